Background: an optimization exercise with open tools, aiming at small area. Do not read the settings as production practice. Only simulation tests tie the RTL to the original design; equivalence was not proved. Order is by start time. A run may have started before the one above it ended, and the first run may already hold edits. Some runs may be left out. An edit can pass the tests and still lose a function that they never use. Power figures rest on the tool's default switching activity, not on a simulated workload.

### design.v
module pcal64_rte (
    input  wire        clk,
    input  wire        rst,             
    input  wire        addr_sel,        
    input  wire        cmd_valid,
    input  wire [63:0] cmd_word,
    output reg         resp_accepted,
    output reg  [1:0]  resp_reason,
    output reg         bus_req_valid,
    output reg         bus_req_rw,
    output wire [6:0]  bus_req_addr,
    output reg  [7:0]  bus_req_reg,
    output wire [1:0]  bus_req_len,
    output reg  [15:0] bus_req_wdata,
    input  wire        bus_done,
    input  wire        bus_ok,
    input  wire [15:0] bus_rdata,
    input  wire        irq_edge,
    output wire        done_valid,
    output wire [7:0]  done_tag,
    output wire        done_status,
    output wire [15:0] done_value,
    output wire        irq_valid,
    output wire [7:0]  irq_tag,
    output wire        irq_status,
    output wire [15:0] irq_changed,
    output wire [15:0] irq_values
);
    localparam [6:0] DEV_ADDR_0  = 7'h20;
    localparam [6:0] DEV_ADDR_1  = 7'h21;
    localparam [7:0] REG_INPUT   = 8'h00;
    localparam [7:0] REG_OUTPUT  = 8'h02;
    localparam [7:0] REG_CONFIG  = 8'h06;
    localparam [7:0] REG_INTMASK = 8'h4A;
    localparam [7:0] REG_INTSTAT = 8'h4C;
    localparam [4:0] S_IDLE          = 5'd0;
    localparam [4:0] S_RD_DIR        = 5'd1;
    localparam [4:0] S_WR_DIR        = 5'd2;
    localparam [4:0] S_RD_OUT_WR     = 5'd3;
    localparam [4:0] S_WR_OUT_WR     = 5'd4;
    localparam [4:0] S_RD_OUT_TGL    = 5'd5;
    localparam [4:0] S_WR_OUT_TGL    = 5'd6;
    localparam [4:0] S_RD_OUT_BULK   = 5'd7;
    localparam [4:0] S_WR_OUT_BULK   = 5'd8;
    localparam [4:0] S_RD_DIR_BULK   = 5'd9;
    localparam [4:0] S_WR_DIR_BULK   = 5'd10;
    localparam [4:0] S_RD_INT_DIR    = 5'd11;
    localparam [4:0] S_WR_INT_DIR    = 5'd12;
    localparam [4:0] S_RD_INT_MASK   = 5'd13;
    localparam [4:0] S_WR_INT_MASK   = 5'd14;
    localparam [4:0] S_RD_INPUT      = 5'd15;
    localparam [4:0] S_RD_INT_STAT   = 5'd16;
    localparam [4:0] S_SIGNAL_DONE   = 5'd17;
    localparam [3:0] K_NONE        = 4'd0;
    localparam [3:0] K_MODE        = 4'd1;
    localparam [3:0] K_WRITE       = 4'd2;
    localparam [3:0] K_TOGGLE      = 4'd3;
    localparam [3:0] K_BULKWRITE   = 4'd4;
    localparam [3:0] K_BULKTOGGLE  = 4'd5;
    localparam [3:0] K_BULKSETINT  = 4'd6;
    localparam [3:0] K_BULKREAD    = 4'd7;
    localparam [3:0] K_SERVICE     = 4'd8;
    localparam [3:0] OP_MODE       = 4'h1;
    localparam [3:0] OP_WRITE      = 4'h2;
    localparam [3:0] OP_TOGGLE     = 4'h3;
    localparam [3:0] OP_BULKWRITE  = 4'h4;
    localparam [3:0] OP_BULKTOGGLE = 4'h5;
    localparam [3:0] OP_BULKSETINT = 4'h6;
    localparam [3:0] OP_BULKREAD   = 4'h7;
    localparam [3:0] OP_SETIH      = 4'h8;
    localparam [3:0] OP_CLRIH      = 4'h9;
    localparam [1:0] R_NONE        = 2'd0;
    localparam [1:0] R_BUSY        = 2'd1;
    localparam [1:0] R_INVALID_PIN = 2'd2;
    localparam [1:0] R_INVALID_CMD = 2'd3;
    reg [4:0]  state;
    reg [3:0]  kind;
    reg [15:0] pins;
    reg [15:0] pa;
    reg [15:0] pb;
    reg        cb_valid;
    reg [7:0]  cb_tag;
    reg        res_status;
    reg [15:0] res_value;
    reg [15:0] in_snapshot;
    reg        ih_valid;
    reg [7:0]  ih_tag;
    reg        irq_pending;
    reg [6:0]  dev_addr;
    reg [4:0]  state_n;
    reg [3:0]  kind_n;
    reg [15:0] pins_n;
    reg [15:0] pa_n;
    reg [15:0] pb_n;
    reg        cb_valid_n;
    reg [7:0]  cb_tag_n;
    reg        res_status_n;
    reg [15:0] res_value_n;
    reg [15:0] in_snapshot_n;
    reg        ih_valid_n;
    reg [7:0]  ih_tag_n;
    reg        irq_pending_n;
    wire [3:0]  cmd_op   = cmd_word[63:60];
    wire [2:0]  cmd_zero = cmd_word[59:57];
    wire        cmd_cbv  = cmd_word[56];
    wire [7:0]  cmd_tag  = cmd_word[55:48];
    wire [15:0] cmd_c    = cmd_word[47:32];
    wire [15:0] cmd_b    = cmd_word[31:16];
    wire [15:0] cmd_a    = cmd_word[15:0];
    wire cmd_op_legal   = (cmd_op >= OP_MODE) && (cmd_op <= OP_CLRIH);
    wire cmd_invalid    = !cmd_op_legal || (cmd_zero != 3'b000);
    wire cmd_single_pin = (cmd_op == OP_MODE) || (cmd_op == OP_WRITE) ||
                          (cmd_op == OP_TOGGLE);
    wire cmd_bad_pin    = cmd_single_pin && (cmd_a >= 16'd16);
    wire [15:0] cmd_onehot = 16'd1 << cmd_a[3:0];
    function [15:0] merge;
        input [15:0] old;
        input [15:0] mask;
        input [15:0] desired;
        begin
            merge = (old & ~mask) | (mask & desired);
        end
    endfunction
    wire notify = (state == S_SIGNAL_DONE) && !rst;
    assign done_valid  = notify && (kind != K_SERVICE) && cb_valid;
    assign done_tag    = cb_tag;
    assign done_status = res_status;
    assign done_value  = res_value;
    assign irq_valid   = notify && (kind == K_SERVICE) && ih_valid;
    assign irq_tag     = ih_tag;
    assign irq_status  = res_status;
    assign irq_changed = res_status ? 16'h0000 : res_value;
    assign irq_values  = res_status ? 16'h0000 : in_snapshot;
    assign bus_req_addr = dev_addr;
    assign bus_req_len  = 2'd2;
    reg [15:0] merged;
    always @(*) begin
        state_n       = state;
        kind_n        = kind;
        pins_n        = pins;
        pa_n          = pa;
        pb_n          = pb;
        cb_valid_n    = cb_valid;
        cb_tag_n      = cb_tag;
        res_status_n  = res_status;
        res_value_n   = res_value;
        in_snapshot_n = in_snapshot;
        ih_valid_n    = ih_valid;
        ih_tag_n      = ih_tag;
        irq_pending_n = irq_pending;
        bus_req_valid = 1'b0;
        bus_req_rw    = 1'b0;
        bus_req_reg   = 8'h00;
        bus_req_wdata = 16'h0000;
        resp_accepted = 1'b0;
        resp_reason   = R_NONE;
        merged = 16'h0000;
        if (bus_done && (state != S_IDLE) && (state != S_SIGNAL_DONE)) begin
            if (!bus_ok) begin
                res_status_n = 1'b1;
                res_value_n  = 16'h0000;
                state_n      = S_SIGNAL_DONE;
            end else begin
                case (state)
                    S_RD_DIR: begin
                        merged = merge(bus_rdata, pins, pa);
                        if (merged == bus_rdata) begin
                            res_status_n = 1'b0;
                            res_value_n  = 16'h0000;
                            state_n      = S_SIGNAL_DONE;
                        end else begin
                            bus_req_valid = 1'b1;
                            bus_req_rw    = 1'b1;
                            bus_req_reg   = REG_CONFIG;
                            bus_req_wdata = merged;
                            state_n       = S_WR_DIR;
                        end
                    end
                    S_RD_OUT_WR: begin
                        merged = merge(bus_rdata, pins, pa);
                        if (merged == bus_rdata) begin
                            res_status_n = 1'b0;
                            res_value_n  = 16'h0000;
                            state_n      = S_SIGNAL_DONE;
                        end else begin
                            bus_req_valid = 1'b1;
                            bus_req_rw    = 1'b1;
                            bus_req_reg   = REG_OUTPUT;
                            bus_req_wdata = merged;
                            state_n       = S_WR_OUT_WR;
                        end
                    end
                    S_RD_OUT_TGL: begin
                        bus_req_valid = 1'b1;
                        bus_req_rw    = 1'b1;
                        bus_req_reg   = REG_OUTPUT;
                        bus_req_wdata = bus_rdata ^ pins;
                        state_n       = S_WR_OUT_TGL;
                    end
                    S_RD_DIR_BULK: begin
                        bus_req_valid = 1'b1;
                        bus_req_rw    = 1'b1;
                        bus_req_reg   = REG_CONFIG;
                        bus_req_wdata = merge(bus_rdata, pins, pa);
                        state_n       = S_WR_DIR_BULK;
                    end
                    S_WR_DIR_BULK: begin
                        bus_req_valid = 1'b1;
                        bus_req_rw    = 1'b0;
                        bus_req_reg   = REG_OUTPUT;
                        state_n       = S_RD_OUT_BULK;
                    end
                    S_RD_OUT_BULK: begin
                        bus_req_valid = 1'b1;
                        bus_req_rw    = 1'b1;
                        bus_req_reg   = REG_OUTPUT;
                        bus_req_wdata = merge(bus_rdata, pins, pb);
                        state_n       = S_WR_OUT_BULK;
                    end
                    S_RD_INT_DIR: begin
                        bus_req_valid = 1'b1;
                        bus_req_rw    = 1'b1;
                        bus_req_reg   = REG_CONFIG;
                        bus_req_wdata = merge(bus_rdata, pins, pa);
                        state_n       = S_WR_INT_DIR;
                    end
                    S_WR_INT_DIR: begin
                        bus_req_valid = 1'b1;
                        bus_req_rw    = 1'b0;
                        bus_req_reg   = REG_INTMASK;
                        state_n       = S_RD_INT_MASK;
                    end
                    S_RD_INT_MASK: begin
                        bus_req_valid = 1'b1;
                        bus_req_rw    = 1'b1;
                        bus_req_reg   = REG_INTMASK;
                        bus_req_wdata = merge(bus_rdata, pins, pb);
                        state_n       = S_WR_INT_MASK;
                    end
                    S_RD_INPUT: begin
                        in_snapshot_n = bus_rdata;
                        if (kind == K_SERVICE) begin
                            bus_req_valid = 1'b1;
                            bus_req_rw    = 1'b0;
                            bus_req_reg   = REG_INTSTAT;
                            state_n       = S_RD_INT_STAT;
                        end else begin
                            res_status_n = 1'b0;
                            res_value_n  = bus_rdata;
                            state_n      = S_SIGNAL_DONE;
                        end
                    end
                    S_RD_INT_STAT: begin
                        res_status_n = 1'b0;
                        res_value_n  = bus_rdata;
                        state_n      = S_SIGNAL_DONE;
                    end
                    default: begin
                        res_status_n = 1'b0;
                        res_value_n  = 16'h0000;
                        state_n      = S_SIGNAL_DONE;
                    end
                endcase
            end
        end
        if (state == S_SIGNAL_DONE) begin
            cb_valid_n = 1'b0;
            kind_n     = K_NONE;
            state_n    = S_IDLE;
            if (irq_pending) begin
                irq_pending_n = 1'b0;
                kind_n        = K_SERVICE;
                cb_valid_n    = 1'b0;
                bus_req_valid = 1'b1;
                bus_req_rw    = 1'b0;
                bus_req_reg   = REG_INPUT;
                state_n       = S_RD_INPUT;
            end
        end
        if (irq_edge) begin
            irq_pending_n = 1'b1;
            if (state_n == S_IDLE) begin
                irq_pending_n = 1'b0;
                kind_n        = K_SERVICE;
                cb_valid_n    = 1'b0;
                bus_req_valid = 1'b1;
                bus_req_rw    = 1'b0;
                bus_req_reg   = REG_INPUT;
                state_n       = S_RD_INPUT;
            end
        end
        if (cmd_valid) begin
            if (cmd_invalid) begin
                resp_reason = R_INVALID_CMD;
            end else if (cmd_bad_pin) begin
                resp_reason = R_INVALID_PIN;
            end else if (state_n != S_IDLE) begin
                resp_reason = R_BUSY;
            end else begin
                resp_accepted = 1'b1;
                resp_reason   = R_NONE;
                if (cmd_op == OP_SETIH) begin
                    ih_valid_n = 1'b1;
                    ih_tag_n   = cmd_tag;
                end else if (cmd_op == OP_CLRIH) begin
                    ih_valid_n = 1'b0;
                end else begin
                    kind_n     = cmd_op;
                    cb_valid_n = cmd_cbv;
                    if (cmd_cbv)
                        cb_tag_n = cmd_tag;
                    bus_req_valid = 1'b1;
                    bus_req_rw    = 1'b0;
                    case (cmd_op)
                        OP_MODE: begin
                            pins_n      = cmd_onehot;
                            pa_n        = cmd_b[0] ? 16'h0000 : cmd_onehot;
                            bus_req_reg = REG_CONFIG;
                            state_n     = S_RD_DIR;
                        end
                        OP_WRITE: begin
                            pins_n      = cmd_onehot;
                            pa_n        = cmd_b[0] ? cmd_onehot : 16'h0000;
                            bus_req_reg = REG_OUTPUT;
                            state_n     = S_RD_OUT_WR;
                        end
                        OP_TOGGLE: begin
                            pins_n      = cmd_onehot;
                            bus_req_reg = REG_OUTPUT;
                            state_n     = S_RD_OUT_TGL;
                        end
                        OP_BULKWRITE: begin
                            pins_n      = cmd_a;
                            pa_n        = ~cmd_b;
                            pb_n        = cmd_c;
                            bus_req_reg = REG_CONFIG;
                            state_n     = S_RD_DIR_BULK;
                        end
                        OP_BULKTOGGLE: begin
                            pins_n      = cmd_a;
                            bus_req_reg = REG_OUTPUT;
                            state_n     = S_RD_OUT_TGL;
                        end
                        OP_BULKSETINT: begin
                            pins_n      = cmd_a;
                            pa_n        = cmd_a;
                            pb_n        = cmd_b;
                            bus_req_reg = REG_CONFIG;
                            state_n     = S_RD_INT_DIR;
                        end
                        default: begin  
                            bus_req_reg = REG_INPUT;
                            state_n     = S_RD_INPUT;
                        end
                    endcase
                end
            end
        end
        if (rst) begin
            bus_req_valid = 1'b0;
            resp_accepted = 1'b0;
            resp_reason   = R_NONE;
        end
    end
    always @(posedge clk) begin
        if (rst) begin
            state       <= S_IDLE;
            kind        <= K_NONE;
            cb_valid    <= 1'b0;
            ih_valid    <= 1'b0;
            irq_pending <= 1'b0;
            dev_addr    <= addr_sel ? DEV_ADDR_1 : DEV_ADDR_0;
        end else begin
            state       <= state_n;
            kind        <= kind_n;
            cb_valid    <= cb_valid_n;
            ih_valid    <= ih_valid_n;
            irq_pending <= irq_pending_n;
        end
    end
    always @(posedge clk) begin
        if (!rst) begin
            pins        <= pins_n;
            pa          <= pa_n;
            pb          <= pb_n;
            cb_tag      <= cb_tag_n;
            res_status  <= res_status_n;
            res_value   <= res_value_n;
            in_snapshot <= in_snapshot_n;
            ih_tag      <= ih_tag_n;
        end
    end
endmodule
### run.sh
#!/bin/bash
# synth_recipe.tcl (not shown) runs the flow's synth.tcl, then flattens the netlist and writes it again
# the make line also repeats each setting of config.mk as NAME=value (left out here)
make -C /OpenROAD-flow-scripts/flow DESIGN_CONFIG=/design/flow/config.mk WORK_HOME=/design/flow/orfs CLKGATE_MAP_FILE= SYNTH_SCRIPT=/design/flow/synth_recipe.tcl finish
### config.mk
export PLATFORM = sky130hd
export DESIGN_NAME = pcal64_rte
export DESIGN_NICKNAME = pcal64_rte
export VERILOG_FILES = /design/flow/design.v
export SDC_FILE = /design/flow/constraint.sdc
export NUM_CORES = 4
export LEC_CHECK = 0
export CAP_MARGIN = 20
export CORE_MARGIN = 2
export CORE_UTILIZATION = 40
export PLACE_DENSITY = 0.6
export SLEW_MARGIN = 20
### constraint.sdc
create_clock -name core_clock -period 10.0 [get_ports {clk}]
set_input_delay 2.0000 -clock core_clock [delete_from_list [all_inputs] [get_ports {clk}]]
set_output_delay 2.0000 -clock core_clock [all_outputs]
set_load 0.01 [all_outputs]
==> Flow_metrics.wiki, run 1 <==
{| class="wikitable"
! Metric !! Value
|-
| Critical Path Source Type || primary input
|-
| Most common cell after layout, fill and taps aside || sky130_fd_sc_hd__clkdlybuf4s50_1
|-
| Adder and majority gate portion of the synthesized area || 0
|-
| Endpoint of the most critical register-to-register path || ih_tag[7]
|-
| Die Wd || 130 um
|-
| Number of levels in the clock H-tree || 3
|-
| Die area || around 17000 sq um
|-
| Post-synthesis mux area share || 0.0317
|-
| Pin count of the biggest net entering global routing || 35
|-
| Share of cells above drive strength 1 || 0.0804
|-
| Hold Path Cell Cnt || 2
|-
| Path class of the lowest-slack min-delay path || reg -> reg
|-
| Final Setup Violations || 0
|-
| Fraction of post-synthesis cell area in the top cell type by area || 0.464
|-
| Most used cells in the layout excluding fill and tap cells || sky130_fd_sc_hd__clkdlybuf4s50_1 (180), sky130_fd_sc_hd__edfxtp_1 (98), sky130_fd_sc_hd__nand2_1 (68)
|-
| Fin. max-slew vios || 0
|-
| All-Layer GR Usage || 0.224
|-
| Cell area after synthesis || 6340 sq um
|-
| Clock Power Share || 0.262
|-
| Hold buffers post-CTS || 0
|-
| Internal || just under 0.9 mW
|-
| # IOs || around 190
|-
| Number of cell instances on the worst register-to-register path || 7
|-
| Period Utilization, post-route || 0.754
|-
| Number of warnings printed during yosys synthesis || 1
|-
| Slack of the worst reg-to-reg path || 6.00 ns
|-
| Synthesized-area fraction occupied by ao, oa, aoi and oai cells || 0.181
|-
| Num rows || 46
|-
| Total DRC errors in the routed layout || 0
|-
| Final min period || around 7.5 ns
|-
| Area of the multi-input gates || roughly 2900 sq um
|-
| Number of setup buffers added after CTS || 0
|-
| Total number of clock tree sinks || between 100 and 150
|-
| Start point of the worst min-delay path || kind[2]
|-
| Net switching power figure || approximately 0.43 mW
|-
| Number of optimization iterations in the first detailed-route pass || 7
|-
| Clock slew at reported path FFs || around 0.08 ns
|-
| Basic-gate share of the synthesized area counting and, or, nand and nor cells || 0.217
|-
| Number of global-route vias before repair || 5124
|-
| Worst VDD drop || roughly 0.086 mV
|-
| Critical path buffers and inverters || 2
|-
| CORE AREA || around 16000 sq um
|-
| Top cells by area, synth || sky130_fd_sc_hd__edfxtp_1 (46%), sky130_fd_sc_hd__nor2b_1 (5.2%), sky130_fd_sc_hd__nand2_1 (4.0%)
|-
| Slew Limit Headroom || 0.319
|-
| RD Place Congestion || 0.900
|-
| Final Hold Fails || 0
|-
| Pre-CTS WS || 2.44 ns
|-
| Delay of the slowest cell on the worst path || between 0.6 and 0.7 ns
|-
| Combinational share of power || 0.304
|-
| Share of flip-flops with an asynchronous set or reset || 0
|-
| Part of the Yosys area used for sequential elements || 0.502
|-
| Actual slew at the worst max-slew pin || between 1 and 1.5 ns
|-
| Number of DRC violations after detailed-routing iteration 0 || 605
|-
| Final net count || roughly 870
|-
| Antenna violations before repair || 0
|-
| Number of antenna repair diodes || 0
|-
| Placed inst area || just over 8000 sq um
|-
| Slack of the critical path || 2.46 ns
|-
| Capturing element type of the critical path || primary output
|-
| Synthesis-to-layout area growth || 35.1%
|-
| Sequential share of power || 0.435
|-
| Static leakage || a little under 3 nW
|-
| Count of distinct cell types in the synthesized netlist || between 60 and 70
|-
| Post-route standard cell area excluding fillers || about 8600 sq um
|-
| Root Buffer Master || sky130_fd_sc_hd__clkbuf_16
|-
| Via count || roughly 5400
|-
| TritonCTS clock tree || done
|-
| Most instantiated flip-flop cell in the synthesis netlist || sky130_fd_sc_hd__edfxtp_1
|-
| Net switching fraction of the power || 0.327
|-
| Final setup skew || approximately 0.016 ns
|-
| Max stage delay cell, worst path || sky130_fd_sc_hd__nand3_1
|-
| Syn avg cell area || around 10 sq um
|-
| Clock buffer depth || 2
|-
| Largest family of logic cells by synthesized area || simple AND/OR/NAND/NOR gates
|-
| Dpl hpwl || approximately 14000 um
|-
| Clock buffer count from CTS || 9
|-
| Post-placement cell count || around 980
|-
| Final Non-Filler Cells || 1000
|-
| Via density per instance || approximately 5.4
|-
| Effective utilization at floorplan || 0.404
|-
| Arr. time, crit path || between 5 and 6 ns
|-
| Fill cell count || around 1400
|-
| Type of the worst setup path || in -> out
|-
| RSZ-0062 raised after global routing || false
|-
| Sequential cell area || between 3000 and 4000 sq um
|-
| Share of the synthesized netlist area taken by xor and xnor gates || 0.0152
|-
| First-pass GRT wire length || between 20000 and 30000 um
|-
| Worst-skew pair later-pin latency || around 0.36 ns
|-
| Pwr Density || around 150 nW/um^2
|-
| Number of enable flip-flop cells after synthesis || 98
|-
| Critical path, cell by cell || clkdlybuf4s50_1, and2_0, nand3_1, nand3_1, nand4_2, nor3_1, nand3b_1, o31ai_1, clkdlybuf4s50_1
|-
| Post-synthesis sequential element count || between 100 and 150
|-
| CTS resizes || 0
|-
| Number of input and output port buffers inserted || 180
|-
| Mean routed wirelength per cell || 18.9 um
|-
| Launching point of the worst reg2reg path || state[0]
|-
| Destination of the worst hold path || kind[2]
|-
| Synth area leader || sky130_fd_sc_hd__edfxtp_1
|-
| Gate count of the mapped netlist || 620
|-
| Required @ worst endpoint || 8.00 ns
|-
| Grt total ovfl || 0
|-
| Chip height || around 130 um
|-
| Result of the run || finished clean
|-
| Crit path max-delay family || simple AND/OR/NAND/NOR gates
|-
| Final-layout setup total negative slack || 0 ns
|-
| Highest fanout seen on the critical path || 18
|-
| Wire length reported by the detailed router || ~19000 um
|-
| Post-DRT Antenna Nets || 0
|-
| Maximum clock rate || 133 MHz
|-
| Max-Cap Viols || 0
|}
[sequential cells by signal, indices dropped and copies added, names as in the netlist, 4 cells and up]
signal and flops:
cb_tag 8, res_value 16, pb 16, ih_tag 8, kind 4, state 5, in_snapshot 16, pins 16
pa 16
[cells in the mapped netlist, types with 3 or more instances]
master	n
sky130_fd_sc_hd__edfxtp_1	98
sky130_fd_sc_hd__nand2_1	68
sky130_fd_sc_hd__nor2b_1	53
sky130_fd_sc_hd__nor2_1	37
sky130_fd_sc_hd__o21ai_0	30
sky130_fd_sc_hd__clkbuf_1	24
sky130_fd_sc_hd__a21oi_1	22
sky130_fd_sc_hd__inv_1	18
sky130_fd_sc_hd__mux2_2	17
sky130_fd_sc_hd__a21o_1	16
sky130_fd_sc_hd__a222oi_1	16
sky130_fd_sc_hd__and2_1	16
sky130_fd_sc_hd__nand3_1	16
sky130_fd_sc_hd__buf_4	15
sky130_fd_sc_hd__nor3_1	15
sky130_fd_sc_hd__o221ai_1	15
sky130_fd_sc_hd__nand2b_1	13
sky130_fd_sc_hd__o31ai_1	13
sky130_fd_sc_hd__dfxtp_1	12
sky130_fd_sc_hd__xor2_1	10
sky130_fd_sc_hd__nand3b_1	7
sky130_fd_sc_hd__buf_2	6
sky130_fd_sc_hd__nor4_1	6
sky130_fd_sc_hd__a211oi_1	5
sky130_fd_sc_hd__o22ai_1	5
sky130_fd_sc_hd__a22oi_1	4
sky130_fd_sc_hd__nand4_1	4
sky130_fd_sc_hd__a31oi_1	3
sky130_fd_sc_hd__and3b_1	3
sky130_fd_sc_hd__buf_1	3
sky130_fd_sc_hd__o211ai_1	3
sky130_fd_sc_hd__o41ai_1	3
[cell families (layout without fill, tap and decap cells)]
group,after synthesis,in the layout
simple gates,255,255
compound gates,156,156
flops,110,110
buf+inv,68,222
mux,18,18
xor+xnor,11,11
other cells,2,12
[worst register-to-register path, cell delays in order (launching register included)]
cell,delay (ns)
sky130_fd_sc_hd__dfxtp_1,0.61
sky130_fd_sc_hd__nor2b_1,0.30
sky130_fd_sc_hd__nand3_1,0.60
sky130_fd_sc_hd__nand3_1,0.33
sky130_fd_sc_hd__nand4_2,0.18
sky130_fd_sc_hd__nor4_4,0.42
sky130_fd_sc_hd__nand3_2,0.28
sky130_fd_sc_hd__nor4_2,0.91
[worst max-delay path by stage]
stage | startpoint | endpoint | slack [ns] | cells after the start
2_1_floorplan | bus_rdata[10] | bus_req_wdata[8] | 4.20 | 8
3_3_place_gp | bus_done | bus_req_reg[2] | 2.58 | 9
3_5_place_dp | bus_done | bus_req_reg[2] | 2.44 | 9
4_1_cts | bus_done | bus_req_reg[2] | 2.43 | 9
5_1_grt | bus_done | bus_req_reg[2] | 2.08 | 9
6_report | bus_done | bus_req_reg[2] | 2.46 | 9
[through the flow]
stage	util	power [mW]	hold slack, ns
final	0.546	1.32	0.468
after global routing	0.546	1.38	0.493
after CTS	0.545	1.33	0.472
after detailed placement	0.527	0.982	0.461
after global placement	0.527	0.982	0.457
after floorplan	-	0.821	0.439
[power by group through the flow]
stage	sequential [mW]	clock (mW)	combinational, mW
5_1_grt	0.579	0.371	0.435
3_5_place_dp	0.584	0	0.398
6_report	0.574	0.345	0.401
4_1_cts	0.573	0.354	0.400
2_1_floorplan	0.556	0	0.265
3_3_place_gp	0.584	0	0.398
[final cells by class]
cell class / instances / share of cell area
Sequential cell: 110 / 0.371
Clock buffer: 10 / 0.0267
Clock inverter: 6 / 0.00628
Timing Repair Buffer: 188 / 0.217
Inverter: 18 / 0.00788
Multi-Input combinational cell: 452 / 0.339
Tap cell: 216 / 0.0315
[metal layers]
layer	GRT usage	part of all wire	wire (um)
met5	0	0	0
met4	0.0614	0.012	231
met3	0.0447	0.072	1360
met2	0.321	0.44	8250
met1	0.345	0.48	9100
==> run 2, diff against run 1 <==
==> design.v (replaced) <==
module pcal64_rte (
    input  wire        clk,
    input  wire        rst,             
    input  wire        addr_sel,        
    input  wire        cmd_valid,
    input  wire [63:0] cmd_word,
    output wire        resp_accepted,
    output wire [1:0]  resp_reason,
    output wire        bus_req_valid,
    output wire        bus_req_rw,
    output wire [6:0]  bus_req_addr,
    output wire [7:0]  bus_req_reg,
    output wire [1:0]  bus_req_len,
    output wire [15:0] bus_req_wdata,
    input  wire        bus_done,
    input  wire        bus_ok,
    input  wire [15:0] bus_rdata,
    input  wire        irq_edge,
    output wire        done_valid,
    output wire [7:0]  done_tag,
    output wire        done_status,
    output wire [15:0] done_value,
    output wire        irq_valid,
    output wire [7:0]  irq_tag,
    output wire        irq_status,
    output wire [15:0] irq_changed,
    output wire [15:0] irq_values
);
    localparam [3:0] S_IDLE    = 4'd0;
    localparam [3:0] S_DONE_C  = 4'd1;    
    localparam [3:0] S_DONE_S  = 4'd2;    
    localparam [3:0] S_RC_COND = 4'd3;    
    localparam [3:0] S_RO_COND = 4'd4;    
    localparam [3:0] S_RO      = 4'd5;    
    localparam [3:0] S_RC_BW   = 4'd6;    
    localparam [3:0] S_WC_BW   = 4'd7;    
    localparam [3:0] S_RC_SI   = 4'd8;    
    localparam [3:0] S_WC_SI   = 4'd9;    
    localparam [3:0] S_RM      = 4'd10;   
    localparam [3:0] S_RI_BR   = 4'd11;   
    localparam [3:0] S_RI_SV   = 4'd12;   
    localparam [3:0] S_RS_SV   = 4'd13;   
    localparam [3:0] S_WLAST   = 4'd14;   
    localparam [7:0] REG_INPUT   = 8'h00;
    localparam [7:0] REG_OUTPUT  = 8'h02;
    localparam [7:0] REG_CONFIG  = 8'h06;
    localparam [7:0] REG_INTMASK = 8'h4A;
    localparam [7:0] REG_INTSTAT = 8'h4C;
    reg [3:0]  st;
    reg [15:0] ra, rb, rc;
    reg        cbv;
    reg [7:0]  tag;
    reg        ihv;
    reg [7:0]  iht;
    reg        pend;
    reg        asel;
    reg        okq;       
    wire [3:0]  op  = cmd_word[63:60];
    wire [15:0] ca  = cmd_word[15:0];
    wire [15:0] cb  = cmd_word[31:16];
    wire [15:0] cc  = cmd_word[47:32];
    wire op_mode = (op == 4'd1);
    wire op_wr   = (op == 4'd2);
    wire op_tgl  = (op == 4'd3);
    wire op_bw   = (op == 4'd4);
    wire op_btgl = (op == 4'd5);
    wire op_si   = (op == 4'd6);
    wire op_br   = (op == 4'd7);
    wire op_set  = (op == 4'd8);
    wire op_clr  = (op == 4'd9);
    wire single  = op_mode | op_wr | op_tgl;
    wire invalid = (op == 4'd0) || (op > 4'd9) || (cmd_word[59:57] != 3'b000);
    wire badpin  = single && (ca[15:4] != 12'd0);
    wire [15:0] onehot = 16'd1 << ca[3:0];
    wire s_done = (st == S_DONE_C) || (st == S_DONE_S);
    wire s_idle = (st == S_IDLE);
    wire outst  = !s_idle && !s_done;
    wire comp   = bus_done && outst;
    wire ok     = bus_ok;
    wire idle_n   = s_idle || (s_done && !pend);
    wire svc      = (s_done && pend) || (idle_n && irq_edge);
    wire cmd_idle = idle_n && !irq_edge;
    wire acc      = cmd_valid && !invalid && !badpin && cmd_idle;
    wire acc_seq  = acc && !op_set && !op_clr;
    wire [15:0] X     = bus_rdata;
    wire [15:0] wdata = (X & ~ra) ^ rb;
    wire diff = (|(X & ra)) ^ (|rb);
    reg [3:0] st_n;
    reg       issue_c;    
    reg       rw_c;
    reg [7:0] reg_c;
    always @(*) begin
        issue_c = 1'b0;
        rw_c    = 1'b1;
        reg_c   = REG_OUTPUT;
        st_n    = st;
        if (comp) begin
            if (!ok) begin
                st_n = (st == S_RI_SV || st == S_RS_SV) ? S_DONE_S : S_DONE_C;
            end else begin
                case (st)
                    S_RC_COND: begin
                        issue_c = diff; reg_c = REG_CONFIG;
                        st_n = diff ? S_WLAST : S_DONE_C;
                    end
                    S_RO_COND: begin
                        issue_c = diff; reg_c = REG_OUTPUT;
                        st_n = diff ? S_WLAST : S_DONE_C;
                    end
                    S_RO: begin
                        issue_c = 1'b1; reg_c = REG_OUTPUT; st_n = S_WLAST;
                    end
                    S_RC_BW: begin
                        issue_c = 1'b1; reg_c = REG_CONFIG; st_n = S_WC_BW;
                    end
                    S_WC_BW: begin
                        issue_c = 1'b1; rw_c = 1'b0; reg_c = REG_OUTPUT; st_n = S_RO;
                    end
                    S_RC_SI: begin
                        issue_c = 1'b1; reg_c = REG_CONFIG; st_n = S_WC_SI;
                    end
                    S_WC_SI: begin
                        issue_c = 1'b1; rw_c = 1'b0; reg_c = REG_INTMASK; st_n = S_RM;
                    end
                    S_RM: begin
                        issue_c = 1'b1; reg_c = REG_INTMASK; st_n = S_WLAST;
                    end
                    S_RI_SV: begin
                        issue_c = 1'b1; rw_c = 1'b0; reg_c = REG_INTSTAT; st_n = S_RS_SV;
                    end
                    S_RS_SV: st_n = S_DONE_S;
                    default: st_n = S_DONE_C;    
                endcase
            end
        end else if (svc) begin
            st_n = S_RI_SV;
        end else if (s_done) begin
            st_n = S_IDLE;
        end
        if (acc_seq) begin
            case (op)
                4'd1:    st_n = S_RC_COND;
                4'd2:    st_n = S_RO_COND;
                4'd4:    st_n = S_RC_BW;
                4'd6:    st_n = S_RC_SI;
                4'd7:    st_n = S_RI_BR;
                default: st_n = S_RO;        
            endcase
        end
    end
    wire [7:0] reg_a = op_br ? REG_INPUT :
                       (op_mode | op_bw | op_si) ? REG_CONFIG : REG_OUTPUT;
    assign bus_req_valid = !rst && (issue_c || svc || acc_seq);
    assign bus_req_rw    = outst && rw_c;
    assign bus_req_reg   = outst ? reg_c : ((svc) ? REG_INPUT : reg_a);
    assign bus_req_addr  = {6'b010000, asel};
    assign bus_req_len   = 2'd2;
    assign bus_req_wdata = wdata;
    assign resp_accepted = !invalid && !badpin && cmd_idle;
    assign resp_reason   = invalid ? 2'd3 : badpin ? 2'd2 : cmd_idle ? 2'd0 : 2'd1;
    wire [15:0] pins  = single ? onehot : ca;
    wire [15:0] ld_a  = (op_tgl | op_btgl) ? 16'h0000 : pins;
    wire [15:0] val1  = op_mode ? {16{~cb[0]}} :
                        op_wr   ? {16{cb[0]}} :
                        op_bw   ? ~cb : 16'hFFFF;
    wire [15:0] ld_b  = pins & val1;
    wire [15:0] ld_c  = op_bw ? cc : cb;
    wire en_a = acc || (comp && (st == S_RI_SV || (st == S_RS_SV && !ok)));
    wire en_b = acc || (comp && (st == S_WC_BW || st == S_WC_SI));
    wire en_c = acc || (comp && (!ok || (st != S_RC_BW && st != S_RC_SI)));
    wire keep_c = ok && (st == S_RI_BR || st == S_RS_SV);
    always @(posedge clk) begin
        if (en_a) ra <= acc ? ld_a : (X & {16{ok}});
        if (en_b) rb <= acc ? ld_b : (rc & ra);
        if (en_c) rc <= acc ? ld_c : (X & {16{keep_c}});
        if (acc) begin
            cbv <= cmd_word[56];
            tag <= cmd_word[55:48];
        end
        if (acc && op_set) iht <= cmd_word[55:48];
        okq <= ok;
    end
    always @(posedge clk) begin
        if (rst) begin
            st   <= S_IDLE;
            ihv  <= 1'b0;
            pend <= 1'b0;
            asel <= addr_sel;
        end else begin
            st   <= st_n;
            if (acc && op_set) ihv <= 1'b1;
            if (acc && op_clr) ihv <= 1'b0;
            pend <= irq_edge ? !idle_n : (pend && !s_done);
        end
    end
    assign done_valid  = !rst && (st == S_DONE_C) && cbv;
    assign done_tag    = tag;
    assign done_status = !okq;
    assign done_value  = rc;
    assign irq_valid   = !rst && (st == S_DONE_S) && ihv;
    assign irq_tag     = iht;
    assign irq_status  = !okq;
    assign irq_changed = rc;
    assign irq_values  = ra;
endmodule
--- a/config.mk
+++ b/config.mk
@@ -9,4 +9,4 @@
 export CORE_MARGIN = 2
-export CORE_UTILIZATION = 40
-export PLACE_DENSITY = 0.6
+export CORE_UTILIZATION = 70
+export PLACE_DENSITY = 0.8
 export SLEW_MARGIN = 20
==> Flow_metrics.wiki, run 2 <==
{| class="wikitable"
! Metric !! Value
|-
| Result of the run || aborted with a tool error
|-
| Exit stage || global placement
|-
| First error line in the log || [ERROR GPL-0301] Utilization 104.848 % exceeds 100%.
|-
| # IOs || 193 (unchanged)
|-
| Share of flip-flops with an asynchronous set or reset || 0 (unchanged)
|-
| Post-synthesis sequential element count || 73 (-34%)
|-
| Syn avg cell area || 9.48 sq um (-7.4%)
|-
| Top cells by area, synth || sky130_fd_sc_hd__edfxtp_1 (41%), sky130_fd_sc_hd__buf_4 (4.8%), sky130_fd_sc_hd__o21ai_0 (4.0%)
|-
| Part of the Yosys area used for sequential elements || 0.440 (-0.0617)
|-
| Most instantiated flip-flop cell in the synthesis netlist || sky130_fd_sc_hd__edfxtp_1
|-
| Gate count of the mapped netlist || 509 (-18%)
|-
| Chip height || 87.0 um (-33%)
|-
| Count of distinct cell types in the synthesized netlist || 60 (-10%)
|-
| Number of enable flip-flop cells after synthesis || 66 (-33%)
|-
| Effective utilization at floorplan || 0.718 (+0.314)
|-
| Fraction of post-synthesis cell area in the top cell type by area || 0.411 (-0.0529)
|-
| Number of warnings printed during yosys synthesis || 1 (unchanged)
|-
| Cell area after synthesis || 4820 sq um (-24%)
|-
| Num rows || 30 (-35%)
|-
| Die Wd || 87.0 um (-33%)
|-
| Top-count cell post-synth || sky130_fd_sc_hd__edfxtp_1
|-
| Synth area leader || sky130_fd_sc_hd__edfxtp_1
|-
| Most used standard cells in the synthesized netlist || sky130_fd_sc_hd__edfxtp_1 (66), sky130_fd_sc_hd__nand2_1 (47), sky130_fd_sc_hd__o21ai_0 (39)
|-
| Number of input and output port buffers inserted || 180 (unchanged)
|}
==> run 2: changes by cell type after synthesis, sizes merged, moves of 15 or more <==
cell | previous run | this run
nor2b | 53 | 7
edfxtp | 98 | 66
o21ai | 32 | 50
mux2 | 17 | 0
xnor2 | 1 | 18
a222oi | 16 | 0
mux2i | 1 | 17
a21o | 17 | 2
a21oi | 22 | 37
a31o | 1 | 16
nand2b | 13 | 28
==> run 2: cells by family after synthesis <==
kind of cell	share of synthesized area
compound gates	0.215
simple gates	0.186
buf+inv	0.0835
fa+ha+maj	0.00233
mux	0.0353
xor+xnor	0.0363
other cells	0.00156
flops	0.440
==> run 3, diff against run 2 <==
==> design.v (replaced) <==
module pcal64_rte (
    input  wire        clk,
    input  wire        rst,             
    input  wire        addr_sel,        
    input  wire        cmd_valid,
    input  wire [63:0] cmd_word,
    output wire        resp_accepted,
    output wire [1:0]  resp_reason,
    output wire        bus_req_valid,
    output wire        bus_req_rw,
    output wire [6:0]  bus_req_addr,
    output wire [7:0]  bus_req_reg,
    output wire [1:0]  bus_req_len,
    output wire [15:0] bus_req_wdata,
    input  wire        bus_done,
    input  wire        bus_ok,
    input  wire [15:0] bus_rdata,
    input  wire        irq_edge,
    output wire        done_valid,
    output wire [7:0]  done_tag,
    output wire        done_status,
    output wire [15:0] done_value,
    output wire        irq_valid,
    output wire [7:0]  irq_tag,
    output wire        irq_status,
    output wire [15:0] irq_changed,
    output wire [15:0] irq_values
);
    localparam [3:0] S_IDLE    = 4'b0000;
    localparam [3:0] S_DONE_C  = 4'b0010;   
    localparam [3:0] S_DONE_S  = 4'b0011;   
    localparam [3:0] S_WC_BW   = 4'b0100;   
    localparam [3:0] S_WC_SI   = 4'b0101;   
    localparam [3:0] S_RI_SV   = 4'b0110;   
    localparam [3:0] S_RS_SV   = 4'b0111;   
    localparam [3:0] S_RO      = 4'b1000;   
    localparam [3:0] S_RI_BR   = 4'b1001;   
    localparam [3:0] S_RO_COND = 4'b1010;   
    localparam [3:0] S_RM      = 4'b1011;   
    localparam [3:0] S_RC_BW   = 4'b1100;   
    localparam [3:0] S_RC_SI   = 4'b1101;   
    localparam [3:0] S_RC_COND = 4'b1110;   
    localparam [3:0] S_WLAST   = 4'b1111;   
    reg [3:0]  st;
    reg [15:0] ra, rb, rc;
    reg        cbv;
    reg [7:0]  tag;
    reg        ihv;
    reg [7:0]  iht;
    reg        pend;
    reg        asel;
    reg        okq;       
    wire [3:0]  op  = cmd_word[63:60];
    wire [15:0] ca  = cmd_word[15:0];
    wire [15:0] cb  = cmd_word[31:16];
    wire [15:0] cc  = cmd_word[47:32];
    wire op_mode = (op == 4'd1);
    wire op_wr   = (op == 4'd2);
    wire op_tgl  = (op == 4'd3);
    wire op_bw   = (op == 4'd4);
    wire op_btgl = (op == 4'd5);
    wire op_si   = (op == 4'd6);
    wire op_br   = (op == 4'd7);
    wire op_set  = (op == 4'd8);
    wire op_clr  = (op == 4'd9);
    wire single  = op_mode | op_wr | op_tgl;
    wire invalid = (op == 4'd0) || (op > 4'd9) || (cmd_word[59:57] != 3'b000);
    wire badpin  = single && (ca[15:4] != 12'd0);
    wire legal   = !invalid && !badpin;
    wire outst  = st[3] | st[2];
    wire s_done = !outst && st[1];
    wire comp   = bus_done && outst;
    wire ok     = bus_ok;
    wire idle_n   = !outst && !(st[1] && pend);
    wire svc      = (s_done && pend) || (idle_n && irq_edge);
    wire cmd_idle = idle_n && !irq_edge;
    wire acc      = cmd_valid && legal && cmd_idle;
    wire acc_seq  = acc && !op[3];
    wire [15:0] X     = bus_rdata;
    wire [15:0] wdata = (X & ~ra) ^ rb;
    wire diff = (|(X & ra)) ^ (|rb);
    reg [3:0] st_n;
    reg       issue_c;    
    always @(*) begin
        issue_c = 1'b0;
        st_n    = st;
        if (comp) begin
            if (!ok) begin
                st_n = (st[3:1] == 3'b011) ? S_DONE_S : S_DONE_C;
            end else begin
                case (st)
                    S_RO:      begin issue_c = 1'b1; st_n = S_WLAST; end
                    S_RM:      begin issue_c = 1'b1; st_n = S_WLAST; end
                    S_RO_COND,
                    S_RC_COND: begin issue_c = diff; st_n = diff ? S_WLAST : S_DONE_C; end
                    S_RC_BW:   begin issue_c = 1'b1; st_n = S_WC_BW; end
                    S_RC_SI:   begin issue_c = 1'b1; st_n = S_WC_SI; end
                    S_WC_BW:   begin issue_c = 1'b1; st_n = S_RO; end
                    S_WC_SI:   begin issue_c = 1'b1; st_n = S_RM; end
                    S_RI_SV:   begin issue_c = 1'b1; st_n = S_RS_SV; end
                    S_RS_SV:   st_n = S_DONE_S;
                    default:   st_n = S_DONE_C;    
                endcase
            end
        end else if (svc) begin
            st_n = S_RI_SV;
        end else if (s_done) begin
            st_n = S_IDLE;
        end
        if (acc_seq) begin
            case (op[2:0])
                3'd1:    st_n = S_RC_COND;
                3'd2:    st_n = S_RO_COND;
                3'd4:    st_n = S_RC_BW;
                3'd6:    st_n = S_RC_SI;
                3'd7:    st_n = S_RI_BR;
                default: st_n = S_RO;        
            endcase
        end
    end
    wire r1_c = st[3] | ~st[1];
    wire r2_c = st[3] ? st[2] : st[1];
    wire r3_c = st[3] ? (st[1] & st[0]) : (st[1] | st[0]);
    wire r1_a = ~svc & ~op_br;
    wire r2_a = ~svc & (op_mode | op_bw | op_si);
    wire r1   = outst ? r1_c : r1_a;
    wire r2   = outst ? r2_c : r2_a;
    wire r3   = outst & r3_c;
    assign bus_req_valid = !rst && (issue_c || svc || acc_seq);
    assign bus_req_rw    = st[3];
    assign bus_req_reg   = {1'b0, r3, 2'b00, r3, r2, r1, 1'b0};
    assign bus_req_addr  = {6'b010000, asel};
    assign bus_req_len   = 2'd2;
    assign bus_req_wdata = wdata;
    assign resp_accepted = legal && cmd_idle;
    assign resp_reason   = invalid ? 2'd3 : badpin ? 2'd2 : cmd_idle ? 2'd0 : 2'd1;
    wire [3:0] lo = 4'd1 << ca[1:0];
    wire [3:0] hi = 4'd1 << ca[3:2];
    wire       ld = !outst;
    wire [3:0] hi_a = hi & {4{ld & (op_mode | op_wr)}};
    wire [3:0] hi_b = hi & {4{ld & ((op_mode & ~cb[0]) | (op_wr & cb[0]) | op_tgl)}};
    wire       a_a  = ld & (op_bw | op_si);
    wire       a_bw = ld & op_bw;
    wire       a_bt = ld & (op_btgl | op_si);
    wire       x_a  = outst & ok;
    wire       c_c  = ld & op_bw;
    wire       b_c  = ld & ~op_bw;
    wire       t_b  = outst;
    wire       keep = ok & ((st == S_RI_BR) | (st == S_RS_SV));
    wire [15:0] d_a, d_b, d_c;
    genvar i;
    generate
        for (i = 0; i < 16; i = i + 1) begin : g_bit
            assign d_a[i] = (lo[i % 4] & hi_a[i / 4]) | (ca[i] & a_a) | (X[i] & x_a);
            assign d_b[i] = (lo[i % 4] & hi_b[i / 4]) | (ca[i] & ((~cb[i] & a_bw) | a_bt)) |
                            (rc[i] & ra[i] & t_b);
            assign d_c[i] = (cc[i] & c_c) | (cb[i] & b_c) | (X[i] & keep);
        end
    endgenerate
    wire en_a = acc || (comp && (st == S_RI_SV || (st == S_RS_SV && !ok)));
    wire en_b = acc || (comp && st[3:1] == 3'b010);
    wire en_c = acc || (comp && (!ok || st[3:1] != 3'b110));
    always @(posedge clk) begin
        if (en_a) ra <= d_a;
        if (en_b) rb <= d_b;
        if (en_c) rc <= d_c;
        if (acc) begin
            cbv <= cmd_word[56];
            tag <= cmd_word[55:48];
        end
        if (acc && op_set) iht <= cmd_word[55:48];
        okq <= ok;
    end
    always @(posedge clk) begin
        if (rst) begin
            st   <= S_IDLE;
            ihv  <= 1'b0;
            pend <= 1'b0;
            asel <= addr_sel;
        end else begin
            st   <= st_n;
            if (acc && op_set) ihv <= 1'b1;
            if (acc && op_clr) ihv <= 1'b0;
            pend <= irq_edge ? !idle_n : (pend && !s_done);
        end
    end
    assign done_valid  = !rst && s_done && !st[0] && cbv;
    assign done_tag    = tag;
    assign done_status = !okq;
    assign done_value  = rc;
    assign irq_valid   = !rst && s_done && st[0] && ihv;
    assign irq_tag     = iht;
    assign irq_status  = !okq;
    assign irq_changed = rc;
    assign irq_values  = ra;
endmodule
--- a/config.mk
+++ b/config.mk
@@ -9,4 +9,4 @@
 export CORE_MARGIN = 2
-export CORE_UTILIZATION = 70
-export PLACE_DENSITY = 0.8
+export CORE_UTILIZATION = 40
+export PLACE_DENSITY = 0.6
 export SLEW_MARGIN = 20
==> Flow_metrics.wiki, run 3 <==
{| class="wikitable"
! Metric !! Value
|-
| Actual slew at the worst max-slew pin || around 1.1 ns
|-
| Endpoint of the most critical register-to-register path || rc[9]
|-
| First-pass GRT wire length || between 20000 and 25000 um
|-
| Path class of the lowest-slack min-delay path || reg -> reg
|-
| Die Wd || 108 um (+25%)
|-
| Critical path buffers and inverters || 2
|-
| RSZ-0062 raised after global routing || false
|-
| Result of the run || finished clean
|-
| Worst-skew pair later-pin latency || 0.35 ns
|-
| Chip height || 108 um (+25%)
|-
| Count of distinct cell types in the synthesized netlist || 50 (-17%)
|-
| RD Place Congestion || between 0.9 and 1
|-
| Number of DRC violations after detailed-routing iteration 0 || 485
|-
| Final-layout setup total negative slack || 0 ns
|-
| Max stage delay cell, worst path || sky130_fd_sc_hd__or4_1
|-
| Placed inst area || approximately 6100 sq um
|-
| Critical path, cell by cell || clkdlybuf4s50_1, or4_1, o41a_1, o32a_1, a21oi_1, clkdlybuf4s50_1
|-
| Total DRC errors in the routed layout || 0
|-
| Fill cell count || ~1000
|-
| Min Hold Slack || slightly above 0.5 ns
|-
| Synthesized-area fraction occupied by ao, oa, aoi and oai cells || 0.207 (-0.00817)
|-
| Clock Power Share || 0.295
|-
| Via count || approximately 4200
|-
| Sequential cell area || about 2100 sq um
|-
| Pwr Density || around 110 nW/um^2
|-
| Clock slew at reported path FFs || ~0.080 ns
|-
| Max-Cap Viols || 0
|-
| Final setup skew || 0.00726 ns
|-
| Registers with the highest flip-flop counts || ra (16), rb (16), rc (16)
|-
| Gate count of the mapped netlist || 444 (-13%)
|-
| Fraction of post-synthesis cell area in the top cell type by area || 0.454 (+0.0430)
|-
| Period Utilization, post-route || 0.673
|-
| Net switching power figure || between 0.2 and 0.25 mW
|-
| Share of flip-flops with an asynchronous set or reset || 0 (unchanged)
|-
| Top cells by area, synth || sky130_fd_sc_hd__edfxtp_1 (45%), sky130_fd_sc_hd__buf_4 (5.8%), sky130_fd_sc_hd__o21ai_0 (4.8%)
|-
| CTS resizes || 0
|-
| Net switching fraction of the power || 0.285
|-
| Number of antenna repair diodes || 0
|-
| Final net count || slightly below 700
|-
| Clock buffer depth || 2
|-
| Dpl hpwl || ~11000 um
|-
| Pin count of the biggest net entering global routing || 24
|-
| # IOs || 193 (unchanged)
|-
| Number of input and output port buffers inserted || 180 (unchanged)
|-
| Clock buffer count from CTS || 9
|-
| Static leakage || approximately 2.1 nW
|-
| Final min period || between 6 and 7 ns
|-
| Type of the worst setup path || in -> out
|-
| Critical Path Source Type || primary input
|-
| Antenna violations before repair || 0
|-
| Top-count cell post-synth || sky130_fd_sc_hd__edfxtp_1
|-
| Maximum clock rate || 149 MHz
|-
| Arr. time, crit path || 4.73 ns
|-
| Post-synthesis sequential element count || 73 (unchanged)
|-
| Number of setup buffers added after CTS || 0
|-
| Cell area after synthesis || 4370 sq um (-9.5%)
|-
| Number of global-route vias before repair || ~4000
|-
| Fin. max-slew vios || 0
|-
| Launching point of the worst reg2reg path || st[3]
|-
| Number of levels in the clock H-tree || 3
|-
| Highest fanout seen on the critical path || 3
|-
| Synth area leader || sky130_fd_sc_hd__edfxtp_1
|-
| Sequential share of power || 0.495
|-
| Root Buffer Master || sky130_fd_sc_hd__clkbuf_8
|-
| Most used cell along the critical path || sky130_fd_sc_hd__clkdlybuf4s50_1
|-
| Required @ worst endpoint || approximately 8.0 ns
|-
| Area of the multi-input gates || 1880 sq um
|-
| Routed wire length on met2 || 7280 um
|-
| Basic-gate share of the synthesized area counting and, or, nand and nor cells || 0.170 (-0.0161)
|-
| Most common cell after layout, fill and taps aside || sky130_fd_sc_hd__clkdlybuf4s50_1
|-
| Met3 wirelength from detailed routing || 1930 um
|-
| Post-route standard cell area excluding fillers || 6280 sq um
|-
| Crit path max-delay family || buffers and inverters
|-
| Largest family of logic cells by synthesized area || compound AO/OA/AOI/OAI gates
|-
| All-Layer GR Usage || 0.265
|-
| DRT met1 WL || between 6000 and 7000 um
|-
| Slack of the worst reg-to-reg path || 6.59 ns
|-
| Effective utilization at floorplan || 0.406 (-0.311)
|-
| Via density per instance || about 5.7
|-
| Hold buffers post-CTS || 0
|-
| Number of optimization iterations in the first detailed-route pass || 7
|-
| Post-synthesis mux area share || 0.00688 (-0.0284)
|-
| Setup crit end || bus_req_valid
|-
| CORE AREA || around 11000 sq um
|-
| Final Setup Violations || 0
|-
| Final Hold Fails || 0
|-
| Worst setup path startpoint || cmd_word[6]
|-
| Combinational share of power || 0.210
|-
| Most used standard cells in the synthesized netlist || sky130_fd_sc_hd__edfxtp_1 (66), sky130_fd_sc_hd__o21ai_0 (42), sky130_fd_sc_hd__buf_4 (34), sky130_fd_sc_hd__nor2_1 (34), sky130_fd_sc_hd__nand3_1 (27)
|-
| Capturing element type of the critical path || primary output
|-
| Slew Limit Headroom || 0.270
|-
| Post-DRT Antenna Nets || 0
|-
| Num rows || 38 (+27%)
|-
| Mean routed wirelength per cell || between 20 and 25 um
|-
| Post-placement cell count || roughly 730
|-
| Count of cell instances traversed by the critical path || 6
|-
| Worst VDD drop || 0.0508 mV
|-
| Most instantiated flip-flop cell in the synthesis netlist || sky130_fd_sc_hd__edfxtp_1
|-
| Share of the synthesized netlist area taken by xor and xnor gates || 0.0341 (-0.00222)
|-
| Die area || 11800 sq um
|-
| Internal || just over 0.5 mW
|-
| Most used cells in the layout excluding fill and tap cells || sky130_fd_sc_hd__clkdlybuf4s50_1 (180), sky130_fd_sc_hd__edfxtp_1 (66), sky130_fd_sc_hd__o21ai_0 (42)
|-
| Number of cell instances on the worst register-to-register path || 5
|-
| Share of cells above drive strength 1 || 0.0482
|-
| Total number of clock tree sinks || 73
|-
| Wire length reported by the detailed router || about 15000 um
|-
| Final Non-Filler Cells || approximately 740
|-
| Number of enable flip-flop cells after synthesis || 66 (unchanged)
|-
| TritonCTS clock tree || done
|-
| Top layer reached by signal wires || met4
|-
| Syn avg cell area || 9.83 sq um (+3.8%)
|-
| Grt total ovfl || 0
|-
| Adder and majority gate portion of the synthesized area || 0 (-0.00233)
|-
| Synthesis-to-layout area growth || 43.8%
|-
| Number of warnings printed during yosys synthesis || 1 (unchanged)
|-
| Part of the Yosys area used for sequential elements || 0.486 (+0.0460)
|-
| Sum of internal, switching and leakage power || ~0.71 mW
|-
| Delay of the slowest cell on the worst path || 0.62 ns
|}
==> run 3: changes by cell type after synthesis, sizes merged, moves of 14 or more <==
cell / previous run / this run
a31o: 16 / 1
nand2: 57 / 23
o211ai: 0 / 16
inv: 4 / 21
a21oi: 37 / 10
a211oi: 21 / 0
mux2i: 17 / 3
a222oi: 0 / 16
a22oi: 1 / 16
nand3: 3 / 27
==> run 3: worst min-delay path by stage <==
stage	slack (ns)	from	endpoint	depth (start not counted)
after floorplan	0.46	ihv	ihv	2
after global placement	0.48	pend	pend	2
after detailed placement	0.50	pend	pend	2
after CTS	0.51	pend	pend	2
after global routing	0.55	pend	pend	2
final	0.51	pend	pend	2
==> run 3: cell families (layout without fill, tap and decap cells) <==
group / count (synthesis) / in the layout
AOI/OAI and AO/OA: 129 / 129
DFF: 73 / 73
buffers and inverters: 76 / 224
muxes: 3 / 3
xor gates and xnor gates: 17 / 17
and+or+nand+nor: 144 / 144
other: 2 / 12
==> run 3: routing by layer <==
layer	vias to the layer above	GRT usage
met5	-	0
met4	0	0.0696
met3	17	0.0790
met2	277	0.420
met1	1971	0.355
li1	1938	-
==> run 3: area by class of cell <==
class	instances	area share
clock buffer	10	0.0203
timing repair buffer	186	0.294
multi-input combinational	305	0.299
sequential	73	0.338
inverter	22	0.0132
clock inverter	6	0.00717
tap	140	0.0279
==> run 3: worst min-delay path: stages, from the launching register on <==
cell                      delay, ns
sky130_fd_sc_hd__dfxtp_1       0.33
sky130_fd_sc_hd__o21ai_0       0.07
sky130_fd_sc_hd__a21oi_1       0.06
==> run 3: power groups by stage <==
| stage | clock [mW] | sequential (mW) | combinational (mW) |
|---|---|---|---|
| floorplan | 0 | 0.355 | 0.0712 |
| global placement | 0 | 0.358 | 0.146 |
| detailed placement | 0 | 0.358 | 0.147 |
| CTS | 0.213 | 0.351 | 0.148 |
| global route | 0.227 | 0.352 | 0.160 |
| finish | 0.210 | 0.351 | 0.149 |
==> run 3: through the flow <==
stage          worst slack, ns   util
3_5_place_dp              3.30  0.568
2_1_floorplan             4.40      -
6_report                  3.27  0.584
3_3_place_gp              3.33  0.568
4_1_cts                   3.28  0.584
5_1_grt                   3.20  0.584
==> run 4, diff against run 3 <==
==> flow/run.sh (new file) <==
#!/bin/bash
set -euo pipefail
bash standard.sh "BUFFER_PORTS_ARGS=-buffer_cell sky130_fd_sc_hd__buf_1" finish > standard.log 2>&1
==> standard.sh (new file) <==
#!/bin/bash
# synth_recipe.tcl (not shown) runs the flow's synth.tcl, then flattens the netlist and writes it again
# the make line also repeats each setting of config.mk as NAME=value (left out here)
make -C /OpenROAD-flow-scripts/flow DESIGN_CONFIG=/design/flow/config.mk WORK_HOME=/design/flow/orfs CLKGATE_MAP_FILE= SYNTH_SCRIPT=/design/flow/synth_recipe.tcl "${@:-finish}"
--- a/config.mk
+++ b/config.mk
@@ -10,2 +10,3 @@
 export CORE_UTILIZATION = 40
+export CTS_BUF_LIST = sky130_fd_sc_hd__clkbuf_8
 export PLACE_DENSITY = 0.6
removed: run.sh
==> Flow_metrics.wiki, run 4 <==
{| class="wikitable"
! Metric !! Value
|-
| Result of the run || finished clean
|-
| Most used cells in the layout excluding fill and tap cells || sky130_fd_sc_hd__buf_1 (180), sky130_fd_sc_hd__edfxtp_1 (66), sky130_fd_sc_hd__o21ai_0 (42)
|-
| Critical path buffers and inverters || 2 (unchanged)
|-
| Antenna violations before repair || 0 (unchanged)
|-
| Via density per instance || 5.71 (+0.81%)
|-
| Number of global-route vias before repair || 3810 (-5.8%)
|-
| Path class of the lowest-slack min-delay path || reg -> reg
|-
| TritonCTS clock tree || done
|-
| Gate count of the mapped netlist || 444 (unchanged)
|-
| Slack of the worst reg-to-reg path || 6.53 ns (-0.06 ns)
|-
| Number of setup buffers added after CTS || 0 (unchanged)
|-
| Sum of internal, switching and leakage power || 0.665 mW (-6.4%)
|-
| Via count || 4237 (+0.81%)
|-
| Chip height || 108 um (unchanged)
|-
| Effective utilization at floorplan || 0.406 (unchanged)
|-
| Share of cells above drive strength 1 || 0.0482 (unchanged)
|-
| Die area || 11800 sq um (unchanged)
|-
| Number of warnings printed during yosys synthesis || 1 (unchanged)
|-
| Number of input and output port buffers inserted || 180 (unchanged)
|-
| Sequential cell area || 2120 sq um (unchanged)
|-
| Pin count of the biggest net entering global routing || 24 (unchanged)
|-
| Max stage delay cell, worst path || sky130_fd_sc_hd__or4_4
|-
| Total DRC errors in the routed layout || 0 (unchanged)
|-
| Period Utilization, post-route || 0.598 (-0.0749)
|-
| Number of enable flip-flop cells after synthesis || 66 (unchanged)
|-
| Number of antenna repair diodes || 0 (unchanged)
|-
| Clock buffer depth || 2 (unchanged)
|-
| Grt total ovfl || 0 (unchanged)
|-
| CTS resizes || 0 (unchanged)
|-
| Part of the Yosys area used for sequential elements || 0.486 (unchanged)
|-
| Slew Limit Headroom || 0.304 (+0.0343)
|-
| Synthesized-area fraction occupied by ao, oa, aoi and oai cells || 0.207 (unchanged)
|-
| Highest fanout seen on the critical path || 3 (unchanged)
|-
| Share of flip-flops with an asynchronous set or reset || 0 (unchanged)
|-
| Most instantiated flip-flop cell in the synthesis netlist || sky130_fd_sc_hd__edfxtp_1
|-
| Static leakage || 1.67 nW (-22%)
|-
| Final min period || 5.98 ns (-0.749 ns)
|-
| Max-Cap Viols || 0 (unchanged)
|-
| Final net count || 684 (unchanged)
|-
| Mean routed wirelength per cell || 19.7 um (-5.4%)
|-
| Most used cell along the critical path || sky130_fd_sc_hd__buf_1
|-
| Number of levels in the clock H-tree || 3 (unchanged)
|-
| RD Place Congestion || 0.880 (-5.7%)
|-
| Largest family of logic cells by synthesized area || compound AO/OA/AOI/OAI gates
|-
| Area of the multi-input gates || 1880 sq um (unchanged)
|-
| Number of optimization iterations in the first detailed-route pass || 6 (-1)
|-
| # IOs || 193 (unchanged)
|-
| Worst-skew pair later-pin latency || 0.36 ns (about the same)
|-
| Adder and majority gate portion of the synthesized area || 0 (unchanged)
|-
| Dpl hpwl || 10900 um (-4.5%)
|-
| Final Hold Fails || 0 (unchanged)
|-
| Registers with the highest flip-flop counts || ra (16), rb (16), rc (16)
|-
| Share of the synthesized netlist area taken by xor and xnor gates || 0.0341 (unchanged)
|-
| Synth area leader || sky130_fd_sc_hd__edfxtp_1
|-
| Synthesis-to-layout area growth || 17.8%
|-
| Crit path max-delay family || compound AO/OA/AOI/OAI gates
|-
| Total number of clock tree sinks || 73 (unchanged)
|-
| Required @ worst endpoint || 8.00 ns (about the same)
|-
| Num rows || 38 (unchanged)
|-
| Final Setup Violations || 0 (unchanged)
|-
| CORE AREA || 10700 sq um (unchanged)
|-
| Post-DRT Antenna Nets || 0 (unchanged)
|-
| Worst VDD drop || 0.0638 mV (+26%)
|-
| Count of distinct cell types in the synthesized netlist || 50 (unchanged)
|-
| Critical Path Source Type || primary input
|-
| Most common cell after layout, fill and taps aside || sky130_fd_sc_hd__buf_1
|-
| Top-count cell post-synth || sky130_fd_sc_hd__edfxtp_1
|-
| Die Wd || 108 um (unchanged)
|-
| Most used standard cells in the synthesized netlist || sky130_fd_sc_hd__edfxtp_1 (66), sky130_fd_sc_hd__o21ai_0 (42), sky130_fd_sc_hd__buf_4 (34), sky130_fd_sc_hd__nor2_1 (34), sky130_fd_sc_hd__nand3_1 (27)
|-
| Top cells by area, synth || sky130_fd_sc_hd__edfxtp_1 (45%), sky130_fd_sc_hd__buf_4 (5.8%), sky130_fd_sc_hd__o21ai_0 (4.8%)
|-
| Critical path, cell by cell || buf_1, or4_4, o41a_1, o32a_1, a21oi_1, buf_1
|-
| Actual slew at the worst max-slew pin || 1.04 ns (-0.0515 ns)
|-
| Fill cell count || 1096 (+9.7%)
|-
| RSZ-0062 raised after global routing || false
|-
| Pwr Density || 129 nW/um^2 (+14%)
|-
| Fin. max-slew vios || 0 (unchanged)
|-
| Type of the worst setup path || in -> out
|-
| Hold buffers post-CTS || 0 (unchanged)
|-
| Capturing element type of the critical path || primary output
|-
| Syn avg cell area || 9.83 sq um (unchanged)
|-
| Fraction of post-synthesis cell area in the top cell type by area || 0.454 (unchanged)
|-
| Post-synthesis mux area share || 0.00688 (unchanged)
|-
| Arr. time, crit path || 3.98 ns (-0.75 ns)
|-
| Clock slew at reported path FFs || 0.09 ns (about the same)
|-
| Wire length reported by the detailed router || 14600 um (-5.4%)
|-
| Post-route standard cell area excluding fillers || 5140 sq um (-18%)
|-
| Placed inst area || 4980 sq um (-18%)
|-
| Root Buffer Master || sky130_fd_sc_hd__clkbuf_8
|-
| Final-layout setup total negative slack || 0 ns (unchanged)
|-
| Final setup skew || 0.0117 ns (+0.00443 ns)
|-
| Maximum clock rate || 167 MHz (+13%)
|-
| Delay of the slowest cell on the worst path || 0.58 ns (-0.04 ns)
|-
| Post-synthesis sequential element count || 73 (unchanged)
|-
| Clock buffer count from CTS || 9 (unchanged)
|-
| First-pass GRT wire length || 21400 um (-6.3%)
|-
| Number of DRC violations after detailed-routing iteration 0 || 476 (-1.9%)
|-
| All-Layer GR Usage || 0.248 (-0.0170)
|-
| Cell area after synthesis || 4370 sq um (unchanged)
|-
| Basic-gate share of the synthesized area counting and, or, nand and nor cells || 0.170 (unchanged)
|}
==> run 4: cell counts after synthesis <==
No cell type changed its count.
==> run 4: cells by family after synthesis <==
family | Yosys count
other cells | 2
flops | 73
simple gates | 144
mux | 3
buf+inv | 76
compound gates | 129
xor+xnor | 17
==> run 4: worst paths after layout <==
kind	end	startpoint	cells past startpoint
min	pend	pend	2
max reg2reg	rc[7]	st[3]	5
min reg2reg	pend	pend	2
max	bus_req_valid	cmd_word[13]	6
==> run 4: power breakdown <==
group | total [mW] | internal [mW] | switching (mW)
registers | 0.351 | 0.343 | 0.00886
logic | 0.111 | 0.0378 | 0.0734
clock network | 0.202 | 0.0873 | 0.115
==> run 4: routing by layer <==
metal / vias to the layer above / track usage / share of wire
met5: - / 0 / 0
met4: 0 / 0.0952 / 0.019
met3: 23 / 0.0555 / 0.12
met2: 290 / 0.383 / 0.46
met1: 1986 / 0.340 / 0.40
li1: 1938 / - / -
==> run 4: layout make-up <==
| cell class | instances | share of cell area |
|---|---|---|
| Timing Repair Buffer | 186 | 0.140 |
| Tap cell | 140 | 0.0341 |
| Clock buffer | 9 | 0.0241 |
| Inverter | 22 | 0.0161 |
| Clock inverter | 7 | 0.00754 |
| Multi-Input combinational cell | 305 | 0.366 |
| Sequential cell | 73 | 0.413 |
==> run 4: stage by stage <==
step,utilization,setup slack [ns],hold slack (ns),std cells
floorplan,-,4.40,0.455,454
global placement,0.463,4.07,0.480,726
CTS,0.478,4.02,0.502,742
global route,0.479,3.95,0.521,742
detailed placement,0.463,4.03,0.491,726
finish,0.479,4.02,0.512,742
==> run 4: worst reg2reg max path, cell delays in order (launching register included) <==
cell                      delay [ns]
sky130_fd_sc_hd__dfxtp_1        0.50
sky130_fd_sc_hd__nor2_1         0.59
sky130_fd_sc_hd__nand2_1        0.27
sky130_fd_sc_hd__nor3_4         0.27
sky130_fd_sc_hd__and2_1         0.57
sky130_fd_sc_hd__a31o_1         0.87
==> run 5, diff against run 4 <==
==> flow/run.sh (replaced) <==
#!/bin/bash
set -euo pipefail
bash standard.sh "BUFFER_PORTS_ARGS=-buffer_cell sky130_fd_sc_hd__buf_1" \
  "CTS_ARGS=-sink_clustering_enable -repair_clock_nets -dont_use_dummy_load -buf_list sky130_fd_sc_hd__clkbuf_8 -sink_clustering_size 20" \
  finish > standard.log 2>&1
--- a/config.mk
+++ b/config.mk
@@ -10,3 +10,2 @@
 export CORE_UTILIZATION = 40
-export CTS_BUF_LIST = sky130_fd_sc_hd__clkbuf_8
 export PLACE_DENSITY = 0.6
==> Flow_metrics.wiki, run 5 <==
{| class="wikitable"
! Metric !! Value
|-
| Result of the run || finished clean
|-
| Dpl hpwl || 10900 um (unchanged)
|-
| First-pass GRT wire length || 21400 um (-0.16%)
|-
| Fraction of post-synthesis cell area in the top cell type by area || 0.454 (unchanged)
|-
| Die Wd || 108 um (unchanged)
|-
| Num rows || 38 (unchanged)
|-
| Clock buffer depth || 2 (unchanged)
|-
| Path class of the lowest-slack min-delay path || reg -> reg
|-
| Net switching power figure || 0.182 mW (-8.0%)
|-
| Number of global-route vias before repair || 3800 (-0.26%)
|-
| Registers with the highest flip-flop counts || ra (16), rb (16), rc (16)
|-
| Number of antenna repair diodes || 0 (unchanged)
|-
| Number of setup buffers added after CTS || 0 (unchanged)
|-
| Fill cell count || 1102 (+0.55%)
|-
| Highest fanout seen on the critical path || 3 (unchanged)
|-
| Final Hold Fails || 0 (unchanged)
|-
| Count of distinct cell types in the synthesized netlist || 50 (unchanged)
|-
| Synth area leader || sky130_fd_sc_hd__edfxtp_1
|-
| Synthesis-to-layout area growth || 16.9%
|-
| Clock buffer count from CTS || 9 (unchanged)
|-
| Total number of clock tree sinks || 73 (unchanged)
|-
| Final Setup Violations || 0 (unchanged)
|-
| Sequential cell area || 2120 sq um (unchanged)
|-
| Via density per instance || 5.75 (+0.74%)
|-
| Share of flip-flops with an asynchronous set or reset || 0 (unchanged)
|-
| Max-Cap Viols || 0 (unchanged)
|-
| Area of the multi-input gates || 1880 sq um (unchanged)
|-
| Total DRC errors in the routed layout || 0 (unchanged)
|-
| # IOs || 193 (unchanged)
|-
| Net switching fraction of the power || 0.283 (-0.0141)
|-
| Slew Limit Headroom || 0.335 (+0.0311)
|-
| Cell area after synthesis || 4370 sq um (unchanged)
|-
| Most used cells in the layout excluding fill and tap cells || sky130_fd_sc_hd__buf_1 (180), sky130_fd_sc_hd__edfxtp_1 (66), sky130_fd_sc_hd__o21ai_0 (42)
|-
| Clock slew at reported path FFs || 0.08 ns (about the same)
|-
| Final setup skew || 0.0147 ns (+0.00306 ns)
|-
| Root Buffer Master || sky130_fd_sc_hd__clkbuf_8
|-
| Top-count cell post-synth || sky130_fd_sc_hd__edfxtp_1
|-
| Most used standard cells in the synthesized netlist || sky130_fd_sc_hd__edfxtp_1 (66), sky130_fd_sc_hd__o21ai_0 (42), sky130_fd_sc_hd__buf_4 (34), sky130_fd_sc_hd__nor2_1 (34), sky130_fd_sc_hd__nand3_1 (27)
|-
| Final Non-Filler Cells || 735 (-0.94%)
|-
| RSZ-0062 raised after global routing || false
|-
| Required @ worst endpoint || 8.00 ns (about the same)
|-
| CTS resizes || 0 (unchanged)
|-
| Period Utilization, post-route || 0.598 (about the same)
|-
| Post-placement cell count || 726 (unchanged)
|-
| Worst setup path startpoint || cmd_word[13]
|-
| Sum of internal, switching and leakage power || 0.643 mW (-3.4%)
|-
| Critical Path Source Type || primary input
|-
| Arr. time, crit path || 3.98 ns (about the same)
|-
| Gate count of the mapped netlist || 444 (unchanged)
|-
| Launching point of the worst reg2reg path || st[3]
|-
| Number of warnings printed during yosys synthesis || 1 (unchanged)
|-
| Final min period || 5.98 ns (-0.000390 ns)
|-
| Post-synthesis sequential element count || 73 (unchanged)
|-
| Worst-skew pair later-pin latency || 0.35 ns (about the same)
|-
| Number of levels in the clock H-tree || 3 (unchanged)
|-
| Combinational share of power || 0.173 (+0.006)
|-
| Share of cells above drive strength 1 || 0.0387 (-0.00952)
|-
| Top cells by area, synth || sky130_fd_sc_hd__edfxtp_1 (45%), sky130_fd_sc_hd__buf_4 (5.8%), sky130_fd_sc_hd__o21ai_0 (4.8%)
|-
| Mean routed wirelength per cell || 19.9 um (+1.3%)
|-
| Number of DRC violations after detailed-routing iteration 0 || 456 (-4.2%)
|-
| Post-DRT Antenna Nets || 0 (unchanged)
|-
| Worst VDD drop || 0.0615 mV (-3.6%)
|-
| TritonCTS clock tree || done
|-
| Pwr Density || 126 nW/um^2 (-2.6%)
|-
| Wire length reported by the detailed router || 14600 um (+0.30%)
|-
| Number of enable flip-flop cells after synthesis || 66 (unchanged)
|-
| Part of the Yosys area used for sequential elements || 0.486 (unchanged)
|-
| Type of the worst setup path || in -> out
|-
| CORE AREA || 10700 sq um (unchanged)
|-
| Actual slew at the worst max-slew pin || 0.997 ns (-0.0467 ns)
|-
| All-Layer GR Usage || 0.248 (-0.000255)
|-
| Internal || 0.461 mW (-1.4%)
|-
| Hold buffers post-CTS || 0 (unchanged)
|-
| Static leakage || 1.65 nW (-1.3%)
|-
| Die area || 11800 sq um (unchanged)
|-
| Grt total ovfl || 0 (unchanged)
|-
| Via count || 4228 (-0.21%)
|-
| Start point of the worst min-delay path || pend
|-
| Sequential share of power || 0.547 (+0.018)
|-
| Final net count || 684 (unchanged)
|-
| Syn avg cell area || 9.83 sq um (unchanged)
|-
| Most instantiated flip-flop cell in the synthesis netlist || sky130_fd_sc_hd__edfxtp_1
|-
| Chip height || 108 um (unchanged)
|-
| Number of input and output port buffers inserted || 180 (unchanged)
|-
| Most common cell after layout, fill and taps aside || sky130_fd_sc_hd__buf_1
|-
| Final-layout setup total negative slack || 0 ns (unchanged)
|-
| Capturing element type of the critical path || primary output
|-
| Pin count of the biggest net entering global routing || 24 (unchanged)
|-
| Antenna violations before repair || 0 (unchanged)
|-
| Maximum clock rate || 167 MHz (about the same)
|-
| Effective utilization at floorplan || 0.406 (unchanged)
|-
| Clock Power Share || 0.280 (-0.024)
|-
| Number of optimization iterations in the first detailed-route pass || 7 (+1)
|-
| RD Place Congestion || 0.880 (unchanged)
|-
| Fin. max-slew vios || 0 (unchanged)
|}
[run 5: changes by cell type in the layout (fill, tap and decap cells not counted), sizes merged]
cell,previous run,this run
clkinvlp,2,0
clkinv,5,1
inv,22,21
[run 5: path summary, 6_finish.rpt]
check | endpoint | slack [ns] | depth (start not counted)
max reg2reg | rc[7] | 6.54 | 5
min reg2reg | pend | 0.50 | 2
max | bus_req_valid | 4.02 | 6
min | pend | 0.50 | 2
[run 5: power groups by stage]
stage | registers, mW | clock network (mW) | logic (mW)
floorplan | 0.355 | 0 | 0.0712
global placement | 0.358 | 0 | 0.109
detailed placement | 0.358 | 0 | 0.110
CTS | 0.352 | 0.183 | 0.110
global route | 0.353 | 0.195 | 0.122
finish | 0.352 | 0.180 | 0.111
[run 5: final cells by class]
class                           instances  area share
Clock buffer                            9      0.0243
Sequential cell                        73       0.416
Timing Repair Buffer                  186       0.141
Tap cell                              140      0.0343
Inverter                               22      0.0162
Multi-Input combinational cell        305       0.368
[run 5: per-layer routing]
layer / vias to the layer above / wire length (um) / global-route usage
met5: - / 0 / 0
met1: 1974 / 5870 / 0.340
met2: 287 / 6620 / 0.382
met3: 34 / 1760 / 0.0555
li1: 1933 / - / -
met4: 0 / 370 / 0.0952
[run 5: worst max-delay path: stages]
cell and delay [ns]:
sky130_fd_sc_hd__buf_1 0.11, sky130_fd_sc_hd__or4_4 0.57, sky130_fd_sc_hd__o41a_1 0.51, sky130_fd_sc_hd__o32a_1 0.41, sky130_fd_sc_hd__a21oi_1 0.19, sky130_fd_sc_hd__buf_1 0.18
[run 5: cells by family (layout without fill, tap and decap cells)]
kind of cell | count (synthesis) | in the layout | share of synthesized area
XOR/XNOR | 17 | 17 | 0.0341
multiplexers | 3 | 3 | 0.00688
other | 2 | 12 | 0.00172
AND/OR/NAND/NOR | 144 | 144 | 0.170
flip-flops | 73 | 73 | 0.486
AO/OA/AOI/OAI | 129 | 129 | 0.207
buffers and inverters | 76 | 217 | 0.0946
[run 5: metrics by stage]
stage	util	instance area (sq um)	hold slack [ns]	setup WS [ns]
finish	0.475	5100	0.503	4.02
global route	0.475	5100	0.520	3.94
CTS	0.475	5100	0.501	4.02
detailed placement	0.463	4980	0.491	4.03
global placement	0.463	4980	0.480	4.07
floorplan	-	4400	0.455	4.40
==> run 6, diff against run 5 <==
--- a/design.v
+++ b/design.v
@@ -80,3 +80,3 @@
     wire [15:0] wdata = (X & ~ra) ^ rb;
-    wire diff = (|(X & ra)) ^ (|rb);
+    wire diff = (|(X & rb)) ^ rc[0] ^ st[2];
     reg [3:0] st_n;
@@ -139,4 +139,3 @@
     wire       ld = !outst;
-    wire [3:0] hi_a = hi & {4{ld & (op_mode | op_wr)}};
-    wire [3:0] hi_b = hi & {4{ld & ((op_mode & ~cb[0]) | (op_wr & cb[0]) | op_tgl)}};
+    wire [3:0] hi_b = hi & {4{ld & single}};
     wire       a_a  = ld & (op_bw | op_si);
@@ -153,3 +152,3 @@
         for (i = 0; i < 16; i = i + 1) begin : g_bit
-            assign d_a[i] = (lo[i % 4] & hi_a[i / 4]) | (ca[i] & a_a) | (X[i] & x_a);
+            assign d_a[i] = (ca[i] & a_a) | (X[i] & x_a);
             assign d_b[i] = (lo[i % 4] & hi_b[i / 4]) | (ca[i] & ((~cb[i] & a_bw) | a_bt)) |
@@ -160,4 +159,4 @@
     wire en_a = acc || (comp && (st == S_RI_SV || (st == S_RS_SV && !ok)));
-    wire en_b = acc || (comp && st[3:1] == 3'b010);
-    wire en_c = acc || (comp && (!ok || st[3:1] != 3'b110));
+    wire en_b = acc || (comp && st[3:1] == 3'b110);
+    wire en_c = acc || comp;
     always @(posedge clk) begin
==> flow/run.sh (replaced) <==
#!/bin/bash
set -euo pipefail
bash standard.sh "BUFFER_PORTS_ARGS=-buffer_cell sky130_fd_sc_hd__buf_1" \
  "CTS_ARGS=-sink_clustering_enable -repair_clock_nets -dont_use_dummy_load -buf_list {sky130_fd_sc_hd__clkbuf_4 sky130_fd_sc_hd__clkbuf_8} -sink_clustering_size 20 -sink_clustering_max_diameter 60" \
  finish > standard.log 2>&1
==> Flow_metrics.wiki, run 6 <==
{| class="wikitable"
! Metric !! Value
|-
| Result of the run || finished clean
|-
| TritonCTS clock tree || done
|-
| Num rows || 38 (unchanged)
|-
| Period Utilization, post-route || 0.580 (-0.0173)
|-
| Actual slew at the worst max-slew pin || 1.01 ns (+0.0166 ns)
|-
| Number of enable flip-flop cells after synthesis || 66 (unchanged)
|-
| Root Buffer Master || sky130_fd_sc_hd__clkbuf_8
|-
| Top-count cell post-synth || sky130_fd_sc_hd__edfxtp_1
|-
| Final Non-Filler Cells || 710 (-3.4%)
|-
| CORE AREA || 10700 sq um (-0.44%)
|-
| Number of setup buffers added after CTS || 0 (unchanged)
|-
| Number of global-route vias before repair || 3648 (-4.0%)
|-
| Slack of the critical path || 4.20 ns (+0.173 ns)
|-
| Final net count || 659 (-3.7%)
|-
| Effective utilization at floorplan || 0.405 (-0.00112)
|-
| Registers with the highest flip-flop counts || ra (16), rb (16), rc (16)
|-
| Required @ worst endpoint || 8.00 ns (about the same)
|-
| Total DRC errors in the routed layout || 0 (unchanged)
|-
| Via count || 4011 (-5.1%)
|-
| Number of antenna repair diodes || 0 (unchanged)
|-
| Critical path, cell by cell || buf_1, a22o_1, a221oi_1, and4_1, o21bai_1, nand3_1, a21oi_1, buf_1
|-
| Clock slew at reported path FFs || 0.07 ns (about the same)
|-
| Gate count of the mapped netlist || 424 (-4.5%)
|-
| Hold buffers post-CTS || 0 (unchanged)
|-
| Min Hold Slack || 0.526 ns (+0.0227 ns)
|-
| Syn avg cell area || 10.2 sq um (+4.0%)
|-
| Cell area after synthesis || 4340 sq um (-0.72%)
|-
| Number of input and output port buffers inserted || 180 (unchanged)
|-
| Via density per instance || 5.65 (-1.8%)
|-
| Pin count of the biggest net entering global routing || 22 (-8.3%)
|-
| Share of cells above drive strength 1 || 0.0491 (+0.0105)
|-
| Clock buffer count from CTS || 9 (unchanged)
|-
| Sum of internal, switching and leakage power || 0.777 mW (+21%)
|-
| DRT met1 WL || 5930 um (+0.90%)
|-
| Path class of the lowest-slack min-delay path || reg -> reg
|-
| RSZ-0062 raised after global routing || false
|-
| Part of the Yosys area used for sequential elements || 0.489 (+0.00351)
|-
| Chip height || 108 um (-0.35%)
|-
| Type of the worst setup path || in -> out
|-
| Worst VDD drop || 0.0552 mV (-10%)
|-
| Final setup skew || 0.0145 ns (-0.000277 ns)
|-
| Highest fanout seen on the critical path || 5 (+2)
|-
| Most used standard cells in the synthesized netlist || sky130_fd_sc_hd__edfxtp_1 (66), sky130_fd_sc_hd__nor2_1 (37), sky130_fd_sc_hd__buf_4 (34)
|-
| First-pass GRT wire length || 20100 um (-6.1%)
|-
| Clock buffer depth || 2 (unchanged)
|-
| Final min period || 5.80 ns (-0.173 ns)
|-
| Number of optimization iterations in the first detailed-route pass || 7 (unchanged)
|-
| Pre-CTS WS || 4.22 ns (+0.190 ns)
|-
| Mean routed wirelength per cell || 19.4 um (-2.6%)
|-
| Max stage delay cell, worst path || sky130_fd_sc_hd__and4_1
|-
| Total number of clock tree sinks || 73 (unchanged)
|-
| Die Wd || 108 um (-0.35%)
|-
| Arr. time, crit path || 3.80 ns (-0.18 ns)
|-
| All-Layer GR Usage || 0.231 (-0.0171)
|-
| Number of warnings printed during yosys synthesis || 1 (unchanged)
|-
| Delay of the slowest cell on the worst path || 0.43 ns (-0.14 ns)
|-
| Number of DRC violations after detailed-routing iteration 0 || 439 (-3.7%)
|-
| Most common cell after layout, fill and taps aside || sky130_fd_sc_hd__buf_1
|-
| Grt total ovfl || 0 (unchanged)
|-
| Critical Path Source Type || primary input
|-
| Fin. max-slew vios || 0 (unchanged)
|-
| Post-DRT Antenna Nets || 0 (unchanged)
|-
| Post-placement cell count || 701 (-3.4%)
|-
| Number of levels in the clock H-tree || 3 (unchanged)
|-
| Final Hold Fails || 0 (unchanged)
|-
| # IOs || 193 (unchanged)
|-
| Count of distinct cell types in the synthesized netlist || 58 (+16%)
|-
| CTS resizes || 0 (unchanged)
|-
| Wire length reported by the detailed router || 13800 um (-5.9%)
|-
| Fraction of post-synthesis cell area in the top cell type by area || 0.457 (+0.00327)
|-
| Final core utilization || 0.471 (-0.00409)
|-
| Top cells by area, synth || sky130_fd_sc_hd__edfxtp_1 (46%), sky130_fd_sc_hd__buf_4 (5.9%), sky130_fd_sc_hd__a22o_1 (4.2%)
|-
| Synth area leader || sky130_fd_sc_hd__edfxtp_1
|-
| Most instantiated flip-flop cell in the synthesis netlist || sky130_fd_sc_hd__edfxtp_1
|-
| Maximum clock rate || 172 MHz (+3.0%)
|-
| Capturing element type of the critical path || primary output
|-
| Worst-skew pair later-pin latency || 0.36 ns (about the same)
|-
| Most used cells in the layout excluding fill and tap cells || sky130_fd_sc_hd__buf_1 (180), sky130_fd_sc_hd__edfxtp_1 (66), sky130_fd_sc_hd__nor2_1 (37)
|-
| Placed inst area || 4910 sq um (-1.3%)
|-
| Die area || 11700 sq um (-0.69%)
|-
| Share of flip-flops with an asynchronous set or reset || 0 (unchanged)
|-
| Antenna violations before repair || 0 (unchanged)
|-
| Post-synthesis sequential element count || 73 (unchanged)
|-
| Synthesis-to-layout area growth || 16.2%
|-
| Final-layout setup total negative slack || 0 ns (unchanged)
|-
| Dpl hpwl || 10100 um (-7.4%)
|-
| Static leakage || 1.66 nW (+0.76%)
|-
| Max-Cap Viols || 0 (unchanged)
|-
| Post-route standard cell area excluding fillers || 5040 sq um (-1.3%)
|-
| Slew Limit Headroom || 0.322 (-0.0136)
|-
| Routed wire length on met2 || 6400 um (-3.3%)
|-
| Most used cell along the critical path || sky130_fd_sc_hd__buf_1
|-
| Met3 wirelength from detailed routing || 1230 um (-30%)
|-
| RD Place Congestion || 0.856 (-2.7%)
|-
| Final Setup Violations || 0 (unchanged)
|-
| Top layer reached by signal wires || met4
|-
| Pwr Density || 154 nW/um^2 (+23%)
|}
==> run 6: changes by cell type in the layout (fill, tap and decap cells not counted), sizes merged, moves of 5 or more <==
cell	before	now
o21ai	43	23
a22o	5	21
a22oi	16	2
nor2b	10	3
nand2	23	18
==> run 6: cell type report <==
type	instances	area, sq um
inverter	23	86.3
tap	140	175
timing repair buffer	185	713
fill	1070	5660
multi-input combinational	280	1820
clock buffer	9	124
sequential	73	2120
==> run 6: power breakdown <==
part,leakage [nW],internal (mW),switching (mW)
clock,0.0647,0.0803,0.0987
combinational,0.931,0.0732,0.137
sequential,0.664,0.362,0.0259
==> run 6: path summary, 6_finish.rpt <==
check                                    from            end  slack [ns]  cells after the start
worst max-delay path            bus_rdata[13]  bus_req_valid        4.20                      8
worst min-delay path                      ihv            ihv        0.53                      2
worst max register to register          st[2]          rb[3]        6.49                      6
worst min register to register            ihv            ihv        0.53                      2
==> run 6: worst max-delay path, delay by kind of cell <==
kind	cells	cell delay (ns)
buffers and inverters	2	0.32
AND/OR/NAND/NOR	2	0.52
AO/OA/AOI/OAI	4	0.97
==> run 6: layer usage <==
| metal | vias up | GRT usage |
|---|---|---|
| met5 | - | 0 |
| met4 | 0 | 0.0952 |
| met3 | 20 | 0.0374 |
| met2 | 234 | 0.357 |
| met1 | 1916 | 0.323 |
| li1 | 1841 | - |
==> run 6: cells by family after synthesis <==
kind of cell / after synthesis / synth area share
other: 2 / 0.00173
xor gates and xnor gates: 18 / 0.0364
and+or+nand+nor: 135 / 0.163
muxes: 6 / 0.0153
DFF: 73 / 0.489
buffers and inverters: 81 / 0.102
AOI/OAI and AO/OA: 109 / 0.192
==> run 7, diff against run 6 <==
==> flow/run.sh (replaced) <==
#!/bin/bash
set -euo pipefail
bash standard.sh "BUFFER_PORTS_ARGS=-buffer_cell sky130_fd_sc_hd__buf_1" \
  "CTS_ARGS=-sink_clustering_enable -repair_clock_nets -dont_use_dummy_load -buf_list sky130_fd_sc_hd__clkbuf_8 -sink_clustering_size 30 -sink_clustering_max_diameter 150" \
  finish > standard.log 2>&1
==> Flow_metrics.wiki, run 7 <==
{| class="wikitable"
! Metric !! Value
|-
| Share of the synthesized netlist area taken by xor and xnor gates || 0.0364 (unchanged)
|-
| Net switching fraction of the power || 0.337 (unchanged)
|-
| RSZ-0062 raised after global routing || false
|-
| Synthesized-area fraction occupied by ao, oa, aoi and oai cells || 0.192 (unchanged)
|-
| Die area || 11700 sq um (unchanged)
|-
| Synth area leader || sky130_fd_sc_hd__edfxtp_1
|-
| Fin. max-slew vios || 0 (unchanged)
|-
| Synthesis-to-layout area growth || 16.2% (unchanged)
|-
| Capturing element type of the critical path || primary output
|-
| Post-synthesis sequential element count || 73 (unchanged)
|-
| Largest family of logic cells by synthesized area || compound AO/OA/AOI/OAI gates
|-
| Dpl hpwl || 10100 um (unchanged)
|-
| Critical Path Source Type || primary input
|-
| Internal || 0.515 mW (unchanged)
|-
| Final setup skew || 0.0145 ns (unchanged)
|-
| Registers with the highest flip-flop counts || ra (16), rb (16), rc (16)
|-
| Grt total ovfl || 0 (unchanged)
|-
| Fraction of post-synthesis cell area in the top cell type by area || 0.457 (unchanged)
|-
| Worst-skew pair later-pin latency || 0.36 ns (about the same)
|-
| Net switching power figure || 0.262 mW (unchanged)
|-
| Maximum clock rate || 172 MHz (unchanged)
|-
| Number of enable flip-flop cells after synthesis || 66 (unchanged)
|-
| Most used standard cells in the synthesized netlist || sky130_fd_sc_hd__edfxtp_1 (66), sky130_fd_sc_hd__nor2_1 (37), sky130_fd_sc_hd__buf_4 (34)
|-
| Count of distinct cell types in the synthesized netlist || 58 (unchanged)
|-
| Part of the Yosys area used for sequential elements || 0.489 (unchanged)
|-
| Sequential share of power || 0.499 (about the same)
|-
| Final min period || 5.80 ns (unchanged)
|-
| Post-synthesis mux area share || 0.0153 (unchanged)
|-
| Most used cells in the layout excluding fill and tap cells || sky130_fd_sc_hd__buf_1 (180), sky130_fd_sc_hd__edfxtp_1 (66), sky130_fd_sc_hd__nor2_1 (37)
|-
| Basic-gate share of the synthesized area counting and, or, nand and nor cells || 0.163 (unchanged)
|-
| Clock buffer count from CTS || 9 (unchanged)
|-
| Number of DRC violations after detailed-routing iteration 0 || 439 (unchanged)
|-
| Clock buffer depth || 2 (unchanged)
|-
| Final Setup Violations || 0 (unchanged)
|-
| Chip height || 108 um (unchanged)
|-
| Number of warnings printed during yosys synthesis || 1 (unchanged)
|-
| Wire length reported by the detailed router || 13800 um (unchanged)
|-
| Static leakage || 1.66 nW (unchanged)
|-
| Most common cell after layout, fill and taps aside || sky130_fd_sc_hd__buf_1
|-
| Total DRC errors in the routed layout || 0 (unchanged)
|-
| Combinational share of power || 0.271 (about the same)
|-
| Number of input and output port buffers inserted || 180 (unchanged)
|-
| Number of optimization iterations in the first detailed-route pass || 7 (unchanged)
|-
| Pin count of the biggest net entering global routing || 22 (unchanged)
|-
| # IOs || 193 (unchanged)
|-
| CORE AREA || 10700 sq um (unchanged)
|-
| Share of flip-flops with an asynchronous set or reset || 0 (unchanged)
|-
| Gate count of the mapped netlist || 424 (unchanged)
|-
| Post-DRT Antenna Nets || 0 (unchanged)
|-
| Max-Cap Viols || 0 (unchanged)
|-
| Final net count || 659 (unchanged)
|-
| Actual slew at the worst max-slew pin || 1.01 ns (unchanged)
|-
| Top cells by area, synth || sky130_fd_sc_hd__edfxtp_1 (46%), sky130_fd_sc_hd__buf_4 (5.9%), sky130_fd_sc_hd__a22o_1 (4.2%)
|-
| Syn avg cell area || 10.2 sq um (unchanged)
|-
| Number of levels in the clock H-tree || 3 (unchanged)
|-
| All-Layer GR Usage || 0.231 (unchanged)
|-
| Final Hold Fails || 0 (unchanged)
|-
| Pwr Density || 154 nW/um^2 (unchanged)
|-
| Num rows || 38 (unchanged)
|-
| Type of the worst setup path || in -> out
|-
| Effective utilization at floorplan || 0.405 (unchanged)
|-
| Total number of clock tree sinks || 73 (unchanged)
|-
| Top-count cell post-synth || sky130_fd_sc_hd__edfxtp_1
|-
| Mean routed wirelength per cell || 19.4 um (unchanged)
|-
| Clock slew at reported path FFs || 0.07 ns (about the same)
|-
| Die Wd || 108 um (unchanged)
|-
| Via density per instance || 5.65 (unchanged)
|-
| First-pass GRT wire length || 20100 um (unchanged)
|-
| Met3 wirelength from detailed routing || 1230 um (unchanged)
|-
| Hold buffers post-CTS || 0 (unchanged)
|-
| Via count || 4011 (unchanged)
|-
| Most instantiated flip-flop cell in the synthesis netlist || sky130_fd_sc_hd__edfxtp_1
|-
| DRT met1 WL || 5930 um (unchanged)
|-
| Result of the run || finished clean
|-
| Highest fanout seen on the critical path || 5 (unchanged)
|-
| Number of antenna repair diodes || 0 (unchanged)
|-
| Worst VDD drop || 0.0552 mV (unchanged)
|-
| Routed wire length on met2 || 6400 um (unchanged)
|-
| Top layer reached by signal wires || met4
|-
| TritonCTS clock tree || done
|-
| Slew Limit Headroom || 0.322 (unchanged)
|-
| CTS resizes || 0 (unchanged)
|-
| Arr. time, crit path || 3.80 ns (about the same)
|-
| Required @ worst endpoint || 8.00 ns (about the same)
|-
| RD Place Congestion || 0.856 (unchanged)
|-
| Number of global-route vias before repair || 3648 (unchanged)
|-
| Final-layout setup total negative slack || 0 ns (unchanged)
|-
| Antenna violations before repair || 0 (unchanged)
|-
| Period Utilization, post-route || 0.580 (unchanged)
|-
| Share of cells above drive strength 1 || 0.0491 (unchanged)
|-
| Path class of the lowest-slack min-delay path || reg -> reg
|-
| Adder and majority gate portion of the synthesized area || 0 (unchanged)
|-
| Sum of internal, switching and leakage power || 0.777 mW (unchanged)
|-
| Clock Power Share || 0.230 (about the same)
|-
| Root Buffer Master || sky130_fd_sc_hd__clkbuf_8
|-
| Fill cell count || 1070 (unchanged)
|-
| Cell area after synthesis || 4340 sq um (unchanged)
|-
| Number of setup buffers added after CTS || 0 (unchanged)
|}
## run 7: cell counts in the layout (fill, tap and decap cells not counted)
Identical to the previous run, type by type.
## run 7: final cells by class
class / count / area (sq um) / share of cell area
Clock buffer: 9 / 124 / 0.0246
Inverter: 23 / 86.3 / 0.0171
Multi-Input combinational cell: 280 / 1820 / 0.361
Sequential cell: 73 / 2120 / 0.421
Tap cell: 140 / 175 / 0.0348
Timing Repair Buffer: 185 / 713 / 0.142
## run 7: final timing paths
path | endpoint | startpoint | depth (start not counted) | slack [ns]
worst min-delay path | ihv | ihv | 2 | 0.53
worst max-delay path | bus_req_valid | bus_rdata[13] | 8 | 4.20
worst max register to register | rb[3] | st[2] | 6 | 6.49
worst min register to register | ihv | ihv | 2 | 0.53
## run 7: cell families after synthesis
group / Yosys count
buffers and inverters: 81
AND/OR/NAND/NOR: 135
multiplexers: 6
flip-flops: 73
AO/OA/AOI/OAI: 109
XOR/XNOR: 18
other: 2
## run 7: power groups by stage
stage | Combinational (mW) | Clock, mW | Sequential [mW]
6_report | 0.211 | 0.179 | 0.387
5_1_grt | 0.231 | 0.193 | 0.390
4_1_cts | 0.209 | 0.184 | 0.387
3_5_place_dp | 0.208 | 0 | 0.393
3_3_place_gp | 0.207 | 0 | 0.392
2_1_floorplan | 0.155 | 0 | 0.384
## run 7: critical path, cell delays in order
cell and delay, ns:
sky130_fd_sc_hd__buf_1 0.14, sky130_fd_sc_hd__a22o_1 0.23, sky130_fd_sc_hd__a221oi_1 0.33, sky130_fd_sc_hd__and4_1 0.43, sky130_fd_sc_hd__o21bai_1 0.19, sky130_fd_sc_hd__nand3_1 0.09
sky130_fd_sc_hd__a21oi_1 0.22, sky130_fd_sc_hd__buf_1 0.18
## run 7: layer usage
layer	vias up	GRT usage
met5	-	0
met4	0	0.0952
met3	20	0.0374
met2	234	0.357
met1	1916	0.323
li1	1841	-
## run 7: per-stage QoR
stage | hold WS (ns) | cells | setup WS, ns | instance area (sq um) | util
floorplan | 0.478 | 434 | 4.74 | 4370 | -
global placement | 0.516 | 701 | 4.26 | 4910 | 0.459
detailed placement | 0.522 | 701 | 4.22 | 4910 | 0.459
CTS | 0.531 | 710 | 4.22 | 5040 | 0.471
global route | 0.564 | 710 | 4.13 | 5040 | 0.471
finish | 0.526 | 710 | 4.20 | 5040 | 0.471
==> run 8, diff against run 7 <==
--- a/flow/run.sh
+++ b/flow/run.sh
@@ -4,2 +4,3 @@
   "CTS_ARGS=-sink_clustering_enable -repair_clock_nets -dont_use_dummy_load -buf_list sky130_fd_sc_hd__clkbuf_8 -sink_clustering_size 30 -sink_clustering_max_diameter 150" \
+  "RECOVER_POWER=100" \
   finish > standard.log 2>&1
==> Flow_metrics.wiki, run 8 <==
{| class="wikitable"
! Metric !! Value
|-
| Result of the run || finished clean
|-
| Top cells by area, synth || sky130_fd_sc_hd__edfxtp_1 (46%), sky130_fd_sc_hd__buf_4 (5.9%), sky130_fd_sc_hd__a22o_1 (4.2%)
|-
| Final min period || 5.88 ns (+0.0809 ns)
|-
| Combinational share of power || 0.268 (-0.003)
|-
| Die Wd || 108 um (unchanged)
|-
| Highest fanout seen on the critical path || 5 (unchanged)
|-
| Maximum clock rate || 170 MHz (-1.4%)
|-
| Final Setup Violations || 0 (unchanged)
|-
| RD Place Congestion || 0.856 (unchanged)
|-
| Actual slew at the worst max-slew pin || 1.16 ns (+0.148 ns)
|-
| Final Hold Fails || 0 (unchanged)
|-
| Final net count || 659 (unchanged)
|-
| Via count || 3990 (-0.52%)
|-
| Arr. time, crit path || 3.88 ns (+0.08 ns)
|-
| Most instantiated flip-flop cell in the synthesis netlist || sky130_fd_sc_hd__edfxtp_1
|-
| Final core utilization || 0.468 (-0.00257)
|-
| Registers with the highest flip-flop counts || ra (16), rb (16), rc (16)
|-
| Net switching fraction of the power || 0.338 (+0.000473)
|-
| Root Buffer Master || sky130_fd_sc_hd__clkbuf_8
|-
| Via density per instance || 5.62 (-0.52%)
|-
| Final-layout setup total negative slack || 0 ns (unchanged)
|-
| Fin. max-slew vios || 0 (unchanged)
|-
| Wire length reported by the detailed router || 13800 um (+0.10%)
|-
| Slew Limit Headroom || 0.226 (-0.0963)
|-
| Clock slew at reported path FFs || 0.07 ns (about the same)
|-
| Type of the worst setup path || in -> out
|-
| Pin count of the biggest net entering global routing || 22 (unchanged)
|-
| Static leakage || 1.64 nW (-1.3%)
|-
| Area of the multi-input gates || 1800 sq um (-0.89%)
|-
| Final setup skew || 0.0163 ns (+0.00182 ns)
|-
| Most used cells in the layout excluding fill and tap cells || sky130_fd_sc_hd__buf_1 (174), sky130_fd_sc_hd__edfxtp_1 (66), sky130_fd_sc_hd__nor2_1 (38)
|-
| Total DRC errors in the routed layout || 0 (unchanged)
|-
| Slack of the worst reg-to-reg path || 6.53 ns (+0.04 ns)
|-
| Critical Path Source Type || primary input
|-
| Chip height || 108 um (unchanged)
|-
| Hold buffers post-CTS || 0 (unchanged)
|-
| Count of distinct cell types in the synthesized netlist || 58 (unchanged)
|-
| Number of warnings printed during yosys synthesis || 1 (unchanged)
|-
| Clock buffer count from CTS || 9 (unchanged)
|-
| Cell area after synthesis || 4340 sq um (unchanged)
|-
| Fill cell count || 1076 (+0.56%)
|-
| Top-count cell post-synth || sky130_fd_sc_hd__edfxtp_1
|-
| Most common cell after layout, fill and taps aside || sky130_fd_sc_hd__buf_1
|-
| Number of antenna repair diodes || 0 (unchanged)
|-
| RSZ-0062 raised after global routing || false
|-
| Number of optimization iterations in the first detailed-route pass || 5 (-2)
|-
| CTS resizes || 0 (unchanged)
|-
| Effective utilization at floorplan || 0.405 (unchanged)
|-
| Number of setup buffers added after CTS || 0 (unchanged)
|-
| Required @ worst endpoint || 8.00 ns (about the same)
|-
| Internal || 0.513 mW (-0.37%)
|-
| Post-synthesis sequential element count || 73 (unchanged)
|-
| Synth area leader || sky130_fd_sc_hd__edfxtp_1
|-
| Number of input and output port buffers inserted || 180 (unchanged)
|-
| Sequential cell area || 2120 sq um (unchanged)
|-
| Number of DRC violations after detailed-routing iteration 0 || 429 (-2.3%)
|-
| Die area || 11700 sq um (unchanged)
|-
| Most used standard cells in the synthesized netlist || sky130_fd_sc_hd__edfxtp_1 (66), sky130_fd_sc_hd__nor2_1 (37), sky130_fd_sc_hd__buf_4 (34)
|-
| First-pass GRT wire length || 20100 um (unchanged)
|-
| Gate count of the mapped netlist || 424 (unchanged)
|-
| Synthesis-to-layout area growth || 15.6%
|-
| Max-Cap Viols || 0 (unchanged)
|-
| Capturing element type of the critical path || primary output
|-
| Path class of the lowest-slack min-delay path || reg -> reg
|-
| Number of enable flip-flop cells after synthesis || 66 (unchanged)
|-
| Pwr Density || 155 nW/um^2 (+0.25%)
|-
| All-Layer GR Usage || 0.231 (unchanged)
|-
| Worst VDD drop || 0.0553 mV (+0.21%)
|-
| Share of cells above drive strength 1 || 0.0351 (-0.0140)
|-
| Share of flip-flops with an asynchronous set or reset || 0 (unchanged)
|-
| Clock buffer depth || 2 (unchanged)
|-
| Net switching power figure || 0.261 mW (-0.16%)
|-
| Clock Power Share || 0.232 (+0.002)
|-
| Antenna violations before repair || 0 (unchanged)
|-
| Fraction of post-synthesis cell area in the top cell type by area || 0.457 (unchanged)
|-
| Worst-skew pair later-pin latency || 0.36 ns (about the same)
|-
| # IOs || 193 (unchanged)
|-
| TritonCTS clock tree || done
|-
| Sequential share of power || 0.500 (about the same)
|-
| Syn avg cell area || 10.2 sq um (unchanged)
|-
| Part of the Yosys area used for sequential elements || 0.489 (unchanged)
|-
| Number of levels in the clock H-tree || 3 (unchanged)
|-
| Post-DRT Antenna Nets || 0 (unchanged)
|-
| Num rows || 38 (unchanged)
|-
| CORE AREA || 10700 sq um (unchanged)
|-
| Total number of clock tree sinks || 73 (unchanged)
|-
| Number of global-route vias before repair || 3648 (unchanged)
|-
| Dpl hpwl || 10100 um (unchanged)
|-
| Grt total ovfl || 0 (unchanged)
|-
| Period Utilization, post-route || 0.588 (+0.00809)
|-
| Mean routed wirelength per cell || 19.4 um (+0.10%)
|}
[run 8: through the flow]
stage	worst slack, ns	area (sq um)	cells	total power, mW	hold slack (ns)
finish	4.12	5010	710	0.775	0.527
global route	4.13	5010	710	0.813	0.564
CTS	4.22	5040	710	0.779	0.531
detailed placement	4.22	4910	701	0.601	0.522
global placement	4.26	4910	701	0.599	0.516
floorplan	4.74	4370	434	0.539	0.478
[run 8: layer usage]
layer	GRT usage	wire length, um
met1	0.323	5790
met2	0.357	6440
met3	0.0374	1370
met4	0.0952	177
met5	0	0
[run 8: power groups by stage]
| stage | combinational (mW) | clock (mW) | sequential [mW] |
|---|---|---|---|
| 6_report | 0.207 | 0.180 | 0.388 |
| 3_3_place_gp | 0.207 | 0 | 0.392 |
| 4_1_cts | 0.209 | 0.184 | 0.387 |
| 3_5_place_dp | 0.208 | 0 | 0.393 |
| 2_1_floorplan | 0.155 | 0 | 0.384 |
| 5_1_grt | 0.229 | 0.193 | 0.390 |
[run 8: cell type report]
| class | count | share of cell area |
|---|---|---|
| inverter | 23 | 0.0172 |
| sequential | 73 | 0.423 |
| clock buffer | 9 | 0.0247 |
| tap | 140 | 0.0350 |
| multi-input combinational | 280 | 0.360 |
| timing repair buffer | 185 | 0.140 |
[run 8: cells by family after synthesis]
logic type      after synthesis  share of synthesized area
simple gates                135                      0.163
xor+xnor                     18                     0.0364
other cells                   2                    0.00173
compound gates              109                      0.192
mux                           6                     0.0153
flops                        73                      0.489
buf+inv                      81                      0.102
[run 8: critical path, stage by stage]
cell and delay [ns]:
sky130_fd_sc_hd__buf_1 0.11, sky130_fd_sc_hd__nor4_1 0.61, sky130_fd_sc_hd__a311oi_1 0.32, sky130_fd_sc_hd__o32a_1 0.46, sky130_fd_sc_hd__a21oi_1 0.21, sky130_fd_sc_hd__buf_1 0.18
[run 8: path summary, 6_finish.rpt]
check	from	to	cells past startpoint
worst min-delay path	ihv	ihv	2
worst max-delay path	cmd_word[5]	bus_req_valid	6
worst min register to register	ihv	ihv	2
worst max register to register	st[2]	rb[12]	6
==> run 9, diff against run 8 <==
--- a/config.mk
+++ b/config.mk
@@ -9,4 +9,4 @@
 export CORE_MARGIN = 2
-export CORE_UTILIZATION = 40
-export PLACE_DENSITY = 0.6
+export CORE_UTILIZATION = 65
+export PLACE_DENSITY = 0.75
 export SLEW_MARGIN = 20
==> Flow_metrics.wiki, run 9 <==
{| class="wikitable"
! Metric !! Value
|-
| Post-DRT Antenna Nets || 0 (unchanged)
|-
| Arr. time, crit path || 3.94 ns (+0.06 ns)
|-
| Path class of the lowest-slack min-delay path || reg -> reg
|-
| Synth area leader || sky130_fd_sc_hd__edfxtp_1
|-
| Final min period || 5.94 ns (+0.0567 ns)
|-
| Most instantiated flip-flop cell in the synthesis netlist || sky130_fd_sc_hd__edfxtp_1
|-
| First-pass GRT wire length || 19600 um (-2.3%)
|-
| Number of DRC violations after detailed-routing iteration 0 || 656 (+53%)
|-
| Capturing element type of the critical path || primary output
|-
| Number of input and output port buffers inserted || 180 (unchanged)
|-
| Final-layout setup total negative slack || 0 ns (unchanged)
|-
| Pre-CTS WS || 4.37 ns (+0.147 ns)
|-
| Registers with the highest flip-flop counts || ra (16), rb (16), rc (16)
|-
| Max-Cap Viols || 0 (unchanged)
|-
| Min Hold Slack || 0.505 ns (-0.0220 ns)
|-
| Chip height || 85.7 um (-21%)
|-
| Worst-skew pair later-pin latency || 0.35 ns (about the same)
|-
| Synthesis-to-layout area growth || 13.9%
|-
| Number of warnings printed during yosys synthesis || 1 (unchanged)
|-
| RD Place Congestion || 0.957 (+12%)
|-
| Effective utilization at floorplan || 0.679 (+0.274)
|-
| Fin. max-slew vios || 0 (unchanged)
|-
| Maximum clock rate || 168 MHz (-0.95%)
|-
| Type of the worst setup path || in -> out
|-
| Antenna violations before repair || 0 (unchanged)
|-
| Clock slew at reported path FFs || 0.08 ns (about the same)
|-
| Count of distinct cell types in the synthesized netlist || 58 (unchanged)
|-
| Worst VDD drop || 0.106 mV (+92%)
|-
| Top cells by area, synth || sky130_fd_sc_hd__edfxtp_1 (46%), sky130_fd_sc_hd__buf_4 (5.9%), sky130_fd_sc_hd__a22o_1 (4.2%)
|-
| Final setup skew || 0.0249 ns (+0.00865 ns)
|-
| Most used cells in the layout excluding fill and tap cells || sky130_fd_sc_hd__buf_1 (175), sky130_fd_sc_hd__edfxtp_1 (66), sky130_fd_sc_hd__nor2_1 (37)
|-
| Pin count of the biggest net entering global routing || 22 (unchanged)
|-
| Number of global-route vias before repair || 3828 (+4.9%)
|-
| Fraction of post-synthesis cell area in the top cell type by area || 0.457 (unchanged)
|-
| # IOs || 193 (unchanged)
|-
| Result of the run || finished clean
|-
| Total DRC errors in the routed layout || 0 (unchanged)
|-
| Dpl hpwl || 9550 um (-5.1%)
|-
| Highest fanout seen on the critical path || 5 (unchanged)
|-
| Number of levels in the clock H-tree || 3 (unchanged)
|-
| Grt total ovfl || 0 (unchanged)
|-
| Part of the Yosys area used for sequential elements || 0.489 (unchanged)
|-
| Final Hold Fails || 0 (unchanged)
|-
| CTS resizes || 0 (unchanged)
|-
| Die Wd || 85.7 um (-21%)
|-
| Mean routed wirelength per cell || 20.2 um (+3.9%)
|-
| CORE AREA || 6390 sq um (-40%)
|-
| Critical Path Source Type || primary input
|-
| Post-synthesis sequential element count || 73 (unchanged)
|-
| Most used standard cells in the synthesized netlist || sky130_fd_sc_hd__edfxtp_1 (66), sky130_fd_sc_hd__nor2_1 (37), sky130_fd_sc_hd__buf_4 (34)
|-
| Number of setup buffers added after CTS || 0 (unchanged)
|-
| Hold buffers post-CTS || 0 (unchanged)
|-
| Final Setup Violations || 0 (unchanged)
|-
| Via count || 4222 (+5.8%)
|-
| Top-count cell post-synth || sky130_fd_sc_hd__edfxtp_1
|-
| Gate count of the mapped netlist || 424 (unchanged)
|-
| TritonCTS clock tree || done
|-
| Total number of clock tree sinks || 73 (unchanged)
|-
| Most common cell after layout, fill and taps aside || sky130_fd_sc_hd__buf_1
|-
| Static leakage || 1.64 nW (+0.18%)
|-
| Number of optimization iterations in the first detailed-route pass || 9 (+4)
|-
| Clock buffer count from CTS || 9 (unchanged)
|-
| Clock buffer depth || 2 (unchanged)
|-
| Post-placement cell count || 638 (-9.0%)
|-
| Number of enable flip-flop cells after synthesis || 66 (unchanged)
|-
| Sum of internal, switching and leakage power || 0.772 mW (-0.35%)
|-
| Number of antenna repair diodes || 0 (unchanged)
|-
| RSZ-0062 raised after global routing || false
|-
| Period Utilization, post-route || 0.594 (+0.00567)
|-
| Syn avg cell area || 10.2 sq um (unchanged)
|-
| Actual slew at the worst max-slew pin || 1.09 ns (-0.0748 ns)
|-
| Slack of the critical path || 4.06 ns (-0.0567 ns)
|-
| Wire length reported by the detailed router || 13000 um (-5.3%)
|-
| Die area || 7340 sq um (-37%)
|-
| Cell area after synthesis || 4340 sq um (unchanged)
|-
| Share of cells above drive strength 1 || 0.0404 (+0.00526)
|-
| Share of flip-flops with an asynchronous set or reset || 0 (unchanged)
|-
| Final Non-Filler Cells || 647 (-8.9%)
|-
| Num rows || 29 (-24%)
|-
| All-Layer GR Usage || 0.350 (+0.119)
|-
| Pwr Density || 156 nW/um^2 (+1.1%)
|-
| Slew Limit Headroom || 0.275 (+0.0499)
|-
| Via density per instance || 6.53 (+16%)
|-
| Root Buffer Master || sky130_fd_sc_hd__clkbuf_8
|-
| Required @ worst endpoint || 8.00 ns (about the same)
|-
| Final net count || 659 (unchanged)
|}
run 9: changes by cell type in the layout (fill, tap and decap cells not counted):
cell                       change
sky130_fd_sc_hd__nor2_2        +1
sky130_fd_sc_hd__mux2_2        +1
sky130_fd_sc_hd__and2_1        -1
sky130_fd_sc_hd__nor2_1        -1
sky130_fd_sc_hd__buf_4         +1
sky130_fd_sc_hd__mux2_1        -1
sky130_fd_sc_hd__and2_0        +1
sky130_fd_sc_hd__buf_1         +1
sky130_fd_sc_hd__clkbuf_1      -2
run 9: layout make-up:
type,count,area (sq um)
flip-flops and latches,73,2120
multi-input cells,280,1800
fillers,491,1450
repair buffers,185,706
clock buffers,9,124
well taps,77,96.3
inverters,23,86.3
run 9: path summary, 6_finish.rpt:
| kind | cells past startpoint | to | slack [ns] | startpoint |
|---|---|---|---|---|
| max | 6 | bus_req_valid | 4.06 | cmd_word[5] |
| min reg2reg | 2 | ihv | 0.50 | ihv |
| min | 2 | ihv | 0.50 | ihv |
| max reg2reg | 6 | rb[6] | 6.59 | st[2] |
run 9: where the power goes:
group | internal (mW) | total [mW] | switching (mW) | leakage (nW)
clock | 0.0803 | 0.176 | 0.0953 | 0.0647
sequential | 0.362 | 0.387 | 0.0255 | 0.664
combinational | 0.0715 | 0.209 | 0.138 | 0.913
total | 0.514 | 0.772 | 0.258 | 1.64
run 9: through the flow:
stage,utilization,area [sq um]
6_report,0.773,4940
5_1_grt,0.773,4940
4_1_cts,0.777,4960
3_5_place_dp,0.757,4840
3_3_place_gp,0.757,4840
2_1_floorplan,-,4370
run 9: critical path: stages:
cell and delay, ns:
sky130_fd_sc_hd__buf_1 0.11, sky130_fd_sc_hd__nor4_1 0.68, sky130_fd_sc_hd__a311oi_1 0.34, sky130_fd_sc_hd__o32a_1 0.46, sky130_fd_sc_hd__a21oi_1 0.17, sky130_fd_sc_hd__buf_1 0.17
run 9: logic make-up (layout without fill, tap and decap cells):
kind of cell / count (synthesis) / count (layout) / share of synthesized area
xor gates and xnor gates: 18 / 18 / 0.0364
muxes: 6 / 6 / 0.0153
DFF: 73 / 73 / 0.489
and+or+nand+nor: 135 / 135 / 0.163
buffers and inverters: 81 / 217 / 0.102
other: 2 / 12 / 0.00173
AOI/OAI and AO/OA: 109 / 109 / 0.192
run 9: metal layers:
layer  wire, um  up-vias  GRT usage  share of wire
met5          0        -          0              0
met3       2020       47     0.0818           0.15
met4        346        0      0.149          0.027
met1       4610     1929      0.479           0.35
li1           -     1848          -              -
met2       6070      398      0.540           0.46
==> run 10, diff against run 9 <==
--- a/config.mk
+++ b/config.mk
@@ -7,6 +7,6 @@
 export LEC_CHECK = 0
-export CAP_MARGIN = 20
+export CAP_MARGIN = 0
 export CORE_MARGIN = 2
-export CORE_UTILIZATION = 65
-export PLACE_DENSITY = 0.75
-export SLEW_MARGIN = 20
+export CORE_UTILIZATION = 40
+export PLACE_DENSITY = 0.6
+export SLEW_MARGIN = 0
==> Flow_metrics.wiki, run 10 <==
{| class="wikitable"
! Metric !! Value
|-
| Result of the run || finished clean
|-
| RD Place Congestion || 0.856 (-11%)
|-
| Synthesis-to-layout area growth || 15.7%
|-
| Number of global-route vias before repair || 3648 (-4.7%)
|-
| Root Buffer Master || sky130_fd_sc_hd__clkbuf_8
|-
| Most instantiated flip-flop cell in the synthesis netlist || sky130_fd_sc_hd__edfxtp_1
|-
| Met1 usage || 0.323 (-0.157)
|-
| Sequential share of power || 0.499 (-0.003)
|-
| Net switching power figure || 0.262 mW (+1.6%)
|-
| Number of levels in the clock H-tree || 3 (unchanged)
|-
| First-pass GRT wire length || 20100 um (+2.4%)
|-
| Pre-CTS WS || 4.22 ns (-0.147 ns)
|-
| Number of DRC violations after detailed-routing iteration 0 || 430 (-34%)
|-
| Arr. time, crit path || 3.93 ns (about the same)
|-
| Most used cell along the critical path || sky130_fd_sc_hd__buf_1
|-
| Placed inst area || 4910 sq um (+1.6%)
|-
| Clock buffer count from CTS || 9 (unchanged)
|-
| Share of cells above drive strength 1 || 0.0368 (-0.00351)
|-
| Die area || 11700 sq um (+59%)
|-
| Required @ worst endpoint || 8.00 ns (about the same)
|-
| Final setup skew || 0.0160 ns (-0.00896 ns)
|-
| Clock buffer depth || 2 (unchanged)
|-
| Final Hold Fails || 0 (unchanged)
|-
| Worst VDD drop || 0.0555 mV (-48%)
|-
| Largest family of logic cells by synthesized area || compound AO/OA/AOI/OAI gates
|-
| TritonCTS clock tree || done
|-
| Synthesized-area fraction occupied by ao, oa, aoi and oai cells || 0.192 (unchanged)
|-
| Max-Cap Viols || 0 (unchanged)
|-
| Busiest metal layer after global routing || met2
|-
| Number of antenna repair diodes || 0 (unchanged)
|-
| Total DRC errors in the routed layout || 0 (unchanged)
|-
| Critical Path Source Type || primary input
|-
| Worst-skew pair later-pin latency || 0.36 ns (about the same)
|-
| Type of the worst setup path || in -> out
|-
| Gate count of the mapped netlist || 424 (unchanged)
|-
| Final Non-Filler Cells || 710 (+9.7%)
|-
| CORE AREA || 10700 sq um (+68%)
|-
| Post-synthesis sequential element count || 73 (unchanged)
|-
| Grt total ovfl || 0 (unchanged)
|-
| Met2 track demand over resource || 0.357 (-0.184)
|-
| All-Layer GR Usage || 0.231 (-0.119)
|-
| Path class of the lowest-slack min-delay path || reg -> reg
|-
| Combinational share of power || 0.268 (-0.003)
|-
| RSZ-0062 raised after global routing || false
|-
| Slew Limit Headroom || 0.229 (-0.0463)
|-
| Number of warnings printed during yosys synthesis || 1 (unchanged)
|-
| Actual slew at the worst max-slew pin || 1.16 ns (+0.0688 ns)
|-
| Registers with the highest flip-flop counts || ra (16), rb (16), rc (16)
|-
| Share of flip-flops with an asynchronous set or reset || 0 (unchanged)
|-
| Hold buffers post-CTS || 0 (unchanged)
|-
| GR met3 Demand/Resource || 0.0374 (-0.0444)
|-
| Clock slew at reported path FFs || 0.07 ns (about the same)
|-
| Post-DRT Antenna Nets || 0 (unchanged)
|-
| Critical path, cell by cell || buf_1, nor4_1, a311oi_1, o32a_1, a21oi_1, buf_1
|-
| Basic-gate share of the synthesized area counting and, or, nand and nor cells || 0.163 (unchanged)
|-
| Effective utilization at floorplan || 0.405 (-0.274)
|-
| CTS resizes || 0 (unchanged)
|-
| Worst setup path startpoint || cmd_word[5]
|-
| Area of the multi-input gates || 1800 sq um (-0.14%)
|-
| Number of optimization iterations in the first detailed-route pass || 8 (-1)
|-
| Sequential cell area || 2120 sq um (unchanged)
|-
| Die Wd || 108 um (+26%)
|-
| Pin count of the biggest net entering global routing || 22 (unchanged)
|-
| Via count || 3989 (-5.5%)
|-
| Launching point of the worst reg2reg path || st[2]
|-
| Static leakage || 1.64 nW (about the same)
|-
| Start point of the worst min-delay path || ihv
|-
| Wire length reported by the detailed router || 13800 um (+5.7%)
|-
| Most common cell after layout, fill and taps aside || sky130_fd_sc_hd__buf_1
|-
| Antenna violations before repair || 0 (unchanged)
|-
| Capturing element type of the critical path || primary output
|-
| Mean routed wirelength per cell || 19.4 um (-3.7%)
|-
| Net switching fraction of the power || 0.338 (+0.00363)
|-
| Fill cell count || 1076 (+120%)
|-
| Number of cell instances on the worst register-to-register path || 6 (unchanged)
|-
| Cell area after synthesis || 4340 sq um (unchanged)
|-
| Dpl hpwl || 10100 um (+5.4%)
|-
| Sum of internal, switching and leakage power || 0.776 mW (+0.49%)
|-
| Adder and majority gate portion of the synthesized area || 0 (unchanged)
|-
| Share of the synthesized netlist area taken by xor and xnor gates || 0.0364 (unchanged)
|-
| Part of the Yosys area used for sequential elements || 0.489 (unchanged)
|-
| Highest fanout seen on the critical path || 5 (unchanged)
|-
| Final net count || 659 (unchanged)
|-
| Final-layout setup total negative slack || 0 ns (unchanged)
|-
| Final min period || 5.93 ns (-0.0149 ns)
|-
| Period Utilization, post-route || 0.593 (-0.00149)
|-
| Hold Path Cell Cnt || 2 (unchanged)
|-
| Slack of the critical path || 4.07 ns (+0.0149 ns)
|-
| Top cells by area, synth || sky130_fd_sc_hd__edfxtp_1 (46%), sky130_fd_sc_hd__buf_4 (5.9%), sky130_fd_sc_hd__a22o_1 (4.2%)
|-
| Num rows || 38 (+31%)
|-
| Chip height || 108 um (+26%)
|-
| Max stage delay cell, worst path || sky130_fd_sc_hd__nor4_1
|-
| Final Setup Violations || 0 (unchanged)
|-
| Maximum clock rate || 169 MHz (+0.25%)
|-
| Most used cells in the layout excluding fill and tap cells || sky130_fd_sc_hd__buf_1 (174), sky130_fd_sc_hd__edfxtp_1 (66), sky130_fd_sc_hd__nor2_1 (38)
|-
| Pwr Density || 155 nW/um^2 (-1.0%)
|-
| Post-route standard cell area excluding fillers || 5010 sq um (+1.5%)
|-
| Number of input and output port buffers inserted || 180 (unchanged)
|-
| Total number of clock tree sinks || 73 (unchanged)
|-
| # IOs || 193 (unchanged)
|-
| Top-count cell post-synth || sky130_fd_sc_hd__edfxtp_1
|-
| Fin. max-slew vios || 0 (unchanged)
|-
| Synth area leader || sky130_fd_sc_hd__edfxtp_1
|-
| Post-placement cell count || 701 (+9.9%)
|-
| Number of enable flip-flop cells after synthesis || 66 (unchanged)
|-
| Post-synthesis mux area share || 0.0153 (unchanged)
|-
| Via density per instance || 5.62 (-14%)
|-
| Clock Power Share || 0.233 (+0.006)
|-
| Number of setup buffers added after CTS || 0 (unchanged)
|-
| Delay of the slowest cell on the worst path || 0.65 ns (-0.03 ns)
|-
| Internal || 0.513 mW (about the same)
|-
| Fraction of post-synthesis cell area in the top cell type by area || 0.457 (unchanged)
|-
| Count of distinct cell types in the synthesized netlist || 58 (unchanged)
|-
| Most used standard cells in the synthesized netlist || sky130_fd_sc_hd__edfxtp_1 (66), sky130_fd_sc_hd__nor2_1 (37), sky130_fd_sc_hd__buf_4 (34)
|-
| Syn avg cell area || 10.2 sq um (unchanged)
|}
## run 10: changes by cell type in the layout (fill, tap and decap cells not counted), sizes merged
| cell | previous run | this run |
|---|---|---|
| buf | 178 | 177 |
| clkbuf | 16 | 17 |
## run 10: cell families after synthesis
group,Yosys count
AOI/OAI and AO/OA,109
DFF,73
xor gates and xnor gates,18
buffers and inverters,81
and+or+nand+nor,135
other,2
muxes,6
## run 10: final cells by class
class	count	share of cell area
Clock buffer	9	0.0247
Multi-Input combinational cell	280	0.359
Timing Repair Buffer	185	0.141
Sequential cell	73	0.423
Inverter	23	0.0172
Tap cell	140	0.0349
## run 10: power by group through the flow
stage / Combinational, mW / Clock, mW / Sequential, mW
floorplan: 0.155 / 0 / 0.384
global placement: 0.207 / 0 / 0.392
detailed placement: 0.208 / 0 / 0.393
CTS: 0.209 / 0.184 / 0.387
global route: 0.229 / 0.193 / 0.390
finish: 0.208 / 0.180 / 0.387
## run 10: metrics by stage
stage               hold slack [ns]  utilization
finish                        0.525        0.469
detailed placement            0.522        0.459
floorplan                     0.478            -
CTS                           0.531        0.471
global placement              0.516        0.459
global route                  0.564        0.469
## run 10: path summary, 6_finish.rpt
check                                endpoint  slack (ns)
worst max-delay path            bus_req_valid        4.07
worst max register to register         rb[12]        6.50
worst min register to register            ihv        0.52
worst min-delay path                      ihv        0.52
## run 10: routing by layer
| layer | vias up | wire length, um |
|---|---|---|
| met2 | 240 | 6430 |
| met3 | 25 | 1230 |
| met4 | 0 | 236 |
| met1 | 1878 | 5880 |
| met5 | - | 0 |
| li1 | 1846 | - |
## run 10: critical path, delay by kind of cell
family | cells | cell delay, ns
compound gates | 3 | 0.99
buf+inv | 2 | 0.29
simple gates | 1 | 0.65
==> run 11, diff against run 10 <==
==> flow/run.sh (replaced) <==
#!/bin/bash
# The standard layout (standard.sh) with these changes:
#  - synthesis: synth_recipe.tcl unchanged, but ABC maps with flow/abc_area.script
#  - port buffers made from the smallest buffer cell (buf_1)
#  - clock tree of clkbuf_8 without dummy loads
#  - power recovery (downsizing gates off the critical paths) after global routing
set -euo pipefail
here=$(pwd)
export FLOW_SYNTH_TCL=$here/synth_recipe.tcl
export OWN_ABC_SCRIPT=$here/flow/abc_area.script
bash standard.sh "SYNTH_SCRIPT=$here/flow/synth.tcl" \
  "BUFFER_PORTS_ARGS=-buffer_cell sky130_fd_sc_hd__buf_1" \
  "CTS_ARGS=-sink_clustering_enable -repair_clock_nets -dont_use_dummy_load -buf_list sky130_fd_sc_hd__clkbuf_8 -sink_clustering_size 30 -sink_clustering_max_diameter 150" \
  "RECOVER_POWER=100" \
  finish > standard.log 2>&1
==> flow/abc_area.script (new file) <==
strash
&get -n
&st
&deepsyn -T 20
&dch -f
&nf -a
&put
==> flow/synth.tcl (new file) <==
# The standard flow's synthesis script (synth_recipe.tcl, sourced unchanged), with the ABC
# mapping step run on an area-oriented ABC script instead of ORFS's speed script.
proc abc {args} {
  set i [lsearch -exact $args -script]
  if {$i >= 0} { lset args [expr {$i + 1}] $::env(OWN_ABC_SCRIPT) }
  yosys abc {*}$args
}
source $::env(FLOW_SYNTH_TCL)
--- a/config.mk
+++ b/config.mk
@@ -7,3 +7,3 @@
 export LEC_CHECK = 0
-export CAP_MARGIN = 0
+export CAP_MARGIN = 20
 export CORE_MARGIN = 2
@@ -11,2 +11,2 @@
 export PLACE_DENSITY = 0.6
-export SLEW_MARGIN = 0
+export SLEW_MARGIN = 20
==> Flow_metrics.wiki, run 11 <==
{| class="wikitable"
! Metric !! Value
|-
| Number of DRC violations after detailed-routing iteration 0 || 386 (-10%)
|-
| Root Buffer Master || sky130_fd_sc_hd__clkbuf_8
|-
| Gate count of the mapped netlist || 384 (-9.4%)
|-
| Capturing element type of the critical path || primary output
|-
| Clock buffer depth || 2 (unchanged)
|-
| Layout Check Failures || max-capacitance violations, max-slew violations
|-
| All-Layer GR Usage || 0.234 (+0.00315)
|-
| Required @ worst endpoint || 8.00 ns (about the same)
|-
| Arr. time, crit path || 4.09 ns (+0.16 ns)
|-
| Fraction of post-synthesis cell area in the top cell type by area || 0.499 (+0.0419)
|-
| Clock buffer count from CTS || 9 (unchanged)
|-
| Post-placement cell count || 681 (-2.9%)
|-
| Pre-CTS WS || 3.98 ns (-0.242 ns)
|-
| Effective utilization at floorplan || 0.410 (+0.00481)
|-
| Max stage delay cell, worst path || sky130_fd_sc_hd__a221oi_1
|-
| Registers with the highest flip-flop counts || ra (16), rb (16), rc (16)
|-
| Count of distinct cell types in the synthesized netlist || 39 (-33%)
|-
| Final min period || 6.09 ns (+0.165 ns)
|-
| Final setup skew || 0.0293 ns (+0.0133 ns)
|-
| Maximum clock rate || 164 MHz (-2.7%)
|-
| Most instantiated flip-flop cell in the synthesis netlist || sky130_fd_sc_hd__edfxtp_1
|-
| Most used standard cells in the synthesized netlist || sky130_fd_sc_hd__nand2_1 (75), sky130_fd_sc_hd__edfxtp_1 (66), sky130_fd_sc_hd__buf_4 (34)
|-
| Final Non-Filler Cells || 690 (-2.8%)
|-
| Number of input and output port buffers inserted || 180 (unchanged)
|-
| Period Utilization, post-route || 0.609 (+0.0165)
|-
| Sum of internal, switching and leakage power || 0.637 mW (-18%)
|-
| Part of the Yosys area used for sequential elements || 0.534 (+0.0449)
|-
| Worst-skew pair later-pin latency || 0.35 ns (about the same)
|-
| Type of the worst setup path || in -> out
|-
| Clock slew at reported path FFs || 0.06 ns (about the same)
|-
| Path class of the lowest-slack min-delay path || reg -> reg
|-
| First-pass GRT wire length || 19700 um (-2.1%)
|-
| Post-synthesis sequential element count || 73 (unchanged)
|-
| Top-count cell post-synth || sky130_fd_sc_hd__nand2_1
|-
| Dpl hpwl || 9210 um (-8.4%)
|-
| Syn avg cell area || 10.3 sq um (+1.1%)
|-
| TritonCTS clock tree || done
|-
| Final-layout setup total negative slack || 0 ns (unchanged)
|-
| Max-Cap Viols || 1 (+1)
|-
| Post-DRT Antenna Nets || 0 (unchanged)
|-
| Number of warnings printed during yosys synthesis || 1 (unchanged)
|-
| Worst VDD drop || 0.0473 mV (-15%)
|-
| Result of the run || failed layout checks
|-
| RD Place Congestion || 0.870 (+1.6%)
|-
| Highest fanout seen on the critical path || 4 (-1)
|-
| Actual slew at the worst max-slew pin || 2.81 ns (+1.65 ns)
|-
| Final Setup Violations || 0 (unchanged)
|-
| CTS resizes || 0 (unchanged)
|-
| Total number of clock tree sinks || 73 (unchanged)
|-
| Grt total ovfl || 0 (unchanged)
|-
| Wire length reported by the detailed router || 12600 um (-8.4%)
|-
| Fin. max-slew vios || 17 (+17)
|-
| Synth area leader || sky130_fd_sc_hd__edfxtp_1
|-
| Die Wd || 104 um (-4.1%)
|-
| Number of enable flip-flop cells after synthesis || 66 (unchanged)
|-
| Number of setup buffers added after CTS || 0 (unchanged)
|-
| Synthesis-to-layout area growth || 20.0%
|-
| Via density per instance || 5.38 (-4.3%)
|-
| Cell area after synthesis || 3970 sq um (-8.4%)
|-
| Pwr Density || 134 nW/um^2 (-14%)
|-
| Hold buffers post-CTS || 0 (unchanged)
|-
| Slew Limit Headroom || -0.890 (-1.12)
|-
| Critical Path Source Type || primary input
|-
| Final net count || 646 (-2.0%)
|-
| Most common cell after layout, fill and taps aside || sky130_fd_sc_hd__buf_1
|-
| Antenna violations before repair || 0 (unchanged)
|-
| CORE AREA || 9680 sq um (-9.5%)
|-
| Most used cells in the layout excluding fill and tap cells || sky130_fd_sc_hd__buf_1 (176), sky130_fd_sc_hd__nand2_1 (75), sky130_fd_sc_hd__edfxtp_1 (66)
|-
| Top cells by area, synth || sky130_fd_sc_hd__edfxtp_1 (50%), sky130_fd_sc_hd__nand2_1 (7.1%), sky130_fd_sc_hd__buf_4 (6.4%)
|-
| Critical path, cell by cell || buf_1, a22o_1, a221oi_1, and4_1, nand2b_1, a31oi_1, xor2_1, a21oi_1, nor2_1, a21oi_1, buf_1
|-
| Total DRC errors in the routed layout || 0 (unchanged)
|-
| Number of optimization iterations in the first detailed-route pass || 5 (-3)
|-
| Via count || 3711 (-7.0%)
|-
| # IOs || 193 (unchanged)
|-
| Mean routed wirelength per cell || 18.3 um (-5.7%)
|-
| Share of cells above drive strength 1 || 0.0233 (-0.0135)
|-
| Pin count of the biggest net entering global routing || 22 (unchanged)
|-
| Die area || 10700 sq um (-8.1%)
|-
| Num rows || 36 (-5.3%)
|-
| RSZ-0062 raised after global routing || false
|-
| Slack of the critical path || 3.91 ns (-0.165 ns)
|-
| Final Hold Fails || 0 (unchanged)
|-
| Number of levels in the clock H-tree || 3 (unchanged)
|-
| Chip height || 104 um (-4.1%)
|-
| Static leakage || 1.65 nW (+0.36%)
|-
| Delay of the slowest cell on the worst path || 0.33 ns (-0.32 ns)
|-
| Number of antenna repair diodes || 0 (unchanged)
|-
| Share of flip-flops with an asynchronous set or reset || 0 (unchanged)
|-
| Number of global-route vias before repair || 3671 (+0.63%)
|}
run 11: changes by cell type after synthesis, moves of 15 or more:
cell                       change
sky130_fd_sc_hd__nand2_1      +57
sky130_fd_sc_hd__clkbuf_1     -19
sky130_fd_sc_hd__a222oi_1     -16
sky130_fd_sc_hd__inv_1        -22
sky130_fd_sc_hd__nor2_1       -18
sky130_fd_sc_hd__o21ai_0      -19
sky130_fd_sc_hd__a22oi_1      +15
run 11: path summary, 6_finish.rpt:
path                                     from       endpoint  slack (ns)  cells past startpoint
worst max-delay path            bus_rdata[11]  bus_req_valid        3.91                     11
worst max register to register          st[2]         ra[10]        5.90                      5
worst min-delay path                      ihv            ihv        0.49                      2
worst min register to register            ihv            ihv        0.49                      2
run 11: layout make-up:
cell class                 count  area, sq um
tap                          133          166
sequential                    73         2120
clock buffer                   9          124
timing repair buffer         188          721
inverter                       7         26.3
multi-input combinational    280         1610
fill                         963         4920
run 11: where the power goes:
group	internal [mW]	leakage [nW]	switching (mW)
combinational	0.0357	0.909	0.0715
sequential	0.345	0.674	0.00791
clock	0.0803	0.0647	0.0969
total	0.461	1.65	0.176
run 11: per-stage QoR:
stage / hold slack, ns / utilization / area [sq um]
after CTS: 0.490 / 0.494 / 4790
after global placement: 0.463 / 0.482 / 4660
after global routing: 0.509 / 0.492 / 4760
final: 0.488 / 0.492 / 4760
after floorplan: 0.449 / - / 4010
after detailed placement: 0.474 / 0.482 / 4660
run 11: layer usage:
metal | part of all wire | GRT usage | routed length, um
met5 | 0 | 0 | 0
met4 | 0.023 | 0.0869 | 294
met3 | 0.090 | 0.0497 | 1130
met2 | 0.47 | 0.377 | 5950
met1 | 0.42 | 0.311 | 5250
run 11: cells by family (layout without fill, tap and decap cells):
logic type	after synthesis	in the layout	synth area share
AND/OR/NAND/NOR	172	172	0.202
AO/OA/AOI/OAI	79	79	0.153
flip-flops	73	73	0.534
buffers and inverters	41	204	0.0709
XOR/XNOR	17	17	0.0375
other	2	12	0.00189
run 11: critical path, delay by kind of cell:
family	cells	cell delay (ns)
XOR/XNOR	1	0.16
AND/OR/NAND/NOR	3	0.53
AO/OA/AOI/OAI	5	1.12
buffers and inverters	2	0.27
==> run 12, diff against run 11 <==
--- a/flow/run.sh
+++ b/flow/run.sh
@@ -5,3 +5,2 @@
 #  - clock tree of clkbuf_8 without dummy loads
-#  - power recovery (downsizing gates off the critical paths) after global routing
 set -euo pipefail
@@ -13,3 +12,2 @@
   "CTS_ARGS=-sink_clustering_enable -repair_clock_nets -dont_use_dummy_load -buf_list sky130_fd_sc_hd__clkbuf_8 -sink_clustering_size 30 -sink_clustering_max_diameter 150" \
-  "RECOVER_POWER=100" \
   finish > standard.log 2>&1
==> Flow_metrics.wiki, run 12 <==
{| class="wikitable"
! Metric !! Value
|-
| Result of the run || finished clean
|-
| Maximum clock rate || 165 MHz (+0.48%)
|-
| Top cells by area, synth || sky130_fd_sc_hd__edfxtp_1 (50%), sky130_fd_sc_hd__nand2_1 (7.1%), sky130_fd_sc_hd__buf_4 (6.4%)
|-
| Hold Path Cell Cnt || 2 (unchanged)
|-
| Part of the Yosys area used for sequential elements || 0.534 (unchanged)
|-
| Critical Path Source Type || primary input
|-
| Wire length reported by the detailed router || 12600 um (about the same)
|-
| Hold buffers post-CTS || 0 (unchanged)
|-
| Number of input and output port buffers inserted || 180 (unchanged)
|-
| Highest fanout seen on the critical path || 4 (unchanged)
|-
| Basic-gate share of the synthesized area counting and, or, nand and nor cells || 0.202 (unchanged)
|-
| Share of the synthesized netlist area taken by xor and xnor gates || 0.0375 (unchanged)
|-
| Fin. max-slew vios || 0 (-17)
|-
| Number of enable flip-flop cells after synthesis || 66 (unchanged)
|-
| Max stage delay cell, worst path || sky130_fd_sc_hd__a221oi_1
|-
| Adder and majority gate portion of the synthesized area || 0 (unchanged)
|-
| Total DRC errors in the routed layout || 0 (unchanged)
|-
| CTS resizes || 0 (unchanged)
|-
| Most common cell after layout, fill and taps aside || sky130_fd_sc_hd__buf_1
|-
| Placed inst area || 4660 sq um (unchanged)
|-
| Post-synthesis sequential element count || 73 (unchanged)
|-
| Slew Limit Headroom || 0.315 (+1.20)
|-
| Post-route standard cell area excluding fillers || 4790 sq um (+0.50%)
|-
| Synth area leader || sky130_fd_sc_hd__edfxtp_1
|-
| Chip height || 104 um (unchanged)
|-
| Final Hold Fails || 0 (unchanged)
|-
| Share of flip-flops with an asynchronous set or reset || 0 (unchanged)
|-
| Arr. time, crit path || 4.06 ns (-0.03 ns)
|-
| Via count || 3726 (+0.40%)
|-
| Most instantiated flip-flop cell in the synthesis netlist || sky130_fd_sc_hd__edfxtp_1
|-
| Clock buffer count from CTS || 9 (unchanged)
|-
| Number of antenna repair diodes || 0 (unchanged)
|-
| Pwr Density || 133 nW/um^2 (-0.23%)
|-
| Num rows || 36 (unchanged)
|-
| Number of optimization iterations in the first detailed-route pass || 5 (unchanged)
|-
| Grt total ovfl || 0 (unchanged)
|-
| Via density per instance || 5.40 (+0.40%)
|-
| Gate count of the mapped netlist || 384 (unchanged)
|-
| Actual slew at the worst max-slew pin || 1.03 ns (-1.78 ns)
|-
| Syn avg cell area || 10.3 sq um (unchanged)
|-
| Sum of internal, switching and leakage power || 0.639 mW (+0.27%)
|-
| First-pass GRT wire length || 19700 um (unchanged)
|-
| RSZ-0062 raised after global routing || false
|-
| All-Layer GR Usage || 0.234 (unchanged)
|-
| RD Place Congestion || 0.870 (unchanged)
|-
| Share of cells above drive strength 1 || 0.0341 (+0.0108)
|-
| Number of setup buffers added after CTS || 0 (unchanged)
|-
| Critical path, cell by cell || buf_1, a22o_1, a221oi_1, and4_1, nand2b_1, a31oi_1, xor2_1, a21oi_1, nor2_1, a21oi_1, buf_1
|-
| Synthesis-to-layout area growth || 20.6%
|-
| Cell area after synthesis || 3970 sq um (unchanged)
|-
| Antenna violations before repair || 0 (unchanged)
|-
| Pre-CTS WS || 3.98 ns (unchanged)
|-
| # IOs || 193 (unchanged)
|-
| Type of the worst setup path || in -> out
|-
| Final min period || 6.06 ns (-0.0290 ns)
|-
| Final net count || 646 (unchanged)
|-
| Worst VDD drop || 0.0474 mV (about the same)
|-
| Delay of the slowest cell on the worst path || 0.33 ns (about the same)
|-
| Post-synthesis mux area share || 0 (unchanged)
|-
| Final-layout setup total negative slack || 0 ns (unchanged)
|-
| Number of levels in the clock H-tree || 3 (unchanged)
|-
| Period Utilization, post-route || 0.606 (-0.00290)
|-
| Capturing element type of the critical path || primary output
|-
| Path class of the lowest-slack min-delay path || reg -> reg
|-
| Number of global-route vias before repair || 3671 (unchanged)
|-
| Post-DRT Antenna Nets || 0 (unchanged)
|-
| Worst-skew pair later-pin latency || 0.35 ns (about the same)
|-
| Required @ worst endpoint || 8.00 ns (about the same)
|-
| Count of distinct cell types in the synthesized netlist || 39 (unchanged)
|-
| Number of warnings printed during yosys synthesis || 1 (unchanged)
|-
| Fraction of post-synthesis cell area in the top cell type by area || 0.499 (unchanged)
|-
| Effective utilization at floorplan || 0.410 (unchanged)
|-
| Registers with the highest flip-flop counts || ra (16), rb (16), rc (16)
|-
| Final setup skew || 0.0298 ns (+0.000448 ns)
|-
| Total number of clock tree sinks || 73 (unchanged)
|-
| Critical path buffers and inverters || 2 (unchanged)
|-
| Max-Cap Viols || 0 (-1)
|-
| Largest family of logic cells by synthesized area || simple AND/OR/NAND/NOR gates
|-
| Number of cell instances on the worst register-to-register path || 7 (+2)
|-
| Clock buffer depth || 2 (unchanged)
|-
| Clock slew at reported path FFs || 0.07 ns (about the same)
|-
| Count of cell instances traversed by the critical path || 11 (unchanged)
|-
| Synthesized-area fraction occupied by ao, oa, aoi and oai cells || 0.153 (unchanged)
|-
| Number of DRC violations after detailed-routing iteration 0 || 405 (+4.9%)
|-
| Pin count of the biggest net entering global routing || 22 (unchanged)
|-
| Die area || 10700 sq um (unchanged)
|-
| Crit path max-delay family || compound AO/OA/AOI/OAI gates
|-
| Root Buffer Master || sky130_fd_sc_hd__clkbuf_8
|-
| Die Wd || 104 um (unchanged)
|-
| Most used standard cells in the synthesized netlist || sky130_fd_sc_hd__nand2_1 (75), sky130_fd_sc_hd__edfxtp_1 (66), sky130_fd_sc_hd__buf_4 (34)
|-
| Mean routed wirelength per cell || 18.3 um (about the same)
|-
| TritonCTS clock tree || done
|-
| Top-count cell post-synth || sky130_fd_sc_hd__nand2_1
|-
| Most used cells in the layout excluding fill and tap cells || sky130_fd_sc_hd__buf_1 (180), sky130_fd_sc_hd__nand2_1 (75), sky130_fd_sc_hd__edfxtp_1 (66)
|-
| Slack of the critical path || 3.94 ns (+0.0290 ns)
|-
| Final core utilization || 0.494 (+0.00245)
|-
| Final Setup Violations || 0 (unchanged)
|-
| Dpl hpwl || 9210 um (unchanged)
|-
| Static leakage || 1.67 nW (+1.1%)
|-
| CORE AREA || 9680 sq um (unchanged)
|}
run 12: cell count changes in the layout (fill, tap and decap cells not counted):
cell                       delta
sky130_fd_sc_hd__buf_1        +4
sky130_fd_sc_hd__buf_4        +4
sky130_fd_sc_hd__nor3_1       -1
sky130_fd_sc_hd__o21ai_2      +1
sky130_fd_sc_hd__nor3_2       +1
sky130_fd_sc_hd__o21ai_0      -1
sky130_fd_sc_hd__clkbuf_1     -8
run 12: final cells by class:
type | count | area [sq um]
timing repair buffer | 188 | 736
tap | 133 | 166
multi-input combinational | 280 | 1610
clock buffer | 9 | 124
fill | 954 | 4900
sequential | 73 | 2120
inverter | 7 | 26.3
run 12: logic make-up (layout without fill, tap and decap cells):
logic type,after synthesis,count (layout)
simple gates,172,172
other cells,2,12
flops,73,73
compound gates,79,79
xor+xnor,17,17
buf+inv,41,204
run 12: per-layer routing:
layer / track usage / wire length (um)
met5: 0 / 0
met1: 0.311 / 5270
met4: 0.0869 / 264
met3: 0.0497 / 1130
met2: 0.377 / 5980
run 12: worst register-to-register path: cells and delay by family (launching register included):
family        cells  cell delay (ns)
buf+inv           1             0.31
flops             1             0.41
simple gates      6             1.61
run 12: worst paths after layout:
check                   to          start  slack [ns]
max          bus_req_valid  bus_rdata[11]        3.94
min                    ihv            ihv        0.49
max reg2reg         iht[4]          st[3]        7.30
min reg2reg            ihv            ihv        0.49
run 12: power breakdown:
group	total (mW)	switching [mW]	leakage [nW]	internal (mW)
logic	0.108	0.0714	0.928	0.0368
clock network	0.178	0.0976	0.0647	0.0804
registers	0.353	0.00799	0.674	0.345
total	0.639	0.177	1.67	0.462
run 12: per-stage QoR:
stage          hold WS [ns]  cells
2_1_floorplan         0.449    394
3_3_place_gp          0.463    681
3_5_place_dp          0.474    681
4_1_cts               0.490    690
5_1_grt               0.509    690
6_report              0.488    690
==> run 13, diff against run 12 <==
--- a/design.v
+++ b/design.v
@@ -143,7 +143,7 @@
     wire       a_bt = ld & (op_btgl | op_si);
-    wire       x_a  = outst & ok;
     wire       c_c  = ld & op_bw;
     wire       b_c  = ld & ~op_bw;
-    wire       t_b  = outst;
-    wire       keep = ok & ((st == S_RI_BR) | (st == S_RS_SV));
+    wire       x_a  = comp & ok & (st == S_RI_SV);              
+    wire       t_b  = comp & (st[3:1] == 3'b110);               
+    wire       keep = comp & ok & ((st == S_RI_BR) | (st == S_RS_SV));
     wire [15:0] d_a, d_b, d_c;
@@ -158,14 +158,13 @@
     endgenerate
-    wire en_a = acc || (comp && (st == S_RI_SV || (st == S_RS_SV && !ok)));
-    wire en_b = acc || (comp && st[3:1] == 3'b110);
-    wire en_c = acc || comp;
+    wire h_a = !acc && !(comp && (st == S_RI_SV || (st == S_RS_SV && !ok)));
+    wire h_b = !acc && !t_b;
+    wire h_c = !acc && !comp;
+    wire set_ih = acc && op_set;
     always @(posedge clk) begin
-        if (en_a) ra <= d_a;
-        if (en_b) rb <= d_b;
-        if (en_c) rc <= d_c;
-        if (acc) begin
-            cbv <= cmd_word[56];
-            tag <= cmd_word[55:48];
-        end
-        if (acc && op_set) iht <= cmd_word[55:48];
+        ra  <= d_a | (ra & {16{h_a}});
+        rb  <= d_b | (rb & {16{h_b}});
+        rc  <= d_c | (rc & {16{h_c}});
+        cbv <= (cmd_word[56] & ld) | (cbv & !acc);
+        tag <= (cmd_word[55:48] & {8{ld}}) | (tag & {8{!acc}});
+        iht <= (cmd_word[55:48] & {8{set_ih | !ihv}}) | (iht & {8{!set_ih}});
         okq <= ok;
==> flow/run.sh (replaced) <==
#!/bin/bash
set -euo pipefail
bash standard.sh "BUFFER_PORTS_ARGS=-buffer_cell sky130_fd_sc_hd__buf_1" \
  "CTS_ARGS=-sink_clustering_enable -repair_clock_nets -dont_use_dummy_load -buf_list sky130_fd_sc_hd__clkbuf_8 -sink_clustering_size 30 -sink_clustering_max_diameter 150" \
  finish > standard.log 2>&1
removed: flow/abc_area.script
removed: flow/synth.tcl
==> Flow_metrics.wiki, run 13 <==
{| class="wikitable"
! Metric !! Value
|-
| Result of the run || finished clean
|-
| Slack of the critical path || 4.26 ns (+0.320 ns)
|-
| Clock slew at reported path FFs || 0.08 ns (about the same)
|-
| Pin count of the biggest net entering global routing || 21 (-4.5%)
|-
| Number of cell instances on the worst register-to-register path || 6 (-1)
|-
| Pre-CTS WS || 4.29 ns (+0.310 ns)
|-
| Grt total ovfl || 0 (unchanged)
|-
| Total number of clock tree sinks || 73 (unchanged)
|-
| Worst-skew pair later-pin latency || 0.35 ns (about the same)
|-
| Required @ worst endpoint || 8.00 ns (about the same)
|-
| Min Hold Slack || 0.479 ns (-0.00903 ns)
|-
| Highest fanout seen on the critical path || 4 (unchanged)
|-
| Max-Cap Viols || 0 (unchanged)
|-
| Fill cell count || 1053 (+10%)
|-
| Synthesis-to-layout area growth || 15.4%
|-
| Setup crit end || bus_req_valid
|-
| Num rows || 37 (+2.8%)
|-
| Part of the Yosys area used for sequential elements || 0.353 (-0.181)
|-
| Antenna violations before repair || 0 (unchanged)
|-
| Net switching power figure || 0.300 mW (+70%)
|-
| Pwr Density || 170 nW/um^2 (+27%)
|-
| Static leakage || 1.93 nW (+16%)
|-
| Critical Path Source Type || primary input
|-
| Clock buffer count from CTS || 9 (unchanged)
|-
| Via count || 4435 (+19%)
|-
| Capturing element type of the critical path || primary output
|-
| CTS resizes || 0 (unchanged)
|-
| Most used cells in the layout excluding fill and tap cells || sky130_fd_sc_hd__buf_1 (180), sky130_fd_sc_hd__dfxtp_1 (72), sky130_fd_sc_hd__nand2_1 (67)
|-
| Net switching fraction of the power || 0.367 (+0.0901)
|-
| Final core utilization || 0.470 (-0.0242)
|-
| All-Layer GR Usage || 0.244 (+0.0106)
|-
| Wire length reported by the detailed router || 14000 um (+10%)
|-
| Actual slew at the worst max-slew pin || 1.13 ns (+0.106 ns)
|-
| Top cells by area, synth || sky130_fd_sc_hd__dfxtp_1 (35%), sky130_fd_sc_hd__a222oi_1 (7.7%), sky130_fd_sc_hd__buf_4 (6.3%)
|-
| Number of input and output port buffers inserted || 180 (unchanged)
|-
| Path class of the lowest-slack min-delay path || reg -> reg
|-
| Internal || 0.518 mW (+12%)
|-
| Number of DRC violations after detailed-routing iteration 0 || 409 (+0.99%)
|-
| Via density per instance || 5.76 (+6.7%)
|-
| RD Place Congestion || 0.843 (-3.0%)
|-
| Largest family of logic cells by synthesized area || compound AO/OA/AOI/OAI gates
|-
| Post-synthesis mux area share || 0.00270 (+0.00270)
|-
| Period Utilization, post-route || 0.574 (-0.0320)
|-
| Share of flip-flops with an asynchronous set or reset || 0 (unchanged)
|-
| Number of enable flip-flop cells after synthesis || 1 (-98%)
|-
| Slack of the worst reg-to-reg path || 7.41 ns (+0.11 ns)
|-
| Most used standard cells in the synthesized netlist || sky130_fd_sc_hd__dfxtp_1 (72), sky130_fd_sc_hd__nand2_1 (67), sky130_fd_sc_hd__buf_4 (35)
|-
| Mean routed wirelength per cell || 18.1 um (-1.1%)
|-
| Fraction of post-synthesis cell area in the top cell type by area || 0.346 (-0.153)
|-
| Most instantiated flip-flop cell in the synthesis netlist || sky130_fd_sc_hd__dfxtp_1
|-
| Synth area leader || sky130_fd_sc_hd__dfxtp_1
|-
| Post-DRT Antenna Nets || 0 (unchanged)
|-
| Number of setup buffers added after CTS || 0 (unchanged)
|-
| Critical path, cell by cell || buf_1, a22o_1, a221oi_1, nand4_1, xnor2_1, nand3_1, a21oi_1, buf_1
|-
| Root Buffer Master || sky130_fd_sc_hd__clkbuf_8
|-
| CORE AREA || 10200 sq um (+5.6%)
|-
| TritonCTS clock tree || done
|-
| Sum of internal, switching and leakage power || 0.818 mW (+28%)
|-
| Count of distinct cell types in the synthesized netlist || 57 (+46%)
|-
| Top-count cell post-synth || sky130_fd_sc_hd__dfxtp_1
|-
| # IOs || 193 (unchanged)
|-
| Sequential share of power || 0.475 (-0.077)
|-
| Share of cells above drive strength 1 || 0.0489 (+0.0148)
|-
| Registers with the highest flip-flop counts || ra (16), rb (16), rc (16)
|-
| Basic-gate share of the synthesized area counting and, or, nand and nor cells || 0.233 (+0.0307)
|-
| Synthesized-area fraction occupied by ao, oa, aoi and oai cells || 0.253 (+0.0996)
|-
| Die Wd || 106 um (+2.3%)
|-
| Number of optimization iterations in the first detailed-route pass || 5 (unchanged)
|-
| Delay of the slowest cell on the worst path || 0.32 ns (about the same)
|-
| Number of antenna repair diodes || 0 (unchanged)
|-
| Fin. max-slew vios || 0 (unchanged)
|-
| Hold buffers post-CTS || 0 (unchanged)
|-
| Endpoint of the most critical register-to-register path || ra[6]
|-
| Cell area after synthesis || 4170 sq um (+4.9%)
|-
| Final min period || 5.74 ns (-0.320 ns)
|-
| Final net count || 723 (+12%)
|-
| Syn avg cell area || 8.49 sq um (-18%)
|-
| Die area || 11300 sq um (+4.8%)
|-
| First-pass GRT wire length || 21900 um (+11%)
|-
| Maximum clock rate || 174 MHz (+5.6%)
|-
| Final-layout setup total negative slack || 0 ns (unchanged)
|-
| Post-placement cell count || 761 (+12%)
|-
| Total DRC errors in the routed layout || 0 (unchanged)
|-
| Post-route standard cell area excluding fillers || 4810 sq um (+0.47%)
|-
| Max stage delay cell, worst path || sky130_fd_sc_hd__xnor2_1
|-
| Effective utilization at floorplan || 0.407 (-0.00272)
|-
| Clock Power Share || 0.228 (-0.051)
|-
| Final Non-Filler Cells || 770 (+12%)
|-
| Adder and majority gate portion of the synthesized area || 0 (unchanged)
|-
| Number of global-route vias before repair || 4134 (+13%)
|-
| Share of the synthesized netlist area taken by xor and xnor gates || 0.0420 (+0.00454)
|-
| Type of the worst setup path || in -> out
|-
| Final Setup Violations || 0 (unchanged)
|-
| Worst setup path startpoint || bus_rdata[4]
|-
| Clock buffer depth || 2 (unchanged)
|-
| Arr. time, crit path || 3.74 ns (-0.32 ns)
|-
| Most used cell along the critical path || sky130_fd_sc_hd__buf_1
|-
| Number of levels in the clock H-tree || 3 (unchanged)
|-
| Dpl hpwl || 10100 um (+9.2%)
|-
| Slew Limit Headroom || 0.241 (-0.0732)
|-
| Post-synthesis sequential element count || 73 (unchanged)
|-
| Placed inst area || 4690 sq um (+0.48%)
|-
| Chip height || 106 um (+2.3%)
|-
| Gate count of the mapped netlist || 491 (+28%)
|-
| Launching point of the worst reg2reg path || st[3]
|-
| Final setup skew || 0.0177 ns (-0.0121 ns)
|-
| Worst VDD drop || 0.0784 mV (+65%)
|-
| Final Hold Fails || 0 (unchanged)
|-
| Most common cell after layout, fill and taps aside || sky130_fd_sc_hd__buf_1
|-
| Combinational share of power || 0.298 (+0.129)
|-
| RSZ-0062 raised after global routing || false
|-
| Number of warnings printed during yosys synthesis || 1 (unchanged)
|}
-- run 13: cell count changes after synthesis, sizes merged, moves of 15 or more --
cell	before	now
clkbuf	0	16
a222oi	0	32
a22oi	17	2
edfxtp	66	1
dfxtp	7	72
o21ai	4	23
inv	0	21
-- run 13: cells by family (layout without fill, tap and decap cells) --
logic type                after synthesis  count (layout)
AOI/OAI and AO/OA                     130             130
and+or+nand+nor                       184             184
DFF                                    73              73
muxes                                   1               1
other                                   2              12
xor gates and xnor gates               20              20
buffers and inverters                  81             214
-- run 13: area by class of cell --
| class | count | area (sq um) | area share |
|---|---|---|---|
| Multi-Input combinational cell | 347 | 2260 | 0.470 |
| Clock buffer | 9 | 124 | 0.0257 |
| Tap cell | 136 | 170 | 0.0354 |
| Inverter | 21 | 78.8 | 0.0164 |
| Timing Repair Buffer | 184 | 706 | 0.147 |
| Sequential cell | 73 | 1470 | 0.306 |
-- run 13: power by group through the flow --
stage               combinational (mW)  clock (mW)  sequential (mW)
floorplan                        0.154           0            0.392
global placement                 0.240           0            0.392
detailed placement               0.243           0            0.393
CTS                              0.244       0.189            0.387
global route                     0.268       0.199            0.395
finish                           0.243       0.187            0.388
-- run 13: worst min-delay path by stage --
stage | from | endpoint | slack, ns | cells after the start
4_1_cts | cbv | cbv | 0.48 | 1
3_5_place_dp | cbv | cbv | 0.46 | 1
5_1_grt | cbv | cbv | 0.49 | 1
3_3_place_gp | tag[6] | tag[6] | 0.45 | 1
6_report | tag[1] | tag[1] | 0.48 | 1
2_1_floorplan | cbv | cbv | 0.44 | 1
-- run 13: metal layers --
metal | part of all wire | track usage
met3 | 0.088 | 0.0540
met2 | 0.46 | 0.398
met5 | 0 | 0
met1 | 0.42 | 0.312
met4 | 0.033 | 0.104
-- run 13: worst max-delay path: cells and delay by family --
kind	cells	cell delay, ns
XOR/XNOR	1	0.32
buffers and inverters	2	0.30
AO/OA/AOI/OAI	3	0.74
AND/OR/NAND/NOR	2	0.36
==> run 14, diff against run 13 <==
==> flow/run.sh (replaced) <==
#!/bin/bash
# The standard layout (standard.sh) with these changes:
#  - synthesis: synth_recipe.tcl unchanged, but ABC maps with flow/abc_area.script
#  - port buffers made from the smallest buffer cell (buf_1)
#  - clock tree of clkbuf_8 without dummy loads
set -euo pipefail
here=$(pwd)
export FLOW_SYNTH_TCL=$here/synth_recipe.tcl
export OWN_ABC_SCRIPT=$here/flow/abc_area.script
bash standard.sh "SYNTH_SCRIPT=$here/flow/synth.tcl" \
  "BUFFER_PORTS_ARGS=-buffer_cell sky130_fd_sc_hd__buf_1" \
  "CTS_ARGS=-sink_clustering_enable -repair_clock_nets -dont_use_dummy_load -buf_list sky130_fd_sc_hd__clkbuf_8 -sink_clustering_size 30 -sink_clustering_max_diameter 150" \
  finish > standard.log 2>&1
==> flow/abc_area.script (new file) <==
strash
&get -n
&st
&deepsyn -T 20
&dch -f
&nf -a
&put
==> flow/synth.tcl (new file) <==
# The standard flow's synthesis script (synth_recipe.tcl, sourced unchanged), with the ABC
# mapping step run on an area-oriented ABC script instead of ORFS's speed script.
proc abc {args} {
  set i [lsearch -exact $args -script]
  if {$i >= 0} { lset args [expr {$i + 1}] $::env(OWN_ABC_SCRIPT) }
  yosys abc {*}$args
}
source $::env(FLOW_SYNTH_TCL)
==> Flow_metrics.wiki, run 14 <==
{| class="wikitable"
! Metric !! Value
|-
| Total number of clock tree sinks || 73 (unchanged)
|-
| Delay of the slowest cell on the worst path || 0.43 ns (+0.11 ns)
|-
| Root Buffer Master || sky130_fd_sc_hd__clkbuf_8
|-
| Final-layout setup total negative slack || 0 ns (unchanged)
|-
| Clock buffer count from CTS || 9 (unchanged)
|-
| Arr. time, crit path || 4.01 ns (+0.27 ns)
|-
| Launching point of the worst reg2reg path || st[3]
|-
| Number of setup buffers added after CTS || 0 (unchanged)
|-
| Most common cell after layout, fill and taps aside || sky130_fd_sc_hd__buf_1
|-
| Most instantiated flip-flop cell in the synthesis netlist || sky130_fd_sc_hd__dfxtp_1
|-
| RD Place Congestion || 0.896 (+6.3%)
|-
| Clock slew at reported path FFs || 0.08 ns (about the same)
|-
| Number of cell instances on the worst register-to-register path || 7 (+1)
|-
| Worst-skew pair later-pin latency || 0.33 ns (-0.02 ns)
|-
| Post-DRT Antenna Nets || 0 (unchanged)
|-
| Slack of the worst reg-to-reg path || 7.24 ns (-0.17 ns)
|-
| Final setup skew || 0.0134 ns (-0.00431 ns)
|-
| Die Wd || 100 um (-5.5%)
|-
| Fraction of post-synthesis cell area in the top cell type by area || 0.389 (+0.0432)
|-
| Pwr Density || 199 nW/um^2 (+17%)
|-
| Clock buffer depth || 2 (unchanged)
|-
| Most used cells in the layout excluding fill and tap cells || sky130_fd_sc_hd__buf_1 (180), sky130_fd_sc_hd__nand2_1 (79), sky130_fd_sc_hd__dfxtp_1 (72)
|-
| Grt total ovfl || 0 (unchanged)
|-
| Pin count of the biggest net entering global routing || 21 (unchanged)
|-
| TritonCTS clock tree || done
|-
| Sum of internal, switching and leakage power || 0.898 mW (+9.7%)
|-
| Number of enable flip-flop cells after synthesis || 1 (unchanged)
|-
| RSZ-0062 raised after global routing || false
|-
| Syn avg cell area || 8.50 sq um (+0.11%)
|-
| Maximum clock rate || 166 MHz (-4.5%)
|-
| Most used standard cells in the synthesized netlist || sky130_fd_sc_hd__nand2_1 (79), sky130_fd_sc_hd__dfxtp_1 (72), sky130_fd_sc_hd__nand3_1 (42)
|-
| Required @ worst endpoint || 8.00 ns (about the same)
|-
| Setup crit end || bus_req_valid
|-
| Number of levels in the clock H-tree || 3 (unchanged)
|-
| Static leakage || 1.66 nW (-14%)
|-
| CORE AREA || 9110 sq um (-11%)
|-
| Final Setup Violations || 0 (unchanged)
|-
| Actual slew at the worst max-slew pin || 0.817 ns (-0.317 ns)
|-
| # IOs || 193 (unchanged)
|-
| Result of the run || finished clean
|-
| Gate count of the mapped netlist || 436 (-11%)
|-
| Number of optimization iterations in the first detailed-route pass || 12 (+7)
|-
| Top-count cell post-synth || sky130_fd_sc_hd__nand2_1
|-
| Post-synthesis sequential element count || 73 (unchanged)
|-
| First-pass GRT wire length || 19400 um (-11%)
|-
| Top cells by area, synth || sky130_fd_sc_hd__dfxtp_1 (39%), sky130_fd_sc_hd__a222oi_1 (8.6%), sky130_fd_sc_hd__nand2_1 (8.0%)
|-
| Chip height || 100 um (-5.5%)
|-
| Worst setup path startpoint || bus_rdata[13]
|-
| Total DRC errors in the routed layout || 0 (unchanged)
|-
| Die area || 10000 sq um (-11%)
|-
| Mean routed wirelength per cell || 18.0 um (-0.56%)
|-
| Slew Limit Headroom || 0.455 (+0.214)
|-
| Effective utilization at floorplan || 0.407 (-0.000631)
|-
| Via count || 4132 (-6.8%)
|-
| Type of the worst setup path || in -> out
|-
| Final net count || 700 (-3.2%)
|-
| Part of the Yosys area used for sequential elements || 0.397 (+0.0441)
|-
| Max stage delay cell, worst path || sky130_fd_sc_hd__or3_1
|-
| Count of distinct cell types in the synthesized netlist || 41 (-28%)
|-
| Antenna violations before repair || 0 (unchanged)
|-
| Area of the multi-input gates || 1950 sq um (-14%)
|-
| Number of antenna repair diodes || 0 (unchanged)
|-
| Critical path, cell by cell || buf_1, a22oi_1, nand4_1, o31a_1, o31a_1, or3_1, a41oi_1, buf_1
|-
| Number of DRC violations after detailed-routing iteration 0 || 478 (+17%)
|-
| CTS resizes || 0 (unchanged)
|-
| Highest fanout seen on the critical path || 4 (unchanged)
|-
| Number of global-route vias before repair || 3746 (-9.4%)
|-
| Share of flip-flops with an asynchronous set or reset || 0 (unchanged)
|-
| Worst VDD drop || 0.0891 mV (+14%)
|-
| Fin. max-slew vios || 0 (unchanged)
|-
| Number of input and output port buffers inserted || 180 (unchanged)
|-
| Max-Cap Viols || 0 (unchanged)
|-
| Via density per instance || 5.72 (-0.64%)
|-
| Share of cells above drive strength 1 || 0.0344 (-0.0145)
|-
| Cell area after synthesis || 3700 sq um (-11%)
|-
| Wire length reported by the detailed router || 13000 um (-6.8%)
|-
| Dpl hpwl || 9240 um (-8.1%)
|-
| Sequential cell area || 1470 sq um (unchanged)
|-
| Min Hold Slack || 0.476 ns (-0.00339 ns)
|-
| Synthesis-to-layout area growth || 21.7%
|-
| Path class of the lowest-slack min-delay path || reg -> reg
|-
| Period Utilization, post-route || 0.601 (+0.0268)
|-
| Capturing element type of the critical path || primary output
|-
| Hold buffers post-CTS || 0 (unchanged)
|-
| All-Layer GR Usage || 0.248 (+0.00353)
|-
| Registers with the highest flip-flop counts || ra (16), rb (16), rc (16)
|-
| Final min period || 6.01 ns (+0.268 ns)
|-
| Fill cell count || 943 (-10%)
|-
| Synth area leader || sky130_fd_sc_hd__dfxtp_1
|-
| Endpoint of the most critical register-to-register path || ra[0]
|-
| Number of warnings printed during yosys synthesis || 1 (unchanged)
|-
| Num rows || 35 (-5.4%)
|-
| Final Hold Fails || 0 (unchanged)
|-
| Critical Path Source Type || primary input
|}
run 14: cell types whose count changed in the layout (fill, tap and decap cells not counted), moves of 5 or more:
cell / before / now
sky130_fd_sc_hd__nand3_1: 22 / 42
sky130_fd_sc_hd__clkinv_1: 0 / 21
sky130_fd_sc_hd__nor4_1: 0 / 7
sky130_fd_sc_hd__nand2_1: 67 / 79
sky130_fd_sc_hd__o21ai_0: 23 / 3
sky130_fd_sc_hd__a221oi_1: 6 / 1
sky130_fd_sc_hd__a22oi_1: 1 / 8
sky130_fd_sc_hd__buf_4: 4 / 10
sky130_fd_sc_hd__inv_1: 21 / 0
sky130_fd_sc_hd__nor2_1: 28 / 17
run 14: where the power goes:
group	leakage, nW	internal (mW)	switching (mW)
logic	0.987	0.126	0.175
clock network	0.0647	0.0805	0.0975
registers	0.607	0.353	0.0656
total	1.66	0.560	0.338
run 14: area by class of cell:
class | count | share of cell area
Timing Repair Buffer | 190 | 0.166
Inverter | 21 | 0.0175
Sequential cell | 73 | 0.326
Clock buffer | 9 | 0.0275
Tap cell | 111 | 0.0308
Multi-Input combinational cell | 318 | 0.432
run 14: cell families (layout without fill, tap and decap cells):
| kind of cell | after synthesis | in the layout | share of synthesized area |
|---|---|---|---|
| other | 2 | 12 | 0.00203 |
| xor gates and xnor gates | 16 | 16 | 0.0378 |
| buffers and inverters | 55 | 220 | 0.0902 |
| AOI/OAI and AO/OA | 95 | 95 | 0.220 |
| DFF | 73 | 73 | 0.397 |
| muxes | 1 | 1 | 0.00270 |
| and+or+nand+nor | 194 | 194 | 0.250 |
run 14: worst max-delay path: cells and delay by family:
family                 cells  cell delay, ns
AO/OA/AOI/OAI              4            1.10
AND/OR/NAND/NOR            2            0.62
buffers and inverters      2            0.30
run 14: worst min-delay path by stage:
| stage | slack [ns] | startpoint | end | cells past startpoint |
|---|---|---|---|---|
| global placement | 0.46 | tag[7] | tag[7] | 1 |
| CTS | 0.48 | rc[7] | rc[7] | 2 |
| global route | 0.50 | rc[6] | rc[6] | 2 |
| detailed placement | 0.45 | tag[5] | tag[5] | 1 |
| floorplan | 0.44 | cbv | cbv | 1 |
| finish | 0.48 | tag[5] | tag[5] | 1 |
run 14: layer usage:
layer	up-vias	part of all wire	GRT usage
met1	1935	0.42	0.328
met3	11	0.091	0.0536
met4	0	0.0068	0.0569
met2	231	0.48	0.416
li1	1955	-	-
met5	-	0	0
run 14: stage by stage:
stage	worst slack [ns]	instance area (sq um)	util	cells
2_1_floorplan	4.21	3740	-	446
3_3_place_gp	3.99	4390	0.482	713
3_5_place_dp	3.97	4390	0.482	713
4_1_cts	3.97	4510	0.495	722
5_1_grt	3.75	4510	0.495	722
6_report	3.99	4510	0.495	722
==> run 15, diff against run 14 <==
--- a/flow/run.sh
+++ b/flow/run.sh
@@ -5,2 +5,3 @@
 #  - clock tree of clkbuf_8 without dummy loads
+#  - constant outputs share the tie cells synthesis made (no per-port tie cells)
 set -euo pipefail
@@ -12,2 +13,3 @@
   "CTS_ARGS=-sink_clustering_enable -repair_clock_nets -dont_use_dummy_load -buf_list sky130_fd_sc_hd__clkbuf_8 -sink_clustering_size 30 -sink_clustering_max_diameter 150" \
+  "SKIP_REPAIR_TIE_FANOUT=1" \
   finish > standard.log 2>&1
==> Flow_metrics.wiki, run 15 <==
{| class="wikitable"
! Metric !! Value
|-
| Pre-CTS WS || 3.97 ns (-0.00916 ns)
|-
| Effective utilization at floorplan || 0.407 (unchanged)
|-
| Number of levels in the clock H-tree || 3 (unchanged)
|-
| Die area || 10000 sq um (unchanged)
|-
| Highest fanout seen on the critical path || 4 (unchanged)
|-
| Final core utilization || 0.491 (-0.00412)
|-
| Critical Path Source Type || primary input
|-
| Placed inst area || 4350 sq um (-0.86%)
|-
| Net switching fraction of the power || 0.376 (-0.000591)
|-
| Number of antenna repair diodes || 0 (unchanged)
|-
| Post-synthesis sequential element count || 73 (unchanged)
|-
| Top-count cell post-synth || sky130_fd_sc_hd__nand2_1
|-
| First-pass GRT wire length || 19000 um (-2.3%)
|-
| Share of cells above drive strength 1 || 0.0349 (+0.000572)
|-
| Part of the Yosys area used for sequential elements || 0.397 (unchanged)
|-
| Synthesis-to-layout area growth || 20.7%
|-
| Pwr Density || 201 nW/um^2 (+0.73%)
|-
| Result of the run || finished clean
|-
| Clock Power Share || 0.199 (about the same)
|-
| Clock slew at reported path FFs || 0.06 ns (-0.02 ns)
|-
| Path class of the lowest-slack min-delay path || reg -> reg
|-
| GR met3 Demand/Resource || 0.0606 (+0.00696)
|-
| Final net count || 690 (-1.4%)
|-
| Via density per instance || 5.69 (-0.56%)
|-
| Arr. time, crit path || 4.07 ns (+0.06 ns)
|-
| Hold buffers post-CTS || 0 (unchanged)
|-
| Most used cells in the layout excluding fill and tap cells || sky130_fd_sc_hd__buf_1 (180), sky130_fd_sc_hd__nand2_1 (79), sky130_fd_sc_hd__dfxtp_1 (72)
|-
| Launching point of the worst reg2reg path || st[3]
|-
| Total DRC errors in the routed layout || 0 (unchanged)
|-
| CORE AREA || 9110 sq um (unchanged)
|-
| Period Utilization, post-route || 0.607 (+0.00554)
|-
| Number of enable flip-flop cells after synthesis || 1 (unchanged)
|-
| # IOs || 193 (unchanged)
|-
| Grt total ovfl || 0 (unchanged)
|-
| Num rows || 35 (unchanged)
|-
| Mean routed wirelength per cell || 18.1 um (+0.40%)
|-
| Clock buffer count from CTS || 9 (unchanged)
|-
| Final min period || 6.07 ns (+0.0554 ns)
|-
| Gate count of the mapped netlist || 436 (unchanged)
|-
| Internal || 0.560 mW (about the same)
|-
| Clock buffer depth || 2 (unchanged)
|-
| Slack of the worst reg-to-reg path || 7.30 ns (+0.06 ns)
|-
| TritonCTS clock tree || done
|-
| Final setup skew || 0.0253 ns (+0.0119 ns)
|-
| Die Wd || 100 um (unchanged)
|-
| Wire length reported by the detailed router || 12900 um (-0.99%)
|-
| Cell area after synthesis || 3700 sq um (unchanged)
|-
| Required @ worst endpoint || 8.00 ns (about the same)
|-
| Worst-skew pair later-pin latency || 0.35 ns (+0.02 ns)
|-
| Maximum clock rate || 165 MHz (-0.91%)
|-
| Slack of the critical path || 3.93 ns (-0.0554 ns)
|-
| Synth area leader || sky130_fd_sc_hd__dfxtp_1
|-
| Count of distinct cell types in the synthesized netlist || 41 (unchanged)
|-
| Destination of the worst hold path || rc[7]
|-
| Sequential cell area || 1470 sq um (unchanged)
|-
| CTS resizes || 0 (unchanged)
|-
| Number of global-route vias before repair || 3603 (-3.8%)
|-
| Post-DRT Antenna Nets || 0 (unchanged)
|-
| Fill cell count || 981 (+4.0%)
|-
| Syn avg cell area || 8.50 sq um (unchanged)
|-
| Chip height || 100 um (unchanged)
|-
| Most used standard cells in the synthesized netlist || sky130_fd_sc_hd__nand2_1 (79), sky130_fd_sc_hd__dfxtp_1 (72), sky130_fd_sc_hd__nand3_1 (42)
|-
| Capturing element type of the critical path || primary output
|-
| Final-layout setup total negative slack || 0 ns (unchanged)
|-
| Endpoint of the most critical register-to-register path || ra[5]
|-
| All-Layer GR Usage || 0.243 (-0.00549)
|-
| Sequential share of power || 0.465 (about the same)
|-
| Antenna violations before repair || 0 (unchanged)
|-
| Net switching power figure || 0.337 mW (-0.26%)
|-
| Fin. max-slew vios || 0 (unchanged)
|-
| Worst VDD drop || 0.0928 mV (+4.2%)
|-
| RSZ-0062 raised after global routing || false
|-
| Met2 track demand over resource || 0.389 (-0.0263)
|-
| Root Buffer Master || sky130_fd_sc_hd__clkbuf_8
|-
| Via count || 4052 (-1.9%)
|-
| Min Hold Slack || 0.476 ns (+0.000341 ns)
|-
| Busiest metal layer after global routing || met2
|-
| Hold Path Cell Cnt || 2 (+1)
|-
| Combinational share of power || 0.337 (about the same)
|-
| Met1 usage || 0.327 (-0.00101)
|-
| Dpl hpwl || 9190 um (-0.45%)
|-
| Registers with the highest flip-flop counts || ra (16), rb (16), rc (16)
|-
| Fraction of post-synthesis cell area in the top cell type by area || 0.389 (unchanged)
|-
| Number of input and output port buffers inserted || 180 (unchanged)
|-
| Top cells by area, synth || sky130_fd_sc_hd__dfxtp_1 (39%), sky130_fd_sc_hd__a222oi_1 (8.6%), sky130_fd_sc_hd__nand2_1 (8.0%)
|-
| Area of the multi-input gates || 1910 sq um (-1.9%)
|-
| Max-Cap Viols || 0 (unchanged)
|-
| Slew Limit Headroom || 0.477 (+0.0215)
|-
| Actual slew at the worst max-slew pin || 0.785 ns (-0.0322 ns)
|-
| Number of cell instances on the worst register-to-register path || 7 (unchanged)
|-
| Total number of clock tree sinks || 73 (unchanged)
|-
| Post-route standard cell area excluding fillers || 4470 sq um (-0.83%)
|-
| Most common cell after layout, fill and taps aside || sky130_fd_sc_hd__buf_1
|-
| Start point of the worst min-delay path || rc[7]
|-
| Number of setup buffers added after CTS || 0 (unchanged)
|-
| Final Hold Fails || 0 (unchanged)
|-
| RD Place Congestion || 0.823 (-8.2%)
|-
| Static leakage || 1.63 nW (-2.0%)
|-
| Number of warnings printed during yosys synthesis || 1 (unchanged)
|-
| Final Setup Violations || 0 (unchanged)
|-
| Number of optimization iterations in the first detailed-route pass || 9 (-3)
|-
| Pin count of the biggest net entering global routing || 20 (-4.8%)
|-
| Type of the worst setup path || in -> out
|-
| Most instantiated flip-flop cell in the synthesis netlist || sky130_fd_sc_hd__dfxtp_1
|-
| Number of DRC violations after detailed-routing iteration 0 || 490 (+2.5%)
|-
| Share of flip-flops with an asynchronous set or reset || 0 (unchanged)
|}
==> run 15: cell types whose count changed in the layout (fill, tap and decap cells not counted) <==
cell / delta
sky130_fd_sc_hd__conb_1: -10
==> run 15: cells by family after synthesis <==
family	Yosys count	synth area share
buffers and inverters	55	0.0902
multiplexers	1	0.00270
XOR/XNOR	16	0.0378
flip-flops	73	0.397
other	2	0.00203
AO/OA/AOI/OAI	95	0.220
AND/OR/NAND/NOR	194	0.250
==> run 15: final cells by class <==
class	count	share of cell area
tap	111	0.0310
multi-input combinational	308	0.427
sequential	73	0.329
clock buffer	9	0.0277
inverter	21	0.0176
timing repair buffer	190	0.168
==> run 15: worst max-delay path by stage <==
stage                                to  depth (start not counted)  slack, ns     startpoint
after floorplan           bus_req_valid                          5       4.21         bus_ok
after global placement    bus_req_valid                          8       3.98  bus_rdata[13]
after detailed placement  bus_req_valid                          8       3.97  bus_rdata[13]
after CTS                 bus_req_valid                          8       3.96  bus_rdata[13]
after global routing      bus_req_valid                          8       3.92  bus_rdata[13]
final                     bus_req_valid                          8       3.93  bus_rdata[13]
==> run 15: routing by layer <==
| metal | wire (um) | vias up | share of wire |
|---|---|---|---|
| met2 | 6030 | 227 | 0.47 |
| met5 | 0 | - | 0 |
| met3 | 1280 | 11 | 0.099 |
| met4 | 142 | 0 | 0.011 |
| li1 | - | 1950 | - |
| met1 | 5430 | 1864 | 0.42 |
==> run 15: worst max-delay path, cell delays in order <==
cell,delay (ns)
sky130_fd_sc_hd__buf_1,0.11
sky130_fd_sc_hd__a22oi_1,0.27
sky130_fd_sc_hd__nand4_1,0.19
sky130_fd_sc_hd__o31a_1,0.34
sky130_fd_sc_hd__o31a_1,0.27
sky130_fd_sc_hd__or3_1,0.44
sky130_fd_sc_hd__a41oi_1,0.26
sky130_fd_sc_hd__buf_1,0.18
==> run 15: power by group through the flow <==
stage	clock, mW	combinational [mW]	sequential (mW)
after floorplan	0	0.192	0.424
after global placement	0	0.299	0.420
after detailed placement	0	0.301	0.422
after CTS	0.182	0.302	0.415
after global routing	0.195	0.331	0.425
final	0.178	0.302	0.417
==> run 15: metrics by stage <==
stage / total power [mW] / std cells
3_3_place_gp: 0.718 / 703
4_1_cts: 0.899 / 712
2_1_floorplan: 0.616 / 436
5_1_grt: 0.951 / 712
6_report: 0.897 / 712
3_5_place_dp: 0.722 / 703
==> run 16, diff against run 15 <==
--- a/flow/run.sh
+++ b/flow/run.sh
@@ -4,3 +4,3 @@
 #  - port buffers made from the smallest buffer cell (buf_1)
-#  - clock tree of clkbuf_8 without dummy loads
+#  - clock tree of clkbuf_4 without dummy loads
 #  - constant outputs share the tie cells synthesis made (no per-port tie cells)
@@ -12,3 +12,3 @@
   "BUFFER_PORTS_ARGS=-buffer_cell sky130_fd_sc_hd__buf_1" \
-  "CTS_ARGS=-sink_clustering_enable -repair_clock_nets -dont_use_dummy_load -buf_list sky130_fd_sc_hd__clkbuf_8 -sink_clustering_size 30 -sink_clustering_max_diameter 150" \
+  "CTS_ARGS=-sink_clustering_enable -repair_clock_nets -dont_use_dummy_load -buf_list sky130_fd_sc_hd__clkbuf_4 -sink_clustering_size 30 -sink_clustering_max_diameter 150" \
   "SKIP_REPAIR_TIE_FANOUT=1" \
--- a/config.mk
+++ b/config.mk
@@ -9,4 +9,4 @@
 export CORE_MARGIN = 2
-export CORE_UTILIZATION = 40
-export PLACE_DENSITY = 0.6
+export CORE_UTILIZATION = 65
+export PLACE_DENSITY = 0.92
 export SLEW_MARGIN = 20
==> Flow_metrics.wiki, run 16 <==
{| class="wikitable"
! Metric !! Value
|-
| Result of the run || finished clean
|-
| Gate count of the mapped netlist || 436 (unchanged)
|-
| Count of distinct cell types in the synthesized netlist || 41 (unchanged)
|-
| Effective utilization at floorplan || 0.673 (+0.266)
|-
| Final Non-Filler Cells || 670 (-5.9%)
|-
| Period Utilization, post-route || 0.608 (+0.00171)
|-
| Hold Path Cell Cnt || 2 (unchanged)
|-
| Post-DRT Antenna Nets || 0 (unchanged)
|-
| Wire length reported by the detailed router || 12400 um (-3.7%)
|-
| Required @ worst endpoint || 8.00 ns (about the same)
|-
| Share of flip-flops with an asynchronous set or reset || 0 (unchanged)
|-
| Slack of the worst reg-to-reg path || 7.27 ns (-0.03 ns)
|-
| Most instantiated flip-flop cell in the synthesis netlist || sky130_fd_sc_hd__dfxtp_1
|-
| Worst VDD drop || 0.133 mV (+44%)
|-
| Number of enable flip-flop cells after synthesis || 1 (unchanged)
|-
| Fraction of post-synthesis cell area in the top cell type by area || 0.389 (unchanged)
|-
| Final Hold Fails || 0 (unchanged)
|-
| Worst-skew pair later-pin latency || 0.41 ns (+0.06 ns)
|-
| Registers with the highest flip-flop counts || ra (16), rb (16), rc (16)
|-
| Antenna violations before repair || 0 (unchanged)
|-
| Most used cells in the layout excluding fill and tap cells || sky130_fd_sc_hd__buf_1 (180), sky130_fd_sc_hd__nand2_1 (79), sky130_fd_sc_hd__dfxtp_1 (72)
|-
| Part of the Yosys area used for sequential elements || 0.397 (unchanged)
|-
| Actual slew at the worst max-slew pin || 0.874 ns (+0.0891 ns)
|-
| Mean routed wirelength per cell || 18.5 um (+2.4%)
|-
| Clock buffer count from CTS || 9 (unchanged)
|-
| Final net count || 687 (-0.43%)
|-
| Die Wd || 79.5 um (-21%)
|-
| Post-placement cell count || 661 (-6.0%)
|-
| Max-Cap Viols || 0 (unchanged)
|-
| Placed inst area || 4280 sq um (-1.6%)
|-
| Top-count cell post-synth || sky130_fd_sc_hd__nand2_1
|-
| Final setup skew || 0.0319 ns (+0.00666 ns)
|-
| Syn avg cell area || 8.50 sq um (unchanged)
|-
| First-pass GRT wire length || 19000 um (about the same)
|-
| Path class of the lowest-slack min-delay path || reg -> reg
|-
| Most used standard cells in the synthesized netlist || sky130_fd_sc_hd__nand2_1 (79), sky130_fd_sc_hd__dfxtp_1 (72), sky130_fd_sc_hd__nand3_1 (42)
|-
| Number of input and output port buffers inserted || 180 (unchanged)
|-
| Die area || 6320 sq um (-37%)
|-
| Number of cell instances on the worst register-to-register path || 7 (unchanged)
|-
| Start point of the worst min-delay path || rc[15]
|-
| RSZ-0062 raised after global routing || false
|-
| Top cells by area, synth || sky130_fd_sc_hd__dfxtp_1 (39%), sky130_fd_sc_hd__a222oi_1 (8.6%), sky130_fd_sc_hd__nand2_1 (8.0%)
|-
| Root Buffer Master || sky130_fd_sc_hd__clkbuf_4
|-
| All-Layer GR Usage || 0.385 (+0.143)
|-
| Cell area after synthesis || 3700 sq um (unchanged)
|-
| Clock slew at reported path FFs || 0.09 ns (+0.03 ns)
|-
| Total DRC errors in the routed layout || 0 (unchanged)
|-
| Destination of the worst hold path || rc[15]
|-
| Via count || 4325 (+6.7%)
|-
| Fin. max-slew vios || 0 (unchanged)
|-
| # IOs || 193 (unchanged)
|-
| Post-synthesis sequential element count || 73 (unchanged)
|-
| Number of optimization iterations in the first detailed-route pass || 8 (-1)
|-
| Type of the worst setup path || in -> out
|-
| Synthesis-to-layout area growth || 17.6%
|-
| Launching point of the worst reg2reg path || st[3]
|-
| TritonCTS clock tree || done
|-
| Pin count of the biggest net entering global routing || 21 (+5.0%)
|-
| Endpoint of the most critical register-to-register path || ra[11]
|-
| Final min period || 6.08 ns (+0.0171 ns)
|-
| Number of levels in the clock H-tree || 3 (unchanged)
|-
| Hold buffers post-CTS || 0 (unchanged)
|-
| Number of antenna repair diodes || 0 (unchanged)
|-
| RD Place Congestion || 0.904 (+9.8%)
|-
| Capturing element type of the critical path || primary output
|-
| Synth area leader || sky130_fd_sc_hd__dfxtp_1
|-
| Num rows || 27 (-23%)
|-
| Dpl hpwl || 8840 um (-3.9%)
|-
| Total number of clock tree sinks || 73 (unchanged)
|-
| CORE AREA || 5510 sq um (-40%)
|-
| Number of global-route vias before repair || 3989 (+11%)
|-
| CTS resizes || 0 (unchanged)
|-
| Critical Path Source Type || primary input
|-
| Via density per instance || 6.46 (+13%)
|-
| Slew Limit Headroom || 0.417 (-0.0594)
|-
| Static leakage || 1.59 nW (-2.3%)
|-
| Grt total ovfl || 0 (unchanged)
|-
| Highest fanout seen on the critical path || 20 (+16)
|-
| Number of DRC violations after detailed-routing iteration 0 || 687 (+40%)
|-
| Final Setup Violations || 0 (unchanged)
|-
| Post-route standard cell area excluding fillers || 4360 sq um (-2.6%)
|-
| Maximum clock rate || 164 MHz (-0.28%)
|-
| Pwr Density || 196 nW/um^2 (-2.4%)
|-
| Min Hold Slack || 0.481 ns (+0.00471 ns)
|-
| Clock buffer depth || 2 (unchanged)
|-
| Final-layout setup total negative slack || 0 ns (unchanged)
|-
| Most common cell after layout, fill and taps aside || sky130_fd_sc_hd__buf_1
|-
| Number of warnings printed during yosys synthesis || 1 (unchanged)
|-
| Share of cells above drive strength 1 || 0.0334 (-0.00150)
|-
| Chip height || 79.5 um (-21%)
|-
| Arr. time, crit path || 4.08 ns (about the same)
|-
| Number of setup buffers added after CTS || 0 (unchanged)
|}
-- run 16: cell families (layout without fill, tap and decap cells) --
| kind of cell | count (synthesis) | after routing | synth area share |
|---|---|---|---|
| buffers and inverters | 55 | 217 | 0.0902 |
| muxes | 1 | 1 | 0.00270 |
| AOI/OAI and AO/OA | 95 | 95 | 0.220 |
| and+or+nand+nor | 194 | 194 | 0.250 |
| other | 2 | 2 | 0.00203 |
| xor gates and xnor gates | 16 | 16 | 0.0378 |
| DFF | 73 | 73 | 0.397 |
-- run 16: where the power goes --
part / internal [mW] / switching, mW / leakage, nW
sequential: 0.353 / 0.0656 / 0.607
combinational: 0.126 / 0.179 / 0.940
clock: 0.0419 / 0.0875 / 0.0414
-- run 16: layer usage --
metal | vias up | global-route usage | share of wire
met5 | - | 0 | 0
met3 | 47 | 0.0690 | 0.11
met1 | 1981 | 0.486 | 0.37
li1 | 1947 | - | -
met2 | 350 | 0.634 | 0.49
met4 | 0 | 0.190 | 0.032
-- run 16: cell type report --
| cell class | count | area (sq um) |
|---|---|---|
| tap | 72 | 90.1 |
| timing repair buffer | 187 | 728 |
| clock buffer | 9 | 67.6 |
| fill | 418 | 1150 |
| multi-input combinational | 308 | 1920 |
| inverter | 21 | 78.8 |
| sequential | 73 | 1470 |
-- run 16: worst max-delay path by stage --
stage                       startpoint  depth (start not counted)  slack (ns)       endpoint
after floorplan                 bus_ok                          5        4.21  bus_req_valid
after global placement        bus_done                          6        4.02  bus_req_valid
after detailed placement      bus_done                          6        3.93  bus_req_valid
after CTS                     bus_done                          6        3.93  bus_req_valid
after global routing      cmd_word[60]                          8        3.76  bus_req_valid
final                     cmd_word[60]                          8        3.92  bus_req_valid
-- run 16: stage by stage --
stage               setup WS [ns]  utilization  power (mW)
floorplan                    4.21            -       0.616
global placement             4.02        0.777       0.709
detailed placement           3.93        0.777       0.720
CTS                          3.93        0.789       0.845
global route                 3.76        0.791       0.903
finish                       3.92        0.791       0.853
-- run 16: worst max-delay path, stage by stage --
cell and delay, ns:
sky130_fd_sc_hd__buf_1 0.29, sky130_fd_sc_hd__nor2_1 0.09, sky130_fd_sc_hd__buf_4 0.23, sky130_fd_sc_hd__a221oi_1 0.49
sky130_fd_sc_hd__and4_1 0.42, sky130_fd_sc_hd__a21oi_1 0.14, sky130_fd_sc_hd__a41oi_1 0.24, sky130_fd_sc_hd__buf_1 0.18
==> run 17, diff against run 16 <==
--- a/config.mk
+++ b/config.mk
@@ -9,4 +9,4 @@
 export CORE_MARGIN = 2
-export CORE_UTILIZATION = 65
-export PLACE_DENSITY = 0.92
+export CORE_UTILIZATION = 55
+export PLACE_DENSITY = 0.85
 export SLEW_MARGIN = 20
==> Flow_metrics.wiki, run 17 <==
{| class="wikitable"
! Metric !! Value
|-
| Fin. max-slew vios || 0 (unchanged)
|-
| Sequential cell area || 1470 sq um (unchanged)
|-
| Static leakage || 1.59 nW (about the same)
|-
| Via density per instance || 6.34 (-1.8%)
|-
| Antenna violations before repair || 0 (unchanged)
|-
| Syn avg cell area || 8.50 sq um (unchanged)
|-
| Period Utilization, post-route || 0.601 (-0.00761)
|-
| Root Buffer Master || sky130_fd_sc_hd__clkbuf_4
|-
| Max-Cap Viols || 0 (unchanged)
|-
| Area of the multi-input gates || 1910 sq um (-0.33%)
|-
| Clock buffer count from CTS || 9 (unchanged)
|-
| Number of optimization iterations in the first detailed-route pass || 7 (-1)
|-
| Post-synthesis sequential element count || 73 (unchanged)
|-
| Gate count of the mapped netlist || 436 (unchanged)
|-
| Result of the run || finished clean
|-
| Actual slew at the worst max-slew pin || 1.00 ns (+0.127 ns)
|-
| Post-placement cell count || 666 (+0.76%)
|-
| Clock slew at reported path FFs || 0.10 ns (about the same)
|-
| Worst-skew pair later-pin latency || 0.40 ns (about the same)
|-
| Sum of internal, switching and leakage power || 0.848 mW (-0.49%)
|-
| Most used standard cells in the synthesized netlist || sky130_fd_sc_hd__nand2_1 (79), sky130_fd_sc_hd__dfxtp_1 (72), sky130_fd_sc_hd__nand3_1 (42)
|-
| Number of global-route vias before repair || 3781 (-5.2%)
|-
| Total DRC errors in the routed layout || 0 (unchanged)
|-
| Final-layout setup total negative slack || 0 ns (unchanged)
|-
| Max stage delay cell, worst path || sky130_fd_sc_hd__or3_1
|-
| # IOs || 193 (unchanged)
|-
| Path class of the lowest-slack min-delay path || reg -> reg
|-
| Pre-CTS WS || 4.00 ns (+0.0704 ns)
|-
| Most common cell after layout, fill and taps aside || sky130_fd_sc_hd__buf_1
|-
| First-pass GRT wire length || 18700 um (-1.7%)
|-
| Delay of the slowest cell on the worst path || 0.43 ns (-0.06 ns)
|-
| Min Hold Slack || 0.479 ns (-0.00123 ns)
|-
| Slew Limit Headroom || 0.330 (-0.0872)
|-
| Placed inst area || 4290 sq um (+0.26%)
|-
| Hold buffers post-CTS || 0 (unchanged)
|-
| Required @ worst endpoint || 8.00 ns (about the same)
|-
| Clock buffer depth || 2 (unchanged)
|-
| Grt total ovfl || 0 (unchanged)
|-
| Final Non-Filler Cells || 675 (+0.75%)
|-
| Slack of the worst reg-to-reg path || 6.79 ns (-0.48 ns)
|-
| Highest fanout seen on the critical path || 4 (-80%)
|-
| Fill cell count || 567 (+36%)
|-
| Final Setup Violations || 0 (unchanged)
|-
| Dpl hpwl || 8830 um (-0.15%)
|-
| Fraction of post-synthesis cell area in the top cell type by area || 0.389 (unchanged)
|-
| RD Place Congestion || 0.893 (-1.2%)
|-
| Endpoint of the most critical register-to-register path || ra[15]
|-
| Critical path buffers and inverters || 2 (-1)
|-
| Setup crit end || bus_req_valid
|-
| TritonCTS clock tree || done
|-
| Wire length reported by the detailed router || 12200 um (-1.4%)
|-
| Mean routed wirelength per cell || 18.1 um (-2.1%)
|-
| Count of distinct cell types in the synthesized netlist || 41 (unchanged)
|-
| Top cells by area, synth || sky130_fd_sc_hd__dfxtp_1 (39%), sky130_fd_sc_hd__a222oi_1 (8.6%), sky130_fd_sc_hd__nand2_1 (8.0%)
|-
| Arr. time, crit path || 4.01 ns (-0.07 ns)
|-
| Num rows || 29 (+7.4%)
|-
| RSZ-0062 raised after global routing || false
|-
| Pin count of the biggest net entering global routing || 21 (unchanged)
|-
| Launching point of the worst reg2reg path || st[3]
|-
| Capturing element type of the critical path || primary output
|-
| Final min period || 6.01 ns (-0.0761 ns)
|-
| Type of the worst setup path || in -> out
|-
| Critical Path Source Type || primary input
|-
| All-Layer GR Usage || 0.319 (-0.0660)
|-
| Effective utilization at floorplan || 0.577 (-0.0959)
|-
| Crit path max-delay family || compound AO/OA/AOI/OAI gates
|-
| Synthesis-to-layout area growth || 17.6% (unchanged)
|-
| Most used cells in the layout excluding fill and tap cells || sky130_fd_sc_hd__buf_1 (180), sky130_fd_sc_hd__nand2_1 (79), sky130_fd_sc_hd__dfxtp_1 (72)
|-
| Critical path, cell by cell || buf_1, a22oi_1, nand4_1, o31a_1, o31a_1, or3_1, a41oi_1, buf_1
|-
| Number of input and output port buffers inserted || 180 (unchanged)
|-
| Number of levels in the clock H-tree || 3 (unchanged)
|-
| Final setup skew || 0.0224 ns (-0.00949 ns)
|-
| Post-DRT Antenna Nets || 0 (unchanged)
|-
| Die Wd || 86.1 um (+8.3%)
|-
| Total number of clock tree sinks || 73 (unchanged)
|-
| Share of cells above drive strength 1 || 0.0334 (unchanged)
|-
| Die area || 7410 sq um (+17%)
|-
| Most instantiated flip-flop cell in the synthesis netlist || sky130_fd_sc_hd__dfxtp_1
|-
| CTS resizes || 0 (unchanged)
|-
| Final core utilization || 0.678 (-0.113)
|-
| Number of warnings printed during yosys synthesis || 1 (unchanged)
|-
| Post-route standard cell area excluding fillers || 4360 sq um (unchanged)
|-
| Number of setup buffers added after CTS || 0 (unchanged)
|-
| Via count || 4277 (-1.1%)
|-
| Top-count cell post-synth || sky130_fd_sc_hd__nand2_1
|-
| Number of DRC violations after detailed-routing iteration 0 || 595 (-13%)
|-
| Pwr Density || 195 nW/um^2 (-0.49%)
|-
| Number of antenna repair diodes || 0 (unchanged)
|-
| Worst setup path startpoint || bus_rdata[7]
|-
| Part of the Yosys area used for sequential elements || 0.397 (unchanged)
|-
| Synth area leader || sky130_fd_sc_hd__dfxtp_1
|-
| Slack of the critical path || 3.99 ns (+0.0761 ns)
|-
| Chip height || 86.1 um (+8.3%)
|-
| CORE AREA || 6420 sq um (+17%)
|-
| Worst VDD drop || 0.107 mV (-20%)
|-
| Cell area after synthesis || 3700 sq um (unchanged)
|-
| Final net count || 687 (unchanged)
|-
| Maximum clock rate || 166 MHz (+1.3%)
|-
| Share of flip-flops with an asynchronous set or reset || 0 (unchanged)
|-
| Final Hold Fails || 0 (unchanged)
|-
| Number of cell instances on the worst register-to-register path || 6 (-1)
|-
| Count of cell instances traversed by the critical path || 8 (unchanged)
|-
| Number of enable flip-flop cells after synthesis || 1 (unchanged)
|-
| Registers with the highest flip-flop counts || ra (16), rb (16), rc (16)
|}
==> run 17: cell counts after synthesis <==
No cell type changed its count.
==> run 17: report_power, final <==
part | leakage [nW] | internal [mW] | switching (mW)
combinational | 0.941 | 0.125 | 0.176
clock | 0.0414 | 0.0419 | 0.0886
sequential | 0.607 | 0.353 | 0.0638
total | 1.59 | 0.520 | 0.329
==> run 17: tightest hold or removal path: stages, from the launching register on <==
cell	delay, ns
sky130_fd_sc_hd__dfxtp_1	0.34
sky130_fd_sc_hd__nand2_1	0.06
sky130_fd_sc_hd__nand2_1	0.04
==> run 17: logic make-up (layout without fill, tap and decap cells) <==
kind of cell	count (synthesis)	after routing	share of synthesized area
XOR/XNOR	16	16	0.0378
flip-flops	73	73	0.397
buffers and inverters	55	217	0.0902
other	2	2	0.00203
AO/OA/AOI/OAI	95	95	0.220
AND/OR/NAND/NOR	194	194	0.250
multiplexers	1	1	0.00270
==> run 17: how the worst min path moves through the flow <==
stage	start	endpoint	slack, ns	cells after the start
finish	rc[7]	rc[7]	0.48	2
global route	tag[1]	tag[1]	0.51	1
CTS	rc[7]	rc[7]	0.48	2
detailed placement	tag[1]	tag[1]	0.46	1
global placement	rc[7]	rc[7]	0.46	2
floorplan	cbv	cbv	0.44	1
==> run 17: area by class of cell <==
type                       count  share of cell area
clock buffer                   9              0.0155
inverter                      21              0.0181
multi-input combinational    308               0.439
sequential                    73               0.338
tap                           77              0.0221
timing repair buffer         187               0.167
==> run 17: routing by layer <==
layer	track usage	wire length, um	vias to the layer above
met5	0	0	-
met4	0.126	281	0
met3	0.0423	1510	27
met2	0.529	5770	325
met1	0.423	4670	1984
li1	-	-	1941
==> run 18, diff against run 17 <==
--- a/config.mk
+++ b/config.mk
@@ -7,3 +7,3 @@
 export LEC_CHECK = 0
-export CAP_MARGIN = 20
+export CAP_MARGIN = 0
 export CORE_MARGIN = 2
@@ -11,2 +11,2 @@
 export PLACE_DENSITY = 0.85
-export SLEW_MARGIN = 20
+export SLEW_MARGIN = 0
==> Flow_metrics.wiki, run 18 <==
{| class="wikitable"
! Metric !! Value
|-
| Result of the run || finished clean
|-
| Top layer reached by signal wires || met4
|-
| Top cells by area, synth || sky130_fd_sc_hd__dfxtp_1 (39%), sky130_fd_sc_hd__a222oi_1 (8.6%), sky130_fd_sc_hd__nand2_1 (8.0%)
|-
| Max-Cap Viols || 0 (unchanged)
|-
| Pwr Density || 196 nW/um^2 (+0.48%)
|-
| First-pass GRT wire length || 18700 um (unchanged)
|-
| Gate count of the mapped netlist || 436 (unchanged)
|-
| Number of global-route vias before repair || 3766 (-0.40%)
|-
| Wire length reported by the detailed router || 12300 um (+0.59%)
|-
| Clock buffer depth || 2 (unchanged)
|-
| Final min period || 6.02 ns (+0.0140 ns)
|-
| # IOs || 193 (unchanged)
|-
| Final Hold Fails || 0 (unchanged)
|-
| Share of flip-flops with an asynchronous set or reset || 0 (unchanged)
|-
| TritonCTS clock tree || done
|-
| Required @ worst endpoint || 8.00 ns (about the same)
|-
| DRT met1 WL || 4750 um (+1.7%)
|-
| Most used standard cells in the synthesized netlist || sky130_fd_sc_hd__nand2_1 (79), sky130_fd_sc_hd__dfxtp_1 (72), sky130_fd_sc_hd__nand3_1 (42)
|-
| RD Place Congestion || 0.893 (unchanged)
|-
| Maximum clock rate || 166 MHz (-0.23%)
|-
| Static leakage || 1.59 nW (about the same)
|-
| Pin count of the biggest net entering global routing || 21 (unchanged)
|-
| Registers with the highest flip-flop counts || ra (16), rb (16), rc (16)
|-
| CORE AREA || 6420 sq um (unchanged)
|-
| Post-DRT Antenna Nets || 0 (unchanged)
|-
| Fill cell count || 575 (+1.4%)
|-
| Part of the Yosys area used for sequential elements || 0.397 (unchanged)
|-
| Number of input and output port buffers inserted || 180 (unchanged)
|-
| Number of antenna repair diodes || 0 (unchanged)
|-
| Worst-skew pair later-pin latency || 0.42 ns (+0.02 ns)
|-
| Number of DRC violations after detailed-routing iteration 0 || 587 (-1.3%)
|-
| Number of setup buffers added after CTS || 0 (unchanged)
|-
| Mean routed wirelength per cell || 18.2 um (+0.59%)
|-
| Type of the worst setup path || in -> out
|-
| Total number of clock tree sinks || 73 (unchanged)
|-
| Final setup skew || 0.0297 ns (+0.00721 ns)
|-
| Die area || 7410 sq um (unchanged)
|-
| Routed wire length on met2 || 5890 um (+1.9%)
|-
| Path class of the lowest-slack min-delay path || reg -> reg
|-
| Share of cells above drive strength 1 || 0.0301 (-0.00334)
|-
| Num rows || 29 (unchanged)
|-
| Chip height || 86.1 um (unchanged)
|-
| Clock buffer count from CTS || 9 (unchanged)
|-
| Start point of the worst min-delay path || rc[7]
|-
| Met3 wirelength from detailed routing || 1460 um (-3.8%)
|-
| Total DRC errors in the routed layout || 0 (unchanged)
|-
| Worst VDD drop || 0.119 mV (+12%)
|-
| Sum of internal, switching and leakage power || 0.852 mW (+0.37%)
|-
| Cell area after synthesis || 3700 sq um (unchanged)
|-
| Destination of the worst hold path || rc[7]
|-
| All-Layer GR Usage || 0.320 (about the same)
|-
| Number of optimization iterations in the first detailed-route pass || 9 (+2)
|-
| Via density per instance || 6.31 (-0.35%)
|-
| Hold buffers post-CTS || 0 (unchanged)
|-
| Antenna violations before repair || 0 (unchanged)
|-
| Synthesis-to-layout area growth || 17.5%
|-
| Actual slew at the worst max-slew pin || 1.42 ns (+0.418 ns)
|-
| Count of distinct cell types in the synthesized netlist || 41 (unchanged)
|-
| Via count || 4262 (-0.35%)
|-
| Number of enable flip-flop cells after synthesis || 1 (unchanged)
|-
| Root Buffer Master || sky130_fd_sc_hd__clkbuf_4
|-
| Final net count || 687 (unchanged)
|-
| Synth area leader || sky130_fd_sc_hd__dfxtp_1
|-
| Critical path, cell by cell || buf_1, a22oi_1, nand4_1, o31a_1, o31a_1, or3_1, a41oi_1, buf_1
|-
| Fin. max-slew vios || 0 (unchanged)
|-
| Delay of the slowest cell on the worst path || 0.44 ns (about the same)
|-
| Launching point of the worst reg2reg path || st[3]
|-
| Effective utilization at floorplan || 0.577 (unchanged)
|-
| Final Setup Violations || 0 (unchanged)
|-
| Die Wd || 86.1 um (unchanged)
|-
| RSZ-0062 raised after global routing || false
|-
| Number of cell instances on the worst register-to-register path || 6 (unchanged)
|-
| Highest fanout seen on the critical path || 4 (unchanged)
|-
| Number of warnings printed during yosys synthesis || 1 (unchanged)
|-
| Syn avg cell area || 8.50 sq um (unchanged)
|-
| Most instantiated flip-flop cell in the synthesis netlist || sky130_fd_sc_hd__dfxtp_1
|-
| Grt total ovfl || 0 (unchanged)
|-
| Slew Limit Headroom || 0.0508 (-0.279)
|-
| Post-synthesis sequential element count || 73 (unchanged)
|-
| Endpoint of the most critical register-to-register path || ra[0]
|-
| Max stage delay cell, worst path || sky130_fd_sc_hd__or3_1
|-
| Slack of the worst reg-to-reg path || 6.80 ns (about the same)
|-
| Capturing element type of the critical path || primary output
|-
| Number of levels in the clock H-tree || 3 (unchanged)
|-
| CTS resizes || 0 (unchanged)
|-
| Top-count cell post-synth || sky130_fd_sc_hd__nand2_1
|-
| Fraction of post-synthesis cell area in the top cell type by area || 0.389 (unchanged)
|-
| Final-layout setup total negative slack || 0 ns (unchanged)
|-
| Clock slew at reported path FFs || 0.11 ns (about the same)
|-
| Dpl hpwl || 8810 um (-0.18%)
|-
| Critical Path Source Type || primary input
|-
| Hold Path Cell Cnt || 2 (unchanged)
|-
| Most common cell after layout, fill and taps aside || sky130_fd_sc_hd__buf_1
|-
| Arr. time, crit path || 4.02 ns (about the same)
|-
| Period Utilization, post-route || 0.602 (+0.00140)
|-
| Most used cells in the layout excluding fill and tap cells || sky130_fd_sc_hd__buf_1 (180), sky130_fd_sc_hd__nand2_1 (79), sky130_fd_sc_hd__dfxtp_1 (72)
|}
[run 18: cell counts after synthesis]
No cell type changed its count.
[run 18: kinds of logic (layout without fill, tap and decap cells)]
kind of cell / count (synthesis) / after routing / share of synthesized area
simple gates: 194 / 194 / 0.250
compound gates: 95 / 95 / 0.220
flops: 73 / 73 / 0.397
buf+inv: 55 / 217 / 0.0902
xor+xnor: 16 / 16 / 0.0378
other cells: 2 / 2 / 0.00203
mux: 1 / 1 / 0.00270
[run 18: area by class of cell]
class	count	area [sq um]	share of cell area
multi-input combinational	308	1910	0.439
sequential	73	1470	0.338
timing repair buffer	187	728	0.167
tap	77	96.3	0.0221
inverter	21	78.8	0.0181
clock buffer	9	67.6	0.0155
[run 18: layer usage]
metal  up-vias  track usage
met5         -            0
met4         0       0.0938
met3        23       0.0674
met2       335        0.531
met1      1965        0.418
li1       1939            -
[run 18: how the worst max path moves through the flow]
stage | startpoint | endpoint | slack [ns] | cells after the start
after floorplan | bus_ok | bus_req_valid | 4.21 | 5
after global routing | cmd_word[60] | bus_req_valid | 3.86 | 8
final | bus_rdata[7] | bus_req_valid | 3.98 | 8
after global placement | bus_rdata[7] | bus_req_valid | 4.02 | 8
after CTS | bus_rdata[7] | bus_req_valid | 3.99 | 8
after detailed placement | bus_rdata[7] | bus_req_valid | 4.00 | 8
[run 18: where the power goes]
group | switching [mW] | internal, mW
clock network | 0.0909 | 0.0419
logic | 0.175 | 0.125
registers | 0.0658 | 0.353
total | 0.332 | 0.520
[run 18: worst max-delay path, delay by kind of cell]
| family | cells | cell delay, ns |
|---|---|---|
| compound gates | 4 | 1.11 |
| buf+inv | 2 | 0.30 |
| simple gates | 2 | 0.62 |
[run 18: metrics by stage]
stage | cells | area, sq um | util | hold WS [ns] | setup slack [ns]
floorplan | 436 | 3700 | - | 0.442 | 4.21
global placement | 666 | 4280 | 0.667 | 0.456 | 4.02
detailed placement | 666 | 4280 | 0.667 | 0.457 | 4.00
CTS | 675 | 4350 | 0.678 | 0.485 | 3.99
global route | 675 | 4350 | 0.678 | 0.506 | 3.86
finish | 675 | 4350 | 0.678 | 0.485 | 3.98

[separate check: timing with driven ports]
In the flow no input, the clock included, has a driving cell. The finished layouts below were timed again as built, in two steps.
Step 1 sets driving cells, clkbuf_16 on the clock port and buf_2 on the other inputs (assumed; they add their load-dependent delay and slew).
Step 2 times the ports against the registers' clock, not the clock port: input delays grow and output delays shrink by t, the midpoint of the rising clock arrivals with the driver on.
Slacks: no drivers / after step 1 / after step 2; pairs: no drivers / after step 1.
run | t, ns | slack for setup (ns) | worst hold slack (ns) | worst setup path at the end | worst slew at a driven data input, ns
run 1 | 0.393 | 2.463 / 2.439 / 2.439 | 0.468 / 0.468 / 0.468 | input to output | 0.07
run 3 | 0.382 | 3.274 / 3.253 / 3.253 | 0.506 / 0.506 / 0.506 | input to output | 0.06
run 4 | 0.387 | 4.023 / 4.001 / 4.001 | 0.512 / 0.512 / 0.512 | input to output | 0.05
run 5 | 0.377 | 4.024 / 4.002 / 4.002 | 0.503 / 0.503 / 0.503 | input to output | 0.06
run 6 | 0.386 | 4.197 / 4.176 / 4.176 | 0.526 / 0.526 / 0.526 | input to output | 0.05
run 7 | 0.386 | 4.197 / 4.176 / 4.176 | 0.526 / 0.526 / 0.526 | input to output | 0.05
run 8 | 0.384 | 4.116 / 4.096 / 4.096 | 0.527 / 0.527 / 0.527 | input to output | 0.05
run 9 | 0.369 | 4.059 / 4.036 / 4.036 | 0.505 / 0.505 / 0.505 | input to output | 0.06
run 10 | 0.387 | 4.074 / 4.055 / 4.055 | 0.525 / 0.525 / 0.525 | input to output | 0.05
run 11 | 0.370 | 3.909 / 3.889 / 3.889 | 0.488 / 0.488 / 0.488 | input to output | 0.06
run 12 | 0.371 | 3.938 / 3.918 / 3.918 | 0.488 / 0.488 / 0.488 | input to output | 0.06
run 13 | 0.376 | 4.258 / 4.238 / 4.238 | 0.479 / 0.479 / 0.479 | input to output | 0.05
run 14 | 0.364 | 3.990 / 3.968 / 3.968 | 0.476 / 0.476 / 0.476 | input to output | 0.05
run 15 | 0.371 | 3.934 / 3.913 / 3.913 | 0.476 / 0.476 / 0.476 | input to output | 0.05
run 16 | 0.421 | 3.917 / 3.895 / 3.895 | 0.481 / 0.481 / 0.481 | input to output | 0.05
run 17 | 0.417 | 3.993 / 3.972 / 3.972 | 0.479 / 0.479 / 0.479 | input to output | 0.05
run 18 | 0.430 | 3.980 / 3.957 / 3.957 | 0.485 / 0.485 / 0.485 | input to output | 0.05
For run 1, which loses most, drivers alone change the setup slack by -0.024 ns; drivers and shift together by -0.024 ns.
